Background: an optimization exercise with open tools, aiming at small area, a short achievable clock period and few clock cycles per item. Do not read the settings as production practice. Function was checked by simulation only, so behaviour that the tests miss may differ from the original. The runs stand in the order in which they began. Some may have run side by side, so a run need not build on the results above it, and the first need not be the original design. The series may have gaps, and a smaller design here may also do less where the tests do not look. Power and IR drop assume default switching activity.

===== config.mk =====
export PLATFORM = sky130hd
export DESIGN_NAME = hdu_plane_dec
export DESIGN_NICKNAME = hdu_plane_dec
export VERILOG_FILES = /design/flow/design.v
export SDC_FILE = /design/flow/constraint.sdc
export NUM_CORES = 4
export LEC_CHECK = 0
export CAP_MARGIN = 20
export CORE_MARGIN = 2
export CORE_UTILIZATION = 30
export SLEW_MARGIN = 20

===== constraint.sdc =====
create_clock -name core_clock -period 11.0 [get_ports {clk}]
set_input_delay 2.2000 -clock core_clock [delete_from_list [all_inputs] [get_ports {clk}]]
set_output_delay 2.2000 -clock core_clock [all_outputs]
set_load 0.01 [all_outputs]

===== design.v =====
module hdu_plane_dec (
    input  wire        clk,
    input  wire        rst,           
    input  wire        tab_we,
    input  wire [4:0]  tab_addr,      
    input  wire [4:0]  tab_len,
    input  wire [15:0] tab_code,
    input  wire        start,
    input  wire [15:0] cfg_cols,
    input  wire [15:0] cfg_rows,
    input  wire [23:0] cfg_psize,     
    input  wire [15:0] cfg_seed,
    input  wire        in_valid,
    input  wire [7:0]  in_data,
    output wire        in_ready,
    output wire        out_valid,
    output wire [15:0] out_sample,
    input  wire        out_ready,
    output reg         done,
    output reg  [3:0]  err_cause,
    output reg  [2:0]  err_sub,
    output reg  [26:0] pos
);
    localparam NTAB      = 20;
    localparam MAXLEN    = 16;
    localparam RESID_MAX = 16;
    localparam SEED_REQ  = 16'd512;
    localparam C_NONE  = 4'd0, C_TRUNC = 4'd3, C_TABLE = 4'd4, C_STREAM = 4'd5;
    localparam T_LEAF_ON_PATH = 3'd1, T_INTERNAL_AT_LEAF = 3'd2, T_DUPLICATE = 3'd3,
               T_BAD_LENGTH   = 3'd4, T_NO_SENTINEL      = 3'd5;
    localparam S_UNDEF_LEAF = 3'd1, S_ABSENT = 3'd2, S_BAD_SIZE = 3'd3,
               S_OVERFLOW   = 3'd4, S_BAD_SEED = 3'd5;
    localparam ST_IDLE  = 4'd0,
               ST_SEED  = 4'd1,
               ST_BENT  = 4'd2,
               ST_BPAIR = 4'd3,
               ST_PLANE = 4'd4,
               ST_SYM0  = 4'd5,
               ST_DESC  = 4'd6,
               ST_XCHK  = 4'd7,
               ST_XBIT  = 4'd8,
               ST_CALC  = 4'd9,
               ST_OUT   = 4'd10,
               ST_DONE  = 4'd11;
    reg [4:0]  tlen  [0:NTAB-1];
    reg [15:0] tcode [0:NTAB-1];
    always @(posedge clk) begin
        if (tab_we && tab_addr < NTAB) begin
            tlen[tab_addr]  <= tab_len;
            tcode[tab_addr] <= tab_code;
        end
    end
    function [15:0] left_align(input [15:0] code, input [4:0] len);
        begin
            if (len == 5'd0 || len > MAXLEN)
                left_align = 16'd0;
            else
                left_align = code << (MAXLEN - len);
        end
    endfunction
    function [15:0] top_mask(input [4:0] n);
        begin
            if (n >= MAXLEN)
                top_mask = 16'hffff;
            else
                top_mask = ~(16'hffff >> n);
        end
    endfunction
    reg [3:0]  state;
    reg [15:0] cols, rows, seed;
    reg [23:0] psize;
    reg [26:0] lim;           
    reg [4:0]  bi, bj;        
    reg [4:0]  ncodes;        
    reg [15:0] col, row;
    reg [26:0] bitpos;        
    reg [26:0] sympos;        
    reg [23:0] nbytes;        
    reg [7:0]  bbuf;          
    reg [3:0]  bcnt;          
    reg [15:0] pref;          
    reg [4:0]  plen;          
    reg [4:0]  sym;           
    reg [4:0]  xcnt;          
    reg [15:0] xval;          
    reg [15:0] prev;          
    reg [15:0] sample;
    wire decoding = (state == ST_DESC) || (state == ST_XBIT);
    assign in_ready = decoding && (bcnt == 4'd0) && (nbytes < psize);
    wire   take_byte = in_ready && in_valid;
    wire   bit_avail = (bcnt != 4'd0);
    wire   cur_bit   = bbuf[7];
    wire [4:0]  len_i  = tlen[bi];
    wire [4:0]  len_j  = tlen[bj];
    wire [15:0] la_i   = left_align(tcode[bi], len_i);
    wire [15:0] la_j   = left_align(tcode[bj], len_j);
    wire [4:0]  min_ij = (len_i < len_j) ? len_i : len_j;
    wire        pair_hit = ((la_i ^ la_j) & top_mask(min_ij)) == 16'd0;
    wire [4:0]  nlen  = plen + 5'd1;
    wire [15:0] npref = pref | ({cur_bit, 15'd0} >> plen);
    wire [15:0] nmask = top_mask(nlen);
    reg        any_prefix;
    reg        any_exact;
    reg [4:0]  exact_sym;
    integer    k;
    always @(*) begin
        any_prefix = 1'b0;
        any_exact  = 1'b0;
        exact_sym  = 5'd0;
        for (k = 0; k < NTAB; k = k + 1) begin
            if (k < ncodes && tlen[k] >= nlen &&
                ((left_align(tcode[k], tlen[k]) ^ npref) & nmask) == 16'd0) begin
                any_prefix = 1'b1;
                if (tlen[k] == nlen && !any_exact) begin
                    any_exact = 1'b1;
                    exact_sym = k[4:0];
                end
            end
        end
    end
    wire [16:0] s_ones  = (17'd1 << sym) - 17'd1;
    wire [4:0]  sym_m1  = sym - 5'd1;
    wire        xtop    = (sym == 5'd0) ? 1'b0 : xval[sym_m1[3:0]];
    wire signed [17:0] resid = (sym == 5'd0) ? 18'sd0 :
                               xtop ? $signed({2'b00, xval}) :
                                      $signed({2'b00, xval}) - $signed({1'b0, s_ones});
    wire [15:0] pred   = (col < 16'd2) ? seed : prev;
    wire signed [18:0] vsum = $signed({3'b000, pred}) + resid;
    wire        v_bad  = (vsum < 0) || (vsum > 19'sd65535);
    wire last_col = (col == cols - 16'd1);
    wire last_row = (row == rows - 16'd1);
    assign out_valid  = (state == ST_OUT);
    assign out_sample = sample;
    task finish(input [3:0] c, input [2:0] s, input [26:0] p);
        begin
            err_cause <= c;
            err_sub   <= s;
            pos       <= p;
            state     <= ST_DONE;
        end
    endtask
    always @(posedge clk) begin
        done <= 1'b0;
        if (rst) begin
            state     <= ST_IDLE;
            err_cause <= C_NONE;
            err_sub   <= 3'd0;
            pos       <= 27'd0;
            bcnt      <= 4'd0;
        end else begin
            if (take_byte) begin
                bbuf   <= in_data;
                bcnt   <= 4'd8;
                nbytes <= nbytes + 24'd1;
            end
            case (state)
            ST_IDLE: begin
                if (start) begin
                    cols   <= cfg_cols;
                    rows   <= cfg_rows;
                    psize  <= cfg_psize;
                    seed   <= cfg_seed;
                    lim    <= {cfg_psize, 3'b000};
                    bitpos <= 27'd0;
                    nbytes <= 24'd0;
                    bcnt   <= 4'd0;
                    state  <= ST_SEED;
                end
            end
            ST_SEED: begin
                if (seed != SEED_REQ)
                    finish(C_STREAM, S_BAD_SEED, 27'd0);
                else begin
                    bi    <= 5'd0;
                    state <= ST_BENT;
                end
            end
            ST_BENT: begin
                if (bi == NTAB)
                    finish(C_TABLE, T_NO_SENTINEL, NTAB);
                else if (len_i == 5'd0) begin
                    ncodes <= bi;
                    state  <= ST_PLANE;
                end else if (len_i > MAXLEN)
                    finish(C_TABLE, T_BAD_LENGTH, {22'd0, bi});
                else begin
                    bj    <= 5'd0;
                    state <= ST_BPAIR;
                end
            end
            ST_BPAIR: begin
                if (bj == bi) begin
                    bi    <= bi + 5'd1;
                    state <= ST_BENT;
                end else if (pair_hit) begin
                    if (len_j < len_i)
                        finish(C_TABLE, T_LEAF_ON_PATH, {22'd0, bi});
                    else if (len_j > len_i)
                        finish(C_TABLE, T_INTERNAL_AT_LEAF, {22'd0, bi});
                    else
                        finish(C_TABLE, T_DUPLICATE, {22'd0, bi});
                end else
                    bj <= bj + 5'd1;
            end
            ST_PLANE: begin
                row <= 16'd0;
                col <= 16'd0;
                if (rows == 16'd0 || cols == 16'd0)
                    finish(C_NONE, 3'd0, 27'd0);
                else
                    state <= ST_SYM0;
            end
            ST_SYM0: begin
                sympos <= bitpos;
                pref   <= 16'd0;
                plen   <= 5'd0;
                if (ncodes == 5'd0)
                    finish(C_STREAM, S_UNDEF_LEAF, bitpos);
                else
                    state <= ST_DESC;
            end
            ST_DESC: begin
                if (bitpos == lim)
                    finish(C_TRUNC, 3'd0, lim);
                else if (bit_avail) begin
                    if (!any_prefix)
                        finish(C_STREAM, S_ABSENT, bitpos);
                    else begin
                        bbuf   <= {bbuf[6:0], 1'b0};
                        bcnt   <= bcnt - 4'd1;
                        bitpos <= bitpos + 27'd1;
                        pref   <= npref;
                        plen   <= nlen;
                        if (any_exact) begin
                            sym   <= exact_sym;
                            state <= ST_XCHK;
                        end
                    end
                end
            end
            ST_XCHK: begin
                xval <= 16'd0;
                xcnt <= sym;
                if (sym > RESID_MAX)
                    finish(C_STREAM, S_BAD_SIZE, sympos);
                else if (sym == 5'd0)
                    state <= ST_CALC;
                else if (lim - bitpos < {22'd0, sym})
                    finish(C_TRUNC, 3'd0, bitpos);
                else
                    state <= ST_XBIT;
            end
            ST_XBIT: begin
                if (bit_avail) begin
                    bbuf   <= {bbuf[6:0], 1'b0};
                    bcnt   <= bcnt - 4'd1;
                    bitpos <= bitpos + 27'd1;
                    xval   <= {xval[14:0], cur_bit};
                    xcnt   <= xcnt - 5'd1;
                    if (xcnt == 5'd1)
                        state <= ST_CALC;
                end
            end
            ST_CALC: begin
                if (v_bad)
                    finish(C_STREAM, S_OVERFLOW, sympos);
                else begin
                    sample <= vsum[15:0];
                    prev   <= vsum[15:0];
                    state  <= ST_OUT;
                end
            end
            ST_OUT: begin
                if (out_ready) begin
                    if (last_col) begin
                        col <= 16'd0;
                        row <= row + 16'd1;
                    end else
                        col <= col + 16'd1;
                    if (last_col && last_row)
                        finish(C_NONE, 3'd0, bitpos);
                    else
                        state <= ST_SYM0;
                end
            end
            ST_DONE: begin
                done  <= 1'b1;
                state <= ST_IDLE;
            end
            default: state <= ST_IDLE;
            endcase
        end
    end
endmodule

===== run.sh =====
#!/bin/bash
# synth_recipe.tcl (not shown) runs the flow's synth.tcl, then flattens the netlist and writes it again
# the make line also repeats each setting of config.mk as NAME=value (left out here)
make -C /OpenROAD-flow-scripts/flow DESIGN_CONFIG=/design/flow/config.mk WORK_HOME=/design/flow/orfs CLKGATE_MAP_FILE= SYNTH_SCRIPT=/design/flow/synth_recipe.tcl finish

==> results of run 1 <==
-- per-stage QoR --
step	cell area, um2	std cells	util (%)	setup slack, ns	hold WS [ns]
detailed placement	85000	10900	32.7	2.35	0.484
global placement	85000	10900	32.7	2.56	0.476
global route	89000	11100	34.3	2.16	0.510
CTS	89000	11100	34.3	2.31	0.501
finish	89100	11200	34.3	1.99	0.501
floorplan	79300	7626	-	3.50	0.421
-- cell families (layout without fill, tap and decap cells) --
family | after synthesis | count (layout)
buf+inv | 735 | 844
simple gates | 2053 | 2053
xor+xnor | 481 | 481
compound gates | 1732 | 1732
mux | 1143 | 1143
flops | 992 | 992
fa+ha+maj | 237 | 237
other cells | 1 | 276
-- path summary, 6_finish.rpt --
kind / startpoint / end / slack [ns] / depth (start not counted)
setup / recovery: tlen[14][0] / sym[0] / 1.99 / 17
hold / removal: bitpos[13] / sympos[13] / 0.50 / 0
setup reg to reg: tlen[14][0] / sym[0] / 1.99 / 17
hold reg to reg: bitpos[13] / sympos[13] / 0.50 / 0
-- state kept, by name (all words and copies together), names as in the netlist, 8 cells and up, named ones only --
name / cells
bbuf: 8
bitpos: 27
col: 16
cols: 16
lim: 24
nbytes: 24
pos: 27
pref: 16
prev: 16
row: 16
rows: 16
seed: 16
sympos: 27
tcode: 512
tlen: 160
xval: 16
-- layout make-up --
cell class                 count  area share, %
antenna                       23         0.0646
clock buffer                 145           3.52
clock inverter                74          0.884
inverter                     226          0.953
multi-input combinational   5899           53.2
sequential                   992           32.9
tap                         3402           4.78
timing repair buffer         399           3.74
-- metal layers --
layer	vias up	global-route usage (%)	part of all wire (%)	routed length, um
li1	29200	-	-	-
met1	35300	36.3	40	151000
met2	4551	40.5	42	159000
met3	867	7.47	12	43500
met4	18	14.6	6.3	23900
met5	-	0.0183	0.072	271
-- report_power, final --
group	switching, mW	leakage (nW)	internal [mW]
registers	0.302	9.16	4.45
clock network	1.78	1.88	2.30
logic	2.11	20.9	1.28
-- cell usage after synthesis, types with 49 or more instances --
cell type,number,area [um2]
nor3_1,134,671
and3_1,79,494
and2_1,55,344
a21o_1,69,518
nand3_1,271,1360
buf_2,118,591
a211oi_1,71,533
o32ai_1,50,438
a31oi_1,60,375
nor2_1,538,2020
o21ai_0,256,1280
mux4_2,362,8150
clkbuf_1,295,1110
a22oi_1,180,1350
nor4_1,63,394
mux2i_1,646,6470
a22o_1,49,429
nand2_1,405,1520
o22ai_1,132,826
xnor2_1,303,2650
or3_1,55,344
xor2_1,178,1560
ha_1,235,2940
o211ai_1,54,405
nand2b_1,100,626
inv_1,203,762
nor2b_1,109,682
mux2_2,134,1510
dfxtp_1,52,1040
a21oi_1,285,1430
edfxtp_1,940,28200
==> summary.txt, run 1 <==
setup bufs post-CTS 0; synth-to-layout area growth 13.6%; CP Cell Sequence buf_4 -> inv_1 -> ha_1 -> mux2i_1 -> o31a_1 -> o21ai_0 -> o21ai_1 -> mux2i_1 -> o221ai_1 -> nor4_1 -> nand3_1 -> o32ai_1 -> a211oi_1 -> and4_1 -> nand3_1 -> nor3_1 -> nor3_1; # port buffers 163; post-synthesis adder-cell area fraction 3.80%; CTS H-tree depth 3; most common cell after layout, fill and taps aside edfxtp_1; die height 515 um; hpwl dp approximately 280000 um; first-pass GRT wire length 517000 um; Core Area around 260000 um2; Buf/Inv on CP 2; multiplexer area fraction after synthesis 20.6%; EDFF count, synth 940; Syn Std Cell Area 78400 um2; Placer Congestion 1.04; clk slew on worst S/H paths around 0.06 ns; io pins between 150 and 200; largest net degree at the start of global routing 73; total power 12.2 mW; Max Clk Rate 111 MHz; xor and xnor area share after synthesis 5.37%; antenna violations before repair 32; setup TNS 0 ns; synth warn 1; Hold-fix buffers, CTS 0; endpoints failing setup 0; remaining antenna violation count 0; share of cells above drive strength 1 between 10% and 20%; CTS Sinks 992; clock latency (worst-skew pair) ~0.83 ns; final worst path period share 81.9%; area occupied by multi-input gates 47400 um2; WP data required about 11 ns; post-synthesis sequential area ratio 37.3%; total track usage 27.4%; via/cell ratio ~6.3; largest family of logic cells by synthesized area multiplexers; worst-path fanout max 25; Mapped Avg Cell Area 10.6 um2; router iterations before antenna repair 13; cell family with most CP delay compound AO/OA/AOI/OAI gates; RSZ-0062 raised after global routing false; Total Nets Final 7985; Worst Setup End Kind register; Synth Register Bits 992; CP Class reg2reg; Worst-Margin Slew ~1.4 ns; routed len/inst 33.9 um; Compound-Gate Fraction of Synth Area 15.6%; Initial Util 30.2%; fraction of registers with async set/reset 0%; hold crit path type reg2reg; Slew headroom 9.38%; leading cell types in the layout, fill and taps excluded 940 x edfxtp_1, 646 x mux2i_1, 506 x nor2_1, 404 x nand2_1, 362 x mux4_2; Max Transition Viols Final 0; Max stage delay on crit path 1.35 ns; predominant post-synthesis flop cell edfxtp_1; WL final roughly 380000 um; # rows between 150 and 200; detailed-route via count about 70000; Synth Instances between 7000 and 8000; Die W 515 um; Iteration-0 DRC Markers about 10000; crit path time final 9.01 ns; Max-Cap Viols 0; VDD IR max 0.000160 V; global route overflow 0; die area 265000 um2; Post-CTS Resized 0; critical path arrival 9.42 ns; CTS tree done; maximum clock path buffer count 3; CTS buffer count between 100 and 150; Worst Skew ~0.063 ns; simple-gate share of the synthesized area 13.2%; clock root buffer master clkbuf_16; Cell Pwr Density approximately 140 nW/um2; status finished clean; final hold viol count 0; drc violations 0; Static Leak approximately 32 nW; CP max stage cell o32ai_1; fillers between 20000 and 30000; CP Launch Type register; vias in the first global route about 65000; storage element area 29300 um2; post-synthesis cell type count 111
Testbench counts, summed over its fixed seeds: cycles 177,040, samples 16,047.
==> run 2: changes to the inputs <==
==> design.v (replaced) <==
module hdu_plane_dec (
    input  wire        clk,
    input  wire        rst,           
    input  wire        tab_we,
    input  wire [4:0]  tab_addr,      
    input  wire [4:0]  tab_len,
    input  wire [15:0] tab_code,
    input  wire        start,
    input  wire [15:0] cfg_cols,
    input  wire [15:0] cfg_rows,
    input  wire [23:0] cfg_psize,     
    input  wire [15:0] cfg_seed,
    input  wire        in_valid,
    input  wire [7:0]  in_data,
    output wire        in_ready,
    output wire        out_valid,
    output wire [15:0] out_sample,
    input  wire        out_ready,
    output reg         done,
    output reg  [3:0]  err_cause,
    output reg  [2:0]  err_sub,
    output reg  [26:0] pos
);
    localparam NTAB = 20;
    localparam C_NONE  = 4'd0, C_TRUNC = 4'd3, C_TABLE = 4'd4, C_STREAM = 4'd5;
    localparam T_LEAF_ON_PATH = 3'd1, T_INTERNAL_AT_LEAF = 3'd2, T_DUPLICATE = 3'd3,
               T_BAD_LENGTH   = 3'd4, T_NO_SENTINEL      = 3'd5;
    localparam S_UNDEF_LEAF = 3'd1, S_ABSENT = 3'd2, S_BAD_SIZE = 3'd3,
               S_OVERFLOW   = 3'd4, S_BAD_SEED = 3'd5;
    localparam ST_IDLE = 3'd0,
               ST_CHK  = 3'd1,    
               ST_RDB  = 3'd2,    
               ST_RDL  = 3'd3,    
               ST_RCK  = 3'd4,    
               ST_RUN  = 3'd5,    
               ST_SER  = 3'd6,    
               ST_END  = 3'd7;    
    localparam K_SENT = 3'd0;
    reg [2:0]  state;
    reg [4:0]  tlen  [0:NTAB-1];
    reg [15:0] tcode [0:NTAB-1];
    reg        wq_we;
    reg [4:0]  wq_addr;
    reg [4:0]  wq_len;
    reg [39:0] buf_q;
    reg [5:0]  cnt;
    wire [15:0] win   = buf_q[39:24];
    wire [31:0] top32 = buf_q[39:8];
    reg [4:0]  chk_next;
    reg        evt;
    reg [2:0]  evt_kind;
    reg [4:0]  t;             
    reg        seed_ok, empty;
    reg [15:0] cols_m1, col, rowrem;
    reg [23:0] rem;           
    reg        s2_valid;
    reg [15:0] s2_v;          
    reg [4:0]  s2_s;
    reg [5:0]  s2_c;
    reg        s2_seedp;
    reg        o_valid;
    reg [15:0] o_sample;
    assign out_valid  = o_valid;
    assign out_sample = o_sample;
    wire wchk   = wq_we && (state == ST_IDLE || state == ST_CHK);
    wire mchk   = wchk || (state == ST_RCK);
    wire vone   = (state == ST_RDB) || (state == ST_RDL);
    wire [4:0] idx  = wchk ? wq_addr : chk_next;
    wire [4:0] tp1  = t + 5'd1;
    wire [4:0] wlen = mchk ? wq_len :
                      ((state == ST_RDB) || (state == ST_SER)) ? tp1 : 5'd16;
    function [15:0] top_mask(input [4:0] n);
        begin
            if (n >= 5'd16)
                top_mask = 16'hffff;
            else
                top_mask = ~(16'hffff >> n);
        end
    endfunction
    wire [15:0] wm = top_mask(wlen);
    reg [NTAB-1:0] hit;
    integer k;
    always @(*) begin
        for (k = 0; k < NTAB; k = k + 1) begin
            hit[k] = (((tcode[k] ^ win) & top_mask(tlen[k]) & wm) == 16'd0) &&
                     (vone ? (idx == k) : (k < idx));
        end
    end
    wire any_hit = |hit;
    reg [4:0] lsel;
    reg [4:0] ssel;
    always @(*) begin
        lsel = 5'd0;
        ssel = 5'd0;
        for (k = 0; k < NTAB; k = k + 1) begin
            lsel = lsel | (hit[k] ? tlen[k] : 5'd0);
            ssel = ssel | (hit[k] ? k[4:0] : 5'd0);
        end
    end
    wire [2:0] ck_kind = (wq_len == 5'd0)  ? K_SENT :
                         (wq_len > 5'd16)  ? T_BAD_LENGTH :
                         (lsel < wq_len)   ? T_LEAF_ON_PATH :
                         (lsel == wq_len)  ? T_DUPLICATE : T_INTERNAL_AT_LEAF;
    wire       ck_evt  = (wq_len == 5'd0) || (wq_len > 5'd16) || any_hit;
    reg [5:0]  csel;
    reg        ok_c;
    reg [5:0]  ck;
    always @(*) begin
        csel = 6'd0;
        ok_c = 1'b0;
        for (k = 0; k < NTAB; k = k + 1) begin
            ck   = {1'b0, tlen[k]} + k;
            csel = csel | (hit[k] ? ck : 6'd0);
            if (k <= 16)
                ok_c = ok_c | (hit[k] && (ck <= cnt));
        end
    end
    wire [5:0] c      = csel;
    wire       big    = hit[17] | hit[18] | hit[19];
    wire       ok_l   = any_hit && ({1'b0, lsel} <= cnt);
    wire       exhausted = (rem == 24'd0);
    wire       last_col  = (col == cols_m1);
    wire       last1     = last_col && (rowrem == 16'd0);
    wire [63:0] vsh  = {32'd0, top32} << c;
    wire [15:0] v_raw = vsh[47:32];
    wire [15:0] s_mask = ~(16'hffff << s2_s);
    wire [4:0]  s_m1   = s2_s - 5'd1;
    wire        s_top  = (s2_s != 5'd0) && s2_v[s_m1[3:0]];
    wire [16:0] x      = s_top ? {1'b0, s2_v & s_mask} : {1'b1, s2_v | ~s_mask};
    wire [15:0] pred   = s2_seedp ? 16'd512 : o_sample;
    wire [17:0] sum    = {2'b00, pred} + {x[16], x} + {17'd0, ~s_top};
    wire        ovf    = sum[17:16] != 2'b00;
    wire s3_free = !o_valid || out_ready;
    wire s2_move = s2_valid && s3_free && !ovf;
    wire s2_ovf  = s2_valid && s3_free && ovf;     
    wire s2_free = !s2_valid || s3_free;
    wire fire = (state == ST_RUN) && ok_c && s2_free;
    wire go_ok = seed_ok && evt && (evt_kind == K_SENT) && !empty && (chk_next != 5'd0);
    assign in_ready = !exhausted &&
                      (((state == ST_RUN) && (cnt <= 6'd32)) || ((state == ST_CHK) && !wq_we && go_ok));
    wire take = in_ready && in_valid;
    reg [39:0] pre;
    integer j, b;
    always @(*) begin
        pre = buf_q;
        for (j = 0; j < 40; j = j + 1)
            for (b = 0; b < 8; b = b + 1)
                if (32 - j + b >= 0 && 32 - j + b <= 32)
                    if (take && cnt == 32 - j + b)
                        pre[j] = pre[j] | in_data[b];
    end
    wire [39:0] shifted = pre << c;
    wire err_big = ok_l && big;
    wire err_tr  = ok_l && !big && (c > cnt) && exhausted;
    wire err_ser = !ok_l && (exhausted || cnt >= 6'd16);
    wire end_ready = !o_valid || out_ready;
    always @(posedge clk) begin
        if (wq_we) begin
            tlen[wq_addr]  <= wq_len;
            tcode[wq_addr] <= win;
        end
    end
    always @(posedge clk) begin
        done <= 1'b0;
        if (s2_move) begin
            o_valid  <= 1'b1;
            o_sample <= sum[15:0];
        end else if (out_ready)
            o_valid  <= 1'b0;
        if (fire) begin
            s2_valid <= 1'b1;
            s2_v     <= v_raw;
            s2_s     <= ssel;
            s2_c     <= c;
            s2_seedp <= (col[15:1] == 15'd0);
        end else if (s2_move)
            s2_valid <= 1'b0;
        if (s2_move)
            pos <= pos + {21'd0, s2_c};
        if (state == ST_IDLE) begin
            if (tab_we)
                buf_q[39:24] <= tab_code << (5'd16 - tab_len);
        end else if (state == ST_CHK) begin
            buf_q <= {in_data & {8{take}}, 32'd0};
            cnt   <= take ? 6'd8 : 6'd0;
        end else if (state == ST_RDB) begin
            if (!any_hit)
                buf_q[39 - t] <= 1'b1;
        end else if (state == ST_RUN) begin
            buf_q <= fire ? shifted : pre;
            cnt   <= cnt + (take ? 6'd8 : 6'd0) - (fire ? c : 6'd0);
        end
        if (take)
            rem <= rem - 24'd1;
        wq_we   <= tab_we && (tab_addr < NTAB) && (state == ST_IDLE);
        wq_addr <= tab_addr;
        wq_len  <= tab_len;
        if (mchk && (idx <= chk_next)) begin
            evt      <= ck_evt;
            evt_kind <= ck_kind;
            chk_next <= ck_evt ? idx : idx + 5'd1;
        end
        case (state)
        ST_IDLE: begin
            if (start) begin
                cols_m1 <= cfg_cols - 16'd1;
                rowrem  <= cfg_rows - 16'd1;
                col     <= 16'd0;
                rem     <= cfg_psize;
                seed_ok <= (cfg_seed == 16'd512);
                empty   <= (cfg_rows == 16'd0) || (cfg_cols == 16'd0);
                pos     <= 27'd0;
                state   <= ST_CHK;
            end
        end
        ST_CHK: begin
            if (!wq_we) begin
                if (!seed_ok) begin
                    err_cause <= C_STREAM; err_sub <= S_BAD_SEED; pos <= 27'd0;
                    done <= 1'b1; state <= ST_IDLE;
                end else if (evt) begin
                    if (evt_kind != K_SENT) begin
                        err_cause <= C_TABLE; err_sub <= evt_kind; pos <= {22'd0, chk_next};
                        done <= 1'b1; state <= ST_IDLE;
                    end else if (empty) begin
                        err_cause <= C_NONE; err_sub <= 3'd0; pos <= 27'd0;
                        done <= 1'b1; state <= ST_IDLE;
                    end else if (chk_next == 5'd0) begin
                        err_cause <= C_STREAM; err_sub <= S_UNDEF_LEAF; pos <= 27'd0;
                        done <= 1'b1; state <= ST_IDLE;
                    end else
                        state <= ST_RUN;
                end else if (chk_next == NTAB) begin
                    err_cause <= C_TABLE; err_sub <= T_NO_SENTINEL; pos <= NTAB;
                    done <= 1'b1; state <= ST_IDLE;
                end else begin
                    buf_q <= 40'd0;
                    t     <= 5'd0;
                    state <= ST_RDB;
                end
            end
        end
        ST_RDB: begin
            t <= tp1;
            if (t == 5'd15)
                state <= ST_RDL;
        end
        ST_RDL: begin
            wq_len <= lsel;
            state  <= ST_RCK;
        end
        ST_RCK: begin
            t <= 5'd0;
            if (ck_evt || chk_next == NTAB - 1)
                state <= ST_CHK;
            else begin
                buf_q <= 40'd0;
                state <= ST_RDB;
            end
        end
        ST_RUN: begin
            if (fire) begin
                if (last_col) begin
                    col    <= 16'd0;
                    rowrem <= rowrem - 16'd1;
                end else
                    col <= col + 16'd1;
            end
            if (fire && last1) begin
                err_cause <= C_NONE; err_sub <= 3'd0; t <= 5'd0;
                state <= ST_END;
            end else if (err_big) begin
                err_cause <= C_STREAM; err_sub <= S_BAD_SIZE; t <= 5'd0;
                state <= ST_END;
            end else if (err_tr) begin
                err_cause <= C_TRUNC; err_sub <= 3'd0; t <= lsel;
                state <= ST_END;
            end else if (err_ser) begin
                t     <= 5'd0;
                state <= ST_SER;
            end
        end
        ST_SER: begin
            if (exhausted && {1'b0, t} == cnt) begin
                err_cause <= C_TRUNC; err_sub <= 3'd0;
                state <= ST_END;
            end else if (!any_hit) begin
                err_cause <= C_STREAM; err_sub <= S_ABSENT;
                state <= ST_END;
            end else
                t <= tp1;
        end
        ST_END: begin
            if (end_ready && !s2_valid) begin
                pos   <= pos + {22'd0, t};
                done  <= 1'b1;
                state <= ST_IDLE;
            end
        end
        endcase
        if (s2_ovf) begin
            err_cause <= C_STREAM; err_sub <= S_OVERFLOW;
            pos      <= pos;
            s2_valid <= 1'b0;
            done     <= 1'b1;
            state    <= ST_IDLE;
        end
        if (rst) begin
            state    <= ST_IDLE;
            done     <= 1'b0;
            o_valid  <= 1'b0;
            s2_valid <= 1'b0;
            wq_we    <= 1'b0;
            chk_next <= 5'd0;
            evt      <= 1'b0;
        end
    end
endmodule
==> summary.txt, run 2 <==
post-synthesis cell type count 118 (+6.3%); Synth Instances 5206 (-29%); CP Launch Type register; hold crit path type reg2reg; Worst Setup End Kind register; Max stage delay on crit path 0.74 ns (-0.61 ns); global route overflow 0 (unchanged); final hold viol count 0 (unchanged); CTS Sinks 648 (-35%); Largest register FFs 320 (-38%); WL final 229000 um (-39%); io pins 165 (unchanged); drc violations 0 (unchanged); Max Clk Rate 113 MHz (+1.6%); Post-synth top cells 555 x edfxtp_1, 429 x nand2_1, 407 x nor2_1, 339 x a21oi_1, 285 x o21ai_0; final worst path period share 80.6% (-1.3 points); Die W 407 um (-21%); Static Leak 19.1 nW (-40%); synth-to-layout area growth 14.2%; top-area cell type share of the netlist area 34.3% (-1.8 points); clock latency (worst-skew pair) 0.73 ns (-0.10 ns); clock root buffer master clkbuf_16; most common cell after layout, fill and taps aside edfxtp_1; hpwl dp 167000 um (-40%); setup bufs post-CTS 0 (unchanged); Placed Cells 7327 (-33%); post-synthesis sequential area ratio 38.1% (+0.75 points); fraction of registers with async set/reset 0% (unchanged); CTS H-tree depth 3 (unchanged); most flop-heavy register tcode; VDD IR max 0.000140 V (-13%); Placement Cell Area 52800 um2 (-38%); detailed-route via count 45800 (-34%); CP Class reg2reg; predominant post-synthesis flop cell edfxtp_1; Max-Cap Viols 0 (unchanged); Worst Skew 0.0468 ns (-0.0166 ns); clk slew on worst S/H paths 0.06 ns (about the same); RR Startpoint t[0]; design area 55500 um2 (-38%); WP data required 11.62 ns (+0.21 ns); # rows 147 (-21%); Post-CTS Resized 0 (unchanged); vias in the first global route 42500 (-34%); storage element area 18500 um2 (-37%); Syn Std Cell Area 48700 um2 (-38%); Hold-fix buffers, CTS 0 (unchanged); Initial Util 30.3% (+0.079 points); maximum clock path buffer count 3 (unchanged); critical path arrival 9.49 ns (+0.07 ns); CTS tree done; synth warn 1 (unchanged); final core occ 34.6% (+0.26 points); die height 407 um (-21%); main area contributors after synthesis edfxtp_1 34%, ha_1 6.3%, mux2i_1 4.5%; router iterations before antenna repair 9 (-4); remaining antenna violation count 0 (unchanged); via/cell ratio 6.13 (-2.1%); Core Area 161000 um2 (-38%); Max Transition Viols Final 0 (unchanged); worst-path fanout max 48 (+92%); share of cells above drive strength 1 8.77% (-5.9 points); leading cell types in the layout, fill and taps excluded 555 x edfxtp_1, 428 x nand2_1, 386 x nor2_1, 338 x a21oi_1, 284 x o21ai_0; CP max stage cell nor2_2; Mapped Avg Cell Area 9.35 um2 (-12%); endpoints failing setup 0 (unchanged); fillers 16400 (-37%); first-pass GRT wire length 320000 um (-38%); cell family with most CP delay simple AND/OR/NAND/NOR gates; Worst Slack Setup Final 2.13 ns (+0.140 ns); Final Non-Filler Cells 7478 (-33%); final hold slack 0.490 ns (-0.0105 ns); most numerous cell in the Yosys netlist edfxtp_1; die area 165000 um2 (-38%); total track usage 26.7% (-0.76 points); Synth Register Bits 648 (-35%); setup TNS 0 ns (unchanged); Placement Setup Slack 2.59 ns (+0.236 ns); crit path time final 8.87 ns (-0.140 ns); Cell Pwr Density 214 nW/um2 (+56%); routed len/inst 30.6 um (-9.6%); status finished clean; RSZ-0062 raised after global routing false; top flop regs tcode (320), tlen (100), buf_q (40); CTS buffer count 80 (-32%); Iteration-0 DRC Markers 6540 (-36%); total power 11.9 mW (-2.7%); antenna violations before repair 28 (-13%); critical path launch point t[0]; # port buffers 163 (unchanged); EDFF count, synth 555 (-41%); area occupied by multi-input gates 28100 um2 (-41%); leading area contributor after synthesis edfxtp_1; hold_sp err_sub[2]; Placer Congestion 1.06 (+2.1%); Total Nets Final 5614 (-30%); Worst-Margin Slew 1.22 ns (-0.136 ns); Buf/Inv on CP 3 (+1); Slew headroom 18.7% (+9.3 points); largest net degree at the start of global routing 68 (-6.8%)
==> run 2: changes by cell type after synthesis, sizes merged, moves of 67 or more <==
cell,delta
mux4,-356
nor2,-125
mux2i,-426
buf,-76
clkbuf,-89
mux2,-73
nand3,-160
edfxtp,-385
xnor2,-67
==> run 2: metal layers <==
metal	wire length (um)	GRT usage (%)	up-vias
met5	230	0	-
met4	12000	12.5	38
met3	27700	7.14	628
met2	93000	37.9	3178
met1	95900	37.3	22300
li1	-	-	19700
==> run 2: cells by family (layout without fill, tap and decap cells) <==
kind of cell,count (synthesis),after routing,synth area share (%)
and+or+nand+nor,1536,1536,15.4
buffers and inverters,534,639,4.64
DFF,648,648,38.1
adders and majority gates,251,251,6.54
xor gates and xnor gates,461,461,8.30
muxes,288,288,6.27
AOI/OAI and AO/OA,1487,1487,20.7
other,1,8,0.00771
==> run 2: path summary, 6_finish.rpt <==
path	endpoint	slack (ns)	cells past startpoint
worst min-delay path	err_sub[2]	0.49	2
worst max-delay path	err_sub[1]	2.13	26
worst max register to register	err_sub[1]	2.13	26
worst min register to register	err_sub[2]	0.49	2
==> run 2: layout make-up <==
class                   count  area share (%)
well taps                2160            4.87
clock buffers             101            3.88
clock inverters            40           0.971
multi-input cells        4024            50.6
diodes                      7          0.0315
flip-flops and latches    648            33.4
inverters                 190            1.28
repair buffers            308            4.99
==> run 2: where the power goes <==
part | switching [mW] | leakage (nW) | internal (mW)
sequential | 0.385 | 5.93 | 3.06
combinational | 3.94 | 11.9 | 1.73
clock | 1.18 | 1.30 | 1.61
==> run 2: worst reg2reg max path, stage by stage (launching register included) <==
cell and delay [ns]:
edfxtp_1 0.62, ha_1 0.39, nand2_1 0.13, nor2_1 0.05, ha_1 0.38, a221o_1 0.18
buf_4 0.53, nand3_2 0.70, nor2_2 0.74, o32ai_1 0.23, nor4_1 0.71, and2_1 0.68
a22o_1 0.33, nor3_2 0.08, nand3_4 0.67, inv_1 0.23, ha_1 0.24, inv_1 0.05
a21oi_1 0.05, nor2_1 0.09, nor2_1 0.05, a211oi_1 0.24, nand3_1 0.17, and3_1 0.24
or3_1 0.53, o31a_1 0.33, a31oi_1 0.13
Testbench counts for the RTL of run 2, summed over its fixed seeds: cycles 18,469, samples 16,047.
==> run 3: changes to the inputs <==
--- a/design.v
+++ b/design.v
@@ -52,5 +52,9 @@
     reg [4:0]  t;             
+    reg [15:0]     wm;
+    reg [NTAB-1:0] vq;
     reg        seed_ok, empty;
-    reg [15:0] cols_m1, col, rowrem;
+    reg [15:0] cols, col, rowrem;
     reg [23:0] rem;           
+    reg        e_big, e_tr, e_ser;
+    reg [4:0]  lsel_q;
     reg        s2_valid;
@@ -60,2 +64,5 @@
     reg        s2_seedp;
+    reg        s2_top;        
+    reg [5:0]  pc;            
+    reg        halt;          
     reg        o_valid;
@@ -64,9 +71,2 @@
     assign out_sample = o_sample;
-    wire wchk   = wq_we && (state == ST_IDLE || state == ST_CHK);
-    wire mchk   = wchk || (state == ST_RCK);
-    wire vone   = (state == ST_RDB) || (state == ST_RDL);
-    wire [4:0] idx  = wchk ? wq_addr : chk_next;
-    wire [4:0] tp1  = t + 5'd1;
-    wire [4:0] wlen = mchk ? wq_len :
-                      ((state == ST_RDB) || (state == ST_SER)) ? tp1 : 5'd16;
     function [15:0] top_mask(input [4:0] n);
@@ -79,3 +79,16 @@
     endfunction
-    wire [15:0] wm = top_mask(wlen);
+    function [NTAB-1:0] thermo(input [4:0] n);
+        integer i;
+        begin
+            for (i = 0; i < NTAB; i = i + 1)
+                thermo[i] = (i < n);
+        end
+    endfunction
+    function [NTAB-1:0] onehot(input [4:0] n);
+        integer i;
+        begin
+            for (i = 0; i < NTAB; i = i + 1)
+                onehot[i] = (i == n);
+        end
+    endfunction
     reg [NTAB-1:0] hit;
@@ -83,6 +96,4 @@
     always @(*) begin
-        for (k = 0; k < NTAB; k = k + 1) begin
-            hit[k] = (((tcode[k] ^ win) & top_mask(tlen[k]) & wm) == 16'd0) &&
-                     (vone ? (idx == k) : (k < idx));
-        end
+        for (k = 0; k < NTAB; k = k + 1)
+            hit[k] = (((tcode[k] ^ win) & top_mask(tlen[k]) & wm) == 16'd0) && vq[k];
     end
@@ -99,2 +110,4 @@
     end
+    wire mchk = wq_we || (state == ST_RCK);
+    wire [4:0] idx = wq_we ? wq_addr : chk_next;
     wire [2:0] ck_kind = (wq_len == 5'd0)  ? K_SENT :
@@ -121,16 +134,14 @@
     wire       exhausted = (rem == 24'd0);
-    wire       last_col  = (col == cols_m1);
-    wire       last1     = last_col && (rowrem == 16'd0);
-    wire [63:0] vsh  = {32'd0, top32} << c;
+    wire       last_col  = (col == cols);
+    wire       last1     = last_col && (rowrem == 16'd1);
+    wire [63:0] vsh   = {32'd0, top32} << c;
     wire [15:0] v_raw = vsh[47:32];
+    wire        v_top = (ssel != 5'd0) && top32[5'd31 - lsel];
     wire [15:0] s_mask = ~(16'hffff << s2_s);
-    wire [4:0]  s_m1   = s2_s - 5'd1;
-    wire        s_top  = (s2_s != 5'd0) && s2_v[s_m1[3:0]];
-    wire [16:0] x      = s_top ? {1'b0, s2_v & s_mask} : {1'b1, s2_v | ~s_mask};
+    wire [16:0] x      = s2_top ? {1'b0, s2_v & s_mask} : {1'b1, s2_v | ~s_mask};
     wire [15:0] pred   = s2_seedp ? 16'd512 : o_sample;
-    wire [17:0] sum    = {2'b00, pred} + {x[16], x} + {17'd0, ~s_top};
+    wire [17:0] sum    = {2'b00, pred} + {x[16], x} + {17'd0, ~s2_top};
     wire        ovf    = sum[17:16] != 2'b00;
     wire s3_free = !o_valid || out_ready;
-    wire s2_move = s2_valid && s3_free && !ovf;
-    wire s2_ovf  = s2_valid && s3_free && ovf;     
+    wire s2_go   = s2_valid && s3_free && !halt;
     wire s2_free = !s2_valid || s3_free;
@@ -152,5 +163,2 @@
     wire [39:0] shifted = pre << c;
-    wire err_big = ok_l && big;
-    wire err_tr  = ok_l && !big && (c > cnt) && exhausted;
-    wire err_ser = !ok_l && (exhausted || cnt >= 6'd16);
     wire end_ready = !o_valid || out_ready;
@@ -164,5 +172,8 @@
         done <= 1'b0;
-        if (s2_move) begin
-            o_valid  <= 1'b1;
+        wm   <= 16'hffff;
+        if (s2_go) begin
+            o_valid  <= !ovf;
             o_sample <= sum[15:0];
+            pos      <= pos + {21'd0, s2_c};
+            pc       <= s2_c;
         end else if (out_ready)
@@ -174,7 +185,10 @@
             s2_c     <= c;
-            s2_seedp <= (col[15:1] == 15'd0);
-        end else if (s2_move)
+            s2_top   <= v_top;
+            s2_seedp <= (col[15:2] == 14'd0) && !(col[1] && col[0]);
+        end else if (s2_go)
             s2_valid <= 1'b0;
-        if (s2_move)
-            pos <= pos + {21'd0, s2_c};
+        e_big  <= (state == ST_RUN) && ok_l && big;
+        e_tr   <= (state == ST_RUN) && ok_l && !big && (c > cnt) && exhausted;
+        e_ser  <= (state == ST_RUN) && !ok_l && (exhausted || cnt >= 6'd16);
+        lsel_q <= lsel;
         if (state == ST_IDLE) begin
@@ -190,3 +204,3 @@
             buf_q <= fire ? shifted : pre;
-            cnt   <= cnt + (take ? 6'd8 : 6'd0) - (fire ? c : 6'd0);
+            cnt   <= fire ? cnt + (take ? 6'd8 : 6'd0) - c : cnt + (take ? 6'd8 : 6'd0);
         end
@@ -195,4 +209,10 @@
         wq_we   <= tab_we && (tab_addr < NTAB) && (state == ST_IDLE);
-        wq_addr <= tab_addr;
-        wq_len  <= tab_len;
+        if (state == ST_IDLE) begin
+            wq_addr <= tab_addr;
+            wq_len  <= tab_len;
+        end
+        if (state == ST_IDLE && tab_we) begin
+            wm <= top_mask(tab_len);
+            vq <= thermo(tab_addr);
+        end
         if (mchk && (idx <= chk_next)) begin
@@ -205,6 +225,7 @@
             if (start) begin
-                cols_m1 <= cfg_cols - 16'd1;
-                rowrem  <= cfg_rows - 16'd1;
-                col     <= 16'd0;
+                cols    <= cfg_cols;
+                rowrem  <= cfg_rows;
+                col     <= 16'd1;
                 rem     <= cfg_psize;
+                cnt     <= 6'd0;
                 seed_ok <= (cfg_seed == 16'd512);
@@ -230,4 +251,6 @@
                         done <= 1'b1; state <= ST_IDLE;
-                    end else
+                    end else begin
+                        vq    <= thermo(chk_next);
                         state <= ST_RUN;
+                    end
                 end else if (chk_next == NTAB) begin
@@ -238,2 +261,4 @@
                     t     <= 5'd0;
+                    wm    <= top_mask(5'd1);
+                    vq    <= onehot(chk_next);
                     state <= ST_RDB;
@@ -243,9 +268,17 @@
         ST_RDB: begin
-            t <= tp1;
+            t <= t + 5'd1;
             if (t == 5'd15)
                 state <= ST_RDL;
+            else
+                wm <= top_mask(t + 5'd2);
         end
         ST_RDL: begin
-            wq_len <= lsel;
-            state  <= ST_RCK;
+            if (t == 5'd16) begin
+                wq_len <= lsel;
+                t      <= 5'd17;
+            end else begin
+                wm    <= top_mask(wq_len);
+                vq    <= thermo(chk_next);
+                state <= ST_RCK;
+            end
         end
@@ -257,2 +290,4 @@
                 buf_q <= 40'd0;
+                wm    <= top_mask(5'd1);
+                vq    <= onehot(chk_next + 5'd1);
                 state <= ST_RDB;
@@ -263,3 +298,3 @@
                 if (last_col) begin
-                    col    <= 16'd0;
+                    col    <= 16'd1;
                     rowrem <= rowrem - 16'd1;
@@ -271,10 +306,11 @@
                 state <= ST_END;
-            end else if (err_big) begin
+            end else if (e_big) begin
                 err_cause <= C_STREAM; err_sub <= S_BAD_SIZE; t <= 5'd0;
                 state <= ST_END;
-            end else if (err_tr) begin
-                err_cause <= C_TRUNC; err_sub <= 3'd0; t <= lsel;
+            end else if (e_tr) begin
+                err_cause <= C_TRUNC; err_sub <= 3'd0; t <= lsel_q;
                 state <= ST_END;
-            end else if (err_ser) begin
+            end else if (e_ser) begin
                 t     <= 5'd0;
+                wm    <= top_mask(5'd1);
                 state <= ST_SER;
@@ -289,7 +325,15 @@
                 state <= ST_END;
-            end else
-                t <= tp1;
+            end else begin
+                t  <= t + 5'd1;
+                wm <= top_mask(t + 5'd2);
+            end
         end
         ST_END: begin
-            if (end_ready && !s2_valid) begin
+            if (halt) begin
+                pos      <= pos - {21'd0, pc};
+                halt     <= 1'b0;
+                s2_valid <= 1'b0;
+                done     <= 1'b1;
+                state    <= ST_IDLE;
+            end else if (end_ready && !s2_valid) begin
                 pos   <= pos + {22'd0, t};
@@ -300,8 +344,6 @@
         endcase
-        if (s2_ovf) begin
+        if (s2_go && ovf) begin
             err_cause <= C_STREAM; err_sub <= S_OVERFLOW;
-            pos      <= pos;
-            s2_valid <= 1'b0;
-            done     <= 1'b1;
-            state    <= ST_IDLE;
+            halt  <= 1'b1;
+            state <= ST_END;
         end
@@ -312,2 +354,3 @@
             s2_valid <= 1'b0;
+            halt     <= 1'b0;
             wq_we    <= 1'b0;
--- a/config.mk
+++ b/config.mk
@@ -10,2 +10,3 @@
 export CORE_UTILIZATION = 30
+export SETUP_SLACK_MARGIN = 5
 export SLEW_MARGIN = 20
==> summary.txt, run 3 <==
status finished clean; die height 418 um (+2.8%); WP data required 11.55 ns (-0.07 ns); post-synthesis sequential area ratio 37.7% (-0.42 points); first-pass GRT wire length 336000 um (+5.0%); fraction of registers with async set/reset 0% (unchanged); leading cell types in the layout, fill and taps excluded 534 x edfxtp_1, 510 x nand2_1, 368 x nor2_1, 347 x xor2_1, 329 x a21oi_1; clock root buffer master clkbuf_16; Synth Instances 5615 (+7.9%); io pins 165 (unchanged); flop2flop setup slack 5.01 ns (+2.88 ns); largest family of logic cells by synthesized area compound AO/OA/AOI/OAI gates; most flop-heavy register tcode; router iterations before antenna repair 9 (unchanged); Iteration-0 DRC Markers 6791 (+3.8%); via/cell ratio 6.11 (-0.25%); share of cells above drive strength 1 8.38% (-0.39 points); CP Launch Type input port; Initial Util 30.3% (about the same); Worst-Margin Slew 1.14 ns (-0.0778 ns); switch share 48.4% (+2.2 points); Reg power frac 27.7% (-1.3 points); Worst Setup End Kind register; maximum clock path buffer count 3 (unchanged); detailed-route via count 48400 (+5.5%); clock latency (worst-skew pair) 0.75 ns (+0.02 ns); synth-to-layout area growth 13.1%; Cell Pwr Density 236 nW/um2 (+10%); RSZ-0062 raised after global routing true; Static Leak 21.4 nW (+12%); synth warn 1 (unchanged); crit path time final 6.06 ns (-2.80 ns); Mapped Avg Cell Area 9.15 um2 (-2.0%); fillers 17300 (+5.7%); n_diodes 0 (-7); Core Area 170000 um2 (+5.7%); # port buffers 163 (unchanged); top flop regs tcode (320), tlen (100), buf_q (40); CTS buffer count 86 (+7.5%); Slew headroom 23.9% (+5.2 points); remaining antenna violation count 0 (unchanged); xor and xnor area share after synthesis 8.16% (-0.14 points); top-area cell type share of the netlist area 31.2% (-3.1 points); CTS tree done; post-synthesis cell type count 110 (-6.8%); final worst path period share 55.1% (-25 points); Worst Skew 0.0683 ns (+0.0214 ns); Max stage delay on crit path 0.78 ns (+0.04 ns); most common cell after layout, fill and taps aside edfxtp_1; CP Cell Sequence clkdlybuf4s50_1 -> a21boi_0 -> nand2_1 -> o21ai_1 -> o21ai_0 -> a221oi_1 -> o21ai_0 -> mux2i_1 -> o22ai_1 -> a211oi_1 -> o22ai_1 -> nor3_1 -> o32ai_1; setup TNS 0 ns (unchanged); hold crit path type reg2reg; hpwl dp 167000 um (about the same); critical path arrival 6.61 ns (-2.88 ns); Compound-Gate Fraction of Synth Area 20.9% (+0.18 points); Synth Register Bits 700 (+8.0%); Clk pwr share 21.4% (-2.0 points); Total Nets Final 5992 (+6.7%); Post-synth top cells 534 x edfxtp_1, 514 x nand2_1, 389 x nor2_1, 347 x xor2_1, 329 x a21oi_1; CTS H-tree depth 3 (unchanged); Max Transition Viols Final 0 (unchanged); VDD IR max 0.000214 V (+54%); total track usage 26.1% (-0.58 points); Logic pwr share 50.8% (+3.2 points); post-synthesis adder-cell area fraction 6.48% (-0.063 points); die area 175000 um2 (+5.6%); Syn Std Cell Area 51400 um2 (+5.6%); CP Class in2reg; main area contributors after synthesis edfxtp_1 31%, dfxtp_1 6.5%, ha_1 6.2%; predominant post-synthesis flop cell edfxtp_1; worst-path fanout max 14 (-71%); Switch Pwr 6.66 mW (+21%); simple-gate share of the synthesized area 16.3% (+0.84 points); Pint 7.09 mW (+11%); Max-Cap Viols 0 (unchanged); global route overflow 0 (unchanged); EDFF count, synth 534 (-3.8%); drc violations 0 (unchanged); CTS Sinks 700 (+8.0%); clk slew on worst S/H paths 0.06 ns (about the same); multiplexer area fraction after synthesis 4.90% (-1.4 points); Placer Congestion 1.04 (-1.5%); WL final 236000 um (+3.1%); endpoints failing setup 0 (unchanged); vias in the first global route 46000 (+8.3%); antenna violations before repair 11 (-61%); largest net degree at the start of global routing 70 (+2.9%); Die W 418 um (+2.8%); final hold viol count 0 (unchanged); leading area contributor after synthesis edfxtp_1; most numerous cell in the Yosys netlist edfxtp_1; routed len/inst 29.8 um (-2.5%); Final Non-Filler Cells 7910 (+5.8%); Max Clk Rate 165 MHz (+46%); # rows 151 (+2.7%); CP max stage cell clkdlybuf4s50_1; Placed Cells 7743 (+5.7%); Largest register FFs 320 (unchanged)
==> run 3: kinds of logic after synthesis <==
family | after synthesis
multiplexers | 246
AND/OR/NAND/NOR | 1716
other | 1
adder cells (fa/ha/maj) | 263
XOR/XNOR | 478
flip-flops | 700
AO/OA/AOI/OAI | 1594
buffers and inverters | 617
==> run 3: worst paths after layout <==
check | start | end | cells after the start
hold reg to reg | pos[26] | pos[26] | 1
hold / removal | pos[26] | pos[26] | 1
setup reg to reg | buf_q[32] | buf_q[38] | 17
setup / recovery | in_data[1] | buf_q[30] | 13
==> run 3: critical path: cells and delay by family <==
kind	cells	cell delay [ns]
AND/OR/NAND/NOR	2	0.60
buffers and inverters	1	0.78
AO/OA/AOI/OAI	9	2.54
multiplexers	1	0.48
==> run 3: final cells by class <==
class	instances	area (um2)	share of cell area (%)
Clock buffer	107	2270	3.91
Clock inverter	54	576	0.990
Inverter	230	878	1.51
Multi-Input combinational cell	4298	29500	50.7
Sequential cell	700	19400	33.3
Tap cell	2218	2780	4.77
Timing Repair Buffer	303	2780	4.78
==> run 3: layer usage <==
layer  track usage (%)  routed length, um  vias up
met5                 0                 41        -
met4              13.8              15100        6
met3              5.52              22100      686
met2              39.9             102000     2938
met1              34.5              96600    23700
li1                  -                  -    21000
==> run 3: what timing repair did <==
action | 4_1_cts | 5_1_grt
hold buffers | 0 | 0
setup buffers | 2 | 4
hold endpoints to repair | 0 | 0
resized for setup | 39 | 35
pin swaps | 1 | 0
setup endpoints to repair | 117 | 77
==> run 3: per-stage QoR <==
step / power (mW) / setup slack (ns) / hold slack (ns) / area, um2 / utilization, %
floorplan: 7.81 / 5.99 / 0.431 / 51400 / -
global placement: 10.6 / 3.69 / 0.454 / 54900 / 32.3
detailed placement: 10.5 / 3.83 / 0.460 / 55000 / 32.4
CTS: 13.5 / 5.00 / 0.486 / 58000 / 34.1
global route: 14.2 / 4.93 / 0.497 / 58200 / 34.2
finish: 13.8 / 4.94 / 0.490 / 58200 / 34.2
==> run 3: power by group through the flow <==
| stage | sequential (mW) | combinational (mW) | clock (mW) |
|---|---|---|---|
| floorplan | 3.71 | 4.10 | 0 |
| global placement | 3.85 | 6.71 | 0 |
| detailed placement | 3.85 | 6.67 | 0 |
| CTS | 3.80 | 6.73 | 2.98 |
| global route | 3.84 | 7.29 | 3.06 |
| finish | 3.82 | 6.99 | 2.94 |
Testbench counts for the RTL of run 3, summed over its fixed seeds: cycles 18,469, samples 16,047.
==> run 4: changes to the inputs <==
--- a/design.v
+++ b/design.v
@@ -164,2 +164,5 @@
     wire end_ready = !o_valid || out_ready;
+    wire [26:0] pos_step = halt     ? ~{21'd0, pc} + 27'd1 :
+                           s2_valid ? {21'd0, s2_c} : {22'd0, t};
+    wire [26:0] pos_next = pos + pos_step;
     always @(posedge clk) begin
@@ -176,3 +179,3 @@
             o_sample <= sum[15:0];
-            pos      <= pos + {21'd0, s2_c};
+            pos      <= pos_next;
             pc       <= s2_c;
@@ -332,3 +335,3 @@
             if (halt) begin
-                pos      <= pos - {21'd0, pc};
+                pos      <= pos_next;
                 halt     <= 1'b0;
@@ -338,3 +341,3 @@
             end else if (end_ready && !s2_valid) begin
-                pos   <= pos + {22'd0, t};
+                pos   <= pos_next;
                 done  <= 1'b1;
--- a/config.mk
+++ b/config.mk
@@ -9,3 +9,3 @@
 export CORE_MARGIN = 2
-export CORE_UTILIZATION = 30
+export CORE_UTILIZATION = 50
 export SETUP_SLACK_MARGIN = 5
==> summary.txt, run 4 <==
status finished clean; simple-gate share of the synthesized area 15.2% (-1.0 points); most numerous cell in the Yosys netlist edfxtp_1; synth-to-layout area growth 11.3%; RSZ-0062 raised after global routing true; die height 325 um (-22%); detailed-route via count 48500 (+0.20%); predominant post-synthesis flop cell edfxtp_1; switch share 47.9% (-0.52 points); crit path time final 6.10 ns (+0.0402 ns); vias in the first global route 44600 (-3.1%); io pins 165 (unchanged); global route overflow 0 (unchanged); flop2flop setup slack 4.90 ns (-0.11 ns); top flop regs tcode (320), tlen (100), buf_q (40); WL final 221000 um (-6.4%); cell family with most CP delay simple AND/OR/NAND/NOR gates; Placer Congestion 1.11 (+6.4%); Post-synth top cells 534 x edfxtp_1, 465 x nand2_1, 386 x nor2_1, 318 x a21oi_1, 317 x xor2_1; critical path arrival 6.63 ns (+0.02 ns); Pint 7.11 mW (+0.19%); multiplexer area fraction after synthesis 5.48% (+0.57 points); Max-Cap Viols 0 (unchanged); Reg power frac 28.5% (+0.8 points); maximum clock path buffer count 3 (unchanged); drc violations 0 (unchanged); CTS H-tree depth 3 (unchanged); CP Cell Sequence buf_4 -> xor2_1 -> o211ai_1 -> o211ai_1 -> a221o_1 -> nor3_1 -> buf_4 -> or4_4 -> or4_4 -> nor4_4 -> buf_4 -> nand2_1 -> nor2_1 -> nand2_1 -> a21oi_1 -> o22ai_1; Synth Register Bits 700 (unchanged); Buf/Inv on CP 3 (+2); Syn Std Cell Area 51400 um2 (about the same); Static Leak 21.5 nW (+0.66%); leading area contributor after synthesis edfxtp_1; Worst-Margin Slew 1.25 ns (+0.109 ns); WHS Path Cells 2 (+1); final worst path period share 55.5% (+0.37 points); Logic pwr share 50.5% (-0.3 points); storage element area 19400 um2 (about the same); CP max stage cell a21oi_1; WP data required 11.53 ns (-0.02 ns); # rows 117 (-23%); total track usage 40.2% (+14 points); remaining antenna violation count 0 (unchanged); die area 105000 um2 (-40%); first-pass GRT wire length 315000 um (-6.3%); Worst path most repeated cell buf_4; Compound-Gate Fraction of Synth Area 21.8% (+0.88 points); clock root buffer master clkbuf_16; share of cells above drive strength 1 8.35% (-0.028 points); # port buffers 163 (unchanged); Worst Setup End Kind register; router iterations before antenna repair 9 (unchanged); area occupied by multi-input gates 29600 um2 (+0.50%); Total Nets Final 5931 (-1.0%); hold_sp pos[22]; worst-path fanout max 26 (+12); setup TNS 0 ns (unchanged); R2R Path End buf_q[13]; xor and xnor area share after synthesis 7.84% (-0.32 points); CP Class reg2reg; via/cell ratio 6.94 (+13%); Max stage delay on crit path 0.82 ns (+0.04 ns); main area contributors after synthesis edfxtp_1 31%, ha_1 6.5%, dfxtp_1 6.5%; Cell Pwr Density 238 nW/um2 (+0.82%); RR Startpoint buf_q[34]; hold path endpoint pos[22]; Worst Skew 0.0295 ns (-0.0387 ns); Max Transition Viols Final 0 (unchanged); VDD IR max 0.000214 V (about the same); fraction of registers with async set/reset 0% (unchanged); clock latency (worst-skew pair) 0.69 ns (-0.06 ns); leading cell types in the layout, fill and taps excluded 534 x edfxtp_1, 464 x nand2_1, 364 x nor2_1, 318 x a21oi_1, 317 x xor2_1; Synth Instances 5529 (-1.5%); Slew headroom 16.4% (-7.5 points); final core occ 56.2% (+22 points); post-synthesis sequential area ratio 37.6% (about the same); Initial Util 50.5% (+20 points); antenna violations before repair 7 (-4); clk slew on worst S/H paths 0.06 ns (about the same); largest family of logic cells by synthesized area compound AO/OA/AOI/OAI gates; Switch Pwr 6.53 mW (-1.9%); endpoints failing setup 0 (unchanged); Largest register FFs 320 (unchanged); post-synthesis cell type count 116 (+5.5%); EDFF count, synth 534 (unchanged); final hold viol count 0 (unchanged); most common cell after layout, fill and taps aside edfxtp_1; CTS tree done; Die W 325 um (-22%); post-synthesis adder-cell area fraction 6.65% (+0.17 points); routed len/inst 31.6 um (+6.0%); CP Launch Type register; hpwl dp 155000 um (-7.2%); design area 57200 um2 (-1.6%); final hold slack 0.463 ns (-0.0264 ns); CTS buffer count 81 (-5.8%); synth warn 1 (unchanged); Clk pwr share 21.0% (-0.4 points); Hold-fix buffers, CTS 0 (unchanged); Placement Cell Area 54100 um2 (-1.6%); Max Clk Rate 164 MHz (-0.66%); hold crit path type reg2reg; most flop-heavy register tcode; Core Area 102000 um2 (-40%); top-area cell type share of the netlist area 31.2% (about the same); largest net degree at the start of global routing 65 (-7.1%); CTS Sinks 700 (unchanged); fillers 9301 (-46%); Iteration-0 DRC Markers 7521 (+11%); r2r worst-path depth 16 (-1); Mapped Avg Cell Area 9.30 um2 (+1.6%)
## run 4: cell count changes in the layout (fill, tap and decap cells not counted), sizes merged, moves of 16 or more
cell / previous run / this run
xor2: 348 / 320
o221ai: 43 / 19
nor2b: 78 / 62
o21ai: 327 / 291
a22o: 33 / 51
and3: 56 / 35
a22oi: 107 / 162
nor3: 130 / 102
mux2i: 208 / 230
nand2: 517 / 466
## run 4: through the flow
stage / cells / setup WS (ns) / total power, mW
finish: 6985 / 4.90 / 13.6
global route: 6984 / 5.00 / 14.0
floorplan: 5529 / 5.77 / 7.87
CTS: 6971 / 5.01 / 13.3
global placement: 6819 / 4.50 / 10.4
detailed placement: 6819 / 4.48 / 10.4
## run 4: cells by family (layout without fill, tap and decap cells)
logic type,Yosys count,count (layout)
xor gates and xnor gates,458,458
muxes,268,268
other,1,3
buffers and inverters,603,688
DFF,700,700
AOI/OAI and AO/OA,1620,1620
and+or+nand+nor,1608,1609
adders and majority gates,271,271
## run 4: repair_timing
action / 4_1_cts / 5_1_grt
gates cloned: 0 / 1
resized for setup: 13 / 47
setup endpoints to repair: 62 / 91
pin swaps: 0 / 4
setup buffers: 3 / 11
## run 4: area by class of cell
cell class	count	area share (%)
repair buffers	316	5.00
clock inverters	48	1.04
multi-input cells	4227	51.8
well taps	1368	2.99
clock buffers	101	3.76
flip-flops and latches	700	33.9
inverters	223	1.49
diodes	2	0.00875
## run 4: power groups by stage
stage / registers (mW) / logic (mW) / clock network [mW]
2_1_floorplan: 3.70 / 4.17 / 0
3_3_place_gp: 3.91 / 6.53 / 0
3_5_place_dp: 3.92 / 6.50 / 0
4_1_cts: 3.87 / 6.56 / 2.89
5_1_grt: 3.90 / 7.15 / 2.98
6_report: 3.89 / 6.88 / 2.86
## run 4: routing by layer
metal / wire [um] / GRT usage, %
met2: 92100 / 58.1
met3: 26000 / 9.57
met5: 83 / 0
met1: 88700 / 55.0
met4: 14200 / 22.4
## run 4: worst max path at each step
stage	cells after the start	start	end	slack, ns
6_report	16	buf_q[34]	buf_q[13]	4.90
5_1_grt	22	tlen[19][0]	buf_q[28]	5.00
4_1_cts	17	buf_q[34]	buf_q[8]	5.01
3_5_place_dp	16	buf_q[25]	buf_q[13]	4.48
3_3_place_gp	16	buf_q[25]	buf_q[29]	4.50
2_1_floorplan	13	tab_len[0]	buf_q[38]	5.77
## run 4: worst register-to-register path, stage by stage (launching register included)
cell,delay [ns]
dfxtp_2,0.64
buf_4,0.55
xor2_1,0.23
o211ai_1,0.11
o211ai_1,0.18
a221o_1,0.25
nor3_1,0.07
buf_4,0.20
or4_4,0.61
or4_4,0.47
nor4_4,0.26
buf_4,0.30
nand2_1,0.22
nor2_1,0.46
nand2_1,0.36
a21oi_1,0.82
o22ai_1,0.24
Testbench counts for the RTL of run 4, summed over its fixed seeds: cycles 18,469, samples 16,047.
==> run 5: changes to the inputs <==
--- a/design.v
+++ b/design.v
@@ -57,2 +57,5 @@
     reg [23:0] rem;           
+    reg        rem_z;         
+    reg [7:0]  ib;            
+    reg        ib_v;
     reg        e_big, e_tr, e_ser;
@@ -133,3 +136,3 @@
     wire       ok_l   = any_hit && ({1'b0, lsel} <= cnt);
-    wire       exhausted = (rem == 24'd0);
+    wire       exhausted = rem_z && !ib_v;
     wire       last_col  = (col == cols);
@@ -149,4 +152,6 @@
     wire go_ok = seed_ok && evt && (evt_kind == K_SENT) && !empty && (chk_next != 5'd0);
-    assign in_ready = !exhausted &&
-                      (((state == ST_RUN) && (cnt <= 6'd32)) || ((state == ST_CHK) && !wq_we && go_ok));
+    wire merge = ib_v && (cnt <= 6'd32);
+    assign in_ready = !rem_z &&
+                      (((state == ST_RUN) && (!ib_v || (cnt <= 6'd32))) ||
+                       ((state == ST_CHK) && !wq_we && go_ok));
     wire take = in_ready && in_valid;
@@ -159,4 +164,4 @@
                 if (32 - j + b >= 0 && 32 - j + b <= 32)
-                    if (take && cnt == 32 - j + b)
-                        pre[j] = pre[j] | in_data[b];
+                    if (merge && cnt == 32 - j + b)
+                        pre[j] = pre[j] | ib[b];
     end
@@ -170,3 +175,3 @@
             tlen[wq_addr]  <= wq_len;
-            tcode[wq_addr] <= win;
+            tcode[wq_addr] <= buf_q[23:8];
         end
@@ -197,4 +202,6 @@
         if (state == ST_IDLE) begin
-            if (tab_we)
+            if (tab_we) begin
                 buf_q[39:24] <= tab_code << (5'd16 - tab_len);
+                buf_q[23:8]  <= tab_code << (5'd16 - tab_len);
+            end
         end else if (state == ST_CHK) begin
@@ -207,6 +214,13 @@
             buf_q <= fire ? shifted : pre;
-            cnt   <= fire ? cnt + (take ? 6'd8 : 6'd0) - c : cnt + (take ? 6'd8 : 6'd0);
+            cnt   <= fire ? cnt + (merge ? 6'd8 : 6'd0) - c : cnt + (merge ? 6'd8 : 6'd0);
         end
-        if (take)
-            rem <= rem - 24'd1;
+        if (take) begin
+            rem   <= rem - 24'd1;
+            rem_z <= (rem == 24'd1);
+        end
+        if (state == ST_RUN && take) begin
+            ib   <= in_data;
+            ib_v <= 1'b1;
+        end else if (merge && state == ST_RUN)
+            ib_v <= 1'b0;
         wq_we   <= tab_we && (tab_addr < NTAB) && (state == ST_IDLE);
@@ -232,2 +246,4 @@
                 rem     <= cfg_psize;
+                rem_z   <= (cfg_psize == 24'd0);
+                ib_v    <= 1'b0;
                 cnt     <= 6'd0;
--- a/config.mk
+++ b/config.mk
@@ -9,3 +9,3 @@
 export CORE_MARGIN = 2
-export CORE_UTILIZATION = 50
+export CORE_UTILIZATION = 30
 export SETUP_SLACK_MARGIN = 5
==> summary.txt, run 5 <==
final worst path period share 55.0% (-0.51 points); # rows 151 (+29%); fraction of registers with async set/reset 0% (unchanged); EDFF count, synth 542 (+1.5%); endpoints failing setup 0 (unchanged); Max-Cap Viols 0 (unchanged); detailed-route via count 49000 (+1.1%); post-synthesis sequential area ratio 38.4% (+0.73 points); router iterations before antenna repair 9 (unchanged); CTS tree done; die height 417 um (+28%); Synth Register Bits 710 (+1.4%); CTS buffer count 84 (+3.7%); main area contributors after synthesis edfxtp_1 32%, ha_1 6.6%, dfxtp_1 6.6%; most common cell after layout, fill and taps aside edfxtp_1; Placer Congestion 1.05 (-4.9%); Die W 417 um (+28%); fillers 17100 (+84%); status finished clean; top flop regs tcode (320), tlen (100), buf_q (40); Synth Instances 5488 (-0.74%); hpwl dp 165000 um (+6.3%); Cell Pwr Density 229 nW/um2 (-4.1%); Syn Std Cell Area 51200 um2 (-0.49%); area occupied by multi-input gates 29100 um2 (-1.9%); predominant post-synthesis flop cell edfxtp_1; Placed Cells 7632 (+12%); hold crit path type reg2reg; Mapped Avg Cell Area 9.32 um2 (+0.25%); CP Cell Sequence buf_4 -> buf_4 -> xor2_1 -> a22o_1 -> a21oi_1 -> o22a_1 -> nand3_1 -> buf_4 -> o2111ai_1 -> a2111oi_0 -> and4b_1 -> buf_4 -> inv_2 -> nor2_4 -> nand2_1 -> o22ai_1 -> o211a_1 -> o31ai_1; Worst Setup End Kind register; clk slew on worst S/H paths 0.07 ns (about the same); remaining antenna violation count 0 (unchanged); Max stage delay on crit path 0.63 ns (-0.19 ns); synth-to-layout area growth 13.8%; clock latency (worst-skew pair) 0.74 ns (+0.05 ns); antenna violations before repair 20 (+13); via/cell ratio 6.27 (-9.6%); most numerous cell in the Yosys netlist edfxtp_1; RR Startpoint buf_q[39]; post-synthesis cell type count 113 (-2.6%); clock root buffer master clkbuf_16; R2R Path End buf_q[34]; r2r worst-path depth 18 (+2); CP Launch Type register; most flop-heavy register tcode; storage element area 19700 um2 (+1.5%); hold_sp pos[13]; CP Class reg2reg; RSZ-0062 raised after global routing true; Max Transition Viols Final 0 (unchanged); Worst Skew 0.0651 ns (+0.0356 ns); Static Leak 21.1 nW (-2.1%); Iteration-0 DRC Markers 7668 (+2.0%); CTS H-tree depth 3 (unchanged); # port buffers 163 (unchanged); Max Clk Rate 165 MHz (+0.93%); setup TNS 0 ns (unchanged); top-area cell type share of the netlist area 31.8% (+0.62 points); Slew headroom 18.5% (+2.1 points); leading cell types in the layout, fill and taps excluded 542 x edfxtp_1, 471 x nand2_1, 346 x a21oi_1, 342 x nor2_1, 313 x xor2_1; Core Area 169000 um2 (+66%); drc violations 0 (unchanged); leading area contributor after synthesis edfxtp_1; hold path endpoint pos[13]; Final Non-Filler Cells 7811 (+12%); share of cells above drive strength 1 8.34% (-0.015 points); vias in the first global route 45900 (+3.0%); critical path arrival 6.62 ns (about the same); Total Nets Final 5904 (-0.46%); Initial Util 30.2% (-20 points); worst-path fanout max 20 (-23%); maximum clock path buffer count 3 (unchanged); flop2flop setup slack 4.95 ns (+0.06 ns); Worst path most repeated cell buf_4; Largest register FFs 320 (unchanged); synth warn 1 (unchanged); routed len/inst 30.5 um (-3.5%); die area 174000 um2 (+65%); global route overflow 0 (unchanged); WP data required 11.57 ns (+0.04 ns); Worst-Margin Slew 1.21 ns (-0.0370 ns); largest net degree at the start of global routing 102 (+57%); final hold viol count 0 (unchanged); final hold slack 0.502 ns (+0.0389 ns); Hold-fix buffers, CTS 0 (unchanged); WHS Path Cells 2 (unchanged); CTS Sinks 710 (+1.4%); total track usage 26.2% (-14 points); crit path time final 6.05 ns (-0.0565 ns); WL final 239000 um (+7.9%); first-pass GRT wire length 335000 um (+6.4%); io pins 165 (unchanged); Post-synth top cells 542 x edfxtp_1, 475 x nand2_1, 363 x nor2_1, 348 x a21oi_1, 313 x xor2_1; CP max stage cell a2111oi_0; VDD IR max 0.000141 V (-34%)
-- run 5: worst max-delay path by stage --
stage          depth (start not counted)    endpoint  slack (ns)         from
3_3_place_gp                          16   buf_q[11]        4.28    buf_q[27]
4_1_cts                               15  err_sub[0]        4.94    buf_q[39]
3_5_place_dp                          16   buf_q[27]        4.34    buf_q[27]
6_report                              18   buf_q[34]        4.95    buf_q[39]
5_1_grt                               20   buf_q[28]        4.92   tlen[6][1]
2_1_floorplan                         28      cnt[5]        5.83  tlen[15][1]
-- run 5: report_power, final --
| part | switching, mW | internal [mW] | leakage [nW] |
|---|---|---|---|
| sequential | 0.556 | 3.43 | 6.34 |
| clock | 1.28 | 1.74 | 1.43 |
| combinational | 4.46 | 1.84 | 13.3 |
-- run 5: logic make-up after synthesis --
group / share of synthesized area (%)
flip-flops: 38.4
adder cells (fa/ha/maj): 6.80
buffers and inverters: 5.32
XOR/XNOR: 8.02
other: 0.00733
AO/OA/AOI/OAI: 21.0
AND/OR/NAND/NOR: 14.9
multiplexers: 5.61
-- run 5: per-layer routing --
metal	track usage, %	vias to the layer above	wire (um)
li1	-	20700	-
met1	33.8	23800	91000
met2	39.4	3697	102000
met3	6.63	833	28500
met4	16.0	10	16700
met5	0	-	60
-- run 5: repair_timing --
| action | CTS | global route |
|---|---|---|
| cloned | 0 | 1 |
| pin swaps | 2 | 3 |
| setup endpoints to repair | 69 | 93 |
| gates resized for setup | 18 | 37 |
| setup buffers | 3 | 10 |
-- run 5: cell type report --
class	instances	share of cell area (%)
inverter	221	1.45
clock buffer	103	3.94
multi-input combinational	4180	49.9
sequential	710	33.8
tap	2218	4.76
clock inverter	54	1.13
antenna	4	0.0172
timing repair buffer	321	4.99
-- run 5: critical path: cells and delay by family (launching register included) --
| kind | cells | cell delay [ns] |
|---|---|---|
| compound gates | 8 | 2.01 |
| buf+inv | 5 | 1.68 |
| simple gates | 4 | 1.35 |
| flops | 1 | 0.53 |
| xor+xnor | 1 | 0.24 |
-- run 5: stage by stage --
stage               worst slack [ns]  total power [mW]  cell area, um2  util [%]
floorplan                       5.83              7.35           51200         -
global placement                4.28              9.91           54900      32.4
detailed placement              4.34              9.91           54900      32.4
CTS                             4.94              12.9           58000      34.2
global route                    4.92              13.6           58200      34.4
finish                          4.95              13.3           58200      34.4
Testbench counts for the RTL of run 5, summed over its fixed seeds: cycles 18,543, samples 16,047.
==> run 6: changes to the inputs <==
--- a/design.v
+++ b/design.v
@@ -121,3 +121,2 @@
     reg [5:0]  csel;
-    reg        ok_c;
     reg [5:0]  ck;
@@ -125,3 +124,2 @@
         csel = 6'd0;
-        ok_c = 1'b0;
         for (k = 0; k < NTAB; k = k + 1) begin
@@ -129,4 +127,2 @@
             csel = csel | (hit[k] ? ck : 6'd0);
-            if (k <= 16)
-                ok_c = ok_c | (hit[k] && (ck <= cnt));
         end
@@ -135,2 +131,3 @@
     wire       big    = hit[17] | hit[18] | hit[19];
+    wire       ok_c   = any_hit && !big && (c <= cnt);
     wire       ok_l   = any_hit && ({1'b0, lsel} <= cnt);
@@ -188,4 +185,3 @@
             o_valid  <= 1'b0;
-        if (fire) begin
-            s2_valid <= 1'b1;
+        if (state == ST_RUN && s2_free) begin
             s2_v     <= v_raw;
@@ -195,3 +191,6 @@
             s2_seedp <= (col[15:2] == 14'd0) && !(col[1] && col[0]);
-        end else if (s2_go)
+        end
+        if (fire)
+            s2_valid <= 1'b1;
+        else if (s2_go)
             s2_valid <= 1'b0;
==> flow/run.sh (new file) <==
#!/bin/bash
# The standard layout (standard.sh, unchanged synthesis, floorplan,
# placement, CTS and routing), with only the resizer's setup-repair margin
# raised so that repair_timing keeps improving paths below the clock period.
set -euo pipefail
MARGIN=6.5
grep -q 'SETUP_SLACK_MARGIN=' standard.sh
sed "s/SETUP_SLACK_MARGIN=[0-9.]*/SETUP_SLACK_MARGIN=${MARGIN}/" standard.sh > standard_margin.sh
bash standard_margin.sh > flow_make.log 2>&1
test -f out/final.def
==> standard.sh (new file) <==
#!/bin/bash
# synth_recipe.tcl (not shown) runs the flow's synth.tcl, then flattens the netlist and writes it again
# the make line also repeats each setting of config.mk as NAME=value (left out here)
make -C /OpenROAD-flow-scripts/flow DESIGN_CONFIG=/design/flow/config.mk WORK_HOME=/design/flow/orfs CLKGATE_MAP_FILE= SYNTH_SCRIPT=/design/flow/synth_recipe.tcl "${@:-finish}"
--- a/config.mk
+++ b/config.mk
@@ -9,3 +9,3 @@
 export CORE_MARGIN = 2
-export CORE_UTILIZATION = 30
+export CORE_UTILIZATION = 40
 export SETUP_SLACK_MARGIN = 5
removed: run.sh
==> summary.txt, run 6 <==
synth-to-layout area growth 26.6%; remaining antenna violation count 0 (unchanged); flop2flop setup slack 5.37 ns (+0.42 ns); CTS tree done; WL final 235000 um (-1.5%); post-synthesis sequential area ratio 39.6% (+1.3 points); clock root buffer master clkbuf_16; predominant post-synthesis flop cell edfxtp_1; Placement Cell Area 52600 um2 (-4.2%); maximum clock path buffer count 3 (unchanged); Post-synth top cells 542 x edfxtp_1, 437 x nand2_1, 371 x nor2_1, 316 x a21oi_1, 311 x xor2_1; total track usage 35.7% (+9.5 points); design area 62700 um2 (+7.7%); most numerous cell in the Yosys netlist edfxtp_1; main area contributors after synthesis edfxtp_1 33%, dfxtp_1 6.8%, xor2_1 5.5%; vias in the first global route 46600 (+1.4%); CTS buffer count 85 (+1.2%); hold_sp s2_c[5]; Worst-Margin Slew 1.21 ns (+0.0000821 ns); clock latency (worst-skew pair) 0.73 ns (about the same); most common cell after layout, fill and taps aside edfxtp_1; Syn Std Cell Area 49500 um2 (-3.2%); hpwl dp 151000 um (-8.3%); leading area contributor after synthesis edfxtp_1; Static Leak 23.2 nW (+10%); final worst path period share 51.2% (-3.8 points); antenna violations before repair 13 (-35%); final hold slack 0.459 ns (-0.0432 ns); RR Startpoint tlen[18][1]; Total Nets Final 6014 (+1.9%); final core occ 50.9% (+17 points); Max Transition Viols Final 0 (unchanged); endpoints failing setup 0 (unchanged); routed len/inst 31.6 um (+3.5%); die area 127000 um2 (-27%); VDD IR max 0.000202 V (+43%); Synth Register Bits 710 (unchanged); Synth Instances 5286 (-3.7%); via/cell ratio 6.66 (+6.1%); Core Area 123000 um2 (-27%); Max-Cap Viols 0 (unchanged); critical path arrival 6.05 ns (-0.57 ns); status finished clean; clk slew on worst S/H paths 0.06 ns (about the same); Initial Util 40.2% (+10 points); # port buffers 163 (unchanged); # rows 129 (-15%); router iterations before antenna repair 10 (+1); drc violations 0 (unchanged); hold crit path type reg2reg; Hold-fix buffers, CTS 0 (unchanged); largest net degree at the start of global routing 68 (-33%); EDFF count, synth 542 (unchanged); fraction of registers with async set/reset 0% (unchanged); share of cells above drive strength 1 22.2% (+14 points); setup TNS 0 ns (unchanged); detailed-route via count 49500 (+1.0%); crit path time final 5.63 ns (-0.418 ns); critical path launch point tlen[18][1]; leading cell types in the layout, fill and taps excluded 542 x edfxtp_1, 425 x nand2_1, 396 x buf_4, 327 x nor2_1, 291 x xor2_1; global route overflow 0 (unchanged); synth warn 1 (unchanged); Largest register FFs 320 (unchanged); Die W 356 um (-15%); post-synthesis cell type count 110 (-2.7%); final hold viol count 0 (unchanged); CTS H-tree depth 3 (unchanged); top flop regs tcode (320), tlen (100), buf_q (40); most flop-heavy register tcode; WP data required 11.42 ns (-0.15 ns); Cell Pwr Density 158 nW/um2 (-31%); worst-path fanout max 7 (-65%); Iteration-0 DRC Markers 8334 (+8.7%); CP Class reg2reg; top-area cell type share of the netlist area 32.9% (+1.0 points); Worst Skew 0.0472 ns (-0.0179 ns); Mapped Avg Cell Area 9.37 um2 (+0.51%); die height 356 um (-15%); CTS Sinks 710 (unchanged); Worst Setup End Kind register; CP Launch Type register; Slew headroom 18.3% (-0.13 points); first-pass GRT wire length 331000 um (-1.3%); Placer Congestion 1.05 (-0.75%); io pins 165 (unchanged); Max Clk Rate 178 MHz (+7.4%); RSZ-0062 raised after global routing true; total power 9.91 mW (-26%)
run 6: changes by cell type in the layout (fill, tap and decap cells not counted), sizes merged, moves of 15 or more:
cell and delta:
inv -19, o21ai -20, o21a -17, a222oi +17, nand2 -33, mux2 +15
a22oi +37, buf +411, a21oi -32, and2 +16, or3 +16, ha -104
mux2i -38
run 6: final timing paths:
check                             end  cells after the start
worst max-delay path             t[2]                     24
worst min-delay path            pc[5]                      0
worst max register to register   t[2]                     24
worst min register to register  pc[5]                      0
run 6: cell families (layout without fill, tap and decap cells):
logic type                 after synthesis  count (layout)  synth area share, %
adders and majority gates              170             170                 4.35
and+or+nand+nor                       1579            1583                 15.7
xor gates and xnor gates               459             459                 8.16
muxes                                  253             253                 5.26
other                                    1               3              0.00757
buffers and inverters                  586            1096                 5.72
AOI/OAI and AO/OA                     1528            1528                 21.2
DFF                                    710             710                 39.6
run 6: metrics by stage:
| step | std cells | setup slack (ns) |
|---|---|---|
| after floorplan | 5286 | 5.30 |
| after global placement | 6838 | 3.33 |
| after detailed placement | 6840 | 3.28 |
| after CTS | 7341 | 5.46 |
| after global routing | 7437 | 5.22 |
| final | 7439 | 5.37 |
run 6: power breakdown:
part / total [mW] / internal, mW / leakage (nW) / switching [mW]
Clock: 2.89 / 1.63 / 1.35 / 1.25
Sequential: 3.43 / 3.15 / 6.35 / 0.273
Combinational: 3.60 / 1.25 / 15.5 / 2.35
Total: 9.91 / 6.04 / 23.2 / 3.88
run 6: what timing repair did:
item                                    in CTS  in global routing
resized for setup                          565                226
cloned                                      24                  1
setup buffers                              322                 95
endpoints found under the setup margin     183                153
pin swaps                                  135                149
run 6: final cells by class:
| class | instances | area (um2) |
|---|---|---|
| fillers | 11300 | 60600 |
| multi-input cells | 3994 | 29800 |
| flip-flops and latches | 710 | 19800 |
| repair buffers | 741 | 7560 |
| clock buffers | 110 | 2310 |
| well taps | 1637 | 2050 |
| inverters | 198 | 812 |
| clock inverters | 45 | 452 |
| repair inverters | 2 | 13.8 |
| diodes | 2 | 5.00 |
run 6: layer usage:
metal  vias to the layer above  track usage, %  part of all wire [%]
li1                      20800               -                     -
met1                     23900            44.9                    37
met2                      3789            54.6                    43
met3                       991            8.99                    12
met4                        14            22.7                   8.0
met5                         -           0.264                 0.053
run 6: critical path: stages (launching register included):
cell,delay (ns)
edfxtp_1,0.50
inv_2,0.09
ha_2,0.22
a211o_1,0.27
o211ai_1,0.15
nor4_4,0.09
and3_4,0.20
buf_6,0.14
a222oi_1,0.48
and4b_4,0.43
nand2_8,0.11
ha_4,0.23
nor2b_4,0.12
o21a_1,0.16
o21a_1,0.17
o21a_1,0.17
o21a_1,0.17
o22ai_2,0.18
nand3_2,0.14
a31oi_4,0.23
and3_4,0.26
or3_4,0.18
nor2_4,0.05
a2111oi_4,0.36
buf_4,0.20
Testbench counts for the RTL of run 6, summed over its fixed seeds: cycles 18,543, samples 16,047.
==> run 7: changes to the inputs <==
--- a/design.v
+++ b/design.v
@@ -52,4 +52,5 @@
     reg [4:0]  t;             
-    reg [15:0]     wm;
-    reg [NTAB-1:0] vq;
+    reg [4:0]      wl;        
+    reg [4:0]      vi;        
+    reg            vo;
     reg        seed_ok, empty;
@@ -96,2 +97,4 @@
     endfunction
+    wire [15:0]     wm = top_mask(wl);
+    wire [NTAB-1:0] vq = vo ? onehot(vi) : thermo(vi);
     reg [NTAB-1:0] hit;
@@ -177,3 +180,3 @@
         done <= 1'b0;
-        wm   <= 16'hffff;
+        wl   <= 5'd16;
         if (s2_go) begin
@@ -230,4 +233,4 @@
         if (state == ST_IDLE && tab_we) begin
-            wm <= top_mask(tab_len);
-            vq <= thermo(tab_addr);
+            wl <= tab_len;
+            vi <= tab_addr; vo <= 1'b0;
         end
@@ -270,3 +273,3 @@
                     end else begin
-                        vq    <= thermo(chk_next);
+                        vi    <= chk_next; vo <= 1'b0;
                         state <= ST_RUN;
@@ -279,4 +282,4 @@
                     t     <= 5'd0;
-                    wm    <= top_mask(5'd1);
-                    vq    <= onehot(chk_next);
+                    wl    <= 5'd1;
+                    vi    <= chk_next; vo <= 1'b1;
                     state <= ST_RDB;
@@ -290,3 +293,3 @@
             else
-                wm <= top_mask(t + 5'd2);
+                wl <= t + 5'd2;
         end
@@ -297,4 +300,4 @@
             end else begin
-                wm    <= top_mask(wq_len);
-                vq    <= thermo(chk_next);
+                wl    <= wq_len;
+                vi    <= chk_next; vo <= 1'b0;
                 state <= ST_RCK;
@@ -308,4 +311,4 @@
                 buf_q <= 40'd0;
-                wm    <= top_mask(5'd1);
-                vq    <= onehot(chk_next + 5'd1);
+                wl    <= 5'd1;
+                vi    <= chk_next + 5'd1; vo <= 1'b1;
                 state <= ST_RDB;
@@ -332,3 +335,3 @@
                 t     <= 5'd0;
-                wm    <= top_mask(5'd1);
+                wl    <= 5'd1;
                 state <= ST_SER;
@@ -345,3 +348,3 @@
                 t  <= t + 5'd1;
-                wm <= top_mask(t + 5'd2);
+                wl <= t + 5'd2;
             end
==> summary.txt, run 7 <==
Initial Util 40.3% (+0.17 points); clock root buffer master clkbuf_16; Placement Cell Area 50400 um2 (-4.2%); Hold-fix buffers, CTS 0 (unchanged); WL final 249000 um (+6.0%); maximum clock path buffer count 3 (unchanged); share of cells above drive strength 1 24.0% (+1.8 points); most numerous cell in the Yosys netlist edfxtp_1; Placer Congestion 1.08 (+2.9%); CP max stage cell or4_4; via/cell ratio 6.87 (+3.2%); router iterations before antenna repair 10 (unchanged); leading cell types in the layout, fill and taps excluded 542 x edfxtp_1, 445 x buf_4, 342 x nand2_1, 325 x xnor2_1, 266 x nor2_1; critical path arrival 6.39 ns (+0.34 ns); Syn Std Cell Area 47000 um2 (-5.2%); leading area contributor after synthesis edfxtp_1; synth-to-layout area growth 30.4%; main area contributors after synthesis edfxtp_1 35%, dfxtp_1 6.1%, xnor2_1 6.1%; total track usage 39.7% (+3.9 points); Core Area 116000 um2 (-5.6%); Max Clk Rate 170 MHz (-4.3%); Max Transition Viols Final 0 (unchanged); EDFF count, synth 542 (unchanged); worst-path fanout max 6 (-1); Static Leak 21.7 nW (-6.3%); die height 347 um (-2.6%); final hold slack 0.455 ns (-0.00411 ns); Total Nets Final 5751 (-4.4%); detailed-route via count 48600 (-1.8%); # rows 125 (-3.1%); R2R Path End buf_q[2]; antenna violations before repair 18 (+5); Worst Skew 0.0338 ns (-0.0134 ns); die area 120000 um2 (-5.2%); remaining antenna violation count 0 (unchanged); cell family with most CP delay simple AND/OR/NAND/NOR gates; Iteration-0 DRC Markers 8115 (-2.6%); CP Launch Type register; first-pass GRT wire length 343000 um (+3.5%); drc violations 0 (unchanged); Worst-Margin Slew 1.20 ns (-0.0144 ns); final worst path period share 53.5% (+2.3 points); CTS buffer count 81 (-4.7%); post-synthesis sequential area ratio 40.8% (+1.1 points); largest net degree at the start of global routing 68 (unchanged); Max-Cap Viols 0 (unchanged); io pins 165 (unchanged); Post-synth top cells 542 x edfxtp_1, 376 x nand2_1, 326 x xnor2_1, 316 x nor2_1, 303 x a21oi_1; Slew headroom 20.0% (+1.7 points); r2r worst-path depth 31 (+29%); CTS Sinks 685 (-3.5%); VDD IR max 0.000142 V (-30%); synth warn 1 (unchanged); design area 61200 um2 (-2.4%); Die W 347 um (-2.6%); endpoints failing setup 0 (unchanged); most flop-heavy register tcode; setup TNS 0 ns (unchanged); Cell Pwr Density 201 nW/um2 (+27%); Synth Register Bits 685 (-3.5%); grt met3 use 13.5% (+4.5 points); hold crit path type reg2reg; GR peak layer met2; clk slew on worst S/H paths 0.07 ns (about the same); global route overflow 0 (unchanged); CP Class reg2reg; CTS tree done; hpwl dp 164000 um (+8.4%); top flop regs tcode (320), tlen (100), buf_q (40); Buf/Inv on CP 10 (+7); clock latency (worst-skew pair) 0.69 ns (-0.04 ns); Mapped Avg Cell Area 9.48 um2 (+1.1%); RSZ-0062 raised after global routing true; Synth Instances 4955 (-6.3%); post-synthesis cell type count 110 (unchanged); RR Startpoint tlen[3][1]; most common cell after layout, fill and taps aside edfxtp_1; critical path depth 31 (+29%); vias in the first global route 45100 (-3.1%); Largest register FFs 320 (unchanged); hold_sp s2_c[4]; flop2flop setup slack 5.12 ns (-0.25 ns); fraction of registers with async set/reset 0% (unchanged); critical path launch point tlen[3][1]; final hold viol count 0 (unchanged); status finished clean; GR Util met2 56.7% (+2.0 points); routed len/inst 35.2 um (+11%); top-area cell type share of the netlist area 34.7% (+1.8 points); Worst Setup End Kind register; # port buffers 163 (unchanged); WP data required 11.51 ns (+0.09 ns); crit path time final 5.88 ns (+0.251 ns); predominant post-synthesis flop cell edfxtp_1; end of the critical path buf_q[2]; Max stage delay on crit path 0.63 ns (+0.13 ns); CTS H-tree depth 3 (unchanged); met1 Use GR 51.2% (+6.3 points)
==> run 7: timing repair <==
| action | in CTS | in global routing |
|---|---|---|
| cloned | 24 | 2 |
| endpoints found under the setup margin | 172 | 194 |
| setup buffers | 338 | 114 |
| resized for setup | 595 | 279 |
| pin swaps | 160 | 146 |
==> run 7: kinds of logic after synthesis <==
group / count (synthesis) / synth area share [%]
AND/OR/NAND/NOR: 1454 / 15.2
multiplexers: 242 / 5.30
adder cells (fa/ha/maj): 162 / 4.38
buffers and inverters: 535 / 4.93
other: 1 / 0.00799
XOR/XNOR: 460 / 8.58
flip-flops: 685 / 40.8
AO/OA/AOI/OAI: 1416 / 20.8
==> run 7: per-layer routing <==
layer	vias to the layer above	part of all wire (%)
li1	19900	-
met1	23400	37
met2	4089	40
met3	1188	14
met4	26	8.3
met5	-	0.16
==> run 7: final cells by class <==
type	instances	area (um2)
Fill cell	10500	55100
Multi-Input combinational cell	3738	28500
Sequential cell	685	19200
Timing Repair Buffer	790	7970
Clock buffer	93	2170
Tap cell	1524	1910
Inverter	180	769
Clock inverter	56	654
Antenna cell	11	27.5
Timing Repair inverter	1	8.76
==> run 7: worst register-to-register path, delay by kind of cell, from the launching register on <==
family / cells / cell delay (ns)
AOI/OAI and AO/OA: 8 / 1.50
buffers and inverters: 10 / 1.25
DFF: 1 / 0.48
and+or+nand+nor: 10 / 1.86
adders and majority gates: 3 / 0.65
==> run 7: worst min-delay path by stage <==
stage / end / cells after the start
2_1_floorplan: pc[0] / 0
3_3_place_gp: pc[4] / 0
3_5_place_dp: pc[4] / 0
4_1_cts: pc[4] / 0
5_1_grt: pc[4] / 0
6_report: pc[4] / 0
==> run 7: per-stage QoR <==
stage / setup slack, ns / utilization (%) / total power, mW / std cells
floorplan: 5.20 / - / 5.76 / 4955
global placement: 2.70 / 43.3 / 7.70 / 6437
detailed placement: 2.52 / 43.3 / 7.67 / 6439
CTS: 5.46 / 50.8 / 11.6 / 6950
global route: 5.07 / 52.6 / 12.5 / 7067
finish: 5.12 / 52.6 / 12.3 / 7078
==> run 7: where the power goes <==
part / total [mW] / switching (mW) / internal, mW
sequential: 3.25 / 0.188 / 3.06
combinational: 6.12 / 3.93 / 2.19
clock: 2.95 / 1.22 / 1.73
total: 12.3 / 5.34 / 6.98
Testbench counts for the RTL of run 7, summed over its fixed seeds: cycles 18,543, samples 16,047.
==> run 8: changes to the inputs <==
--- a/design.v
+++ b/design.v
@@ -123,12 +123,3 @@
     wire       ck_evt  = (wq_len == 5'd0) || (wq_len > 5'd16) || any_hit;
-    reg [5:0]  csel;
-    reg [5:0]  ck;
-    always @(*) begin
-        csel = 6'd0;
-        for (k = 0; k < NTAB; k = k + 1) begin
-            ck   = {1'b0, tlen[k]} + k;
-            csel = csel | (hit[k] ? ck : 6'd0);
-        end
-    end
-    wire [5:0] c      = csel;
+    wire [5:0] c      = {1'b0, lsel} + {1'b0, ssel};
     wire       big    = hit[17] | hit[18] | hit[19];
==> run.sh (new file) <==
#!/bin/bash
# synth_recipe.tcl (not shown) runs the flow's synth.tcl, then flattens the netlist and writes it again
# the make line also repeats each setting of config.mk as NAME=value (left out here)
make -C /OpenROAD-flow-scripts/flow DESIGN_CONFIG=/design/flow/config.mk WORK_HOME=/design/flow/orfs CLKGATE_MAP_FILE= SYNTH_SCRIPT=/design/flow/synth_recipe.tcl finish
removed: flow/run.sh
removed: standard.sh
==> summary.txt, run 8 <==
status finished clean; post-synthesis sequential area ratio 42.0% (+1.3 points); critical path launch point tlen[9][1]; Hold-fix buffers, CTS 0 (unchanged); post-synthesis cell type count 110 (unchanged); leading cell types in the layout, fill and taps excluded 542 x edfxtp_1, 364 x nand2_1, 323 x a21oi_1, 310 x nor2_1, 302 x o21ai_0; critical path arrival 6.80 ns (+0.41 ns); Max Clk Rate 160 MHz (-6.1%); fillers 10300 (-1.1%); CTS buffer count 81 (unchanged); maximum clock path buffer count 3 (unchanged); predominant post-synthesis flop cell edfxtp_1; CP max stage cell or4_1; Die W 341 um (-1.5%); most common cell after layout, fill and taps aside edfxtp_1; Total Nets Final 5270 (-8.4%); CTS tree done; Post-synth top cells 542 x edfxtp_1, 371 x nand2_1, 351 x a21oi_1, 337 x nor2_1, 331 x o21ai_0; Placer Congestion 1.04 (-3.1%); Worst Slack Setup Final 4.74 ns (-0.383 ns); area occupied by multi-input gates 26000 um2 (-8.7%); # rows 123 (-1.6%); final hold viol count 0 (unchanged); Synth Register Bits 685 (unchanged); largest net degree at the start of global routing 66 (-2.9%); Worst-Margin Slew 1.27 ns (+0.0707 ns); first-pass GRT wire length 290000 um (-15%); CP Launch Type register; Initial Util 40.4% (+0.088 points); storage element area 19200 um2 (about the same); CP Cell Sequence or4_1 -> o21ai_0 -> o32ai_2 -> or4_4 -> nor4_4 -> buf_4 -> buf_4 -> a221oi_2 -> nand4_1 -> nor3_4 -> inv_2 -> ha_4 -> fa_2 -> buf_12 -> inv_6 -> buf_8 -> mux4_2 -> a21oi_2 -> o21ai_0 -> a21oi_1 -> o32ai_1; final core occ 49.4% (-3.2 points); # port buffers 163 (unchanged); Cell Pwr Density 257 nW/um2 (+27%); total track usage 33.7% (-5.9 points); global route overflow 0 (unchanged); antenna violations before repair 6 (-12); Largest register FFs 320 (unchanged); WHS Path Cells 0 (unchanged); endpoints failing setup 0 (unchanged); most flop-heavy register tcode; Placement Setup Slack 1.96 ns (-0.567 ns); die area 117000 um2 (-2.9%); Worst Setup End Kind register; fraction of registers with async set/reset 0% (unchanged); clock latency (worst-skew pair) 0.70 ns (about the same); flop2flop setup slack 4.74 ns (-0.38 ns); RSZ-0062 raised after global routing true; router iterations before antenna repair 9 (-1); Static Leak 19.6 nW (-9.9%); Max stage delay on crit path 0.64 ns (about the same); WP data required 11.54 ns (+0.03 ns); die height 341 um (-1.5%); setup TNS 0 ns (unchanged); CP Class reg2reg; r2r worst-path depth 21 (-32%); Core Area 113000 um2 (-3.2%); cell family with most CP delay simple AND/OR/NAND/NOR gates; io pins 165 (unchanged); drc violations 0 (unchanged); final worst path period share 56.9% (+3.5 points); hold crit path type reg2reg; EDFF count, synth 542 (unchanged); Max-Cap Viols 0 (unchanged); Iteration-0 DRC Markers 7381 (-9.0%); R2R Path End buf_q[27]; CTS Sinks 685 (unchanged); end of the critical path buf_q[27]; WL final 207000 um (-17%); Max Transition Viols Final 0 (unchanged); main area contributors after synthesis edfxtp_1 36%, dfxtp_1 6.3%, xnor2_1 5.1%; vias in the first global route 41500 (-7.9%); share of cells above drive strength 1 17.0% (-7.0 points); top flop regs tcode (320), tlen (100), buf_q (40); remaining antenna violation count 0 (unchanged); critical path depth 21 (-32%); Syn Std Cell Area 45600 um2 (-3.0%); top-area cell type share of the netlist area 35.7% (+1.1 points); routed len/inst 31.2 um (-11%); worst-path fanout max 36 (+30); RR Startpoint tlen[9][1]; synth warn 1 (unchanged); leading area contributor after synthesis edfxtp_1; total power 14.3 mW (+16%); hpwl dp 133000 um (-19%); via/cell ratio 6.72 (-2.2%); Synth Instances 4832 (-2.5%); CTS H-tree depth 3 (unchanged); Slew headroom 14.8% (-5.2 points); detailed-route via count 44500 (-8.4%); Buf/Inv on CP 6 (-4); synth-to-layout area growth 22.3%; clk slew on worst S/H paths 0.06 ns (about the same); Mapped Avg Cell Area 9.43 um2 (-0.51%); Worst Skew 0.0356 ns (+0.00179 ns); crit path time final 6.26 ns (+0.383 ns); most numerous cell in the Yosys netlist edfxtp_1; VDD IR max 0.000155 V (+9.5%); clock root buffer master clkbuf_16
==> run 8: per-layer routing <==
metal  part of all wire [%]  vias to the layer above  GRT usage (%)
met5                 0.0053                        -              0
met4                    7.8                        2           21.3
met3                     12                      959           8.40
met2                     43                     3435           51.6
met1                     37                    21400           42.7
li1                       -                    18800              -
==> run 8: worst min-delay path by stage <==
stage	start	endpoint	slack [ns]
floorplan	s2_c[0]	pc[0]	0.43
global placement	s2_c[1]	pc[1]	0.46
detailed placement	s2_c[0]	pc[0]	0.45
CTS	s2_c[0]	pc[0]	0.46
global route	s2_c[0]	pc[0]	0.48
finish	s2_c[0]	pc[0]	0.46
==> run 8: final cells by class <==
| type | instances | share of cell area, % |
|---|---|---|
| sequential | 685 | 34.5 |
| multi-input combinational | 3663 | 46.7 |
| inverter | 92 | 0.654 |
| clock inverter | 47 | 0.948 |
| tap | 1500 | 3.37 |
| timing repair buffer | 534 | 9.81 |
| clock buffer | 102 | 3.97 |
| timing repair inverter | 1 | 0.00899 |
| antenna | 6 | 0.0270 |
==> run 8: repair_timing <==
action,in CTS,in global routing
pin swaps,45,93
gates resized for setup,215,215
setup buffers,150,75
cloned,13,9
endpoints found under the setup margin,132,100
==> run 8: cells by family (layout without fill, tap and decap cells) <==
| logic type | after synthesis | after routing | share of synthesized area, % |
|---|---|---|---|
| AO/OA/AOI/OAI | 1476 | 1477 | 21.8 |
| XOR/XNOR | 447 | 447 | 8.59 |
| flip-flops | 685 | 685 | 42.0 |
| adder cells (fa/ha/maj) | 100 | 100 | 2.83 |
| AND/OR/NAND/NOR | 1456 | 1458 | 15.9 |
| other | 1 | 7 | 0.00823 |
| buffers and inverters | 487 | 776 | 4.53 |
| multiplexers | 180 | 180 | 4.37 |
==> run 8: per-stage QoR <==
| stage | hold slack, ns | instances | cell area (um2) |
|---|---|---|---|
| floorplan | 0.426 | 4832 | 45800 |
| global placement | 0.463 | 6226 | 48500 |
| detailed placement | 0.445 | 6228 | 48600 |
| CTS | 0.457 | 6540 | 53800 |
| global route | 0.482 | 6625 | 55700 |
| finish | 0.457 | 6630 | 55700 |
==> run 8: where the power goes <==
group	switching, mW	internal (mW)
Clock	1.18	1.65
Sequential	0.347	3.26
Combinational	5.17	2.68
Testbench counts for the RTL of run 8, summed over its fixed seeds: cycles 18,543, samples 16,047.
==> run 9: changes to the inputs <==
--- a/design.v
+++ b/design.v
@@ -123,3 +123,12 @@
     wire       ck_evt  = (wq_len == 5'd0) || (wq_len > 5'd16) || any_hit;
-    wire [5:0] c      = {1'b0, lsel} + {1'b0, ssel};
+    reg [5:0]  csel;
+    reg [5:0]  ck;
+    always @(*) begin
+        csel = 6'd0;
+        for (k = 0; k < NTAB; k = k + 1) begin
+            ck   = {1'b0, tlen[k]} + k;
+            csel = csel | (hit[k] ? ck : 6'd0);
+        end
+    end
+    wire [5:0] c      = csel;
     wire       big    = hit[17] | hit[18] | hit[19];
==> summary.txt, run 9 <==
Worst Slack Setup Final 5.00 ns (+0.260 ns); Synth Instances 4955 (+2.5%); fraction of registers with async set/reset 0% (unchanged); area occupied by multi-input gates 26300 um2 (+0.95%); Placement Setup Slack 2.65 ns (+0.695 ns); WL final 235000 um (+14%); Max-Cap Viols 0 (unchanged); synth warn 1 (unchanged); main area contributors after synthesis edfxtp_1 35%, dfxtp_1 6.1%, xnor2_1 6.1%; largest net degree at the start of global routing 68 (+3.0%); most numerous cell in the Yosys netlist edfxtp_1; via/cell ratio 6.81 (+1.4%); Worst-Margin Slew 1.20 ns (-0.0688 ns); predominant post-synthesis flop cell edfxtp_1; leading area contributor after synthesis edfxtp_1; Largest register FFs 320 (unchanged); CP Launch Type register; io pins 165 (unchanged); top-area cell type share of the netlist area 34.7% (-1.1 points); Static Leak 19.2 nW (-2.1%); most common cell after layout, fill and taps aside edfxtp_1; design area 55000 um2 (-1.3%); # port buffers 163 (unchanged); Worst Skew 0.0526 ns (+0.0170 ns); CTS H-tree depth 3 (unchanged); Worst Setup End Kind register; Slew headroom 19.2% (+4.4 points); crit path time final 6.00 ns (-0.260 ns); WP data required 11.56 ns (+0.02 ns); Total Nets Final 5398 (+2.4%); grt met3 use 9.66% (+1.3 points); clock latency (worst-skew pair) 0.71 ns (about the same); GR peak layer met2; Initial Util 40.3% (-0.088 points); status finished clean; critical path arrival 6.56 ns (-0.24 ns); RSZ-0062 raised after global routing true; die area 120000 um2 (+3.0%); post-synthesis sequential area ratio 40.8% (-1.3 points); CTS buffer count 82 (+1.2%); remaining antenna violation count 0 (unchanged); Iteration-0 DRC Markers 6910 (-6.4%); Mapped Avg Cell Area 9.48 um2 (+0.51%); hpwl dp 161000 um (+21%); global route overflow 0 (unchanged); worst-path fanout max 29 (-19%); Max Clk Rate 167 MHz (+4.3%); Post-synth top cells 542 x edfxtp_1, 376 x nand2_1, 326 x xnor2_1, 316 x nor2_1, 303 x a21oi_1; CP Class reg2reg; post-synthesis cell type count 110 (unchanged); maximum clock path buffer count 3 (unchanged); most flop-heavy register tcode; Hold-fix buffers, CTS 0 (unchanged); drc violations 0 (unchanged); Syn Std Cell Area 47000 um2 (+3.1%); storage element area 19200 um2 (-0.13%); first-pass GRT wire length 325000 um (+12%); final worst path period share 54.6% (-2.4 points); router iterations before antenna repair 10 (+1); vias in the first global route 42900 (+3.3%); leading cell types in the layout, fill and taps excluded 542 x edfxtp_1, 371 x nand2_1, 326 x xnor2_1, 301 x a21oi_1, 284 x nor2_1; setup TNS 0 ns (unchanged); GR Util met2 57.5% (+5.9 points); Synth Register Bits 685 (unchanged); # rows 125 (+1.6%); detailed-route via count 45800 (+2.8%); clock root buffer master clkbuf_16; synth-to-layout area growth 17.1%; VDD IR max 0.000124 V (-20%); CTS Sinks 685 (unchanged); top flop regs tcode (320), tlen (100), buf_q (40); endpoints failing setup 0 (unchanged); final hold viol count 0 (unchanged); Cell Pwr Density 202 nW/um2 (-21%); total power 11.1 mW (-22%); Core Area 116000 um2 (+3.3%); fillers 11200 (+7.9%); EDFF count, synth 542 (unchanged); hold crit path type reg2reg; Die W 347 um (+1.5%); met1 Use GR 45.5% (+2.8 points); Placer Congestion 1.13 (+8.5%); share of cells above drive strength 1 12.5% (-4.5 points); clk slew on worst S/H paths 0.06 ns (about the same); antenna violations before repair 16 (+10); CTS tree done; routed len/inst 35.0 um (+12%); Placement Cell Area 50200 um2 (+3.3%); total track usage 37.6% (+3.9 points); die height 347 um (+1.5%); Max Transition Viols Final 0 (unchanged)
[run 9: changes by cell type in the layout (fill, tap and decap cells not counted), sizes merged, moves of 48 or more]
cell	before	now
inv	93	182
buf	357	270
mux2i	129	201
ha	95	158
xnor2	266	326
a22oi	29	77
o21ai	336	288
[run 9: repair_timing]
item / in CTS / in global routing
resized for setup: 112 / 68
pin swaps: 23 / 23
setup endpoints to repair: 124 / 95
setup buffers: 66 / 56
gates cloned: 5 / 1
[run 9: area by class of cell]
cell class / count / area share, %
Antenna cell: 8 / 0.0364
Clock buffer: 96 / 3.90
Clock inverter: 54 / 1.32
Inverter: 180 / 1.24
Multi-Input combinational cell: 3738 / 47.7
Sequential cell: 685 / 34.9
Tap cell: 1524 / 3.47
Timing Repair Buffer: 437 / 7.35
[run 9: layer usage]
metal  part of all wire (%)  wire length (um)  vias to the layer above
met5                  0.019                45                        -
met3                     11             25800                     1043
met2                     43            102000                     3396
met1                     36             85600                    22200
met4                    9.1             21400                        6
li1                       -                 -                    19200
[run 9: worst paths after layout]
kind | start | end | slack, ns | depth (start not counted)
worst max register to register | buf_q[29] | buf_q[39] | 5.00 | 18
worst min register to register | s2_c[2] | pc[2] | 0.45 | 0
worst min-delay path | s2_c[2] | pc[2] | 0.45 | 0
worst max-delay path | buf_q[29] | buf_q[39] | 5.00 | 18
[run 9: kinds of logic after synthesis]
group | synth area share (%)
buf+inv | 4.93
mux | 5.30
flops | 40.8
simple gates | 15.2
other cells | 0.00799
xor+xnor | 8.58
compound gates | 20.8
fa+ha+maj | 4.38
[run 9: power breakdown]
group          internal [mW]  switching, mW
Clock                   1.76           1.22
Sequential              3.06          0.263
Combinational           1.46           3.35
[run 9: critical path, stage by stage (launching register included)]
cell and delay, ns:
dfxtp_2 0.38, clkbuf_8 0.48, xor2_1 0.53, nand3_1 0.34, a21oi_1 0.25, nor4_2 0.07
buf_4 0.20, a22o_4 0.25, nor4_4 0.22, buf_6 0.21, nand2_8 0.06, buf_4 0.17
inv_2 0.59, mux2i_1 0.38, a22o_1 0.35, a221oi_1 0.74, a2111oi_2 0.21, o211ai_1 0.27
a21oi_1 0.09
[run 9: stage by stage]
stage	hold slack [ns]	instances	utilization, %
final	0.453	6722	47.3
after CTS	0.453	6654	46.5
after global routing	0.475	6716	47.2
after global placement	0.440	6431	43.1
after detailed placement	0.439	6433	43.1
after floorplan	0.426	4955	-
Testbench counts for the RTL of run 9, summed over its fixed seeds: cycles 18,543, samples 16,047.
==> run 10: changes to the inputs <==
--- a/design.v
+++ b/design.v
@@ -123,12 +123,3 @@
     wire       ck_evt  = (wq_len == 5'd0) || (wq_len > 5'd16) || any_hit;
-    reg [5:0]  csel;
-    reg [5:0]  ck;
-    always @(*) begin
-        csel = 6'd0;
-        for (k = 0; k < NTAB; k = k + 1) begin
-            ck   = {1'b0, tlen[k]} + k;
-            csel = csel | (hit[k] ? ck : 6'd0);
-        end
-    end
-    wire [5:0] c      = csel;
+    wire [5:0] c      = {1'b0, lsel} + {1'b0, ssel};
     wire       big    = hit[17] | hit[18] | hit[19];
--- a/config.mk
+++ b/config.mk
@@ -10,2 +10,4 @@
 export CORE_UTILIZATION = 40
+export CTS_BUF_LIST = sky130_fd_sc_hd__clkbuf_4
+export CTS_CLUSTER_SIZE = 20
 export SETUP_SLACK_MARGIN = 5
==> summary.txt, run 10 <==
status finished clean; Switch Pwr 6.78 mW (+40%); Logic pwr share 56.4% (+13 points); Initial Util 40.4% (+0.088 points); post-synthesis sequential area ratio 42.0% (+1.3 points); total track usage 34.1% (-3.5 points); predominant post-synthesis flop cell edfxtp_1; Worst Skew 0.106 ns (+0.0538 ns); leading area contributor after synthesis edfxtp_1; most numerous cell in the Yosys netlist edfxtp_1; CTS Sinks 685 (unchanged); area occupied by multi-input gates 26200 um2 (about the same); hold crit path type reg2reg; io pins 165 (unchanged); most common cell after layout, fill and taps aside edfxtp_1; remaining antenna violation count 0 (unchanged); largest net degree at the start of global routing 66 (-2.9%); top flop regs tcode (320), tlen (100), buf_q (40); Max Clk Rate 158 MHz (-4.9%); Synth Instances 4832 (-2.5%); Final Non-Filler Cells 6845 (+1.8%); main area contributors after synthesis edfxtp_1 36%, dfxtp_1 6.3%, xnor2_1 5.1%; detailed-route via count 45300 (-1.2%); Synth Register Bits 685 (unchanged); die area 117000 um2 (-2.9%); global route overflow 0 (unchanged); Max Transition Viols Final 0 (unchanged); most flop-heavy register tcode; Die W 341 um (-1.5%); total power 14.0 mW (+26%); CTS buffer count 191 (+130%); Buf/Inv on CP 8 (+3); WP data required 11.98 ns (+0.42 ns); clk slew on worst S/H paths 0.07 ns (about the same); Slew headroom 23.7% (+4.6 points); # rows 123 (-1.6%); Placed Cells 6228 (-3.2%); share of cells above drive strength 1 20.7% (+8.2 points); Cell Pwr Density 251 nW/um2 (+24%); Clk pwr share 17.9% (-8.9 points); leading cell types in the layout, fill and taps excluded 542 x edfxtp_1, 362 x nand2_1, 317 x a21oi_1, 309 x nor2_1, 295 x o21ai_0; synth warn 1 (unchanged); CTS H-tree depth 4 (+1); CP max stage cell dfxtp_4; die height 341 um (-1.5%); VDD IR max 0.000162 V (+30%); clock root buffer master clkbuf_4; RSZ-0062 raised after global routing true; Post-synth top cells 542 x edfxtp_1, 371 x nand2_1, 351 x a21oi_1, 337 x nor2_1, 331 x o21ai_0; clock latency (worst-skew pair) 1.21 ns (+0.50 ns); Placer Congestion 1.04 (-7.8%); Iteration-0 DRC Markers 7507 (+8.6%); Largest register FFs 320 (unchanged); WL final 209000 um (-11%); Reg power frac 25.7% (-4.2 points); endpoints failing setup 0 (unchanged); maximum clock path buffer count 3 (unchanged); # port buffers 163 (unchanged); synth-to-layout area growth 22.9%; Static Leak 19.9 nW (+3.8%); cell family with most CP delay compound AO/OA/AOI/OAI gates; CP Class reg2reg; post-synthesis cell type count 110 (unchanged); crit path time final 6.31 ns (+0.309 ns); hpwl dp 133000 um (-17%); setup TNS 0 ns (unchanged); worst-path fanout max 6 (-79%); EDFF count, synth 542 (unchanged); routed len/inst 30.5 um (-13%); antenna violations before repair 10 (-6); via/cell ratio 6.61 (-2.9%); storage element area 19200 um2 (+0.13%); critical path arrival 7.29 ns (+0.73 ns); Max stage delay on crit path 0.41 ns (-0.33 ns); vias in the first global route 42400 (-1.2%); Total Nets Final 5394 (-0.074%); CP Launch Type register; Mapped Avg Cell Area 9.43 um2 (-0.51%); CTS tree done; Worst Setup End Kind register; final hold viol count 0 (unchanged); drc violations 0 (unchanged); Max-Cap Viols 0 (unchanged); fillers 10400 (-6.5%); final worst path period share 57.4% (+2.8 points); first-pass GRT wire length 293000 um (-9.8%); Syn Std Cell Area 45600 um2 (-3.0%); Pint 7.25 mW (+15%); Worst-Margin Slew 1.14 ns (-0.0651 ns); router iterations before antenna repair 7 (-3); fraction of registers with async set/reset 0% (unchanged); switch share 48.3% (+4.8 points); Core Area 113000 um2 (-3.2%); top-area cell type share of the netlist area 35.7% (+1.1 points)
-- run 10: worst paths after layout --
kind	from	endpoint	slack, ns	cells past startpoint
worst max-delay path	wl[4]	buf_q[8]	4.69	31
worst min-delay path	s2_c[0]	pc[0]	0.46	0
worst max register to register	wl[4]	buf_q[8]	4.69	31
worst min register to register	s2_c[0]	pc[0]	0.46	0
-- run 10: what timing repair did --
action                     CTS  global route
setup endpoints to repair  133           105
setup buffers              135           102
gates resized for setup    271           223
hold buffers                 0             0
pin swaps                   73           105
cloned                      20             4
-- run 10: power by group through the flow --
stage	Clock (mW)	Combinational [mW]	Sequential [mW]
2_1_floorplan	0	3.95	3.52
3_3_place_gp	0	6.15	3.78
3_5_place_dp	0	6.13	3.78
4_1_cts	2.54	7.02	3.59
5_1_grt	2.67	8.13	3.62
6_report	2.51	7.91	3.61
-- run 10: logic make-up (layout without fill, tap and decap cells) --
logic type	after synthesis	after routing	synth area share [%]
compound gates	1476	1476	21.8
other cells	1	12	0.00823
simple gates	1456	1459	15.9
mux	180	180	4.37
buf+inv	487	986	4.53
xor+xnor	447	447	8.59
flops	685	685	42.0
fa+ha+maj	100	100	2.83
-- run 10: per-stage QoR --
step	setup slack (ns)	hold slack (ns)	util, %	cell area, um2
3_5_place_dp	1.96	0.445	43.1	48600
5_1_grt	4.52	0.466	49.7	56000
6_report	4.69	0.457	49.7	56000
2_1_floorplan	4.69	0.426	-	45800
3_3_place_gp	2.18	0.463	43.1	48500
4_1_cts	4.85	0.450	47.9	53900
-- run 10: worst reg2reg max path, delay by kind of cell (launching register included) --
kind            cells  cell delay (ns)
compound gates     12             2.31
simple gates        7             1.36
buf+inv             8             1.09
fa+ha+maj           3             0.73
flops               1             0.41
xor+xnor            1             0.18
-- run 10: final cells by class --
cell class / count / area share, %
well taps: 1500 / 3.35
repair inverters: 1 / 0.00894
repair buffers: 548 / 10.2
inverters: 92 / 0.646
clock inverters: 59 / 0.733
multi-input cells: 3663 / 46.8
diodes: 11 / 0.0492
flip-flops and latches: 685 / 34.3
clock buffers: 286 / 3.83
-- run 10: layer usage --
metal / share of wire [%] / global-route usage [%] / vias to the layer above
li1: - / - / 19200
met1: 37 / 42.7 / 21500
met2: 43 / 51.4 / 3523
met3: 12 / 9.63 / 1039
met4: 8.1 / 22.3 / 6
met5: 0.016 / 0 / -
Testbench counts for the RTL of run 10, summed over its fixed seeds: cycles 18,543, samples 16,047.
==> run 11: changes to the inputs <==
--- a/design.v
+++ b/design.v
@@ -123,5 +123,17 @@
     wire       ck_evt  = (wq_len == 5'd0) || (wq_len > 5'd16) || any_hit;
-    wire [5:0] c      = {1'b0, lsel} + {1'b0, ssel};
+    reg [5:0]  csel;
+    reg        ok_c;
+    reg [5:0]  ck;
+    always @(*) begin
+        csel = 6'd0;
+        ok_c = 1'b0;
+        for (k = 0; k < NTAB; k = k + 1) begin
+            ck   = {1'b0, tlen[k]} + k;
+            csel = csel | (hit[k] ? ck : 6'd0);
+            if (k <= 16)
+                ok_c = ok_c | (hit[k] && (ck <= cnt));
+        end
+    end
+    wire [5:0] c      = csel;
     wire       big    = hit[17] | hit[18] | hit[19];
-    wire       ok_c   = any_hit && !big && (c <= cnt);
     wire       ok_l   = any_hit && ({1'b0, lsel} <= cnt);
--- a/config.mk
+++ b/config.mk
@@ -10,4 +10,2 @@
 export CORE_UTILIZATION = 40
-export CTS_BUF_LIST = sky130_fd_sc_hd__clkbuf_4
-export CTS_CLUSTER_SIZE = 20
 export SETUP_SLACK_MARGIN = 5
==> summary.txt, run 11 <==
status finished clean; via/cell ratio 6.70 (+1.4%); hold crit path type reg2reg; RSZ-0062 raised after global routing true; Worst Setup End Kind register; predominant post-synthesis flop cell edfxtp_1; die area 124000 um2 (+6.2%); io pins 165 (unchanged); # port buffers 163 (unchanged); post-synthesis sequential area ratio 39.5% (-2.5 points); fraction of registers with async set/reset 0% (unchanged); Total Nets Final 5546 (+2.8%); CP Class reg2reg; drc violations 0 (unchanged); storage element area 19200 um2 (-0.23%); fillers 11500 (+10%); crit path time final 6.10 ns (-0.215 ns); Die W 352 um (+3.0%); Hold-fix buffers, CTS 0 (unchanged); largest net degree at the start of global routing 72 (+9.1%); Worst Skew 0.0361 ns (-0.0702 ns); area occupied by multi-input gates 27400 um2 (+4.3%); Mapped Avg Cell Area 9.49 um2 (+0.63%); final core occ 45.8% (-3.9 points); final hold viol count 0 (unchanged); Largest register FFs 320 (unchanged); Cell Pwr Density 251 nW/um2 (+0.14%); # rows 127 (+3.3%); VDD IR max 0.000198 V (+23%); clock latency (worst-skew pair) 0.69 ns (-0.52 ns); Worst-Margin Slew 1.21 ns (+0.0697 ns); antenna violations before repair 9 (-1); Post-synth top cells 542 x edfxtp_1, 381 x nand2_1, 371 x nor2_1, 330 x xnor2_1, 295 x a21oi_1; Initial Util 40.3% (-0.094 points); WL final 228000 um (+9.4%); top flop regs tcode (320), tlen (100), buf_q (40); Syn Std Cell Area 48400 um2 (+6.2%); leading area contributor after synthesis edfxtp_1; CTS Sinks 685 (unchanged); Iteration-0 DRC Markers 6936 (-7.6%); critical path arrival 6.73 ns (-0.56 ns); maximum clock path buffer count 3 (unchanged); die height 352 um (+3.0%); most numerous cell in the Yosys netlist edfxtp_1; setup TNS 0 ns (unchanged); detailed-route via count 45900 (+1.5%); CTS buffer count 83 (-57%); remaining antenna violation count 0 (unchanged); router iterations before antenna repair 10 (+3); EDFF count, synth 542 (unchanged); CTS tree done; Max-Cap Viols 0 (unchanged); Placer Congestion 1.08 (+3.5%); most flop-heavy register tcode; CP Launch Type register; worst-path fanout max 24 (+18); clock root buffer master clkbuf_16; Synth Register Bits 685 (unchanged); post-synthesis cell type count 108 (-1.8%); Static Leak 19.4 nW (-2.8%); Synth Instances 5102 (+5.6%); first-pass GRT wire length 319000 um (+8.9%); routed len/inst 33.3 um (+9.3%); total track usage 36.0% (+1.9 points); synth-to-layout area growth 13.6%; synth warn 1 (unchanged); Max Transition Viols Final 0 (unchanged); leading cell types in the layout, fill and taps excluded 542 x edfxtp_1, 374 x nand2_1, 346 x nor2_1, 330 x xnor2_1, 293 x a21oi_1; global route overflow 0 (unchanged); share of cells above drive strength 1 9.58% (-11 points); CTS H-tree depth 3 (-1); clk slew on worst S/H paths 0.06 ns (about the same); WP data required 11.63 ns (-0.35 ns); final worst path period share 55.4% (-2.0 points); top-area cell type share of the netlist area 33.6% (-2.1 points); Max Clk Rate 164 MHz (+3.5%); vias in the first global route 43300 (+2.2%); most common cell after layout, fill and taps aside edfxtp_1; endpoints failing setup 0 (unchanged); hpwl dp 158000 um (+19%); Core Area 120000 um2 (+6.5%); main area contributors after synthesis edfxtp_1 34%, ha_1 6.7%, xnor2_1 6.0%; Slew headroom 18.9% (-4.8 points)
-- run 11: report_power, final --
| group | total (mW) | switching (mW) | internal, mW |
|---|---|---|---|
| Clock | 2.78 | 1.19 | 1.59 |
| Combinational | 7.27 | 5.09 | 2.18 |
| Sequential | 3.74 | 0.449 | 3.29 |
| Total | 13.8 | 6.73 | 7.07 |
-- run 11: metal layers --
layer / vias to the layer above / wire, um / GRT usage [%]
li1: 19500 / - / -
met1: 22300 / 86500 / 45.6
met2: 3258 / 98200 / 54.6
met3: 903 / 25000 / 8.44
met4: 4 / 18500 / 23.7
met5: - / 23 / 0
-- run 11: critical path: stages, from the launching register on --
cell      delay, ns
dfxtp_4        0.52
buf_12         0.25
nand2b_1       0.79
o211ai_1       0.19
nand4_1        0.19
nor4_2         0.07
buf_4          0.22
a222oi_1       0.67
nand2_1        0.18
nor4_2         0.68
buf_4          0.46
inv_2          0.37
ha_1           0.42
and4_1         0.21
a311oi_1       0.49
and4_1         0.26
-- run 11: logic make-up (layout without fill, tap and decap cells) --
group,count (synthesis),in the layout,synth area share (%)
AND/OR/NAND/NOR,1463,1463,14.7
flip-flops,685,685,39.5
multiplexers,247,247,5.29
AO/OA/AOI/OAI,1452,1452,20.5
adder cells (fa/ha/maj),263,263,6.86
XOR/XNOR,459,459,8.31
buffers and inverters,532,668,4.75
other,1,4,0.00775
-- run 11: layout make-up --
type	count	share of cell area, %
clock inverter	43	0.776
timing repair buffer	332	5.47
sequential	685	34.9
tap	1612	3.67
inverter	184	1.27
antenna	3	0.0137
multi-input combinational	3885	49.8
clock buffer	109	4.11
-- run 11: final timing paths --
check	to	slack, ns	startpoint	cells after the start
max	e_tr	4.90	wl[4]	15
min	err_sub[2]	0.49	err_sub[2]	2
max reg2reg	e_tr	4.90	wl[4]	15
min reg2reg	err_sub[2]	0.49	err_sub[2]	2
-- run 11: through the flow --
step                setup WS (ns)  power, mW  area [um2]  hold slack (ns)  instances
finish                       4.90       13.8       55000            0.493       6853
global route                 4.90       14.1       55000            0.519       6851
CTS                          4.88       13.4       54700            0.493       6840
detailed placement           3.60       10.5       51700            0.469       6670
global placement             3.53       10.5       51700            0.469       6668
floorplan                    5.06       7.62       48400            0.426       5102
-- run 11: timing repair --
action,CTS,global route
resized for setup,45,32
setup endpoints to repair,102,45
pin swaps,7,2
gates cloned,0,1
setup buffers,18,8
Testbench counts for the RTL of run 11, summed over its fixed seeds: cycles 18,543, samples 16,047.
==> run 12: changes to the inputs <==
--- a/design.v
+++ b/design.v
@@ -124,3 +124,2 @@
     reg [5:0]  csel;
-    reg        ok_c;
     reg [5:0]  ck;
@@ -128,3 +127,2 @@
         csel = 6'd0;
-        ok_c = 1'b0;
         for (k = 0; k < NTAB; k = k + 1) begin
@@ -132,4 +130,2 @@
             csel = csel | (hit[k] ? ck : 6'd0);
-            if (k <= 16)
-                ok_c = ok_c | (hit[k] && (ck <= cnt));
         end
@@ -138,2 +134,3 @@
     wire       big    = hit[17] | hit[18] | hit[19];
+    wire       ok_c   = any_hit && !big && (c <= cnt);
     wire       ok_l   = any_hit && ({1'b0, lsel} <= cnt);
--- a/config.mk
+++ b/config.mk
@@ -12 +12,2 @@
 export SLEW_MARGIN = 20
+export TNS_END_PERCENT = 10
==> summary.txt, run 12 <==
status finished clean; Compound-Gate Fraction of Synth Area 20.8% (+0.31 points); Synth Instances 4955 (-2.9%); hold path endpoint pc[2]; Largest register FFs 320 (unchanged); Syn Std Cell Area 47000 um2 (-3.0%); CP Class reg2reg; global route overflow 0 (unchanged); Synth Register Bits 685 (unchanged); Worst path most repeated cell buf_4; critical path arrival 6.73 ns (about the same); via/cell ratio 6.78 (+1.1%); Final Non-Filler Cells 6796 (-0.83%); xor and xnor area share after synthesis 8.58% (+0.27 points); die area 120000 um2 (-3.0%); WP data required 11.56 ns (-0.07 ns); Worst-Margin Slew 1.17 ns (-0.0352 ns); multiplexer area fraction after synthesis 5.30% (+0.0062 points); Max stage delay on crit path 0.87 ns (+0.08 ns); Worst Setup End Kind register; die height 347 um (-1.5%); clk slew on worst S/H paths 0.06 ns (about the same); WL final 237000 um (+3.8%); final hold viol count 0 (unchanged); leading cell types in the layout, fill and taps excluded 542 x edfxtp_1, 369 x nand2_1, 326 x xnor2_1, 302 x a21oi_1, 295 x buf_4; worst-path fanout max 34 (+42%); Max Transition Viols Final 0 (unchanged); critical path launch point wl[0]; post-synthesis cell type count 110 (+1.9%); Iteration-0 DRC Markers 6813 (-1.8%); CP Cell Sequence nor2_1 -> buf_4 -> a221oi_1 -> or4_1 -> or4_4 -> nor3_4 -> buf_4 -> a222oi_1 -> nand3_1 -> or4_4 -> buf_4 -> nand2_1 -> nor2_1 -> o21ai_0 -> a311oi_1; most flop-heavy register tcode; Mapped Avg Cell Area 9.48 um2 (-0.12%); total track usage 37.5% (+1.6 points); synth-to-layout area growth 18.9%; Placer Congestion 1.13 (+4.8%); RR Startpoint wl[0]; post-synthesis sequential area ratio 40.8% (+1.2 points); clock root buffer master clkbuf_16; top-area cell type share of the netlist area 34.7% (+1.0 points); fraction of registers with async set/reset 0% (unchanged); router iterations before antenna repair 10 (unchanged); cell family with most CP delay simple AND/OR/NAND/NOR gates; # port buffers 163 (unchanged); CTS buffer count 82 (-1.2%); Static Leak 19.6 nW (+1.4%); simple-gate share of the synthesized area 15.2% (+0.49 points); endpoints failing setup 0 (unchanged); io pins 165 (unchanged); Hold-fix buffers, CTS 0 (unchanged); top flop regs tcode (320), tlen (100), buf_q (40); Slew headroom 21.2% (+2.3 points); # rows 125 (-1.6%); Buf/Inv on CP 3 (-1); Worst Skew 0.0523 ns (+0.0162 ns); clock latency (worst-skew pair) 0.70 ns (about the same); Max-Cap Viols 0 (unchanged); R2R Path End buf_q[31]; total power 11.3 mW (-18%); setup TNS 0 ns (unchanged); detailed-route via count 46100 (+0.30%); flop2flop setup slack 4.83 ns (-0.07 ns); drc violations 0 (unchanged); Cell Pwr Density 202 nW/um2 (-20%); Total Nets Final 5474 (-1.3%); remaining antenna violation count 0 (unchanged); final worst path period share 56.1% (+0.64 points); CTS H-tree depth 3 (unchanged); Die W 347 um (-1.5%); r2r worst-path depth 15 (unchanged); share of cells above drive strength 1 14.0% (+4.4 points); Max Clk Rate 162 MHz (-1.1%); hpwl dp 161000 um (+2.0%); Initial Util 40.3% (about the same); crit path time final 6.17 ns (+0.0709 ns); EDFF count, synth 542 (unchanged); predominant post-synthesis flop cell edfxtp_1; vias in the first global route 42700 (-1.3%); RSZ-0062 raised after global routing true; CTS Sinks 685 (unchanged); most common cell after layout, fill and taps aside edfxtp_1; first-pass GRT wire length 324000 um (+1.6%); VDD IR max 0.000125 V (-37%); Placed Cells 6433 (-3.6%); hold crit path type reg2reg; CP Launch Type register; Placement Cell Area 50200 um2 (-2.9%); main area contributors after synthesis edfxtp_1 35%, dfxtp_1 6.1%, xnor2_1 6.1%; CTS tree done; Core Area 116000 um2 (-3.0%); design area 55800 um2 (+1.6%); CP max stage cell nor2_1; post-synthesis adder-cell area fraction 4.38% (-2.5 points); hold_sp s2_c[2]; largest family of logic cells by synthesized area compound AO/OA/AOI/OAI gates; leading area contributor after synthesis edfxtp_1; WHS Path Cells 0 (-2); Post-synth top cells 542 x edfxtp_1, 376 x nand2_1, 326 x xnor2_1, 316 x nor2_1, 303 x a21oi_1; most numerous cell in the Yosys netlist edfxtp_1; antenna violations before repair 15 (+6); largest net degree at the start of global routing 68 (-5.6%); maximum clock path buffer count 3 (unchanged); routed len/inst 34.9 um (+4.7%); synth warn 1 (unchanged)
## run 12: power by group
part	internal (mW)	switching [mW]
logic	1.55	3.42
clock network	1.76	1.21
registers	3.07	0.241
## run 12: worst max-delay path by stage
stage / end / slack (ns) / depth (start not counted)
4_1_cts: err_sub[0] / 4.96 / 25
5_1_grt: err_sub[0] / 4.90 / 25
3_5_place_dp: buf_q[38] / 2.65 / 24
2_1_floorplan: rowrem[0] / 5.02 / 26
6_report: buf_q[31] / 4.83 / 15
3_3_place_gp: buf_q[38] / 2.83 / 24
## run 12: worst reg2reg max path: stages, from the launching register on
cell and delay, ns:
dfxtp_4 0.44, nor2_1 0.27, buf_4 0.35, a221oi_1 0.14
or4_1 0.51, or4_4 0.61, nor3_4 0.24, buf_4 0.24
a222oi_1 0.15, nand3_1 0.15, or4_4 0.19, buf_4 0.48
nand2_1 0.44, nor2_1 0.87, o21ai_0 0.55, a311oi_1 0.40
## run 12: cell type report
| type | instances | area, um2 |
|---|---|---|
| fill | 11100 | 60500 |
| multi-input combinational | 3738 | 26400 |
| sequential | 685 | 19200 |
| timing repair buffer | 513 | 4770 |
| clock buffer | 96 | 2150 |
| tap | 1524 | 1910 |
| clock inverter | 54 | 727 |
| inverter | 180 | 683 |
| antenna | 6 | 15.0 |
## run 12: stage by stage
stage          hold slack (ns)  worst slack (ns)  util (%)
2_1_floorplan            0.426              5.02         -
3_3_place_gp             0.440              2.83      43.1
5_1_grt                  0.475              4.90      48.0
6_report                 0.454              4.83      48.0
4_1_cts                  0.453              4.96      46.5
3_5_place_dp             0.439              2.65      43.1
## run 12: cell families (layout without fill, tap and decap cells)
logic type | after synthesis | after routing
adders and majority gates | 162 | 162
DFF | 685 | 685
AOI/OAI and AO/OA | 1416 | 1416
muxes | 242 | 242
other | 1 | 7
buffers and inverters | 535 | 843
and+or+nand+nor | 1454 | 1457
xor gates and xnor gates | 460 | 460
## run 12: metal layers
metal,GRT usage (%),up-vias,routed length [um]
met4,28.3,4,21700
li1,-,19300,-
met2,57.4,3513,103000
met3,8.83,1042,26400
met5,0,-,23
met1,45.9,22200,86100
## run 12: repair_timing
item / CTS / global route
gates resized for setup: 109 / 110
setup buffers: 58 / 137
pin swaps: 23 / 41
endpoints found under the setup margin: 124 / 95
gates cloned: 5 / 5
Testbench counts for the RTL of run 12, summed over its fixed seeds: cycles 18,543, samples 16,047.
==> run 13: changes to the inputs <==
==> flow/run.sh (new file) <==
#!/bin/bash
# The standard layout (standard.sh: unchanged synthesis, floorplan,
# placement, CTS and routing). Only the cell that buffers each input and
# output port is chosen explicitly: a plain buf_1 instead of the delay cell.
set -euo pipefail
bash standard.sh "BUFFER_PORTS_ARGS=-buffer_cell sky130_fd_sc_hd__buf_1" finish > flow_make.log 2>&1
test -f out/final.def
==> standard.sh (new file) <==
#!/bin/bash
# synth_recipe.tcl (not shown) runs the flow's synth.tcl, then flattens the netlist and writes it again
# the make line also repeats each setting of config.mk as NAME=value (left out here)
make -C /OpenROAD-flow-scripts/flow DESIGN_CONFIG=/design/flow/config.mk WORK_HOME=/design/flow/orfs CLKGATE_MAP_FILE= SYNTH_SCRIPT=/design/flow/synth_recipe.tcl "${@:-finish}"
--- a/config.mk
+++ b/config.mk
@@ -12,2 +12 @@
 export SLEW_MARGIN = 20
-export TNS_END_PERCENT = 10
removed: run.sh
==> summary.txt, run 13 <==
most common cell after layout, fill and taps aside edfxtp_1; hold path endpoint pc[4]; simple-gate share of the synthesized area 15.2% (unchanged); CTS H-tree depth 3 (unchanged); most numerous cell in the Yosys netlist edfxtp_1; share of cells above drive strength 1 13.3% (-0.65 points); post-synthesis sequential area ratio 40.8% (unchanged); fraction of registers with async set/reset 0% (unchanged); VDD IR max 0.000143 V (+14%); crit path time final 6.09 ns (-0.0757 ns); final worst path period share 55.4% (-0.69 points); Placed Cells 6425 (-0.12%); flop2flop setup slack 4.91 ns (+0.08 ns); Hold-fix buffers, CTS 0 (unchanged); Placer Congestion 1.11 (-1.7%); CTS buffer count 82 (unchanged); Worst-Margin Slew 1.37 ns (+0.197 ns); drc violations 0 (unchanged); top flop regs tcode (320), tlen (100), buf_q (40); io pins 165 (unchanged); Cell Pwr Density 202 nW/um2 (+0.17%); Die W 347 um (unchanged); Core Area 116000 um2 (unchanged); routed len/inst 33.5 um (-3.8%); area occupied by multi-input gates 26400 um2 (about the same); antenna violations before repair 14 (-1); die height 347 um (unchanged); Max-Cap Viols 0 (unchanged); Static Leak 19.0 nW (-3.4%); post-synthesis cell type count 110 (unchanged); largest net degree at the start of global routing 68 (unchanged); setup TNS 0 ns (unchanged); Worst Setup End Kind register; storage element area 19200 um2 (about the same); status finished clean; synth-to-layout area growth 15.9%; EDFF count, synth 542 (unchanged); endpoints failing setup 0 (unchanged); hold crit path type reg2reg; predominant post-synthesis flop cell edfxtp_1; vias in the first global route 42200 (-1.2%); Worst Slack Setup Final 4.91 ns (+0.0757 ns); Worst Skew 0.0368 ns (-0.0155 ns); Slew headroom 8.13% (-13 points); leading cell types in the layout, fill and taps excluded 542 x edfxtp_1, 370 x nand2_1, 326 x xnor2_1, 300 x a21oi_1, 290 x nor2_1; Max Clk Rate 164 MHz (+1.2%); RR Startpoint vi[4]; hpwl dp 152000 um (-5.8%); hold_sp s2_c[4]; r2r worst-path depth 23 (+8); Placement Setup Slack 2.78 ns (+0.123 ns); clock root buffer master clkbuf_16; xor and xnor area share after synthesis 8.58% (unchanged); maximum clock path buffer count 3 (unchanged); most flop-heavy register tcode; remaining antenna violation count 0 (unchanged); Compound-Gate Fraction of Synth Area 20.8% (unchanged); first-pass GRT wire length 314000 um (-3.3%); CP Launch Type register; worst-path fanout max 27 (-21%); Final Non-Filler Cells 6763 (-0.49%); multiplexer area fraction after synthesis 5.30% (unchanged); fillers 11100 (+0.52%); clock latency (worst-skew pair) 0.69 ns (about the same); largest family of logic cells by synthesized area compound AO/OA/AOI/OAI gates; CP Class reg2reg; # port buffers 163 (unchanged); RSZ-0062 raised after global routing false; Total Nets Final 5441 (-0.60%); Synth Register Bits 685 (unchanged); leading area contributor after synthesis edfxtp_1; R2R Path End buf_q[39]; Syn Std Cell Area 47000 um2 (unchanged); final hold viol count 0 (unchanged); WL final 227000 um (-4.3%); CTS Sinks 685 (unchanged); post-synthesis adder-cell area fraction 4.38% (unchanged); top-area cell type share of the netlist area 34.7% (unchanged); Mapped Avg Cell Area 9.48 um2 (unchanged); synth warn 1 (unchanged); detailed-route via count 45700 (-0.78%); Max Transition Viols Final 0 (unchanged); Synth Instances 4955 (unchanged); critical path arrival 6.69 ns (-0.04 ns); die area 120000 um2 (unchanged); Iteration-0 DRC Markers 7872 (+16%); global route overflow 0 (unchanged); Post-synth top cells 542 x edfxtp_1, 376 x nand2_1, 326 x xnor2_1, 316 x nor2_1, 303 x a21oi_1; WP data required 11.59 ns (+0.03 ns); total track usage 35.9% (-1.6 points); main area contributors after synthesis edfxtp_1 35%, dfxtp_1 6.1%, xnor2_1 6.1%; Largest register FFs 320 (unchanged); router iterations before antenna repair 10 (unchanged); WHS Path Cells 0 (unchanged); via/cell ratio 6.76 (-0.30%); clk slew on worst S/H paths 0.07 ns (about the same); # rows 125 (unchanged); Initial Util 40.3% (unchanged); CTS tree done; total power 11.0 mW (-2.4%)
-- run 13: cell counts after synthesis --
No cell type changed its count.
-- run 13: critical path, stage by stage, from the launching register on --
cell and delay (ns):
dfxtp_1 0.39, buf_4 0.27, nor2_1 0.56, o31ai_2 0.21, o311ai_0 0.15, or4_1 0.36, nor3_2 0.08, buf_4 0.21
o211ai_1 0.31, nand4_1 0.25, or4_1 0.70, buf_12 0.25, ha_1 0.32, nor2b_1 0.14, o22ai_2 0.26, o2111ai_4 0.22
buf_6 0.22, clkbuf_16 0.15, buf_4 0.13, nand2_1 0.05, o21ai_1 0.12, o31ai_1 0.33, o211ai_1 0.15, a21oi_1 0.14
-- run 13: worst max-delay path by stage --
| stage | start | end | cells past startpoint |
|---|---|---|---|
| 2_1_floorplan | tlen[0][3] | rowrem[0] | 26 |
| 3_3_place_gp | wl[2] | buf_q[38] | 24 |
| 3_5_place_dp | wl[2] | buf_q[38] | 24 |
| 4_1_cts | wl[0] | buf_q[34] | 30 |
| 5_1_grt | tlen[15][1] | buf_q[34] | 30 |
| 6_report | vi[4] | buf_q[39] | 23 |
-- run 13: logic make-up (layout without fill, tap and decap cells) --
family	Yosys count	count (layout)
muxes	242	242
AOI/OAI and AO/OA	1416	1416
xor gates and xnor gates	460	460
adders and majority gates	162	162
DFF	685	685
and+or+nand+nor	1454	1457
other	1	9
buffers and inverters	535	808
-- run 13: timing repair --
| item | CTS | global route |
|---|---|---|
| cloned | 6 | 8 |
| setup endpoints to repair | 122 | 103 |
| pin swaps | 20 | 37 |
| setup buffers | 63 | 103 |
| gates resized for setup | 112 | 122 |
| endpoints found under the hold margin | 0 | 0 |
-- run 13: cell type report --
cell class,count,area share (%)
Antenna cell,8,0.0368
Timing Repair Buffer,479,6.49
Multi-Input combinational cell,3738,48.5
Tap cell,1524,3.51
Sequential cell,685,35.3
Clock inverter,47,0.830
Clock buffer,101,4.07
Inverter,180,1.28
Timing Repair inverter,1,0.0161
-- run 13: per-stage QoR --
stage / hold slack (ns) / area (um2) / util, %
floorplan: 0.426 / 47000 / -
global placement: 0.433 / 49100 / 42.2
detailed placement: 0.439 / 49100 / 42.2
CTS: 0.453 / 52900 / 45.4
global route: 0.454 / 54400 / 46.7
finish: 0.451 / 54400 / 46.7
-- run 13: routing by layer --
metal  GRT usage, %  up-vias  part of all wire, %
met4           24.8        4                  8.5
met1           45.4    22000                   37
met2           53.9     3490                   43
li1               -    19200                    -
met3           8.86      971                   12
met5              0        -                0.013
-- run 13: report_power, final --
group | leakage, nW | total [mW] | switching (mW) | internal, mW
combinational | 11.6 | 4.93 | 3.41 | 1.52
clock | 1.30 | 2.77 | 1.21 | 1.56
sequential | 6.09 | 3.29 | 0.222 | 3.06
total | 19.0 | 11.0 | 4.84 | 6.14
==> run 14: changes to the inputs <==
==> run.sh (new file) <==
#!/bin/bash
# synth_recipe.tcl (not shown) runs the flow's synth.tcl, then flattens the netlist and writes it again
# the make line also repeats each setting of config.mk as NAME=value (left out here)
make -C /OpenROAD-flow-scripts/flow DESIGN_CONFIG=/design/flow/config.mk WORK_HOME=/design/flow/orfs CLKGATE_MAP_FILE= SYNTH_SCRIPT=/design/flow/synth_recipe.tcl finish
--- a/config.mk
+++ b/config.mk
@@ -9,3 +9,4 @@
 export CORE_MARGIN = 2
-export CORE_UTILIZATION = 40
+export CORE_UTILIZATION = 50
+export PLACE_DENSITY = 0.75
 export SETUP_SLACK_MARGIN = 5
removed: flow/run.sh
removed: standard.sh
==> summary.txt, run 14 <==
Initial Util 50.4% (+10 points); worst-path fanout max 48 (+78%); router iterations before antenna repair 15 (+5); hpwl dp 159000 um (+4.8%); VDD IR max 0.000161 V (+13%); predominant post-synthesis flop cell edfxtp_1; detailed-route via count 46600 (+1.9%); most common cell after layout, fill and taps aside edfxtp_1; clock root buffer master clkbuf_16; CP Cell Sequence buf_4 -> nand2_2 -> o31ai_1 -> o311ai_0 -> or4_1 -> nor4_1 -> a2111oi_2 -> nand4_1 -> or2_4 -> buf_4 -> buf_6 -> nor2_1 -> a221oi_1 -> mux2i_1 -> a221oi_1 -> o22ai_1; Switch Pwr 4.79 mW (-0.91%); most numerous cell in the Yosys netlist edfxtp_1; synth warn 1 (unchanged); most flop-heavy register tcode; Cell Pwr Density 200 nW/um2 (-1.0%); WL final 231000 um (+1.9%); Worst Skew 0.0322 ns (-0.00465 ns); CP max stage cell nor4_1; Core Area 93200 um2 (-20%); Synth Instances 4955 (unchanged); fraction of registers with async set/reset 0% (unchanged); total track usage 46.7% (+11 points); setup TNS 0 ns (unchanged); routed len/inst 35.5 um (+5.8%); critical path arrival 6.57 ns (-0.12 ns); Placement Cell Area 49900 um2 (+1.7%); Static Leak 19.4 nW (+2.2%); top flop regs tcode (320), tlen (100), buf_q (40); Reg power frac 29.9% (about the same); Placer Congestion 1.12 (+0.31%); Pint 6.19 mW (+0.83%); CTS buffer count 77 (-6.1%); CTS Sinks 685 (unchanged); CP Launch Type register; hold crit path type reg2reg; clock latency (worst-skew pair) 0.68 ns (about the same); CTS H-tree depth 3 (unchanged); RSZ-0062 raised after global routing false; Syn Std Cell Area 47000 um2 (unchanged); WP data required 11.54 ns (-0.05 ns); crit path time final 6.03 ns (-0.0634 ns); EDFF count, synth 542 (unchanged); Synth Register Bits 685 (unchanged); io pins 165 (unchanged); Worst Setup End Kind register; Largest register FFs 320 (unchanged); via/cell ratio 7.16 (+5.9%); Die W 310 um (-10%); antenna violations before repair 14 (unchanged); Worst-Margin Slew 1.22 ns (-0.145 ns); final hold viol count 0 (unchanged); global route overflow 0 (unchanged); Buf/Inv on CP 3 (-3); Max Clk Rate 166 MHz (+1.1%); CTS tree done; remaining antenna violation count 0 (unchanged); final core occ 59.0% (+12 points); status finished clean; Logic pwr share 45.3% (+0.4 points); maximum clock path buffer count 3 (unchanged); Mapped Avg Cell Area 9.48 um2 (unchanged); leading area contributor after synthesis edfxtp_1; first-pass GRT wire length 320000 um (+2.1%); leading cell types in the layout, fill and taps excluded 542 x edfxtp_1, 368 x nand2_1, 326 x xnor2_1, 299 x a21oi_1, 293 x nor2_1; Post-synth top cells 542 x edfxtp_1, 376 x nand2_1, 326 x xnor2_1, 316 x nor2_1, 303 x a21oi_1; synth-to-layout area growth 17.2%; post-synthesis sequential area ratio 40.8% (unchanged); Iteration-0 DRC Markers 8226 (+4.5%); # rows 112 (-10%); switch share 43.6% (-0.43 points); die area 96400 um2 (-20%); Slew headroom 18.0% (+9.9 points); endpoints failing setup 0 (unchanged); drc violations 0 (unchanged); largest net degree at the start of global routing 68 (unchanged); main area contributors after synthesis edfxtp_1 35%, dfxtp_1 6.1%, xnor2_1 6.1%; vias in the first global route 43200 (+2.2%); Hold-fix buffers, CTS 0 (unchanged); design area 55000 um2 (+1.1%); top-area cell type share of the netlist area 34.7% (unchanged); # port buffers 163 (unchanged); Total Nets Final 5454 (+0.24%); post-synthesis cell type count 110 (unchanged); Max stage delay on crit path 0.70 ns (about the same); Max-Cap Viols 0 (unchanged); Clk pwr share 24.8% (-0.4 points); cell family with most CP delay simple AND/OR/NAND/NOR gates; die height 310 um (-10%); share of cells above drive strength 1 13.7% (+0.35 points); final worst path period share 54.8% (-0.58 points); clk slew on worst S/H paths 0.06 ns (about the same); Max Transition Viols Final 0 (unchanged); CP Class reg2reg
[run 14: cell counts after synthesis]
Identical to the previous run, type by type.
[run 14: through the flow]
| step | hold slack [ns] | cells | power [mW] | setup slack, ns |
|---|---|---|---|---|
| 3_5_place_dp | 0.477 | 6175 | 7.58 | 3.17 |
| 4_1_cts | 0.491 | 6396 | 10.5 | 4.93 |
| 2_1_floorplan | 0.426 | 4955 | 5.72 | 5.02 |
| 6_report | 0.491 | 6510 | 11.0 | 4.97 |
| 5_1_grt | 0.510 | 6502 | 11.1 | 4.98 |
| 3_3_place_gp | 0.463 | 6174 | 7.60 | 3.37 |
[run 14: final timing paths]
check / endpoint / depth (start not counted) / start / slack (ns)
setup / recovery: buf_q[21] / 16 / vi[1] / 4.97
hold / removal: pos[5] / 2 / pos[5] / 0.49
setup reg to reg: buf_q[21] / 16 / vi[1] / 4.97
hold reg to reg: pos[5] / 2 / pos[5] / 0.49
[run 14: kinds of logic after synthesis]
kind of cell	Yosys count	share of synthesized area (%)
adders and majority gates	162	4.38
xor gates and xnor gates	460	8.58
muxes	242	5.30
and+or+nand+nor	1454	15.2
AOI/OAI and AO/OA	1416	20.8
DFF	685	40.8
buffers and inverters	535	4.93
other	1	0.00799
[run 14: layer usage]
| metal | up-vias | track usage (%) | wire length, um | share of wire [%] |
|---|---|---|---|---|
| li1 | 19300 | - | - | - |
| met2 | 3985 | 71.1 | 98100 | 42 |
| met3 | 1124 | 12.8 | 28800 | 12 |
| met5 | - | 0 | 56 | 0.024 |
| met4 | 8 | 34.2 | 22400 | 9.7 |
| met1 | 22200 | 56.9 | 81700 | 35 |
[run 14: power by group through the flow]
| stage | combinational [mW] | clock, mW | sequential, mW |
|---|---|---|---|
| after floorplan | 2.47 | 0 | 3.25 |
| after CTS | 4.48 | 2.72 | 3.31 |
| after detailed placement | 4.15 | 0 | 3.43 |
| after global placement | 4.17 | 0 | 3.42 |
| after global routing | 5.04 | 2.82 | 3.29 |
| final | 4.98 | 2.72 | 3.28 |
[run 14: timing repair]
item	CTS	global route
gates cloned	1	2
pin swaps	17	36
resized for setup	106	114
setup buffers	77	99
endpoints found under the setup margin	117	100
[run 14: area by class of cell]
type / instances / area (um2)
Fill cell: 8021 / 38200
Multi-Input combinational cell: 3736 / 26300
Sequential cell: 685 / 19200
Timing Repair Buffer: 500 / 4620
Clock buffer: 90 / 2030
Tap cell: 1254 / 1570
Inverter: 180 / 677
Clock inverter: 53 / 578
Antenna cell: 12 / 30.0
[run 14: worst reg2reg max path, stage by stage, from the launching register on]
cell       delay, ns
dfxtp_1         0.30
buf_4           0.32
nand2_2         0.28
o31ai_1         0.40
o311ai_0        0.18
or4_1           0.67
nor4_1          0.70
a2111oi_2       0.16
nand4_1         0.17
or2_4           0.22
buf_4           0.19
buf_6           0.42
nor2_1          0.37
a221oi_1        0.53
mux2i_1         0.26
a221oi_1        0.56
o22ai_1         0.17
==> run 15: changes to the inputs <==
--- a/design.v
+++ b/design.v
@@ -59,4 +59,2 @@
     reg        rem_z;         
-    reg [7:0]  ib;            
-    reg        ib_v;
     reg        e_big, e_tr, e_ser;
@@ -136,3 +134,3 @@
     wire       ok_l   = any_hit && ({1'b0, lsel} <= cnt);
-    wire       exhausted = rem_z && !ib_v;
+    wire       exhausted = rem_z;
     wire       last_col  = (col == cols);
@@ -152,7 +150,7 @@
     wire go_ok = seed_ok && evt && (evt_kind == K_SENT) && !empty && (chk_next != 5'd0);
-    wire merge = ib_v && (cnt <= 6'd32);
     assign in_ready = !rem_z &&
-                      (((state == ST_RUN) && (!ib_v || (cnt <= 6'd32))) ||
+                      (((state == ST_RUN) && (cnt <= 6'd32)) ||
                        ((state == ST_CHK) && !wq_we && go_ok));
     wire take = in_ready && in_valid;
+    wire merge = take && (state == ST_RUN);
     reg [39:0] pre;
@@ -165,3 +163,3 @@
                     if (merge && cnt == 32 - j + b)
-                        pre[j] = pre[j] | ib[b];
+                        pre[j] = pre[j] | in_data[b];
     end
@@ -222,7 +220,2 @@
         end
-        if (state == ST_RUN && take) begin
-            ib   <= in_data;
-            ib_v <= 1'b1;
-        end else if (merge && state == ST_RUN)
-            ib_v <= 1'b0;
         wq_we   <= tab_we && (tab_addr < NTAB) && (state == ST_IDLE);
@@ -249,3 +242,2 @@
                 rem_z   <= (cfg_psize == 24'd0);
-                ib_v    <= 1'b0;
                 cnt     <= 6'd0;
--- a/config.mk
+++ b/config.mk
@@ -9,4 +9,3 @@
 export CORE_MARGIN = 2
-export CORE_UTILIZATION = 50
-export PLACE_DENSITY = 0.75
+export CORE_UTILIZATION = 40
 export SETUP_SLACK_MARGIN = 5
==> summary.txt, run 15 <==
Synth Register Bits 676 (-1.3%); RSZ-0062 raised after global routing true; largest net degree at the start of global routing 70 (+2.9%); clk slew on worst S/H paths 0.07 ns (about the same); Iteration-0 DRC Markers 7324 (-11%); Max-Cap Viols 0 (unchanged); Switch Pwr 6.53 mW (+36%); CTS tree done; via/cell ratio 6.70 (-6.3%); critical path arrival 6.64 ns (+0.07 ns); Worst Skew 0.0520 ns (+0.0198 ns); Placer Congestion 1.05 (-5.8%); maximum clock path buffer count 3 (unchanged); CTS H-tree depth 3 (unchanged); Largest register FFs 320 (unchanged); Initial Util 40.5% (-9.9 points); remaining antenna violation count 0 (unchanged); most common cell after layout, fill and taps aside edfxtp_1; r2r worst-path depth 24 (+8); RR Startpoint wl[4]; Post-synth top cells 534 x edfxtp_1, 338 x nand2_1, 330 x xnor2_1, 329 x nor2_1, 307 x a21oi_1; most flop-heavy register tcode; Max Clk Rate 163 MHz (-1.5%); main area contributors after synthesis edfxtp_1 35%, xnor2_1 6.2%, dfxtp_1 6.1%; clock latency (worst-skew pair) 0.69 ns (about the same); die height 345 um (+11%); setup TNS 0 ns (unchanged); Worst Slack Setup Final 4.88 ns (-0.0929 ns); most numerous cell in the Yosys netlist edfxtp_1; final hold viol count 0 (unchanged); fillers 10700 (+33%); vias in the first global route 41200 (-4.6%); status finished clean; end of the critical path state[2]; detailed-route via count 45300 (-2.8%); Hold-fix buffers, CTS 0 (unchanged); share of cells above drive strength 1 15.5% (+1.9 points); VDD IR max 0.000143 V (-11%); final worst path period share 55.7% (+0.84 points); Core Area 115000 um2 (+23%); clock root buffer master clkbuf_16; hold crit path type reg2reg; CP Launch Type register; flop2flop setup slack 4.88 ns (-0.09 ns); Max Transition Viols Final 0 (unchanged); WL final 219000 um (-5.1%); Pint 7.28 mW (+18%); Clk pwr share 19.7% (-5.1 points); Worst-Margin Slew 1.17 ns (-0.0568 ns); post-synthesis cell type count 98 (-11%); # port buffers 163 (unchanged); Cell Pwr Density 247 nW/um2 (+24%); Static Leak 20.1 nW (+3.4%); final hold slack 0.458 ns (-0.0328 ns); switch share 47.3% (+3.7 points); Syn Std Cell Area 46400 um2 (-1.2%); CTS buffer count 79 (+2.6%); drc violations 0 (unchanged); Reg power frac 26.1% (-3.8 points); top flop regs tcode (320), tlen (100), buf_q (40); synth-to-layout area growth 20.6%; endpoints failing setup 0 (unchanged); Logic pwr share 54.2% (+8.9 points); die area 119000 um2 (+23%); Worst Setup End Kind register; leading area contributor after synthesis edfxtp_1; # rows 124 (+11%); R2R Path End state[2]; critical path launch point wl[4]; top-area cell type share of the netlist area 34.6% (-0.11 points); io pins 165 (unchanged); antenna violations before repair 8 (-6); first-pass GRT wire length 304000 um (-5.0%); WP data required 11.52 ns (-0.02 ns); Slew headroom 21.8% (+3.8 points); router iterations before antenna repair 10 (-5); crit path time final 6.12 ns (+0.0929 ns); fraction of registers with async set/reset 0% (unchanged); Die W 345 um (+11%); global route overflow 0 (unchanged); area occupied by multi-input gates 26500 um2 (+0.72%); post-synthesis sequential area ratio 40.7% (-0.082 points); CTS Sinks 676 (-1.3%); Synth Instances 4889 (-1.3%); total track usage 35.4% (-11 points); Placement Setup Slack 3.14 ns (-0.0292 ns); synth warn 1 (unchanged); Total Nets Final 5444 (-0.18%); predominant post-synthesis flop cell edfxtp_1; leading cell types in the layout, fill and taps excluded 534 x edfxtp_1, 332 x nand2_1, 330 x xnor2_1, 321 x buf_4, 303 x a21oi_1; hpwl dp 146000 um (-8.1%); worst-path fanout max 8 (-83%); routed len/inst 32.5 um (-8.5%); CP Class reg2reg; Mapped Avg Cell Area 9.49 um2 (+0.17%); EDFF count, synth 534 (-1.5%); storage element area 18900 um2 (-1.3%)
==> run 15: logic make-up (layout without fill, tap and decap cells) <==
family | after synthesis | count (layout) | synth area share [%]
simple gates | 1422 | 1424 | 15.2
compound gates | 1371 | 1371 | 20.3
flops | 676 | 676 | 40.7
buf+inv | 528 | 872 | 4.77
xor+xnor | 462 | 462 | 8.72
mux | 266 | 266 | 5.90
fa+ha+maj | 163 | 163 | 4.45
other cells | 1 | 5 | 0.00808
==> run 15: area by class of cell <==
| type | instances | share of cell area [%] |
|---|---|---|
| Sequential cell | 676 | 33.8 |
| Clock inverter | 57 | 0.977 |
| Inverter | 173 | 1.17 |
| Antenna cell | 4 | 0.0179 |
| Multi-Input combinational cell | 3687 | 47.3 |
| Timing Repair Buffer | 553 | 9.60 |
| Tap cell | 1512 | 3.38 |
| Clock buffer | 89 | 3.69 |
==> run 15: how the worst min path moves through the flow <==
stage | startpoint | endpoint | depth (start not counted) | slack (ns)
2_1_floorplan | s2_c[0] | pc[0] | 0 | 0.43
3_3_place_gp | s2_c[0] | pc[0] | 0 | 0.44
3_5_place_dp | s2_c[0] | pc[0] | 0 | 0.45
4_1_cts | s2_c[0] | pc[0] | 0 | 0.46
5_1_grt | s2_c[3] | pc[3] | 0 | 0.48
6_report | s2_c[0] | pc[0] | 0 | 0.46
==> run 15: layer usage <==
layer  up-vias  GRT usage, %  part of all wire (%)
li1      19100             -                     -
met1     21800          47.9                    39
met2      3557          51.6                    42
met3       803          7.54                    12
met4         2          21.5                   7.5
met5         -             0                 0.025
==> run 15: power by group through the flow <==
stage	registers, mW	clock network, mW	logic, mW
after global routing	3.63	2.83	7.61
after CTS	3.60	2.74	6.66
final	3.61	2.72	7.48
after floorplan	3.52	0	3.71
after global placement	3.69	0	6.24
after detailed placement	3.70	0	6.21
==> run 15: repair_timing <==
action / in CTS / in global routing
endpoints found under the setup margin: 134 / 106
setup buffers: 65 / 161
pin swaps: 15 / 50
cloned: 11 / 7
gates resized for setup: 157 / 167
==> run 15: worst max-delay path: stages, from the launching register on <==
cell and delay, ns:
dfxtp_4 0.47, buf_16 0.17, or3_1 0.33, o311ai_0 0.23, a311o_1 0.34, nor2b_4 0.14, buf_6 0.12, a222oi_1 0.72
nand4_1 0.31, a2111oi_4 0.34, clkbuf_16 0.24, inv_4 0.04, ha_4 0.26, and3_4 0.19, a221oi_4 0.06, a41oi_2 0.22
and3b_2 0.28, buf_6 0.12, o2111a_2 0.17, or3_4 0.42, nor3_4 0.28, or3b_4 0.22, nor2_1 0.05, o21ai_1 0.13
a21oi_1 0.07
==> run 15: through the flow <==
stage          instance area (um2)  instances  util (%)  power [mW]
2_1_floorplan                46400       4889         -        7.23
3_3_place_gp                 49700       6356      43.3        9.93
3_5_place_dp                 49700       6357      43.4        9.91
4_1_cts                      53800       6579      46.9        13.0
5_1_grt                      56000       6747      48.8        14.1
6_report                     56000       6751      48.8        13.8
Testbench counts for the RTL of run 15, summed over its fixed seeds: cycles 18,469, samples 16,047.

## port drivers added, routing unchanged
How much do the figures lean on ideal ports? The routed layouts below were timed once more, with nothing changed but the port constraints. Step 1, drivers: a clkbuf_16 drives clk and a buf_2 each remaining input, both assumed. Step 2, shift: input delay + t, output delay - t, t = (earliest + latest rising clock arrival at the registers) / 2. This alone moves slack from input paths to output paths. Slacks: no drivers / after step 1 / after step 2; pairs: no drivers / after step 1.
run | t (ns) | setup WS [ns] | worst setup path at the end | worst register clock-pin slew, ns
run 1 | 0.887 | 1.993 / 1.993 / 1.993 | register to register | 0.08 / 0.08
run 2 | 0.788 | 2.132 / 2.132 / 2.132 | register to register | 0.07 / 0.07
run 3 | 0.791 | 4.936 / 4.987 / 4.196 | input to register | 0.08 / 0.08
run 4 | 0.752 | 4.896 / 4.896 / 4.698 | input to register | 0.07 / 0.07
run 5 | 0.791 | 4.953 / 4.938 / 4.659 | input to register | 0.07 / 0.07
run 6 | 0.781 | 5.371 / 5.371 / 4.774 | input to register | 0.07 / 0.07
run 7 | 0.748 | 5.120 / 5.120 / 4.825 | input to register | 0.07 / 0.07
run 8 | 0.761 | 4.736 / 4.736 / 4.400 | input to register | 0.07 / 0.07
run 9 | 0.756 | 4.996 / 4.996 / 4.412 | input to register | 0.07 / 0.07
run 10 | 1.236 | 4.687 / 4.687 / 4.597 | input to register | 0.08 / 0.08
run 11 | 0.755 | 4.902 / 4.902 / 4.902 | register to register | 0.07 / 0.07
run 12 | 0.748 | 4.831 / 4.831 / 4.504 | input to register | 0.07 / 0.07
run 13 | 0.738 | 4.907 / 4.907 / 4.600 | input to register | 0.07 / 0.07
run 14 | 0.736 | 4.970 / 4.970 / 4.695 | input to register | 0.07 / 0.07
run 15 | 0.746 | 4.877 / 4.877 / 4.247 | input to register | 0.07 / 0.07
After both steps setup and hold are still met in every run listed. For run 3, which loses most, drivers alone change the setup slack by +0.051 ns; drivers and shift together by -0.740 ns.
